What follows belongs to an exercise in optimizing a design on an open flow for small area and a short achievable clock period; a production flow would make more cautious choices. At most, simulation tests tie the RTL to the original design; equivalence was not proved. The runs stand in the order in which they began. Some may have run side by side, so a run need not build on the results above it, and the first need not be the original design. The series may have gaps, and a smaller design here may also do less where the tests do not look. For runs 2 to 12, 18 to 21, 28 and 29, only the layout was checked, not whether the RTL still works. Power is estimated from default activity; no workload was simulated.

File: flow/config.mk
export PLATFORM = sky130hd
export DESIGN_NAME = kps_core
export DESIGN_NICKNAME = kps_core
export VERILOG_FILES = /design/flow/design.v
export SDC_FILE = /design/flow/constraint.sdc
export NUM_CORES = 4
export LEC_CHECK = 0
export CAP_MARGIN = 20
export CORE_MARGIN = 2
export CORE_UTILIZATION = 40
export SLEW_MARGIN = 20
File: flow/constraint.sdc
create_clock -name core_clock -period 8.0 [get_ports {clk}]
set_input_delay 1.6000 -clock core_clock [delete_from_list [all_inputs] [get_ports {clk}]]
set_output_delay 1.6000 -clock core_clock [all_outputs]
set_load 0.01 [all_outputs]
File: flow/design.v
module kps_core #(
    parameter [7:0]  SENTINEL        = 8'hA5,
    parameter [3:0]  P_POS           = 4'b1001,
    parameter [3:0]  P_NEG           = 4'b0110,
    parameter [16:0] INIT_TICKS_FAST = 17'd50,
    parameter [16:0] INIT_TICKS_SLOW = 17'd1000
) (
    input  wire        clk,
    input  wire        rst,           
    input  wire        rx_valid,
    input  wire [39:0] rx_frame,
    output wire        rx_ready,
    input  wire        tick_fast,
    input  wire        tick_slow,
    output reg  [3:0]  legs,
    output reg         tx_valid,
    output reg  [39:0] tx_frame
);
    localparam FAST = 0;
    localparam SLOW = 1;
    localparam [1:0] EXIT_NONE = 2'd0;
    localparam [1:0] EXIT_SOFT = 2'd1;
    localparam [1:0] EXIT_HARD = 2'd2;
    localparam [3:0] OP_SET      = 4'h1;
    localparam [3:0] OP_START    = 4'h2;
    localparam [3:0] OP_STOP     = 4'h3;
    localparam [3:0] OP_READBACK = 4'h4;
    localparam [3:0] P_OFF = 4'b0000;
    reg        cmd_ready;
    reg [39:0] cmd_buf;
    reg [15:0] cfg_period [0:1];
    reg [7:0]  cfg_flags  [0:1];
    reg        run_mode;              
    reg [1:0]  fast_phase;
    reg [1:0]  exit_req;
    reg        tmr_armed  [0:1];
    reg [16:0] tmr_period [0:1];
    reg [16:0] tmr_count  [0:1];
    assign rx_ready = !cmd_ready;
    wire [3:0]  op      = cmd_buf[15:12];
    wire        chan    = cmd_buf[8];
    wire [15:0] value   = cmd_buf[31:16];
    wire [7:0]  flags   = cmd_buf[39:32];
    wire [15:0] fast_p = (value < 16'd10)   ? 16'd10   :
                         (value > 16'd1000) ? 16'd1000 : value;
    wire [16:0] fast_t = ({1'b0, fast_p} + 17'd5) / 17'd10;
    wire [15:0] slow_p = (value < 16'd1)     ? 16'd1     :
                         (value > 16'd10000) ? 16'd10000 : value;
    wire [16:0] slow_t = {1'b0, slow_p} * 17'd10;
    reg        n_cmd_ready;
    reg [15:0] n_cfg_period [0:1];
    reg [7:0]  n_cfg_flags  [0:1];
    reg        n_run_mode;
    reg [1:0]  n_fast_phase;
    reg [1:0]  n_exit_req;
    reg        n_armed  [0:1];
    reg        n_pend   [0:1];
    reg [16:0] n_period [0:1];
    reg [16:0] n_count  [0:1];
    reg [3:0]  n_legs;
    reg        n_tx_valid;
    reg [39:0] n_tx_frame;
    integer c;
    always @(*) begin
        n_cmd_ready  = cmd_ready;
        n_run_mode   = run_mode;
        n_fast_phase = fast_phase;
        n_exit_req   = exit_req;
        n_legs       = legs;
        n_tx_valid   = 1'b0;
        n_tx_frame   = tx_frame;
        for (c = 0; c < 2; c = c + 1) begin
            n_cfg_period[c] = cfg_period[c];
            n_cfg_flags[c]  = cfg_flags[c];
            n_armed[c]      = tmr_armed[c];
            n_pend[c]       = 1'b0;
            n_period[c]     = tmr_period[c];
            n_count[c]      = tmr_count[c];
        end
        if (cmd_ready) begin
            n_cmd_ready = 1'b0;
            case (op)
                OP_SET: begin
                    n_armed[chan]  = 1'b0;
                    n_pend[chan]   = 1'b0;
                    n_count[chan]  = 17'd0;
                    n_cfg_flags[chan] = flags;
                    if (chan == FAST) begin
                        n_period[FAST]     = fast_t;
                        n_cfg_period[FAST] = fast_p;
                    end else begin
                        n_period[SLOW]     = slow_t;
                        n_cfg_period[SLOW] = slow_p;
                    end
                end
                OP_START: begin
                    if (!run_mode) begin
                        n_exit_req   = EXIT_NONE;
                        n_fast_phase = 2'd0;
                        n_count[FAST] = 17'd0;
                        n_count[SLOW] = 17'd0;
                        n_pend[FAST]  = 1'b0;
                        n_pend[SLOW]  = 1'b0;
                        n_armed[FAST] = 1'b1;
                        n_armed[SLOW] = 1'b1;
                        n_run_mode   = 1'b1;
                    end
                end
                OP_STOP: begin
                    if (exit_req == EXIT_HARD) begin
                        n_armed[FAST] = 1'b0;
                        n_armed[SLOW] = 1'b0;
                        n_pend[FAST]  = 1'b0;
                        n_pend[SLOW]  = 1'b0;
                        n_legs       = P_OFF;
                        n_run_mode   = 1'b0;
                        n_fast_phase = 2'd0;
                        n_exit_req   = EXIT_NONE;
                    end else begin
                        n_exit_req = EXIT_SOFT;
                    end
                end
                OP_READBACK: begin
                    n_tx_valid = 1'b1;
                    n_tx_frame = {cfg_flags[chan], cfg_period[chan],
                                  7'h20, chan, SENTINEL};
                end
                default: ;   
            endcase
        end
        if (n_armed[FAST] && tick_fast) begin
            n_count[FAST] = n_count[FAST] + 17'd1;
            if (n_count[FAST] == n_period[FAST]) begin
                n_count[FAST] = 17'd0;
                n_pend[FAST]  = 1'b1;
            end
        end
        if (n_armed[SLOW] && tick_slow) begin
            n_count[SLOW] = n_count[SLOW] + 17'd1;
            if (n_count[SLOW] == n_period[SLOW]) begin
                n_count[SLOW] = 17'd0;
                n_pend[SLOW]  = 1'b1;
            end
        end
        if (n_pend[FAST]) begin
            n_pend[FAST] = 1'b0;
            if (n_run_mode) begin
                case (n_fast_phase)
                    2'd0: begin
                        n_legs       = P_POS;
                        n_fast_phase = 2'd1;
                    end
                    2'd1: begin
                        n_legs       = P_NEG;
                        n_fast_phase = 2'd2;
                    end
                    default: begin
                        n_legs        = P_OFF;
                        n_armed[FAST] = 1'b0;
                    end
                endcase
            end
        end
        if (n_pend[SLOW]) begin
            n_pend[SLOW] = 1'b0;
            if (n_run_mode) begin
                if (n_exit_req == EXIT_SOFT) begin
                    n_armed[SLOW] = 1'b0;
                    n_run_mode    = 1'b0;
                    n_fast_phase  = 2'd0;
                    n_exit_req    = EXIT_NONE;
                end else begin
                    n_fast_phase  = 2'd0;
                    n_count[FAST] = 17'd0;
                    n_armed[FAST] = 1'b1;
                end
            end
        end
    end
    always @(posedge clk) begin
        if (rst) begin
            cmd_ready  <= 1'b0;
            run_mode   <= 1'b0;
            fast_phase <= 2'd0;
            exit_req   <= EXIT_NONE;
            legs       <= P_OFF;
            tx_valid   <= 1'b0;
            for (c = 0; c < 2; c = c + 1) begin
                cfg_period[c] <= 16'd0;
                cfg_flags[c]  <= 8'd0;
                tmr_armed[c]  <= 1'b0;
                tmr_count[c]  <= 17'd0;
            end
            tmr_period[FAST] <= INIT_TICKS_FAST;
            tmr_period[SLOW] <= INIT_TICKS_SLOW;
        end else begin
            cmd_ready  <= n_cmd_ready;
            run_mode   <= n_run_mode;
            fast_phase <= n_fast_phase;
            exit_req   <= n_exit_req;
            legs       <= n_legs;
            tx_valid   <= n_tx_valid;
            for (c = 0; c < 2; c = c + 1) begin
                cfg_period[c] <= n_cfg_period[c];
                cfg_flags[c]  <= n_cfg_flags[c];
                tmr_armed[c]  <= n_armed[c];
                tmr_period[c] <= n_period[c];
                tmr_count[c]  <= n_count[c];
            end
            if (!cmd_ready && rx_valid && rx_frame[7:0] == SENTINEL)
                cmd_ready <= 1'b1;
        end
        if (!cmd_ready && rx_valid)
            cmd_buf <= rx_frame;
        tx_frame <= n_tx_frame;
    end
endmodule
File: flow/run.sh
#!/bin/bash
# synth_recipe.tcl (not shown) runs the flow's synth.tcl, then flattens the netlist and writes it again
# the make line also repeats each setting of config.mk as NAME=value (left out here)
make -C /OpenROAD-flow-scripts/flow DESIGN_CONFIG=/design/flow/config.mk WORK_HOME=/design/flow/orfs CLKGATE_MAP_FILE= SYNTH_SCRIPT=/design/flow/synth_recipe.tcl finish
==> key figures, run 1 <==
Logic synthesis
  – Count of cell types in the netlist: 99
  – Xor and xnor area share after synthesis: 5.55%
  – Mux cell area share after synthesis: 4.28%
  – Ys async rst share: 0%
  – Mean post-synth cell area: 8.90 um2
  – Post-synthesis cell count: 1181
  – Yosys warnings: 12
  – Largest family of logic cells by synthesized area: simple AND/OR/NAND/NOR gates
  – Adder-cell share of the synthesized area: 4.24%
  – Sequential area share after synthesis: 40.0%
  – EDFF count, synth: 54
  – Top FF cell, synth: dfxtp_1
  – Post-synthesis compound-gate area fraction: 18.1%
  – Flops & latches, synth: 183
  – Simple-gate share of the synthesized area: 23.1%
  – Mapped cell area: 10500 um2

Clocking
  – CTS tree: built
  – Post-CTS setup buffers: 0
  – CTS Buf Count: 17
  – Hold buffer count at CTS: 0
  – Skew-Pair Late Insertion Delay: 0.45 ns
  – Root buffer cell: clkbuf_16
  – Post-CTS Resized: 0
  – # clock sinks: 183
  – H-tree Lvls: 4
  – CTS max path bufs: 2
  – Clock transition at path regs: 0.08 ns

Critical path
  – CP peak stage delay: 0.74 ns
  – Slowest CP cell: o32ai_2
  – Critical path cell sequence: nor3_4 -> o311ai_1 -> nor3b_1 -> ha_1 -> nor2_1 -> nor3_2 -> mux2i_1 -> a21oi_1 -> o32ai_2 -> o221ai_1 -> a221oi_2 -> a2111oi_4 -> a2111oi_4 -> o311ai_2 -> nor4_1 -> mux2i_2 -> mux2_4 -> nor3_2
  – CP Data Arrival Time: 7.15 ns
  – WP data required: 8.38 ns
  – Kind of critical path: flop to flop
  – Worst r2r path cells: 18
  – Worst Setup SP: cmd_buf[29]
  – Worst setup EP type: flop
  – R2R setup slack: 1.23 ns
  – Startpoint Class: flop
  – CP max FO: 11
  – R2R Path Start: cmd_buf[29]

Timing
  – Final hold violation count: 0
  – FMAX: 148 MHz
  – Max Clock Skew: 0.0152 ns
  – Pins Over Slew Limit: 0
  – Slew headroom: 35.2%
  – Fin crit period: 6.77 ns
  – RSZ-0062 raised after global routing: no
  – Tightest Pin Transition: 0.969 ns
  – Final Setup Violations: 0
  – Fin crit share: 84.7%
  – Setup_tns: 0 ns

Routing
  – Detail Route Antenna Nets: 0
  – Via count: 8782
  – Residual DRC count: 0
  – Detailed Routing Iterations Pass 1: 5
  – First DRT Iteration DRCs: 747
  – Wire per inst: 17.1 um
  – Routed WL: 26.9 mm
  – Via density per instance: 5.58

Cells and area
  – # fillers: 2519
  – Commonest non-fill, non-tap cells in the layout: nand2_1, dfxtp_1, nor2_1
  – Share of cells above drive strength 1: 9.85%
  – Number of antenna diodes: 0
  – Commonest non-fill, non-tap cell in the layout: nand2_1
  – Layout Nets: 1306
  – Synth-to-Final Area Change: 14.9%

Floorplanning
  – Die H: 166 um
  – DIE AREA: 27600 um2
  – Die width: 166 um
  – Initial Utilization: 40.5%
  – Core ar.: 25900 um2
  – Ports: 91
  – # rows: 59

Power
  – Pwr dens: 170 nW/um2
  – Static Leak: 0.00424 uW
  – Total Power: 2050 uW
  – Max VDD drop: 148 uV

Global routing
  – Global-route wire length before repair: 43.2 mm
  – Initial antenna violation count: 0
  – Tot GR Track Use: 19.3%
  – Largest net degree at the start of global routing: 79
  – Vias in the first global route: 7988
  – GRT overflow: 0

Status
  – Outcome: no timing/DRC/antenna violations

Placement
  – RePlAce Congestion: 0.903
  – Port-buffer cells: 72
  – Final HPWL DP: 18.8 mm

Min path
  – Hold Crit Class: flop to flop
  – Worst hold stages: 2
  – Worst Hold Launch: cfg_period[0][4]

Flow run
  – Max Cap Viol: 0
-- report_power, final --
part / total [uW] / switching, uW / internal [uW]
registers: 1000 / 30.2 / 971
logic: 175 / 99.9 / 75.5
clock network: 871 / 430 / 442
total: 2050 / 560 / 1490
-- cells in the mapped netlist (4+ instances only) --
cell,number,area share (%)
nor4_1,14,0.83
dfxtp_1,129,25
a211oi_1,15,1.1
o211ai_1,15,1.1
a21oi_1,73,3.5
buf_4,16,1.1
mux2_2,25,2.7
xnor2_1,49,4.1
o21ai_0,43,2.0
nand3_1,51,2.4
mux2i_1,8,0.76
and2_1,33,2.0
or3_1,5,0.30
a21o_1,6,0.43
xor2_1,15,1.3
nand2_1,135,4.8
nor2b_1,13,0.77
nand4_1,15,0.89
nor3_1,41,2.0
a22oi_1,8,0.57
and3_1,21,1.3
o21bai_1,4,0.29
nand3b_1,6,0.43
a211o_1,4,0.33
nor2_1,99,3.5
o21ai_1,6,0.29
inv_1,31,1.1
o31ai_1,9,0.64
clkbuf_1,43,1.5
ha_1,34,4.0
buf_2,6,0.29
o21a_1,11,0.79
buf_1,8,0.29
edfxtp_1,54,15
a221oi_1,4,0.33
nor3b_1,7,0.50
a31oi_1,12,0.71
or2_2,9,0.54
nand2b_1,10,0.60
-- layout make-up --
type | instances | area (um2) | share of cell area (%)
tap | 335 | 419 | 3.47
clock inverter | 14 | 163 | 1.35
sequential | 183 | 4200 | 34.8
inverter | 32 | 120 | 0.995
timing repair buffer | 88 | 836 | 6.93
multi-input combinational | 904 | 5870 | 48.7
clock buffer | 18 | 450 | 3.73
-- cell families after synthesis --
logic type,after synthesis
adder cells (fa/ha/maj),35
buffers and inverters,108
AO/OA/AOI/OAI,267
multiplexers,38
AND/OR/NAND/NOR,483
XOR/XNOR,65
other,2
flip-flops,183
-- sequential cells by signal, indices dropped and copies added (netlist names) --
register and count:
fast_phase 2, run_mode 1, tmr_armed 2, cmd_buf 29, tmr_period 34, legs 4
tx_frame 25, tmr_count 34, cmd_ready 1, exit_req 2, tx_valid 1, cfg_flags 16
cfg_period 32
-- path summary, 6_finish.rpt --
path,endpoint
setup / recovery,fast_phase[1]
hold / removal,cfg_period[0][4]
hold reg to reg,cfg_period[0][4]
setup reg to reg,fast_phase[1]
-- routing by layer --
metal / track usage, % / wire (um) / share of wire, %
met1: 28.5 / 13500 / 50
met4: 5.22 / 464 / 1.7
met5: 0 / 0 / 0
met3: 4.00 / 1390 / 5.2
met2: 28.5 / 11500 / 43
-- worst max-delay path: cells and delay by family, from the launching register on --
family	cells	cell delay, ns
AOI/OAI and AO/OA	8	2.66
adders and majority gates	1	0.50
DFF	1	0.45
muxes	3	1.11
and+or+nand+nor	6	1.97
-- stage by stage --
stage               setup WS (ns)  utilization (%)  area [um2]  hold WS, ns  std cells
floorplan                    2.52                -       10600        0.424       1195
global placement             1.43             44.2       11500        0.438       1542
detailed placement           1.31             44.2       11500        0.445       1542
CTS                          1.25             46.6       12100        0.454       1574
global route                0.609             46.6       12100        0.467       1574
finish                       1.23             46.6       12100        0.451       1574
==> run 2: changes to the inputs <==
==> flow/design.v (replaced) <==
module kps_core #(
    parameter [7:0]  SENTINEL        = 8'hA5,
    parameter [3:0]  P_POS           = 4'b1001,
    parameter [3:0]  P_NEG           = 4'b0110,
    parameter [16:0] INIT_TICKS_FAST = 17'd50,
    parameter [16:0] INIT_TICKS_SLOW = 17'd1000
) (
    input  wire        clk,
    input  wire        rst,           
    input  wire        rx_valid,
    input  wire [39:0] rx_frame,
    output wire        rx_ready,
    input  wire        tick_fast,
    input  wire        tick_slow,
    output wire [3:0]  legs,
    output reg         tx_valid,
    output wire [39:0] tx_frame
);
    localparam [9:0]  DEF_FAST = INIT_TICKS_FAST * 10;
    localparam [13:0] DEF_SLOW = INIT_TICKS_SLOW / 10;
    reg        cmd_ready;
    reg        op_set, op_start, op_stop, op_rb;
    reg        chan;
    reg        sel_f, sel_s;          
    reg        set_f, set_s;          
    reg [9:0]  per_f;
    reg [13:0] per_s;
    reg [7:0]  flg_f, flg_s;
    reg        run_mode;
    reg [1:0]  phase;
    reg        stop_req;
    reg        pos, neg;              
    reg        arm_f, arm_s;
    reg [9:0]  cnt_f;                 
    reg [3:0]  pre_s;                 
    reg [13:0] cnt_s;                 
    assign rx_ready = !cmd_ready;
    assign legs     = {pos, neg, neg, pos};
    assign tx_frame = {({8{sel_f}} & flg_f) | ({8{sel_s}} & flg_s),
                       2'b00,
                       ({4{sel_s}} & per_s[13:10]),
                       ({10{sel_f}} & per_f) | ({10{sel_s}} & per_s[9:0]),
                       7'h20, chan, SENTINEL};
    wire [3:0]  rx_op  = rx_frame[15:12];
    wire        rx_ch  = rx_frame[8];
    wire [15:0] rx_val = rx_frame[31:16];
    wire        take   = !cmd_ready && rx_valid && !rst && rx_frame[7:0] == SENTINEL;
    wire        we_f   = take && rx_op == 4'h1 && !rx_ch;
    wire        we_s   = take && rx_op == 4'h1 &&  rx_ch;
    wire [9:0]  new_f = (rx_val < 16'd10)   ? 10'd10 :
                        (rx_val > 16'd1000) ? 10'd1000 : rx_val[9:0];
    wire [13:0] new_s = (rx_val == 16'd0)   ? 14'd1 :
                        (rx_val > 16'd10000) ? 14'd10000 : rx_val[13:0];
    wire [9:0]  peff_f = set_f ? per_f : DEF_FAST;
    wire [13:0] peff_s = set_s ? per_s : DEF_SLOW;
    wire start_ok = op_start && !run_mode;
    wire run1     = run_mode || start_ok;
    wire stop1    = op_stop || (stop_req && !start_ok);
    wire arm_f1   = (arm_f && !(op_set && !chan)) || start_ok;
    wire arm_s1   = (arm_s && !(op_set &&  chan)) || start_ok;
    wire [9:0]  base_f = start_ok ? peff_f : cnt_f;
    wire [13:0] base_s = start_ok ? peff_s : cnt_s;
    wire [3:0]  bpre_s = start_ok ? 4'd0   : pre_s;
    wire        tk_f   = arm_f1 && tick_fast;
    wire        tk_s   = arm_s1 && tick_slow;
    wire        el_f   = tk_f && base_f < 10'd15;
    wire        wrap_s = bpre_s == 4'd9;
    wire        el_s   = tk_s && wrap_s && base_s == 14'd1;
    wire        f_act  = el_f && run1;
    wire        s_act  = el_s && run1;
    wire        sstop   = s_act && stop1;
    wire        rearm  = s_act && !stop1;
    reg  [9:0]  n_cnt_f;
    reg  [13:0] n_cnt_s;
    reg  [3:0]  n_pre_s;
    reg  [1:0]  n_phase;
    reg         n_pos, n_neg, n_arm_f;
    always @(*) begin
        if (el_f || rearm)   n_cnt_f = peff_f;
        else if (tk_f)       n_cnt_f = base_f - 10'd10;
        else                 n_cnt_f = base_f;
        if (el_s) begin
            n_cnt_s = peff_s;
            n_pre_s = 4'd0;
        end else if (tk_s) begin
            n_cnt_s = wrap_s ? base_s - 14'd1 : base_s;
            n_pre_s = wrap_s ? 4'd0 : bpre_s + 4'd1;
        end else begin
            n_cnt_s = base_s;
            n_pre_s = bpre_s;
        end
        n_phase = start_ok ? 2'd0 : phase;
        n_pos   = pos;
        n_neg   = neg;
        n_arm_f = arm_f1;
        if (f_act) begin
            case (n_phase)
                2'd0: begin n_pos = 1'b1; n_neg = 1'b0; n_phase = 2'd1; end
                2'd1: begin n_pos = 1'b0; n_neg = 1'b1; n_phase = 2'd2; end
                default: begin n_pos = 1'b0; n_neg = 1'b0; n_arm_f = 1'b0; end
            endcase
        end
        if (s_act) begin
            n_phase = 2'd0;
            if (!stop1) n_arm_f = 1'b1;
        end
    end
    always @(posedge clk) begin
        cmd_ready <= take;
        op_set    <= take && rx_op == 4'h1;
        op_start  <= take && rx_op == 4'h2;
        op_stop   <= take && rx_op == 4'h3;
        op_rb     <= take && rx_op == 4'h4;
        tx_valid  <= op_rb && !rst;
        if (!cmd_ready) begin
            chan  <= rx_ch;
            sel_f <= !rx_ch && set_f;
            sel_s <=  rx_ch && set_s;
        end
        if (we_f) begin
            per_f <= new_f;
            flg_f <= rx_frame[39:32];
        end
        if (we_s) begin
            per_s <= new_s;
            flg_s <= rx_frame[39:32];
        end
        cnt_f <= n_cnt_f;
        cnt_s <= n_cnt_s;
        pre_s <= n_pre_s;
        if (rst) begin
            set_f    <= 1'b0;
            set_s    <= 1'b0;
            run_mode <= 1'b0;
            phase    <= 2'd0;
            stop_req <= 1'b0;
            pos      <= 1'b0;
            neg      <= 1'b0;
            arm_f    <= 1'b0;
            arm_s    <= 1'b0;
        end else begin
            if (we_f) set_f <= 1'b1;
            if (we_s) set_s <= 1'b1;
            run_mode <= run1 && !sstop;
            phase    <= n_phase;
            stop_req <= stop1 && !sstop;
            pos      <= n_pos;
            neg      <= n_neg;
            arm_f    <= n_arm_f;
            arm_s    <= arm_s1 && !sstop;
        end
    end
endmodule
==> key figures, run 2 <==
Clocking
  – CTS tree: built
  – CTS Buf Count: 9
  – Post-CTS setup buffers: 0
  – Post-CTS Resized: 0
  – H-tree Lvls: 3
  – CTS max path bufs: 2
  – # clock sinks: 87
  – Root buffer cell: clkbuf_16
  – Skew-Pair Late Insertion Delay: 0.34 ns
  – Hold buffer count at CTS: 0
  – Clock transition at path regs: 0.06 ns

Routing
  – Max layer used: met4
  – Routed WL: 10.6 mm
  – Wire per inst: 16.0 um
  – Residual DRC count: 0
  – Detailed Routing Iterations Pass 1: 4
  – Routed wl met2: 5.28 mm
  – Detail Route Antenna Nets: 0
  – Via count: 3585
  – Via density per instance: 5.42
  – First DRT Iteration DRCs: 146
  – Wire length on met3: 397 um
  – Met1 wire length: 4.78 mm

Floorplanning
  – Ports: 91
  – Core ar.: 11000 um2
  – # rows: 38
  – Die H: 111 um
  – Initial Utilization: 41.4%
  – DIE AREA: 12200 um2
  – Die width: 111 um

Min path
  – Hold Crit Class: flop to flop

Cells and area
  – Number of antenna diodes: 0
  – Layout Nets: 567
  – Non-filler instance count after layout: 662
  – Commonest non-fill, non-tap cells in the layout: clkdlybuf4s50_1, nor2_1, dfxtp_1
  – Area of all placed cells without fillers: 5540 um2
  – Largest regs: cnt_s (14), per_s (14)
  – Share of cells above drive strength 1: 9.00%
  – # fillers: 1028
  – Commonest non-fill, non-tap cell in the layout: clkdlybuf4s50_1
  – Synth-to-Final Area Change: 21.9%

Placement
  – Port-buffer cells: 70
  – RePlAce Congestion: 0.777
  – Post-Place Worst Slack: 2.68 ns
  – Post-DP Area: 5240 um2
  – Final HPWL DP: 7.73 mm
  – Placed cell count: 646

Critical path
  – CP max FO: 22
  – Slowest CP cell: and2_1
  – CP peak stage delay: 0.93 ns
  – WP data required: 7.95 ns
  – Crit path max-delay family: simple AND/OR/NAND/NOR gates
  – Worst setup EP type: flop
  – Critical path cell sequence: clkdlybuf4s50_1 -> nor4bb_1 -> nand4_1 -> or4b_1 -> or2_2 -> nor4b_2 -> and2_1
  – R2R setup slack: 4.24 ns
  – Startpoint Class: primary input
  – Kind of critical path: primary input to flop
  – Buffers & Inverters on Critical Path: 1
  – CP Data Arrival Time: 4.84 ns

Logic synthesis
  – Sequential area share after synthesis: 47.8%
  – Yosys top cell by area: edfxtp_1
  – Count of cell types in the netlist: 73
  – Synth area leaders: edfxtp_1, dfxtp_1, buf_4
  – Mapped cell area: 4540 um2
  – Post-synth top cells: dfxtp_1, nor2_1, edfxtp_1
  – Ys async rst share: 0%
  – Flops & latches, synth: 87
  – Area share of the largest cell type after synthesis: 28.4%
  – Post-synthesis cell count: 459
  – Yosys warnings: 1
  – Mean post-synth cell area: 9.90 um2
  – EDFF count, synth: 43
  – Top FF cell, synth: dfxtp_1

Global routing
  – Initial antenna violation count: 0
  – Largest net degree at the start of global routing: 33
  – Vias in the first global route: 3536
  – Tot GR Track Use: 17.3%
  – Global-route wire length before repair: 17.2 mm
  – GRT overflow: 0

Timing
  – Final hold violation count: 0
  – Pins Over Slew Limit: 0
  – Setup_tns: 0 ns
  – Max Clock Skew: 0.00735 ns
  – RSZ-0062 raised after global routing: no
  – Slew headroom: 26.0%
  – Tightest Pin Transition: 1.11 ns
  – FMAX: 205 MHz
  – Final Setup Violations: 0
  – Setup ws final: 3.11 ns
  – Fin crit share: 61.1%
  – Fin crit period: 4.89 ns

Power
  – Static Leak: 0.00193 uW
  – Sequential share of power: 49.9%
  – Switch share: 21.6%
  – Sw Pwr: 205 uW
  – Pwr dens: 171 nW/um2
  – Max VDD drop: 106 uV
  – Combinational Power Share: 5.7%
  – Cell internal pwr: 742 uW
  – Clock power frac: 44.4%
  – Total Power: 946 uW

Status
  – Outcome: no timing/DRC/antenna violations

Flow run
  – Max Cap Viol: 0
## run 2: cell types whose count changed after synthesis, moves of 36 or more
| cell | previous run | this run |
|---|---|---|
| nand2_1 | 135 | 24 |
| dfxtp_1 | 129 | 44 |
| nor2_1 | 99 | 44 |
| a21oi_1 | 73 | 26 |
| xnor2_1 | 49 | 5 |
| nand3_1 | 51 | 15 |
## run 2: cell families (layout without fill, tap and decap cells)
family                     Yosys count  after routing  share of synthesized area, %
other                                2             17                         0.165
buffers and inverters               51             99                          6.53
DFF                                 87             87                          47.8
AOI/OAI and AO/OA                  107            107                          16.0
adders and majority gates            5              5                          1.38
xor gates and xnor gates            11             11                          2.12
muxes                               12             12                          2.86
and+or+nand+nor                    184            184                          23.1
## run 2: layout make-up
class	count	area [um2]	area share, %
clock buffer	9	225	4.07
clock inverter	7	71.3	1.29
inverter	10	37.5	0.678
multi-input combinational	336	2130	38.5
sequential	87	2170	39.2
tap	140	175	3.16
timing repair buffer	73	723	13.1
## run 2: path summary, 6_finish.rpt
check | from | endpoint | cells past startpoint
worst min-delay path | op_rb | tx_valid | 1
worst min register to register | op_rb | tx_valid | 1
worst max register to register | set_s | cnt_s[4] | 12
worst max-delay path | rst | flg_s[5] | 7
## run 2: power by group through the flow
stage                     combinational, uW  clock [uW]  sequential (uW)
after global placement                 53.1           0              482
after floorplan                        31.4           0              481
final                                  54.2         420              472
after detailed placement               54.2           0              482
after global routing                   59.8         446              472
after CTS                              54.4         429              472
## run 2: layer usage
layer	global-route usage [%]	vias up
met5	0	-
met4	6.75	0
met3	3.40	11
met2	29.4	82
met1	21.7	1733
li1	-	1759
## run 2: metrics by stage
step	utilization [%]	hold WS (ns)
3_5_place_dp	47.7	0.450
2_1_floorplan	-	0.414
3_3_place_gp	47.7	0.431
6_report	50.4	0.454
5_1_grt	50.4	0.463
4_1_cts	50.4	0.458
==> run 3: changes to the inputs <==
--- a/flow/config.mk
+++ b/flow/config.mk
@@ -6,6 +6,9 @@
 export NUM_CORES = 4
 export LEC_CHECK = 0
+export ABC_CLOCK_PERIOD_IN_PS = 1500
 export CAP_MARGIN = 20
 export CORE_MARGIN = 2
 export CORE_UTILIZATION = 40
+export SETUP_SLACK_MARGIN = 5
 export SLEW_MARGIN = 20
+export TNS_END_PERCENT = 100
==> key figures, run 3 <==
Status
  – Outcome: no timing/DRC/antenna violations

Flow run
  – Max Cap Viol: 0

Critical path
  – CP max FO: 5
  – R2R setup slack: 5.23 ns
  – Slowest CP cell: or4b_4
  – CP Data Arrival Time: 3.66 ns
  – Startpoint Class: primary input
  – Worst setup EP type: flop
  – Kind of critical path: primary input to flop
  – Worst r2r path cells: 8
  – WP data required: 8.07 ns
  – Crit path max-delay family: simple AND/OR/NAND/NOR gates
  – R2R Path Start: op_start
  – Critical path cell sequence: buf_12 -> nor4bb_4 -> nand4_1 -> or4b_4 -> or2_4 -> nor4b_4 -> buf_4 -> and2b_4 -> buf_6 -> buf_12 -> buf_16
  – Critical path's most frequent cell: buf_12
  – Reg2reg end: cnt_f[0]
  – CP peak stage delay: 0.49 ns
  – Buffers & Inverters on Critical Path: 5

Cells and area
  – Share of cells above drive strength 1: 30.0%
  – Largest regs: cnt_s (14), per_s (14)
  – Layout Nets: 628
  – Commonest non-fill, non-tap cells in the layout: edfxtp_1, nor2_1, dfxtp_1
  – # fillers: 935
  – Synth-to-Final Area Change: 39.4%
  – Commonest non-fill, non-tap cell in the layout: edfxtp_1
  – Non-filler instance count after layout: 723
  – Number of antenna diodes: 0

Logic synthesis
  – Area share of the largest cell type after synthesis: 28.4%
  – Mean post-synth cell area: 9.90 um2
  – Flops & latches, synth: 87
  – EDFF count, synth: 43
  – Yosys warnings: 1
  – Post-synth top cells: dfxtp_1, nor2_1, edfxtp_1
  – Sequential area share after synthesis: 47.8%
  – Top FF cell, synth: dfxtp_1
  – Synth area leaders: edfxtp_1, dfxtp_1, buf_4
  – Post-synthesis cell count: 459
  – Mapped cell area: 4540 um2
  – Count of cell types in the netlist: 73
  – Yosys top cell by area: edfxtp_1
  – Ys async rst share: 0%

Timing
  – Final Setup Violations: 0
  – Fin crit period: 3.60 ns
  – Setup_tns: 0 ns
  – Final hold violation count: 0
  – Slew headroom: 58.5%
  – Tightest Pin Transition: 0.623 ns
  – FMAX: 278 MHz
  – Fin crit share: 45.0%
  – RSZ-0062 raised after global routing: yes
  – Pins Over Slew Limit: 0
  – Max Clock Skew: 0.00739 ns
  – Hold slack: 0.438 ns

Min path
  – Worst hold stages: 1
  – Worst Hold Launch: op_rb
  – Hold path endpoint: tx_valid
  – Hold Crit Class: flop to flop

Clocking
  – CTS max path bufs: 2
  – Skew-Pair Late Insertion Delay: 0.34 ns
  – Clock transition at path regs: 0.07 ns
  – CTS Buf Count: 9
  – Hold buffer count at CTS: 0
  – H-tree Lvls: 3
  – CTS tree: built
  – # clock sinks: 87
  – Root buffer cell: clkbuf_16

Global routing
  – Vias in the first global route: 3804
  – Initial antenna violation count: 0
  – Largest net degree at the start of global routing: 31
  – Tot GR Track Use: 19.7%
  – Global-route wire length before repair: 19.3 mm
  – GRT overflow: 0

Power
  – Static Leak: 0.00248 uW
  – Pwr dens: 148 nW/um2
  – Total Power: 935 uW
  – Max VDD drop: 104 uV

Routing
  – First DRT Iteration DRCs: 309
  – Residual DRC count: 0
  – Detailed Routing Iterations Pass 1: 4
  – Via count: 3884
  – Wire per inst: 16.8 um
  – Via density per instance: 5.37
  – Detail Route Antenna Nets: 0
  – Routed WL: 12.1 mm

Floorplanning
  – Initial Utilization: 41.4%
  – Ports: 91
  – # rows: 38
  – Die width: 111 um
  – DIE AREA: 12200 um2
  – Die H: 111 um
  – Core ar.: 11000 um2

Placement
  – Final HPWL DP: 7.59 mm
  – Placed cell count: 646
  – RePlAce Congestion: 0.846
  – Port-buffer cells: 70
[run 3: kinds of logic (layout without fill, tap and decap cells)]
kind of cell	count (synthesis)	after routing	synth area share (%)
AOI/OAI and AO/OA	107	107	16.0
and+or+nand+nor	184	187	23.1
buffers and inverters	51	157	6.53
other	2	17	0.165
DFF	87	87	47.8
muxes	12	12	2.86
adders and majority gates	5	5	1.38
xor gates and xnor gates	11	11	2.12
[run 3: how the worst max path moves through the flow]
| stage | startpoint | to | slack [ns] | depth (start not counted) |
|---|---|---|---|---|
| 5_1_grt | rst | per_f[8] | 4.31 | 11 |
| 2_1_floorplan | rx_frame[30] | per_f[0] | 4.28 | 6 |
| 6_report | rst | flg_f[2] | 4.40 | 11 |
| 3_5_place_dp | rst | per_s[10] | 3.29 | 7 |
| 3_3_place_gp | rst | per_s[10] | 3.31 | 7 |
| 4_1_cts | rx_frame[31] | per_f[2] | 4.37 | 7 |
[run 3: layout make-up]
class | instances | area (um2) | share of cell area [%]
multi-input cells | 339 | 2370 | 37.5
flip-flops and latches | 87 | 2180 | 34.4
repair buffers | 131 | 1280 | 20.3
clock buffers | 9 | 225 | 3.56
well taps | 140 | 175 | 2.77
clock inverters | 7 | 56.3 | 0.889
inverters | 10 | 37.5 | 0.593
[run 3: where the power goes]
| part | switching [uW] | leakage, uW | internal [uW] | total (uW) |
|---|---|---|---|---|
| sequential | 2.57 | 0.000757 | 469 | 471 |
| clock | 185 | 0.000142 | 215 | 399 |
| combinational | 29.0 | 0.00158 | 35.0 | 64.0 |
| total | 216 | 0.00248 | 718 | 935 |
[run 3: stage by stage]
| stage | setup WS [ns] | area, um2 | util, % |
|---|---|---|---|
| 6_report | 4.40 | 6330 | 57.7 |
| 5_1_grt | 4.31 | 6330 | 57.7 |
| 4_1_cts | 4.37 | 6090 | 55.4 |
| 3_5_place_dp | 3.29 | 5280 | 48.1 |
| 3_3_place_gp | 3.31 | 5280 | 48.1 |
| 2_1_floorplan | 4.28 | 4640 | - |
[run 3: layer usage]
layer	GRT usage, %	up-vias	wire [um]
li1	-	1889	-
met1	25.7	1881	5450
met2	33.5	106	5980
met3	3.62	8	579
met4	5.17	0	119
met5	0	-	0
[run 3: what timing repair did]
action	CTS	global route
gates resized for setup	188	40
pin swaps	30	23
cloned	9	3
setup buffers	32	17
setup endpoints to repair	124	106
==> run 4: changes to the inputs <==
--- a/flow/config.mk
+++ b/flow/config.mk
@@ -6,5 +6,4 @@
 export NUM_CORES = 4
 export LEC_CHECK = 0
-export ABC_CLOCK_PERIOD_IN_PS = 1500
 export CAP_MARGIN = 20
 export CORE_MARGIN = 2
==> key figures, run 4 <==
Status
  – Outcome: no timing/DRC/antenna violations

Placement
  – RePlAce Congestion: 0.846
  – Final HPWL DP: 7.59 mm
  – Port-buffer cells: 70

Logic synthesis
  – Post-synthesis cell count: 459
  – Mean post-synth cell area: 9.90 um2
  – EDFF count, synth: 43
  – Post-synth top cells: dfxtp_1, nor2_1, edfxtp_1
  – Mapped cell area: 4540 um2
  – Yosys top cell by area: edfxtp_1
  – Synth area leaders: edfxtp_1, dfxtp_1, buf_4
  – Count of cell types in the netlist: 73
  – Area share of the largest cell type after synthesis: 28.4%
  – Flops & latches, synth: 87
  – Yosys warnings: 1
  – Ys async rst share: 0%
  – Top FF cell, synth: dfxtp_1
  – Sequential area share after synthesis: 47.8%

Floorplanning
  – Initial Utilization: 41.4%
  – Core ar.: 11000 um2
  – Die width: 111 um
  – # rows: 38
  – Ports: 91
  – Die H: 111 um
  – DIE AREA: 12200 um2

Clocking
  – CTS max path bufs: 2
  – # clock sinks: 87
  – Root buffer cell: clkbuf_16
  – CTS Buf Count: 9
  – CTS tree: built
  – Clock transition at path regs: 0.07 ns
  – Hold buffer count at CTS: 0
  – H-tree Lvls: 3
  – Skew-Pair Late Insertion Delay: 0.34 ns

Timing
  – Max Clock Skew: 0.00739 ns
  – FMAX: 278 MHz
  – Hold slack: 0.438 ns
  – RSZ-0062 raised after global routing: yes
  – Pins Over Slew Limit: 0
  – Fin crit share: 45.0%
  – Final hold violation count: 0
  – Setup_tns: 0 ns
  – Slew headroom: 58.5%
  – Fin crit period: 3.60 ns
  – Final Setup Violations: 0
  – Tightest Pin Transition: 0.623 ns

Critical path
  – Critical path's most frequent cell: buf_12
  – Worst setup EP type: flop
  – R2R Path Start: op_start
  – Startpoint Class: primary input
  – Critical path cell sequence: buf_12 -> nor4bb_4 -> nand4_1 -> or4b_4 -> or2_4 -> nor4b_4 -> buf_4 -> and2b_4 -> buf_6 -> buf_12 -> buf_16
  – CP max FO: 5
  – Kind of critical path: primary input to flop
  – CP peak stage delay: 0.49 ns
  – WP data required: 8.07 ns
  – Slowest CP cell: or4b_4
  – Worst Setup SP: rst
  – CP Data Arrival Time: 3.66 ns

Power
  – Pwr dens: 148 nW/um2
  – Switch share: 23.1%
  – Total Power: 935 uW
  – Clock power frac: 42.7%
  – Sw Pwr: 216 uW
  – Combinational Power Share: 6.8%
  – Static Leak: 0.00248 uW
  – Max VDD drop: 104 uV
  – Sequential share of power: 50.4%
  – Cell internal pwr: 718 uW

Routing
  – Via density per instance: 5.37
  – Via count: 3884
  – Detailed Routing Iterations Pass 1: 4
  – First DRT Iteration DRCs: 309
  – Detail Route Antenna Nets: 0
  – Wire per inst: 16.8 um
  – Residual DRC count: 0
  – Routed WL: 12.1 mm

Cells and area
  – Layout Nets: 628
  – Largest regs: cnt_s (14), per_s (14)
  – Synth-to-Final Area Change: 39.4%
  – Share of cells above drive strength 1: 30.0%
  – Number of antenna diodes: 0
  – Final core utilization: 57.7%
  – Commonest non-fill, non-tap cell in the layout: edfxtp_1
  – # fillers: 935
  – Commonest non-fill, non-tap cells in the layout: edfxtp_1, nor2_1, dfxtp_1

Global routing
  – Global-route wire length before repair: 19.3 mm
  – GRT overflow: 0
  – Vias in the first global route: 3804
  – Initial antenna violation count: 0
  – Largest net degree at the start of global routing: 31
  – Tot GR Track Use: 19.7%

Min path
  – Hold Crit Class: flop to flop
  – Worst Hold Launch: op_rb

Flow run
  – Max Cap Viol: 0
-- run 4: cell counts after synthesis --
No cell type changed its count.
-- run 4: kinds of logic after synthesis --
group                    Yosys count  share of synthesized area, %
AND/OR/NAND/NOR                  184                          23.1
AO/OA/AOI/OAI                    107                          16.0
flip-flops                        87                          47.8
buffers and inverters             51                          6.53
multiplexers                      12                          2.86
XOR/XNOR                          11                          2.12
adder cells (fa/ha/maj)            5                          1.38
other                              2                         0.165
-- run 4: power by group through the flow --
stage	registers [uW]	logic, uW	clock network, uW
2_1_floorplan	481	31.8	0
3_3_place_gp	482	53.9	0
3_5_place_dp	482	55.3	0
4_1_cts	471	59.9	408
5_1_grt	471	69.7	428
6_report	471	64.0	399
-- run 4: path summary, 6_finish.rpt --
path / slack (ns) / to / cells past startpoint
setup / recovery: 4.40 / flg_f[2] / 11
hold / removal: 0.44 / tx_valid / 1
setup reg to reg: 5.23 / cnt_f[0] / 8
hold reg to reg: 0.44 / tx_valid / 1
-- run 4: worst max-delay path: cells and delay by family --
family,cells,cell delay [ns]
and+or+nand+nor,6,1.48
buffers and inverters,5,0.58
-- run 4: cell type report --
| type | count | area [um2] | share of cell area (%) |
|---|---|---|---|
| multi-input combinational | 339 | 2370 | 37.5 |
| sequential | 87 | 2180 | 34.4 |
| timing repair buffer | 131 | 1280 | 20.3 |
| clock buffer | 9 | 225 | 3.56 |
| tap | 140 | 175 | 2.77 |
| clock inverter | 7 | 56.3 | 0.889 |
| inverter | 10 | 37.5 | 0.593 |
-- run 4: layer usage --
metal,global-route usage [%],up-vias,routed length (um)
li1,-,1889,-
met1,25.7,1881,5450
met2,33.5,106,5980
met3,3.62,8,579
met4,5.17,0,119
met5,0,-,0
-- run 4: timing repair --
action	CTS	global route
gates resized for setup	188	40
setup buffers	32	17
setup endpoints to repair	124	106
pin swaps	30	23
gates cloned	9	3
-- run 4: through the flow --
step,setup WS [ns],std cells,cell area [um2]
final,4.40,723,6330
after global placement,3.31,646,5280
after floorplan,4.28,474,4640
after detailed placement,3.29,646,5280
after global routing,4.31,723,6330
after CTS,4.37,703,6090
==> run 5: changes to the inputs <==
==> flow/design.v (replaced) <==
module kps_core #(
    parameter [7:0]  SENTINEL        = 8'hA5,
    parameter [3:0]  P_POS           = 4'b1001,
    parameter [3:0]  P_NEG           = 4'b0110,
    parameter [16:0] INIT_TICKS_FAST = 17'd50,
    parameter [16:0] INIT_TICKS_SLOW = 17'd1000
) (
    input  wire        clk,
    input  wire        rst,           
    input  wire        rx_valid,
    input  wire [39:0] rx_frame,
    output wire        rx_ready,
    input  wire        tick_fast,
    input  wire        tick_slow,
    output wire [3:0]  legs,
    output reg         tx_valid,
    output wire [39:0] tx_frame
);
    localparam [9:0]  DEF_FAST = INIT_TICKS_FAST * 10;
    localparam [13:0] DEF_SLOW = INIT_TICKS_SLOW / 10;
    reg        cmd_ready, rdy;        
    reg        op_set, op_start, op_stop, op_rb;
    reg        chan;
    reg [15:0] val;
    reg [7:0]  flg;
    reg        set_f, set_s;          
    reg [9:0]  per_f;
    reg [13:0] per_s;
    reg [7:0]  flg_f, flg_s;
    reg        run_mode;
    reg [1:0]  phase;
    reg        stop_req;
    reg        pos, neg;              
    reg        arm_f, arm_s;
    reg [9:1]  cnt_f;                 
    reg [3:0]  pre_s;                 
    reg [13:0] cnt_s;                 
    reg [21:0] txd;                   
    assign rx_ready = rdy;
    assign legs     = {pos, neg, neg, pos};
    assign tx_frame = {txd[21:14], 2'b00, txd[13:0], 7'h20, chan, SENTINEL};
    wire [3:0] rx_op = rx_frame[15:12];
    wire       take  = !cmd_ready && rx_valid && rx_frame[7:0] == SENTINEL;
    wire       tk    = take && !rst;
    wire [9:0]  new_f = (val < 16'd10)    ? 10'd10    :
                        (val > 16'd1000)  ? 10'd1000  : val[9:0];
    wire [13:0] new_s = (val == 16'd0)    ? 14'd1     :
                        (val > 16'd10000) ? 14'd10000 : val[13:0];
    wire        we_f  = op_set && !chan;
    wire        we_s  = op_set &&  chan;
    wire [9:0]  nper_f = we_f ? new_f : per_f;
    wire        nset_f = we_f || set_f;
    wire [9:0]  peff_f = set_f  ? per_f  : DEF_FAST;    
    wire [9:0]  ld_f   = nset_f ? nper_f : DEF_FAST;    
    wire [13:0] peff_s = set_s  ? per_s  : DEF_SLOW;
    wire start_ok = op_start && !run_mode;
    wire run1     = run_mode || start_ok;
    wire stop1    = op_stop || (stop_req && !start_ok);
    wire arm_f1   = (arm_f && !we_f) || start_ok;
    wire arm_s1   = (arm_s && !we_s) || start_ok;
    wire [9:0]  base_f = start_ok ? peff_f : {cnt_f, peff_f[0]};
    wire [13:0] base_s = start_ok ? peff_s : cnt_s;
    wire [3:0]  bpre_s = start_ok ? 4'd0   : pre_s;
    wire        lt15   = base_f < 10'd15;
    wire        wrap_s = bpre_s == 4'd9;
    wire        last_s = wrap_s && base_s == 14'd1;
    wire        el_f   = tick_fast && arm_f1 && lt15;
    wire        tk_s   = tick_slow && arm_s1;
    wire        el_s   = tk_s && last_s;
    wire        f_act  = el_f && run1;
    wire        s_act  = el_s && run1;
    wire        sstop  = s_act && stop1;
    wire        rearm  = s_act && !stop1;
    wire [9:0]  dec_f  = base_f - 10'd10;
    wire [9:0]  tck_f  = !arm_f1 ? base_f : lt15 ? peff_f : dec_f;
    reg  [9:0]  n_cnt_f;
    reg  [13:0] n_cnt_s;
    reg  [3:0]  n_pre_s;
    reg  [1:0]  n_phase;
    reg         n_pos, n_neg, n_arm_f;
    always @(*) begin
        if (rearm)          n_cnt_f = ld_f;
        else if (tick_fast) n_cnt_f = tck_f;
        else                n_cnt_f = base_f;
        if (el_s) begin
            n_cnt_s = peff_s;
            n_pre_s = 4'd0;
        end else if (tk_s) begin
            n_cnt_s = wrap_s ? base_s - 14'd1 : base_s;
            n_pre_s = wrap_s ? 4'd0 : bpre_s + 4'd1;
        end else begin
            n_cnt_s = base_s;
            n_pre_s = bpre_s;
        end
        n_phase = start_ok ? 2'd0 : phase;
        n_pos   = pos;
        n_neg   = neg;
        n_arm_f = arm_f1;
        if (f_act) begin
            case (n_phase)
                2'd0: begin n_pos = 1'b1; n_neg = 1'b0; n_phase = 2'd1; end
                2'd1: begin n_pos = 1'b0; n_neg = 1'b1; n_phase = 2'd2; end
                default: begin n_pos = 1'b0; n_neg = 1'b0; n_arm_f = 1'b0; end
            endcase
        end
        if (s_act) begin
            n_phase = 2'd0;
            if (!stop1) n_arm_f = 1'b1;
        end
    end
    always @(posedge clk) begin
        cmd_ready <= tk;
        rdy       <= !tk;
        op_set    <= tk && rx_op == 4'h1;
        op_start  <= tk && rx_op == 4'h2;
        op_stop   <= tk && rx_op == 4'h3;
        op_rb     <= tk && rx_op == 4'h4;
        tx_valid  <= op_rb && !rst;
        if (!cmd_ready) begin
            chan <= rx_frame[8];
            val  <= rx_frame[31:16];
            flg  <= rx_frame[39:32];
        end
        if (we_f) begin
            per_f <= new_f;
            flg_f <= flg;
        end
        if (we_s) begin
            per_s <= new_s;
            flg_s <= flg;
        end
        txd <= chan ? {flg_s & {8{set_s}}, per_s & {14{set_s}}}
                    : {flg_f & {8{set_f}}, 4'd0, per_f & {10{set_f}}};
        cnt_f <= n_cnt_f[9:1];
        cnt_s <= n_cnt_s;
        pre_s <= n_pre_s;
        if (rst) begin
            set_f    <= 1'b0;
            set_s    <= 1'b0;
            run_mode <= 1'b0;
            phase    <= 2'd0;
            stop_req <= 1'b0;
            pos      <= 1'b0;
            neg      <= 1'b0;
            arm_f    <= 1'b0;
            arm_s    <= 1'b0;
        end else begin
            set_f    <= nset_f;
            if (we_s) set_s <= 1'b1;
            run_mode <= run1 && !sstop;
            phase    <= n_phase;
            stop_req <= stop1 && !sstop;
            pos      <= n_pos;
            neg      <= n_neg;
            arm_f    <= n_arm_f;
            arm_s    <= arm_s1 && !sstop;
        end
    end
endmodule
==> key figures, run 5 <==
Global routing
  – Vias in the first global route: 4567
  – Initial antenna violation count: 0
  – GRT overflow: 0
  – Largest net degree at the start of global routing: 27
  – Global-route wire length before repair: 22.9 mm
  – Tot GR Track Use: 18.3%

Timing
  – Fin crit period: 3.01 ns
  – RSZ-0062 raised after global routing: yes
  – Tightest Pin Transition: 1.03 ns
  – Hold slack: 0.435 ns
  – Pins Over Slew Limit: 0
  – Fin crit share: 37.6%
  – Final hold violation count: 0
  – Slew headroom: 31.0%
  – Max Clock Skew: 0.00590 ns
  – Setup_tns: 0 ns
  – FMAX: 332 MHz
  – Setup ws final: 4.99 ns
  – Final Setup Violations: 0

Critical path
  – R2R setup slack: 5.10 ns
  – Reg2reg end: cnt_s[8]
  – Critical path cell sequence: buf_8 -> and4bb_2 -> nand4_4 -> or3_4 -> or4_4 -> buf_6 -> o32ai_2 -> nor3_1
  – R2R Path Start: op_start
  – CP max FO: 5
  – Worst r2r path cells: 8
  – CP Data Arrival Time: 3.30 ns
  – Kind of critical path: primary input to flop
  – Slowest CP cell: or4_4
  – WP data required: 8.30 ns
  – Worst setup EP type: flop
  – Crit path max-delay family: simple AND/OR/NAND/NOR gates
  – Startpoint Class: primary input
  – CP peak stage delay: 0.51 ns
  – Buffers & Inverters on Critical Path: 2

Logic synthesis
  – Yosys warnings: 1
  – Most common cell in the netlist: dfxtp_1
  – Post-synthesis cell count: 566
  – Mean post-synth cell area: 10.7 um2
  – Top FF cell, synth: dfxtp_1
  – EDFF count, synth: 56
  – Ys async rst share: 0%
  – Flops & latches, synth: 131
  – Yosys top cell by area: edfxtp_1
  – Count of cell types in the netlist: 80
  – Area share of the largest cell type after synthesis: 27.8%
  – Sequential area share after synthesis: 52.7%
  – Mapped cell area: 6040 um2
  – Post-synth top cells: dfxtp_1, edfxtp_1, nor2_1
  – Synth area leaders: edfxtp_1, dfxtp_1, mux2i_1

Routing
  – Residual DRC count: 0
  – Wire per inst: 16.9 um
  – Via density per instance: 5.44
  – Detailed Routing Iterations Pass 1: 5
  – Routed WL: 14.3 mm
  – First DRT Iteration DRCs: 370
  – Detail Route Antenna Nets: 0
  – Via count: 4604

Clocking
  – H-tree Lvls: 4
  – Root buffer cell: clkbuf_16
  – # clock sinks: 131
  – CTS max path bufs: 2
  – Hold buffer count at CTS: 0
  – Clock transition at path regs: 0.06 ns
  – CTS Buf Count: 17
  – Skew-Pair Late Insertion Delay: 0.41 ns
  – CTS tree: built

Power
  – Max VDD drop: 144 uV
  – Pwr dens: 200 nW/um2
  – Static Leak: 0.00285 uW
  – Total Power: 1540 uW

Placement
  – Post-Place Worst Slack: 3.79 ns
  – Port-buffer cells: 70
  – Placed cell count: 790
  – RePlAce Congestion: 0.878
  – Final HPWL DP: 9.85 mm

Cells and area
  – Commonest non-fill, non-tap cell in the layout: dfxtp_1
  – Reg with most FFs: txd
  – Largest register FFs: 22
  – Number of antenna diodes: 0
  – # fillers: 1320
  – Commonest non-fill, non-tap cells in the layout: dfxtp_1, clkdlybuf4s50_1, edfxtp_1
  – Synth-to-Final Area Change: 27.1%
  – Largest regs: txd (22), val (16)
  – Non-filler instance count after layout: 846
  – Layout Nets: 699
  – Share of cells above drive strength 1: 17.4%

Min path
  – Worst Hold Launch: op_rb
  – Hold Crit Class: flop to flop
  – Worst hold stages: 1
  – Hold path endpoint: tx_valid

Floorplanning
  – Die H: 127 um
  – Initial Utilization: 41.2%
  – Ports: 91
  – Die width: 127 um
  – Core ar.: 14600 um2
  – # rows: 44
  – DIE AREA: 16100 um2

Flow run
  – Max Cap Viol: 0

Status
  – Outcome: no timing/DRC/antenna violations
run 5: worst max path at each step:
stage	from	to	slack [ns]	cells past startpoint
2_1_floorplan	tick_slow	arm_s	4.69	6
3_3_place_gp	tick_slow	cnt_f[3]	3.79	7
3_5_place_dp	tick_slow	cnt_f[3]	3.79	7
4_1_cts	run_mode	cnt_f[3]	4.93	8
5_1_grt	op_start	cnt_s[8]	4.95	8
6_report	tick_slow	cnt_s[8]	4.99	8
run 5: per-layer routing:
metal	wire (um)	track usage [%]	part of all wire (%)	up-vias
li1	-	-	-	2196
met1	6460	24.2	45	2230
met2	6880	28.8	48	156
met3	664	4.47	4.6	22
met4	282	7.89	2.0	0
met5	0	0	0	-
run 5: final cells by class:
cell class	count	area, um2	area share [%]
Tap cell	184	230	3.00
Clock inverter	12	145	1.89
Inverter	13	52.6	0.684
Clock buffer	20	447	5.82
Multi-Input combinational cell	389	2680	34.8
Timing Repair Buffer	97	945	12.3
Sequential cell	131	3180	41.5
run 5: through the flow:
step           utilization, %  area (um2)
2_1_floorplan               -        6190
3_3_place_gp             46.4        6800
3_5_place_dp             46.4        6800
4_1_cts                  51.9        7600
5_1_grt                  52.4        7680
6_report                 52.4        7680
run 5: kinds of logic (layout without fill, tap and decap cells):
family,after synthesis,after routing,synth area share [%]
and+or+nand+nor,228,229,21.4
DFF,131,131,52.7
AOI/OAI and AO/OA,99,99,11.7
buffers and inverters,62,142,6.07
muxes,30,30,5.72
xor gates and xnor gates,9,9,1.31
adders and majority gates,5,5,1.04
other,2,17,0.124
run 5: repair_timing:
action                                  4_1_cts  5_1_grt
pin swaps                                    15       10
cloned                                        1        0
endpoints found under the setup margin       36       32
resized for setup                            33       16
setup buffers                                15        8
run 5: power by group:
part | internal (uW) | switching (uW) | leakage (uW)
logic | 28.0 | 23.9 | 0.00139
clock network | 474 | 300 | 0.000277
registers | 706 | 7.08 | 0.00118
total | 1210 | 331 | 0.00285
==> run 6: changes to the inputs <==
--- a/flow/design.v
+++ b/flow/design.v
@@ -36,8 +36,12 @@
     reg [3:0]  pre_s;                 
     reg [13:0] cnt_s;                 
-    reg [21:0] txd;                   
+    reg        sel_f, sel_s;          
     assign rx_ready = rdy;
     assign legs     = {pos, neg, neg, pos};
-    assign tx_frame = {txd[21:14], 2'b00, txd[13:0], 7'h20, chan, SENTINEL};
+    assign tx_frame = {({8{sel_f}} & flg_f) | ({8{sel_s}} & flg_s),
+                       2'b00,
+                       ({4{sel_s}} & per_s[13:10]),
+                       ({10{sel_f}} & per_f) | ({10{sel_s}} & per_s[9:0]),
+                       7'h20, chan, SENTINEL};
     wire [3:0] rx_op = rx_frame[15:12];
     wire       take  = !cmd_ready && rx_valid && rx_frame[7:0] == SENTINEL;
@@ -118,5 +122,7 @@
         tx_valid  <= op_rb && !rst;
         if (!cmd_ready) begin
-            chan <= rx_frame[8];
+            chan  <= rx_frame[8];
+            sel_f <= !rx_frame[8] && set_f;
+            sel_s <=  rx_frame[8] && set_s;
             val  <= rx_frame[31:16];
             flg  <= rx_frame[39:32];
@@ -130,6 +136,4 @@
             flg_s <= flg;
         end
-        txd <= chan ? {flg_s & {8{set_s}}, per_s & {14{set_s}}}
-                    : {flg_f & {8{set_f}}, 4'd0, per_f & {10{set_f}}};
         cnt_f <= n_cnt_f[9:1];
         cnt_s <= n_cnt_s;
==> key figures, run 6 <==
Timing
  – FMAX: 326 MHz
  – Final hold violation count: 0
  – Final Setup Violations: 0
  – Setup_tns: 0 ns
  – Fin crit period: 3.07 ns
  – Tightest Pin Transition: 0.813 ns
  – Max Clock Skew: 0.00562 ns
  – Hold slack: 0.452 ns
  – Slew headroom: 45.7%
  – Fin crit share: 38.4%
  – Pins Over Slew Limit: 0
  – RSZ-0062 raised after global routing: yes

Cells and area
  – Layout Nets: 654
  – Largest regs: val (16), cnt_s (14), per_s (14)
  – Synth-to-Final Area Change: 23.9%
  – Largest register FFs: 16
  – Area of all placed cells without fillers: 6810 um2
  – Commonest non-fill, non-tap cells in the layout: edfxtp_1, dfxtp_1, nor2_1
  – Reg with most FFs: val
  – Non-filler instance count after layout: 785
  – # fillers: 1185
  – Number of antenna diodes: 0
  – Share of cells above drive strength 1: 18.9%
  – Commonest non-fill, non-tap cell in the layout: edfxtp_1

Min path
  – Hold path endpoint: flg_f[1]
  – Worst hold stages: 0
  – Hold Crit Class: flop to flop
  – Worst Hold Launch: flg[1]

Power
  – Max VDD drop: 102 uV
  – Pwr dens: 173 nW/um2
  – Total Power: 1180 uW
  – Static Leak: 0.00260 uW

Logic synthesis
  – Yosys warnings: 1
  – Sequential area share after synthesis: 51.0%
  – Post-synthesis cell count: 526
  – Mapped cell area: 5490 um2
  – Flops & latches, synth: 111
  – Ys async rst share: 0%
  – Area share of the largest cell type after synthesis: 31.7%
  – EDFF count, synth: 58
  – Synth area leaders: edfxtp_1, dfxtp_1, nor2_1
  – Most common cell in the netlist: edfxtp_1
  – Count of cell types in the netlist: 72
  – Mean post-synth cell area: 10.4 um2
  – Post-synth top cells: edfxtp_1, dfxtp_1, nor2_1
  – Yosys top cell by area: edfxtp_1
  – Top FF cell, synth: edfxtp_1

Routing
  – Routed WL: 13.2 mm
  – Detail Route Antenna Nets: 0
  – Via density per instance: 5.33
  – Detailed Routing Iterations Pass 1: 7
  – Residual DRC count: 0
  – First DRT Iteration DRCs: 252
  – Wire per inst: 16.8 um
  – Via count: 4185

Clocking
  – Clock transition at path regs: 0.07 ns
  – Hold buffer count at CTS: 0
  – CTS tree: built
  – CTS Buf Count: 9
  – CTS max path bufs: 2
  – Skew-Pair Late Insertion Delay: 0.35 ns
  – # clock sinks: 111
  – H-tree Lvls: 3
  – Root buffer cell: clkbuf_16

Global routing
  – GRT overflow: 0
  – Tot GR Track Use: 18.7%
  – Vias in the first global route: 4031
  – Initial antenna violation count: 0
  – Largest net degree at the start of global routing: 24
  – Global-route wire length before repair: 20.8 mm

Floorplanning
  – Ports: 91
  – DIE AREA: 14700 um2
  – Core ar.: 13300 um2
  – Initial Utilization: 41.2%
  – Die width: 121 um
  – Die H: 121 um
  – # rows: 42

Critical path
  – Startpoint Class: flop
  – R2R Path Start: run_mode
  – Reg2reg end: cnt_f[4]
  – WP data required: 6.40 ns
  – R2R setup slack: 5.16 ns
  – CP max FO: 5
  – Worst setup EP type: output pin
  – Kind of critical path: flop to output pin
  – CP Data Arrival Time: 1.47 ns
  – Worst r2r path cells: 12

Placement
  – Port-buffer cells: 70
  – RePlAce Congestion: 0.850
  – Post-DP Area: 6220 um2
  – Placed cell count: 742
  – Final HPWL DP: 8.79 mm

Status
  – Outcome: no timing/DRC/antenna violations

Flow run
  – Max Cap Viol: 0
## run 6: cell types whose count changed after synthesis, moves of 5 or more
cell,change
a21oi_1,-9
a22o_1,+9
and3_1,-6
dfxtp_1,-22
nor2b_1,+6
nor4_1,-6
nor4b_1,-5
o32ai_1,+5
or3_1,+5
## run 6: final cells by class
class                   count  area (um2)  area share [%]
well taps                 176         220            3.24
inverters                   9        33.8           0.496
clock buffers               9         225            3.31
clock inverters             7        96.3            1.42
multi-input cells         376        2540            37.3
repair buffers             97         885            13.0
flip-flops and latches    111        2810            41.2
## run 6: power breakdown
part	leakage [uW]	switching [uW]	internal (uW)
clock	0.000155	209	276
sequential	0.00103	9.53	611
combinational	0.00141	34.5	37.0
total	0.00260	253	924
## run 6: how the worst max path moves through the flow
stage | slack [ns] | startpoint | endpoint
6_report | 4.93 | sel_s | tx_frame[28]
5_1_grt | 4.86 | sel_s | tx_frame[18]
4_1_cts | 4.90 | sel_s | tx_frame[28]
3_5_place_dp | 3.62 | tick_slow | cnt_s[9]
3_3_place_gp | 3.60 | tick_slow | cnt_s[11]
2_1_floorplan | 4.87 | tick_slow | cnt_s[10]
## run 6: worst max-delay path: stages, from the launching register on
cell	delay, ns
edfxtp_1	0.42
buf_6	0.16
buf_4	0.15
and2_1	0.15
clkdlybuf4s15_1	0.24
## run 6: cells by family after synthesis
kind of cell / share of synthesized area (%)
buffers and inverters: 6.13
muxes: 4.10
xor gates and xnor gates: 2.07
adders and majority gates: 1.14
other: 0.137
DFF: 51.0
and+or+nand+nor: 21.6
AOI/OAI and AO/OA: 13.8
## run 6: through the flow
stage	setup slack, ns	util (%)
after floorplan	4.87	-
after global placement	3.60	46.5
after detailed placement	3.62	46.6
after CTS	4.90	50.5
after global routing	4.86	51.0
final	4.93	51.0
## run 6: repair_timing
action	in CTS	in global routing
endpoints found under the setup margin	57	50
setup buffers	22	2
gates resized for setup	93	18
cloned	3	0
pin swaps	11	13
## run 6: layer usage
| layer | routed length, um | global-route usage (%) | vias up |
|---|---|---|---|
| li1 | - | - | 2037 |
| met1 | 5780 | 24.9 | 1997 |
| met4 | 236 | 7.11 | 0 |
| met5 | 0 | 0 | - |
| met3 | 827 | 4.09 | 19 |
| met2 | 6370 | 29.8 | 132 |
==> run 7: changes to the inputs <==
--- a/flow/design.v
+++ b/flow/design.v
@@ -22,6 +22,5 @@
     reg        op_set, op_start, op_stop, op_rb;
     reg        chan;
-    reg [15:0] val;
-    reg [7:0]  flg;
+    reg        sel_f, sel_s;          
     reg        set_f, set_s;          
     reg [9:0]  per_f;
@@ -36,5 +35,4 @@
     reg [3:0]  pre_s;                 
     reg [13:0] cnt_s;                 
-    reg        sel_f, sel_s;          
     assign rx_ready = rdy;
     assign legs     = {pos, neg, neg, pos};
@@ -44,23 +42,26 @@
                        ({10{sel_f}} & per_f) | ({10{sel_s}} & per_s[9:0]),
                        7'h20, chan, SENTINEL};
-    wire [3:0] rx_op = rx_frame[15:12];
-    wire       take  = !cmd_ready && rx_valid && rx_frame[7:0] == SENTINEL;
-    wire       tk    = take && !rst;
-    wire [9:0]  new_f = (val < 16'd10)    ? 10'd10    :
-                        (val > 16'd1000)  ? 10'd1000  : val[9:0];
-    wire [13:0] new_s = (val == 16'd0)    ? 14'd1     :
-                        (val > 16'd10000) ? 14'd10000 : val[13:0];
-    wire        we_f  = op_set && !chan;
-    wire        we_s  = op_set &&  chan;
-    wire [9:0]  nper_f = we_f ? new_f : per_f;
-    wire        nset_f = we_f || set_f;
-    wire [9:0]  peff_f = set_f  ? per_f  : DEF_FAST;    
-    wire [9:0]  ld_f   = nset_f ? nper_f : DEF_FAST;    
-    wire [13:0] peff_s = set_s  ? per_s  : DEF_SLOW;
+    wire [3:0]  rx_op  = rx_frame[15:12];
+    wire        rx_ch  = rx_frame[8];
+    wire [15:0] rx_val = rx_frame[31:16];
+    wire        take   = !cmd_ready && rx_valid && rx_frame[7:0] == SENTINEL;
+    wire        tk     = take && !rst;
+    wire        we_f   = take && rx_op == 4'h1 && !rx_ch;
+    wire        we_s   = take && rx_op == 4'h1 &&  rx_ch;
+    wire        f_lo = rx_val < 16'd10;
+    wire        f_hi = rx_val > 16'd1000;
+    wire        s_lo = rx_val == 16'd0;
+    wire        s_hi = rx_val > 16'd10000;
+    wire [9:0]  new_f = ({10{!f_lo && !f_hi}} & rx_val[9:0]) |
+                        ({10{f_lo}} & 10'd10) | ({10{f_hi}} & 10'd1000);
+    wire [13:0] new_s = ({14{!s_lo && !s_hi}} & rx_val[13:0]) |
+                        ({14{s_lo}} & 14'd1) | ({14{s_hi}} & 14'd10000);
+    wire [9:0]  peff_f = set_f ? per_f : DEF_FAST;
+    wire [13:0] peff_s = set_s ? per_s : DEF_SLOW;
     wire start_ok = op_start && !run_mode;
     wire run1     = run_mode || start_ok;
     wire stop1    = op_stop || (stop_req && !start_ok);
-    wire arm_f1   = (arm_f && !we_f) || start_ok;
-    wire arm_s1   = (arm_s && !we_s) || start_ok;
+    wire arm_f1   = (arm_f && !(op_set && !chan)) || start_ok;
+    wire arm_s1   = (arm_s && !(op_set &&  chan)) || start_ok;
     wire [9:0]  base_f = start_ok ? peff_f : {cnt_f, peff_f[0]};
     wire [13:0] base_s = start_ok ? peff_s : cnt_s;
@@ -84,5 +85,5 @@
     reg         n_pos, n_neg, n_arm_f;
     always @(*) begin
-        if (rearm)          n_cnt_f = ld_f;
+        if (rearm)          n_cnt_f = peff_f;
         else if (tick_fast) n_cnt_f = tck_f;
         else                n_cnt_f = base_f;
@@ -122,17 +123,15 @@
         tx_valid  <= op_rb && !rst;
         if (!cmd_ready) begin
-            chan  <= rx_frame[8];
-            sel_f <= !rx_frame[8] && set_f;
-            sel_s <=  rx_frame[8] && set_s;
-            val  <= rx_frame[31:16];
-            flg  <= rx_frame[39:32];
+            chan  <= rx_ch;
+            sel_f <= !rx_ch && set_f;
+            sel_s <=  rx_ch && set_s;
         end
         if (we_f) begin
             per_f <= new_f;
-            flg_f <= flg;
+            flg_f <= rx_frame[39:32];
         end
         if (we_s) begin
             per_s <= new_s;
-            flg_s <= flg;
+            flg_s <= rx_frame[39:32];
         end
         cnt_f <= n_cnt_f[9:1];
@@ -150,5 +149,5 @@
             arm_s    <= 1'b0;
         end else begin
-            set_f    <= nset_f;
+            if (we_f) set_f <= 1'b1;
             if (we_s) set_s <= 1'b1;
             run_mode <= run1 && !sstop;
==> key figures, run 7 <==
Logic synthesis
  – Adder-cell share of the synthesized area: 1.34%
  – Xor and xnor area share after synthesis: 3.01%
  – Top FF cell, synth: dfxtp_1
  – Post-synthesis compound-gate area fraction: 12.7%
  – Sequential area share after synthesis: 46.6%
  – Simple-gate share of the synthesized area: 21.9%
  – Count of cell types in the netlist: 71
  – Mapped cell area: 4660 um2
  – Most common cell in the netlist: dfxtp_1
  – Yosys top cell by area: edfxtp_1
  – Post-synthesis cell count: 453
  – Post-synth top cells: dfxtp_1, edfxtp_1, nor2_1
  – Largest family of logic cells by synthesized area: simple AND/OR/NAND/NOR gates
  – Mean post-synth cell area: 10.3 um2
  – Ys async rst share: 0%
  – Area share of the largest cell type after synthesis: 27.7%
  – Mux cell area share after synthesis: 6.77%
  – Synth area leaders: edfxtp_1, dfxtp_1, a22o_1
  – EDFF count, synth: 43
  – Yosys warnings: 1
  – Flops & latches, synth: 87

Global routing
  – Largest net degree at the start of global routing: 23
  – Vias in the first global route: 3748
  – GRT overflow: 0
  – Global-route wire length before repair: 19.4 mm
  – Initial antenna violation count: 0
  – Tot GR Track Use: 19.9%

Cells and area
  – Share of cells above drive strength 1: 30.5%
  – Commonest non-fill, non-tap cells in the layout: edfxtp_1, dfxtp_1, buf_4
  – Number of antenna diodes: 0
  – Layout Nets: 622
  – Final core utilization: 56.6%
  – # fillers: 985
  – Area of all placed cells without fillers: 6430 um2
  – Largest regs: cnt_s (14), per_s (14), per_f (10)
  – Commonest non-fill, non-tap cell in the layout: edfxtp_1
  – Synth-to-Final Area Change: 38.1%

Timing
  – Tightest Pin Transition: 0.793 ns
  – Max Clock Skew: 0.00770 ns
  – Fin crit share: 40.7%
  – Final Setup Violations: 0
  – Fin crit period: 3.25 ns
  – Slew headroom: 46.9%
  – Pins Over Slew Limit: 0
  – RSZ-0062 raised after global routing: yes
  – Final hold violation count: 0
  – FMAX: 307 MHz
  – Hold slack: 0.447 ns
  – Setup_tns: 0 ns

Clocking
  – Root buffer cell: clkbuf_16
  – Skew-Pair Late Insertion Delay: 0.35 ns
  – Clock transition at path regs: 0.07 ns
  – CTS Buf Count: 9
  – # clock sinks: 87
  – H-tree Lvls: 3
  – Hold buffer count at CTS: 0
  – CTS max path bufs: 2
  – CTS tree: built

Routing
  – Routed WL: 12.4 mm
  – Residual DRC count: 0
  – First DRT Iteration DRCs: 211
  – Via count: 3815
  – Via density per instance: 5.30
  – Detailed Routing Iterations Pass 1: 4
  – Wire per inst: 17.2 um
  – Detail Route Antenna Nets: 0

Placement
  – Port-buffer cells: 70
  – Post-DP Area: 5410 um2
  – Final HPWL DP: 7.58 mm
  – RePlAce Congestion: 0.836

Critical path
  – Worst Setup EP: per_f[0]
  – CP Data Arrival Time: 3.36 ns
  – R2R Path Start: op_start
  – R2R setup slack: 5.08 ns
  – CP max FO: 3
  – WP data required: 8.11 ns
  – Reg2reg end: cnt_f[8]
  – Kind of critical path: primary input to flop
  – Startpoint Class: primary input
  – Worst Setup SP: rx_frame[31]
  – Worst r2r path cells: 7
  – Worst setup EP type: flop

Power
  – Total Power: 934 uW
  – Max VDD drop: 117 uV
  – Static Leak: 0.00260 uW
  – Pwr dens: 145 nW/um2

Floorplanning
  – DIE AREA: 12500 um2
  – # rows: 39
  – Die width: 112 um
  – Ports: 91
  – Die H: 112 um
  – Core ar.: 11400 um2
  – Initial Utilization: 41.0%

Min path
  – Hold Crit Class: flop to flop
  – Worst Hold Launch: op_rb

Flow run
  – Max Cap Viol: 0

Status
  – Outcome: no timing/DRC/antenna violations
## run 7: metal layers
layer | vias to the layer above | wire length, um | track usage [%]
met3 | 22 | 711 | 4.52
met1 | 1836 | 5300 | 25.4
met2 | 118 | 5980 | 31.8
li1 | 1839 | - | -
met4 | 0 | 425 | 9.55
met5 | - | 0 | 0
## run 7: worst min path at each step
| stage | to | slack (ns) | depth (start not counted) |
|---|---|---|---|
| floorplan | tx_valid | 0.41 | 1 |
| global placement | tx_valid | 0.42 | 1 |
| detailed placement | tx_valid | 0.44 | 1 |
| CTS | tx_valid | 0.45 | 1 |
| global route | tx_valid | 0.46 | 1 |
| finish | tx_valid | 0.45 | 1 |
## run 7: where the power goes
| group | leakage (uW) | switching, uW | internal (uW) | total [uW] |
|---|---|---|---|---|
| clock network | 0.000125 | 182 | 210 | 392 |
| logic | 0.00172 | 33.3 | 35.3 | 68.6 |
| registers | 0.000757 | 3.12 | 471 | 474 |
## run 7: metrics by stage
step | setup WS (ns) | instances
final | 4.75 | 720
after global routing | 4.71 | 720
after CTS | 4.68 | 700
after detailed placement | 3.74 | 640
after global placement | 3.75 | 640
after floorplan | 4.53 | 468
## run 7: cell families (layout without fill, tap and decap cells)
group                    count (synthesis)  count (layout)
multiplexers                            26              26
AO/OA/AOI/OAI                           85              85
adder cells (fa/ha/maj)                  5               5
other                                    2              17
flip-flops                              87              87
buffers and inverters                   60             166
XOR/XNOR                                16              16
AND/OR/NAND/NOR                        172             175
## run 7: final cells by class
cell class                 instances  area, um2  area share (%)
timing repair buffer             131       1280            20.0
multi-input combinational        324       2440            38.0
tap                              143        179            2.78
sequential                        87       2180            33.9
clock inverter                     7       48.8           0.759
inverter                          19       71.3            1.11
clock buffer                       9        225            3.50
## run 7: repair_timing
| action | CTS | global route |
|---|---|---|
| setup endpoints to repair | 118 | 71 |
| resized for setup | 109 | 83 |
| gates cloned | 6 | 1 |
| setup buffers | 38 | 19 |
| pin swaps | 26 | 30 |
## run 7: worst max-delay path, stage by stage
cell     delay, ns
buf_8         0.09
or3_4         0.37
or4_4         0.43
or2_4         0.26
nor4b_4       0.35
a21oi_2       0.11
and2_4        0.15
==> run 8: changes to the inputs <==
--- a/flow/config.mk
+++ b/flow/config.mk
@@ -6,4 +6,5 @@
 export NUM_CORES = 4
 export LEC_CHECK = 0
+export ABC_AREA = 1
 export CAP_MARGIN = 20
 export CORE_MARGIN = 2
==> key figures, run 8 <==
Cells and area
  – Share of cells above drive strength 1: 15.6%
  – Area of all placed cells without fillers: 6390 um2
  – Largest regs: cnt_s (14), per_s (14), per_f (10)
  – Synth-to-Final Area Change: 26.2%
  – Non-filler instance count after layout: 940
  – Number of antenna diodes: 0
  – Commonest non-fill, non-tap cells in the layout: nand2_1, inv_1, nor2_1
  – Layout Nets: 813
  – Commonest non-fill, non-tap cell in the layout: nand2_1

Floorplanning
  – Ports: 91
  – Initial Utilization: 40.6%
  – Core ar.: 12500 um2
  – Die width: 117 um
  – # rows: 41
  – Die H: 117 um
  – DIE AREA: 13600 um2

Logic synthesis
  – Ys async rst share: 0%
  – Flops & latches, synth: 87
  – Sequential area share after synthesis: 42.9%
  – Yosys top cell by area: edfxtp_1
  – Yosys warnings: 1
  – Top FF cell, synth: dfxtp_1
  – Post-synthesis cell count: 675
  – Mapped cell area: 5060 um2
  – Most common cell in the netlist: nand2_1
  – Count of cell types in the netlist: 43
  – Mean post-synth cell area: 7.50 um2
  – EDFF count, synth: 43
  – Post-synth top cells: nand2_1, inv_1, nor2_1
  – Area share of the largest cell type after synthesis: 25.5%
  – Synth area leaders: edfxtp_1, dfxtp_1, nand2_1

Critical path
  – CP Data Arrival Time: 1.48 ns
  – WP data required: 6.40 ns
  – Kind of critical path: flop to output pin
  – CP max FO: 5
  – Worst setup EP type: output pin
  – Startpoint Class: flop
  – R2R setup slack: 5.46 ns

Global routing
  – Vias in the first global route: 4237
  – Tot GR Track Use: 19.7%
  – Global-route wire length before repair: 20.6 mm
  – Largest net degree at the start of global routing: 45
  – Initial antenna violation count: 0
  – GRT overflow: 0

Timing
  – FMAX: 325 MHz
  – Slew headroom: 61.5%
  – Setup_tns: 0 ns
  – Final hold violation count: 0
  – RSZ-0062 raised after global routing: yes
  – Final Setup Violations: 0
  – Max Clock Skew: 0.0112 ns
  – Pins Over Slew Limit: 0
  – Tightest Pin Transition: 0.577 ns
  – Fin crit period: 3.08 ns
  – Fin crit share: 38.5%

Routing
  – Via count: 4478
  – Detailed Routing Iterations Pass 1: 5
  – Via density per instance: 4.76
  – Detail Route Antenna Nets: 0
  – First DRT Iteration DRCs: 171
  – Routed WL: 13.0 mm
  – Wire per inst: 13.8 um
  – Residual DRC count: 0

Clocking
  – Skew-Pair Late Insertion Delay: 0.35 ns
  – # clock sinks: 87
  – Hold buffer count at CTS: 0
  – CTS tree: built
  – H-tree Lvls: 3
  – Clock transition at path regs: 0.07 ns
  – CTS Buf Count: 9
  – CTS max path bufs: 2
  – Root buffer cell: clkbuf_16

Power
  – Max VDD drop: 132 uV
  – Static Leak: 0.00305 uW
  – Pwr dens: 148 nW/um2

Placement
  – Final HPWL DP: 9.05 mm
  – Placed cell count: 893
  – Port-buffer cells: 70
  – RePlAce Congestion: 0.946
  – Post-DP Area: 5750 um2

Status
  – Outcome: no timing/DRC/antenna violations

Flow run
  – Max Cap Viol: 0

Min path
  – Hold Crit Class: flop to flop
run 8: cell types whose count changed after synthesis, sizes merged, moves of 9 or more:
cell,delta
mux2i,-16
nand2b,-17
nand4,+10
inv,+86
nand2,+178
mux2,-10
nor2,+47
xnor2,-12
nand3,+38
and2,-20
o21ai,+21
nor3,-9
run 8: path summary, 6_finish.rpt:
check / startpoint / end / cells after the start
worst min-delay path: op_rb / tx_valid / 2
worst max register to register: op_start / cnt_f[5] / 13
worst max-delay path: sel_f / tx_frame[37] / 4
worst min register to register: op_rb / tx_valid / 2
run 8: final cells by class:
class                      instances  area (um2)
clock buffer                      10         229
clock inverter                     6        68.8
fill                            1192        6070
inverter                         106         405
multi-input combinational        458        2350
sequential                        87        2170
tap                              172         215
timing repair buffer              98         928
timing repair inverter             3        22.5
run 8: power by group:
group          internal, uW  total [uW]  leakage [uW]  switching (uW)
logic                  24.9        49.5       0.00211            24.6
clock network           244         427      0.000143             183
registers               467         469      0.000805            1.70
total                   736         945       0.00305             209
run 8: worst max-delay path, cell delays in order (launching register included):
cell,delay [ns]
edfxtp_1,0.49
buf_6,0.18
buf_12,0.12
a22o_1,0.20
buf_2,0.14
run 8: stage by stage:
stage	power (uW)	hold slack (ns)	utilization (%)	setup WS [ns]
4_1_cts	952	0.412	49.6	4.91
5_1_grt	975	0.430	51.3	4.89
3_3_place_gp	525	0.393	46.2	4.26
2_1_floorplan	504	0.388	-	5.06
6_report	945	0.409	51.3	4.92
3_5_place_dp	526	0.401	46.2	4.27
run 8: repair_timing:
| item | in CTS | in global routing |
|---|---|---|
| pin swaps | 3 | 14 |
| gates resized for setup | 83 | 31 |
| gates cloned | 1 | 5 |
| setup endpoints to repair | 97 | 83 |
| setup buffers | 17 | 8 |
| hold endpoints to repair | 0 | 0 |
run 8: layer usage:
layer	GRT usage (%)	vias to the layer above	part of all wire, %
met2	30.6	116	47
met1	27.2	2038	46
met4	9.05	0	2.2
li1	-	2305	-
met5	0	-	0
met3	2.91	19	5.0
run 8: cells by family after synthesis:
logic type | Yosys count | share of synthesized area [%]
AO/OA/AOI/OAI | 82 | 10.3
XOR/XNOR | 2 | 0.346
adder cells (fa/ha/maj) | 5 | 1.24
buffers and inverters | 145 | 13.5
flip-flops | 87 | 42.9
other | 2 | 0.148
AND/OR/NAND/NOR | 352 | 31.6
==> run 9: changes to the inputs <==
--- a/flow/design.v
+++ b/flow/design.v
@@ -20,7 +20,6 @@
     localparam [13:0] DEF_SLOW = INIT_TICKS_SLOW / 10;
     reg        cmd_ready, rdy;        
-    reg        op_set, op_start, op_stop, op_rb;
-    reg        chan;
-    reg        sel_f, sel_s;          
+    reg        op_set_f, op_set_s, op_start, op_stop, op_rb_f, op_rb_s;
+    reg        sel_f, sel_s, tx_ch;   
     reg        set_f, set_s;          
     reg [9:0]  per_f;
@@ -41,5 +40,5 @@
                        ({4{sel_s}} & per_s[13:10]),
                        ({10{sel_f}} & per_f) | ({10{sel_s}} & per_s[9:0]),
-                       7'h20, chan, SENTINEL};
+                       7'h20, tx_ch, SENTINEL};
     wire [3:0]  rx_op  = rx_frame[15:12];
     wire        rx_ch  = rx_frame[8];
@@ -62,9 +61,9 @@
     wire run1     = run_mode || start_ok;
     wire stop1    = op_stop || (stop_req && !start_ok);
-    wire arm_f1   = (arm_f && !(op_set && !chan)) || start_ok;
-    wire arm_s1   = (arm_s && !(op_set &&  chan)) || start_ok;
-    wire [9:0]  base_f = start_ok ? peff_f : {cnt_f, peff_f[0]};
-    wire [13:0] base_s = start_ok ? peff_s : cnt_s;
-    wire [3:0]  bpre_s = start_ok ? 4'd0   : pre_s;
+    wire arm_f1   = (arm_f && !op_set_f) || start_ok;
+    wire arm_s1   = (arm_s && !op_set_s) || start_ok;
+    wire [9:0]  base_f = {cnt_f, peff_f[0]};
+    wire [13:0] base_s = cnt_s;
+    wire [3:0]  bpre_s = pre_s;
     wire        lt15   = base_f < 10'd15;
     wire        wrap_s = bpre_s == 4'd9;
@@ -85,8 +84,8 @@
     reg         n_pos, n_neg, n_arm_f;
     always @(*) begin
-        if (rearm)          n_cnt_f = peff_f;
+        if (s_act || !run1) n_cnt_f = peff_f;
         else if (tick_fast) n_cnt_f = tck_f;
         else                n_cnt_f = base_f;
-        if (el_s) begin
+        if (el_s || !run1) begin
             n_cnt_s = peff_s;
             n_pre_s = 4'd0;
@@ -117,14 +116,14 @@
         cmd_ready <= tk;
         rdy       <= !tk;
-        op_set    <= tk && rx_op == 4'h1;
+        op_set_f  <= tk && rx_op == 4'h1 && !rx_ch;
+        op_set_s  <= tk && rx_op == 4'h1 &&  rx_ch;
         op_start  <= tk && rx_op == 4'h2;
         op_stop   <= tk && rx_op == 4'h3;
-        op_rb     <= tk && rx_op == 4'h4;
-        tx_valid  <= op_rb && !rst;
-        if (!cmd_ready) begin
-            chan  <= rx_ch;
-            sel_f <= !rx_ch && set_f;
-            sel_s <=  rx_ch && set_s;
-        end
+        op_rb_f   <= tk && rx_op == 4'h4 && !rx_ch;
+        op_rb_s   <= tk && rx_op == 4'h4 &&  rx_ch;
+        tx_valid  <= (op_rb_f || op_rb_s) && !rst;
+        sel_f     <= op_rb_f && set_f;
+        sel_s     <= op_rb_s && set_s;
+        tx_ch     <= op_rb_s;
         if (we_f) begin
             per_f <= new_f;
==> flow/flow/run.sh (new file) <==
#!/bin/bash
set -euo pipefail
bash standard.sh synth > synth.log 2>&1
bash standard.sh SETUP_SLACK_MARGIN=5.6 finish > finish.log 2>&1
==> flow/standard.sh (new file) <==
#!/bin/bash
# synth_recipe.tcl (not shown) runs the flow's synth.tcl, then flattens the netlist and writes it again
# the make line also repeats each setting of config.mk as NAME=value (left out here)
make -C /OpenROAD-flow-scripts/flow DESIGN_CONFIG=/design/flow/config.mk WORK_HOME=/design/flow/orfs CLKGATE_MAP_FILE= SYNTH_SCRIPT=/design/flow/synth_recipe.tcl "${@:-finish}"
removed: flow/run.sh
==> key figures, run 9 <==
Logic synthesis
  – Yosys top cell by area: edfxtp_1
  – Yosys warnings: 1
  – Post-synthesis cell count: 547
  – Count of cell types in the netlist: 34
  – Mapped cell area: 4680 um2
  – Largest family of logic cells by synthesized area: simple AND/OR/NAND/NOR gates
  – Flops & latches, synth: 89
  – Mean post-synth cell area: 8.55 um2
  – Simple-gate share of the synthesized area: 26.0%
  – Post-synth top cells: nand2_1, inv_1, edfxtp_1
  – Most common cell in the netlist: nand2_1
  – Adder-cell share of the synthesized area: 1.61%
  – Xor and xnor area share after synthesis: 2.44%
  – EDFF count, synth: 63
  – Post-synthesis compound-gate area fraction: 6.85%
  – Top FF cell, synth: edfxtp_1
  – Area share of the largest cell type after synthesis: 40.5%
  – Ys async rst share: 0%
  – Sequential area share after synthesis: 51.6%
  – Mux cell area share after synthesis: 0%
  – Synth area leaders: edfxtp_1, dfxtp_1, nand2_1

Routing
  – Detail Route Antenna Nets: 0
  – Routed WL: 12.5 mm
  – Detailed Routing Iterations Pass 1: 5
  – Residual DRC count: 0
  – First DRT Iteration DRCs: 306
  – Wire per inst: 15.1 um
  – Via count: 4031
  – Via density per instance: 4.87

Power
  – Clock power frac: 42.8%
  – Combinational Power Share: 7.7%
  – Max VDD drop: 111 uV
  – Pwr dens: 144 nW/um2
  – Static Leak: 0.00296 uW
  – Sw Pwr: 217 uW
  – Sequential share of power: 49.5%
  – Switch share: 22.0%
  – Cell internal pwr: 770 uW

Flow run
  – Max Cap Viol: 0

Clocking
  – H-tree Lvls: 3
  – Root buffer cell: clkbuf_16
  – CTS max path bufs: 2
  – Clock transition at path regs: 0.07 ns
  – # clock sinks: 89
  – CTS Buf Count: 9
  – Skew-Pair Late Insertion Delay: 0.33 ns
  – CTS tree: built
  – Hold buffer count at CTS: 0

Timing
  – Pins Over Slew Limit: 0
  – RSZ-0062 raised after global routing: yes
  – Setup_tns: 0 ns
  – Max Clock Skew: 0.00786 ns
  – Slew headroom: 60.9%
  – Tightest Pin Transition: 0.580 ns
  – FMAX: 356 MHz
  – Final hold violation count: 0
  – Fin crit period: 2.81 ns
  – Fin crit share: 35.1%
  – Final Setup Violations: 0
  – Hold slack: 0.362 ns

Critical path
  – Kind of critical path: flop to output pin
  – Worst Setup EP: tx_frame[38]
  – R2R Path Start: set_f
  – Startpoint Class: flop
  – CP max FO: 12
  – Reg2reg end: cnt_f[7]
  – Worst r2r path cells: 7
  – R2R setup slack: 6.09 ns
  – Worst Setup SP: sel_f
  – WP data required: 6.40 ns
  – Worst setup EP type: output pin
  – CP Data Arrival Time: 1.21 ns

Placement
  – Port-buffer cells: 70
  – Final HPWL DP: 7.51 mm
  – Placed cell count: 742
  – RePlAce Congestion: 0.878

Global routing
  – Global-route wire length before repair: 19.6 mm
  – Tot GR Track Use: 19.6%
  – GRT overflow: 0
  – Vias in the first global route: 3954
  – Initial antenna violation count: 0
  – Largest net degree at the start of global routing: 22

Cells and area
  – Final core utilization: 60.1%
  – Commonest non-fill, non-tap cells in the layout: nand2_1, edfxtp_1, inv_1
  – Number of antenna diodes: 0
  – Synth-to-Final Area Change: 46.8%
  – Layout Nets: 730
  – Non-filler instance count after layout: 827
  – Share of cells above drive strength 1: 36.0%
  – Largest regs: cnt_s (14), per_s (14), per_f (10)
  – Commonest non-fill, non-tap cell in the layout: nand2_1

Min path
  – Hold Crit Class: flop to flop

Floorplanning
  – Die H: 112 um
  – Die width: 112 um
  – DIE AREA: 12600 um2
  – # rows: 39
  – Core ar.: 11400 um2
  – Ports: 91
  – Initial Utilization: 40.9%

Status
  – Outcome: no timing/DRC/antenna violations
## run 9: power by group through the flow
stage | Combinational [uW] | Clock (uW) | Sequential (uW)
3_3_place_gp | 47.2 | 0 | 499
5_1_grt | 81.0 | 452 | 488
2_1_floorplan | 24.9 | 0 | 499
3_5_place_dp | 48.0 | 0 | 499
6_report | 76.2 | 422 | 488
4_1_cts | 60.2 | 431 | 488
## run 9: stage by stage
step                instance area [um2]  power, uW  setup WS [ns]
finish                             6860        987           5.19
global route                       6860       1020           5.14
CTS                                6540        979           5.18
detailed placement                 5580        547           4.42
global placement                   5580        546           4.41
floorplan                          4960        524           5.19
## run 9: metal layers
layer	vias to the layer above	share of wire, %	track usage [%]	wire length [um]
li1	2033	-	-	-
met5	-	0	0	0
met1	1866	40	23.2	4970
met2	112	54	35.7	6750
met4	0	2.2	6.34	274
met3	20	4.3	3.94	535
## run 9: repair_timing
item,in CTS,in global routing
setup endpoints to repair,160,133
gates cloned,6,0
pin swaps,30,31
gates resized for setup,299,80
setup buffers,49,14
## run 9: worst min-delay path by stage
stage	start	endpoint	slack [ns]	cells past startpoint
4_1_cts	op_rb_s	tx_ch	0.36	0
3_5_place_dp	op_rb_s	tx_ch	0.36	0
5_1_grt	op_rb_s	tx_ch	0.37	0
6_report	op_rb_s	tx_ch	0.36	0
3_3_place_gp	op_rb_s	tx_ch	0.36	0
2_1_floorplan	op_rb_s	tx_ch	0.35	0
## run 9: area by class of cell
class                           count  area, um2
Inverter                           77        393
Multi-Input combinational cell    365       2230
Fill cell                         958       4560
Timing Repair Buffer              137       1340
Clock buffer                        9        225
Tap cell                          143        179
Clock inverter                      7       76.3
Sequential cell                    89       2420
## run 9: worst max-delay path, cell delays in order, from the launching register on
cell	delay [ns]
dfxtp_4	0.37
buf_12	0.15
a22o_1	0.22
buf_2	0.13
## run 9: logic make-up (layout without fill, tap and decap cells)
group | count (synthesis) | after routing
AND/OR/NAND/NOR | 277 | 279
adder cells (fa/ha/maj) | 6 | 6
flip-flops | 89 | 89
XOR/XNOR | 13 | 13
buffers and inverters | 110 | 230
AO/OA/AOI/OAI | 50 | 50
other | 2 | 17
==> run 10: changes to the inputs <==
==> flow/run.sh (new file) <==
#!/bin/bash
# synth_recipe.tcl (not shown) runs the flow's synth.tcl, then flattens the netlist and writes it again
# the make line also repeats each setting of config.mk as NAME=value (left out here)
make -C /OpenROAD-flow-scripts/flow DESIGN_CONFIG=/design/flow/config.mk WORK_HOME=/design/flow/orfs CLKGATE_MAP_FILE= SYNTH_SCRIPT=/design/flow/synth_recipe.tcl finish
removed: flow/flow/run.sh
removed: flow/standard.sh
==> key figures, run 10 <==
Status
  – Outcome: no timing/DRC/antenna violations

Timing
  – Fin crit share: 37.0%
  – Setup_tns: 0 ns
  – Slew headroom: 51.9%
  – Fin crit period: 2.96 ns
  – Pins Over Slew Limit: 0
  – Max Clock Skew: 0.00634 ns
  – RSZ-0062 raised after global routing: yes
  – Final Setup Violations: 0
  – Final hold violation count: 0
  – Hold slack: 0.384 ns
  – FMAX: 338 MHz
  – Tightest Pin Transition: 0.713 ns

Routing
  – Residual DRC count: 0
  – Detailed Routing Iterations Pass 1: 4
  – Via density per instance: 4.84
  – First DRT Iteration DRCs: 148
  – Routed WL: 11.1 mm
  – Wire per inst: 14.4 um
  – Via count: 3734
  – Detail Route Antenna Nets: 0

Floorplanning
  – Ports: 91
  – DIE AREA: 12600 um2
  – # rows: 39
  – Die width: 112 um
  – Core ar.: 11400 um2
  – Initial Utilization: 40.9%
  – Die H: 112 um

Critical path
  – CP peak stage delay: 0.46 ns
  – Critical path cell sequence: clkdlybuf4s50_1 -> nand4_1 -> nor2_1 -> nand3_2 -> buf_4 -> nor2_4 -> buf_12
  – Kind of critical path: primary input to flop
  – Slowest CP cell: clkdlybuf4s50_1
  – Worst setup EP type: flop
  – CP Data Arrival Time: 3.01 ns
  – R2R setup slack: 6.15 ns
  – CP max FO: 19
  – Startpoint Class: primary input
  – WP data required: 8.05 ns

Global routing
  – Largest net degree at the start of global routing: 28
  – GRT overflow: 0
  – Global-route wire length before repair: 18.2 mm
  – Vias in the first global route: 3747
  – Tot GR Track Use: 18.2%
  – Initial antenna violation count: 0

Clocking
  – Clock transition at path regs: 0.06 ns
  – Skew-Pair Late Insertion Delay: 0.34 ns
  – Root buffer cell: clkbuf_16
  – CTS tree: built
  – CTS Buf Count: 9
  – Hold buffer count at CTS: 0
  – CTS max path bufs: 2
  – H-tree Lvls: 3
  – # clock sinks: 89

Placement
  – Port-buffer cells: 70
  – Final HPWL DP: 7.83 mm
  – RePlAce Congestion: 0.927
  – Post-DP Area: 5390 um2

Cells and area
  – Final core utilization: 52.0%
  – Layout Nets: 674
  – Area of all placed cells without fillers: 5940 um2
  – Synth-to-Final Area Change: 26.9%
  – Number of antenna diodes: 0
  – Commonest non-fill, non-tap cell in the layout: nand2_1
  – Commonest non-fill, non-tap cells in the layout: nand2_1, inv_1, edfxtp_1
  – Register area: 2420 um2
  – # fillers: 1059
  – Area of the multi-input gates: 1870 um2
  – Share of cells above drive strength 1: 9.55%
  – Largest regs: cnt_s (14), per_s (14), per_f (10)

Power
  – Max VDD drop: 107 uV
  – Combinational Power Share: 4.4%
  – Sw Pwr: 204 uW
  – Pwr dens: 162 nW/um2
  – Sequential share of power: 50.9%
  – Clock power frac: 44.6%
  – Switch share: 21.3%
  – Static Leak: 0.00258 uW
  – Cell internal pwr: 755 uW
  – Total Power: 959 uW

Logic synthesis
  – Synth area leaders: edfxtp_1, dfxtp_1, nand2_1
  – Sequential area share after synthesis: 51.6%
  – Mapped cell area: 4680 um2
  – Top FF cell, synth: edfxtp_1
  – Ys async rst share: 0%
  – Yosys warnings: 1
  – Post-synthesis cell count: 547
  – Post-synth top cells: nand2_1, inv_1, edfxtp_1
  – Flops & latches, synth: 89
  – Area share of the largest cell type after synthesis: 40.5%
  – Count of cell types in the netlist: 34
  – EDFF count, synth: 63
  – Mean post-synth cell area: 8.55 um2
  – Yosys top cell by area: edfxtp_1
  – Most common cell in the netlist: nand2_1

Flow run
  – Max Cap Viol: 0

Min path
  – Hold Crit Class: flop to flop
[run 10: cell counts after synthesis]
No cell type changed its count.
[run 10: power by group through the flow]
stage          sequential (uW)  combinational (uW)  clock (uW)
2_1_floorplan              499                20.1           0
3_3_place_gp               499                39.1           0
3_5_place_dp               499                40.2           0
4_1_cts                    488                40.9         438
5_1_grt                    488                46.7         459
6_report                   488                42.5         428
[run 10: cells by family (layout without fill, tap and decap cells)]
family,count (synthesis),after routing,synth area share [%]
simple gates,277,277,26.0
buf+inv,110,176,11.4
flops,89,89,51.6
compound gates,50,50,6.85
xor+xnor,13,13,2.44
fa+ha+maj,6,6,1.61
other cells,2,17,0.161
[run 10: final timing paths]
| path | from | to | cells after the start |
|---|---|---|---|
| worst max register to register | set_f | cnt_f[7] | 7 |
| worst max-delay path | rx_frame[2] | flg_f[2] | 7 |
| worst min register to register | op_rb_s | tx_ch | 0 |
| worst min-delay path | op_rb_s | tx_ch | 0 |
[run 10: stage by stage]
step / setup WS, ns / instances
6_report: 5.04 / 771
4_1_cts: 4.82 / 767
3_3_place_gp: 4.10 / 744
2_1_floorplan: 4.98 / 562
3_5_place_dp: 4.12 / 744
5_1_grt: 5.00 / 771
[run 10: metal layers]
layer	wire (um)	track usage [%]	up-vias
met3	403	3.62	10
met1	4860	22.9	1738
met5	0	0	-
li1	-	-	1912
met2	5670	31.4	74
met4	179	5.93	0
[run 10: cell type report]
cell class              count  area share (%)
well taps                 143            3.01
multi-input cells         363            31.5
inverters                  77            4.91
clock buffers               9            3.79
clock inverters             7            1.29
flip-flops and latches     89            40.8
repair buffers             83            14.8
[run 10: critical path: cells and delay by family]
kind,cells,cell delay (ns)
buffers and inverters,3,0.80
and+or+nand+nor,4,0.58
[run 10: what timing repair did]
item	4_1_cts	5_1_grt
gates cloned	0	3
endpoints found under the setup margin	81	74
pin swaps	3	3
resized for setup	37	21
setup buffers	7	1
==> run 11: changes to the inputs <==
--- a/flow/config.mk
+++ b/flow/config.mk
@@ -10,5 +10,5 @@
 export CORE_MARGIN = 2
 export CORE_UTILIZATION = 40
-export SETUP_SLACK_MARGIN = 5
+export SETUP_SLACK_MARGIN = 4.5
 export SLEW_MARGIN = 20
 export TNS_END_PERCENT = 100
==> key figures, run 11 <==
Status
  – Outcome: no timing/DRC/antenna violations

Timing
  – Fin crit period: 3.33 ns
  – Fin crit share: 41.6%
  – Max Clock Skew: 0.0112 ns
  – Final hold violation count: 0
  – Final Setup Violations: 0
  – Setup_tns: 0 ns
  – FMAX: 301 MHz
  – Pins Over Slew Limit: 0
  – RSZ-0062 raised after global routing: no
  – Tightest Pin Transition: 0.720 ns
  – Setup ws final: 4.67 ns
  – Slew headroom: 51.5%

Clocking
  – CTS tree: built
  – Skew-Pair Late Insertion Delay: 0.34 ns
  – Post-CTS Resized: 2
  – Post-CTS setup buffers: 0
  – CTS Buf Count: 9
  – Hold buffer count at CTS: 0
  – Clock transition at path regs: 0.06 ns
  – # clock sinks: 89
  – CTS max path bufs: 2
  – Root buffer cell: clkbuf_16
  – H-tree Lvls: 3

Logic synthesis
  – Mean post-synth cell area: 8.55 um2
  – Area share of the largest cell type after synthesis: 40.5%
  – Sequential area share after synthesis: 51.6%
  – Count of cell types in the netlist: 34
  – Post-synth top cells: nand2_1, inv_1, edfxtp_1
  – Flops & latches, synth: 89
  – Yosys warnings: 1
  – Synth area leaders: edfxtp_1, dfxtp_1, nand2_1
  – Ys async rst share: 0%
  – Most common cell in the netlist: nand2_1
  – EDFF count, synth: 63
  – Top FF cell, synth: edfxtp_1
  – Post-synthesis cell count: 547
  – Mapped cell area: 4680 um2
  – Yosys top cell by area: edfxtp_1

Routing
  – Wire per inst: 13.7 um
  – Via density per instance: 4.84
  – Routed WL: 10.5 mm
  – Residual DRC count: 0
  – First DRT Iteration DRCs: 197
  – Detail Route Antenna Nets: 0
  – Detailed Routing Iterations Pass 1: 5
  – Via count: 3687

Flow run
  – Max Cap Viol: 0

Cells and area
  – Synth-to-Final Area Change: 21.8%
  – Layout Nets: 664
  – Number of antenna diodes: 0
  – Area of all placed cells without fillers: 5700 um2
  – Commonest non-fill, non-tap cell in the layout: nand2_1
  – Largest regs: cnt_s (14), per_s (14), per_f (10)
  – Share of cells above drive strength 1: 6.47%
  – Final core utilization: 49.9%
  – Commonest non-fill, non-tap cells in the layout: nand2_1, inv_1, clkdlybuf4s50_1

Global routing
  – GRT overflow: 0
  – Initial antenna violation count: 0
  – Global-route wire length before repair: 17.1 mm
  – Largest net degree at the start of global routing: 28
  – Vias in the first global route: 3622
  – Tot GR Track Use: 17.2%

Floorplanning
  – Ports: 91
  – # rows: 39
  – Core ar.: 11400 um2
  – DIE AREA: 12600 um2
  – Die H: 112 um
  – Die width: 112 um
  – Initial Utilization: 40.9%

Placement
  – Post-Place Worst Slack: 4.42 ns
  – Post-DP Area: 5400 um2
  – Port-buffer cells: 70
  – Final HPWL DP: 7.84 mm
  – RePlAce Congestion: 0.926

Critical path
  – CP peak stage delay: 0.59 ns
  – Kind of critical path: flop to output pin
  – Worst setup EP type: output pin
  – WP data required: 6.40 ns
  – Critical path cell sequence: a22o_1 -> clkdlybuf4s50_1
  – Buffers & Inverters on Critical Path: 1
  – CP Data Arrival Time: 1.73 ns
  – Slowest CP cell: dfxtp_2
  – Crit path max-delay family: flip-flops
  – Startpoint Class: flop
  – CP max FO: 22

Power
  – Static Leak: 0.00239 uW
  – Pwr dens: 166 nW/um2
  – Max VDD drop: 117 uV

Min path
  – Hold Crit Class: flop to flop
-- run 11: cell counts after synthesis --
No cell type changed its count.
-- run 11: path summary, 6_finish.rpt --
check / start / end / slack, ns / depth (start not counted)
worst max-delay path: sel_s / tx_frame[23] / 4.67 / 2
worst min-delay path: op_rb_s / tx_ch / 0.39 / 0
worst max register to register: cnt_s[1] / cnt_f[7] / 5.83 / 8
worst min register to register: op_rb_s / tx_ch / 0.39 / 0
-- run 11: metrics by stage --
stage,instances,hold WS (ns),total power [uW]
after global routing,761,0.394,979
after detailed placement,745,0.373,539
final,761,0.387,948
after floorplan,562,0.351,519
after global placement,745,0.368,538
after CTS,761,0.383,958
-- run 11: final cells by class --
class | count | area [um2]
Clock buffer | 10 | 229
Sequential cell | 89 | 2410
Multi-Input combinational cell | 363 | 1790
Clock inverter | 6 | 67.6
Inverter | 77 | 292
Tap cell | 143 | 179
Timing Repair Buffer | 73 | 723
Fill cell | 1106 | 5720
-- run 11: cell families (layout without fill, tap and decap cells) --
| family | after synthesis | count (layout) | share of synthesized area (%) |
|---|---|---|---|
| AOI/OAI and AO/OA | 50 | 50 | 6.85 |
| xor gates and xnor gates | 13 | 13 | 2.44 |
| adders and majority gates | 6 | 6 | 1.61 |
| and+or+nand+nor | 277 | 277 | 26.0 |
| buffers and inverters | 110 | 166 | 11.4 |
| DFF | 89 | 89 | 51.6 |
| other | 2 | 17 | 0.161 |
-- run 11: report_power, final --
part | total [uW] | switching [uW] | internal, uW
registers | 489 | 0.0635 | 489
logic | 40.2 | 19.3 | 20.9
clock network | 419 | 176 | 243
total | 948 | 195 | 753
-- run 11: per-layer routing --
| metal | wire (um) | global-route usage [%] | vias up |
|---|---|---|---|
| li1 | - | - | 1881 |
| met1 | 4790 | 21.9 | 1703 |
| met2 | 5090 | 29.0 | 90 |
| met3 | 395 | 2.86 | 13 |
| met4 | 188 | 7.07 | 0 |
| met5 | 0 | 0 | - |
==> run 12: changes to the inputs <==
--- a/flow/config.mk
+++ b/flow/config.mk
@@ -10,5 +10,5 @@
 export CORE_MARGIN = 2
 export CORE_UTILIZATION = 40
-export SETUP_SLACK_MARGIN = 4.5
+export SETUP_SLACK_MARGIN = 4.0
 export SLEW_MARGIN = 20
 export TNS_END_PERCENT = 100
==> key figures, run 12 <==
Power
  – Sequential share of power: 51.6%
  – Switch share: 20.6%
  – Combinational Power Share: 4.2%
  – Max VDD drop: 117 uV
  – Static Leak: 0.00238 uW
  – Clock power frac: 44.2%
  – Sw Pwr: 195 uW
  – Pwr dens: 167 nW/um2
  – Cell internal pwr: 753 uW

Cells and area
  – Commonest non-fill, non-tap cell in the layout: nand2_1
  – Number of antenna diodes: 0
  – Layout Nets: 664
  – Register area: 2410 um2
  – Share of cells above drive strength 1: 6.15%
  – Synth-to-Final Area Change: 21.8%
  – Largest regs: cnt_s (14), per_s (14), per_f (10)
  – Area of the multi-input gates: 1790 um2
  – # fillers: 1103
  – Commonest non-fill, non-tap cells in the layout: nand2_1, inv_1, clkdlybuf4s50_1

Timing
  – Fin crit share: 45.0%
  – Slew headroom: 48.7%
  – Final Setup Violations: 0
  – FMAX: 278 MHz
  – Tightest Pin Transition: 0.769 ns
  – Final hold violation count: 0
  – Pins Over Slew Limit: 0
  – RSZ-0062 raised after global routing: no
  – Hold slack: 0.383 ns
  – Setup_tns: 0 ns
  – Fin crit period: 3.60 ns
  – Max Clock Skew: 0.0113 ns

Routing
  – Residual DRC count: 0
  – Via count: 3663
  – Via density per instance: 4.81
  – Detailed Routing Iterations Pass 1: 5
  – Wire per inst: 13.7 um
  – Detail Route Antenna Nets: 0
  – Routed WL: 10.4 mm
  – First DRT Iteration DRCs: 181

Clocking
  – CTS max path bufs: 2
  – # clock sinks: 89
  – CTS Buf Count: 9
  – Root buffer cell: clkbuf_16
  – H-tree Lvls: 3
  – Post-CTS setup buffers: 0
  – Clock transition at path regs: 0.06 ns
  – Post-CTS Resized: 0
  – Skew-Pair Late Insertion Delay: 0.34 ns
  – CTS tree: built
  – Hold buffer count at CTS: 0

Floorplanning
  – Ports: 91
  – Die width: 112 um
  – DIE AREA: 12600 um2
  – Die H: 112 um
  – Initial Utilization: 40.9%
  – Core ar.: 11400 um2
  – # rows: 39

Min path
  – Hold Crit Class: flop to flop

Placement
  – Port-buffer cells: 70
  – RePlAce Congestion: 0.926
  – Final HPWL DP: 7.84 mm

Critical path
  – CP max FO: 22
  – Startpoint Class: flop
  – CP Data Arrival Time: 2.00 ns
  – Kind of critical path: flop to output pin
  – Worst setup EP type: output pin
  – WP data required: 6.40 ns

Logic synthesis
  – Yosys top cell by area: edfxtp_1
  – EDFF count, synth: 63
  – Synth area leaders: edfxtp_1, dfxtp_1, nand2_1
  – Ys async rst share: 0%
  – Most common cell in the netlist: nand2_1
  – Count of cell types in the netlist: 34
  – Mapped cell area: 4680 um2
  – Sequential area share after synthesis: 51.6%
  – Mean post-synth cell area: 8.55 um2
  – Yosys warnings: 1
  – Flops & latches, synth: 89
  – Area share of the largest cell type after synthesis: 40.5%
  – Post-synthesis cell count: 547
  – Post-synth top cells: nand2_1, inv_1, edfxtp_1
  – Top FF cell, synth: edfxtp_1

Global routing
  – Global-route wire length before repair: 17.1 mm
  – Initial antenna violation count: 0
  – GRT overflow: 0
  – Vias in the first global route: 3617
  – Tot GR Track Use: 17.2%
  – Largest net degree at the start of global routing: 28

Status
  – Outcome: no timing/DRC/antenna violations

Flow run
  – Max Cap Viol: 0
[run 12: changes by cell type in the layout (fill, tap and decap cells not counted)]
cell	delta
dfxtp_1	+2
dfxtp_2	-2
[run 12: power groups by stage]
| stage | registers, uW | clock network (uW) | logic [uW] |
|---|---|---|---|
| finish | 489 | 419 | 40.1 |
| floorplan | 499 | 0 | 20.0 |
| global route | 489 | 445 | 44.6 |
| CTS | 489 | 429 | 40.0 |
| global placement | 499 | 0 | 39.1 |
| detailed placement | 499 | 0 | 40.0 |
[run 12: kinds of logic (layout without fill, tap and decap cells)]
kind of cell	Yosys count	after routing	share of synthesized area, %
DFF	89	89	51.6
and+or+nand+nor	277	277	26.0
AOI/OAI and AO/OA	50	50	6.85
other	2	17	0.161
buffers and inverters	110	166	11.4
xor gates and xnor gates	13	13	2.44
adders and majority gates	6	6	1.61
[run 12: final cells by class]
class	count	area share [%]
sequential	89	42.4
inverter	77	5.12
timing repair buffer	73	12.7
multi-input combinational	363	31.5
clock buffer	10	4.02
clock inverter	6	1.19
tap	143	3.14
[run 12: through the flow]
step | setup WS (ns) | cell area, um2 | instances | power, uW | utilization [%]
after global routing | 4.31 | 5690 | 761 | 979 | 49.9
after floorplan | 4.64 | 4730 | 562 | 519 | -
final | 4.40 | 5690 | 761 | 948 | 49.9
after CTS | 4.36 | 5690 | 761 | 958 | 49.9
after detailed placement | 4.42 | 5400 | 745 | 539 | 47.3
after global placement | 4.43 | 5400 | 745 | 538 | 47.3
[run 12: routing by layer]
metal  vias up  share of wire [%]  wire (um)  GRT usage, %
met5         -                  0          0             0
met4         0                2.1        223          7.07
met3        18                4.0        414          2.86
met2        86                 48       5040          29.0
met1      1679                 45       4720          22.0
li1       1880                  -          -             -
[run 12: critical path, cell delays in order, from the launching register on]
cell and delay [ns]:
dfxtp_1 0.82, a22o_1 0.29, clkdlybuf4s50_1 0.55
[run 12: worst paths after layout]
kind / endpoint / startpoint / slack (ns) / cells past startpoint
max: tx_frame[23] / sel_s / 4.40 / 2
min: tx_ch / op_rb_s / 0.38 / 0
max reg2reg: cnt_f[7] / cnt_s[1] / 5.82 / 8
min reg2reg: tx_ch / op_rb_s / 0.38 / 0
==> run 13: changes to the inputs <==
--- a/flow/design.v
+++ b/flow/design.v
@@ -19,5 +19,5 @@
     localparam [9:0]  DEF_FAST = INIT_TICKS_FAST * 10;
     localparam [13:0] DEF_SLOW = INIT_TICKS_SLOW / 10;
-    reg        cmd_ready, rdy;        
+    reg        rdy;                   
     reg        op_set_f, op_set_s, op_start, op_stop, op_rb_f, op_rb_s;
     reg        sel_f, sel_s, tx_ch;   
@@ -44,5 +44,5 @@
     wire        rx_ch  = rx_frame[8];
     wire [15:0] rx_val = rx_frame[31:16];
-    wire        take   = !cmd_ready && rx_valid && rx_frame[7:0] == SENTINEL;
+    wire        take   = rdy && rx_valid && rx_frame[7:0] == SENTINEL;
     wire        tk     = take && !rst;
     wire        we_f   = take && rx_op == 4'h1 && !rx_ch;
@@ -114,5 +114,4 @@
     end
     always @(posedge clk) begin
-        cmd_ready <= tk;
         rdy       <= !tk;
         op_set_f  <= tk && rx_op == 4'h1 && !rx_ch;
==> flow/flow/run.sh (new file) <==
#!/bin/bash
# Standard ORFS layout (standard.sh); the only change is the cell
# buffer_ports uses for the port buffers (buf_1 instead of the delay cell it
# picks by default). Every port still gets its own buffer.
set -euo pipefail
bash standard.sh synth > synth.log 2>&1
bash standard.sh "BUFFER_PORTS_ARGS=-buffer_cell sky130_fd_sc_hd__buf_1" finish > finish.log 2>&1
==> flow/standard.sh (new file) <==
#!/bin/bash
# synth_recipe.tcl (not shown) runs the flow's synth.tcl, then flattens the netlist and writes it again
# the make line also repeats each setting of config.mk as NAME=value (left out here)
make -C /OpenROAD-flow-scripts/flow DESIGN_CONFIG=/design/flow/config.mk WORK_HOME=/design/flow/orfs CLKGATE_MAP_FILE= SYNTH_SCRIPT=/design/flow/synth_recipe.tcl "${@:-finish}"
--- a/flow/config.mk
+++ b/flow/config.mk
@@ -10,5 +10,5 @@
 export CORE_MARGIN = 2
 export CORE_UTILIZATION = 40
-export SETUP_SLACK_MARGIN = 4.0
+export SETUP_SLACK_MARGIN = 5
 export SLEW_MARGIN = 20
 export TNS_END_PERCENT = 100
removed: flow/run.sh
==> key figures, run 13 <==
Status
  – Outcome: no timing/DRC/antenna violations

Routing
  – First DRT Iteration DRCs: 220
  – Via density per instance: 4.83
  – Routed WL: 9.79 mm
  – Residual DRC count: 0
  – Wire per inst: 12.9 um
  – Via count: 3658
  – Detail Route Antenna Nets: 0
  – Detailed Routing Iterations Pass 1: 4

Cells and area
  – Layout Nets: 661
  – # fillers: 1134
  – Share of cells above drive strength 1: 6.99%
  – Commonest non-fill, non-tap cell in the layout: nand2_1
  – Area of all placed cells without fillers: 5240 um2
  – Synth-to-Final Area Change: 12.2%
  – Number of antenna diodes: 0
  – Register area: 2400 um2
  – Largest regs: cnt_s (14), per_s (14), per_f (10)
  – Area of the multi-input gates: 1820 um2
  – Commonest non-fill, non-tap cells in the layout: nand2_1, buf_1, nor2_1

Logic synthesis
  – Sequential area share after synthesis: 51.2%
  – Most common cell in the netlist: nand2_1
  – Ys async rst share: 0%
  – Area share of the largest cell type after synthesis: 40.5%
  – Flops & latches, synth: 88
  – Post-synthesis cell count: 546
  – Count of cell types in the netlist: 34
  – Top FF cell, synth: edfxtp_1
  – EDFF count, synth: 63
  – Mean post-synth cell area: 8.55 um2
  – Yosys top cell by area: edfxtp_1
  – Mapped cell area: 4670 um2
  – Synth area leaders: edfxtp_1, dfxtp_1, nand2_1
  – Yosys warnings: 1
  – Post-synth top cells: nand2_1, inv_1, nor2_1

Power
  – Sw Pwr: 203 uW
  – Clock power frac: 43.8%
  – Max VDD drop: 94.0 uV
  – Sequential share of power: 53.1%
  – Static Leak: 0.00213 uW
  – Switch share: 22.2%
  – Cell internal pwr: 708 uW
  – Total Power: 910 uW
  – Combinational Power Share: 3.1%
  – Pwr dens: 174 nW/um2

Timing
  – RSZ-0062 raised after global routing: yes
  – Tightest Pin Transition: 0.619 ns
  – Fin crit share: 35.5%
  – Slew headroom: 58.3%
  – Pins Over Slew Limit: 0
  – Fin crit period: 2.84 ns
  – FMAX: 352 MHz
  – Final hold violation count: 0
  – Final Setup Violations: 0
  – Setup_tns: 0 ns
  – Max Clock Skew: 0.00541 ns

Clocking
  – H-tree Lvls: 3
  – Root buffer cell: clkbuf_16
  – # clock sinks: 88
  – CTS Buf Count: 9
  – CTS max path bufs: 2
  – Hold buffer count at CTS: 0
  – CTS tree: built
  – Skew-Pair Late Insertion Delay: 0.34 ns
  – Clock transition at path regs: 0.06 ns

Critical path
  – Worst r2r path cells: 7
  – Startpoint Class: flop
  – CP max FO: 17
  – R2R Path Start: cnt_s[4]
  – Worst Setup SP: sel_f
  – CP Data Arrival Time: 1.24 ns
  – WP data required: 6.40 ns
  – Worst setup EP type: output pin
  – Kind of critical path: flop to output pin

Min path
  – Worst Hold Launch: op_rb_s
  – Hold Crit Class: flop to flop
  – Worst hold stages: 0

Global routing
  – Global-route wire length before repair: 16.3 mm
  – GRT overflow: 0
  – Largest net degree at the start of global routing: 28
  – Vias in the first global route: 3546
  – Tot GR Track Use: 16.1%
  – Initial antenna violation count: 0

Floorplanning
  – Ports: 91
  – Die H: 112 um
  – Die width: 112 um
  – # rows: 39
  – Core ar.: 11400 um2
  – DIE AREA: 12600 um2
  – Initial Utilization: 40.9%

Flow run
  – Max Cap Viol: 0

Placement
  – Final HPWL DP: 7.33 mm
  – RePlAce Congestion: 0.853
  – Post-DP Area: 4930 um2
  – Port-buffer cells: 70
-- run 13: through the flow --
step	hold slack [ns]	setup slack [ns]	utilization, %	instances
final	0.396	5.16	45.9	758
after global routing	0.409	4.96	45.9	758
after floorplan	0.351	5.03	-	561
after global placement	0.393	4.54	43.2	742
after detailed placement	0.388	4.53	43.2	742
after CTS	0.398	5.01	45.8	758
-- run 13: logic make-up (layout without fill, tap and decap cells) --
| group | count (synthesis) | count (layout) | synth area share, % |
|---|---|---|---|
| adders and majority gates | 6 | 6 | 1.61 |
| buffers and inverters | 105 | 159 | 11.0 |
| AOI/OAI and AO/OA | 54 | 54 | 7.29 |
| xor gates and xnor gates | 13 | 13 | 2.44 |
| DFF | 88 | 88 | 51.2 |
| other | 2 | 17 | 0.161 |
| and+or+nand+nor | 278 | 278 | 26.3 |
-- run 13: what timing repair did --
action	4_1_cts	5_1_grt
setup endpoints to repair	62	35
setup buffers	0	0
gates resized for setup	4	3
-- run 13: cell type report --
class / count / share of cell area (%)
Clock inverter: 7 / 1.17
Tap cell: 143 / 3.42
Inverter: 72 / 5.35
Multi-Input combinational cell: 368 / 34.8
Sequential cell: 88 / 45.8
Clock buffer: 9 / 4.30
Timing Repair Buffer: 71 / 5.16
-- run 13: critical path, cell delays in order, from the launching register on --
cell	delay [ns]
dfxtp_4	0.47
inv_1	0.07
o21ai_0	0.15
buf_1	0.21
-- run 13: routing by layer --
| metal | track usage (%) | wire (um) |
|---|---|---|
| met1 | 20.8 | 4610 |
| met2 | 27.4 | 4670 |
| met3 | 2.92 | 373 |
| met4 | 5.85 | 142 |
| met5 | 0 | 0 |
-- run 13: worst paths after layout --
| check | to | slack (ns) |
|---|---|---|
| worst max-delay path | tx_frame[22] | 5.16 |
| worst min-delay path | tx_ch | 0.40 |
| worst max register to register | cnt_f[6] | 5.95 |
| worst min register to register | tx_ch | 0.40 |
-- run 13: power by group through the flow --
stage	clock network [uW]	registers [uW]	logic, uW
global route	425	483	32.6
detailed placement	0	494	28.2
global placement	0	494	27.1
floorplan	0	494	20.4
CTS	408	484	28.3
finish	398	483	28.5
==> run 14: changes to the inputs <==
==> flow/flow/run.sh (replaced) <==
#!/bin/bash
# Standard ORFS layout (standard.sh); the only change is the cell
# buffer_ports uses for the port buffers (buf_2 instead of the delay cell it
# picks by default). Every port still gets its own buffer.
set -euo pipefail
bash standard.sh synth > synth.log 2>&1
bash standard.sh "BUFFER_PORTS_ARGS=-buffer_cell sky130_fd_sc_hd__buf_2" finish > finish.log 2>&1
==> key figures, run 14 <==
Status
  – Outcome: no timing/DRC/antenna violations

Floorplanning
  – Ports: 91
  – DIE AREA: 12600 um2
  – Die width: 112 um
  – Initial Utilization: 40.9%
  – # rows: 39
  – Die H: 112 um
  – Core ar.: 11400 um2

Placement
  – RePlAce Congestion: 0.881
  – Post-DP Area: 5020 um2
  – Placed cell count: 742
  – Final HPWL DP: 7.65 mm
  – Port-buffer cells: 70

Logic synthesis
  – Synth area leaders: edfxtp_1, dfxtp_1, nand2_1
  – Count of cell types in the netlist: 34
  – Yosys warnings: 1
  – Yosys top cell by area: edfxtp_1
  – Post-synthesis cell count: 546
  – Area share of the largest cell type after synthesis: 40.5%
  – Ys async rst share: 0%
  – Sequential area share after synthesis: 51.2%
  – Most common cell in the netlist: nand2_1
  – Flops & latches, synth: 88
  – Mapped cell area: 4670 um2
  – Post-synth top cells: nand2_1, inv_1, nor2_1
  – EDFF count, synth: 63
  – Mean post-synth cell area: 8.55 um2
  – Top FF cell, synth: edfxtp_1

Global routing
  – Vias in the first global route: 3580
  – Largest net degree at the start of global routing: 28
  – Tot GR Track Use: 17.1%
  – Initial antenna violation count: 0
  – Global-route wire length before repair: 17.0 mm
  – Busiest layer in global routing: met2
  – Met1 Use GR: 21.9%
  – Met3 Use GR: 3.89%
  – Met2 Resource Use GR: 28.5%
  – GRT overflow: 0

Timing
  – Fin crit share: 35.9%
  – Pins Over Slew Limit: 0
  – Slew headroom: 55.7%
  – FMAX: 348 MHz
  – Hold slack: 0.414 ns
  – Fin crit period: 2.87 ns
  – Final hold violation count: 0
  – Setup_tns: 0 ns
  – Max Clock Skew: 0.00720 ns
  – Tightest Pin Transition: 0.658 ns
  – Final Setup Violations: 0
  – RSZ-0062 raised after global routing: yes

Cells and area
  – Commonest non-fill, non-tap cells in the layout: nand2_1, buf_2, nor2_1
  – Number of antenna diodes: 0
  – Non-filler instance count after layout: 760
  – Share of cells above drive strength 1: 18.5%
  – Layout Nets: 663
  – Area of all placed cells without fillers: 5360 um2
  – Synth-to-Final Area Change: 14.8%
  – Commonest non-fill, non-tap cell in the layout: nand2_1
  – Largest regs: cnt_s (14), per_s (14), per_f (10)
  – # fillers: 1129

Clocking
  – H-tree Lvls: 3
  – CTS max path bufs: 2
  – CTS tree: built
  – Clock transition at path regs: 0.07 ns
  – Hold buffer count at CTS: 0
  – CTS Buf Count: 9
  – Root buffer cell: clkbuf_16
  – Skew-Pair Late Insertion Delay: 0.35 ns
  – # clock sinks: 88

Power
  – Static Leak: 0.00238 uW
  – Sequential share of power: 52.0%
  – Switch share: 23.1%
  – Sw Pwr: 215 uW
  – Pwr dens: 174 nW/um2
  – Cell internal pwr: 715 uW
  – Max VDD drop: 110 uV
  – Clock power frac: 44.7%
  – Combinational Power Share: 3.4%

Flow run
  – Max Cap Viol: 0

Min path
  – Hold Crit Class: flop to flop

Critical path
  – CP max FO: 11
  – Critical path cell sequence: buf_2 -> nor2_1 -> nand3_1 -> nor3_1 -> nand3_1 -> clkinvlp_4
  – CP peak stage delay: 0.35 ns
  – WP data required: 8.04 ns
  – Crit path max-delay family: simple AND/OR/NAND/NOR gates
  – Buffers & Inverters on Critical Path: 2
  – Kind of critical path: primary input to flop
  – Startpoint Class: primary input
  – Critical path's most frequent cell: nand3_1
  – Slowest CP cell: nand3_1
  – CP Data Arrival Time: 2.91 ns
  – Worst setup EP type: flop

Routing
  – Residual DRC count: 0
  – First DRT Iteration DRCs: 251
  – Via density per instance: 4.92
  – Routed WL: 10.3 mm
  – Wire per inst: 13.6 um
  – Detailed Routing Iterations Pass 1: 5
  – Detail Route Antenna Nets: 0
  – Via count: 3739
==> run 14: logic make-up (layout without fill, tap and decap cells) <==
family	after synthesis	in the layout	synth area share, %
AND/OR/NAND/NOR	278	278	26.3
buffers and inverters	105	161	11.0
flip-flops	88	88	51.2
AO/OA/AOI/OAI	54	54	7.29
XOR/XNOR	13	13	2.44
adder cells (fa/ha/maj)	6	6	1.61
other	2	17	0.161
==> run 14: final cells by class <==
cell class                      count  area [um2]  area share, %
Multi-Input combinational cell    368        1820           34.0
Timing Repair inverter              1        7.51          0.140
Sequential cell                    88        2400           44.8
Clock buffer                        9         225           4.20
Inverter                           72         280           5.23
Timing Repair Buffer               72         378           7.05
Tap cell                          143         179           3.34
Clock inverter                      7        68.8           1.28
==> run 14: worst reg2reg max path, delay by kind of cell, from the launching register on <==
kind,cells,cell delay [ns]
buf+inv,1,0.19
flops,1,0.47
simple gates,6,1.23
==> run 14: what timing repair did <==
action	in CTS	in global routing
resized for setup	4	3
setup buffers	0	1
setup endpoints to repair	62	26
gates cloned	0	1
==> run 14: power groups by stage <==
| stage | logic [uW] | clock network (uW) | registers, uW |
|---|---|---|---|
| 6_report | 31.5 | 415 | 483 |
| 2_1_floorplan | 20.4 | 0 | 494 |
| 5_1_grt | 35.4 | 447 | 483 |
| 4_1_cts | 31.3 | 430 | 484 |
| 3_5_place_dp | 31.2 | 0 | 494 |
| 3_3_place_gp | 29.9 | 0 | 494 |
==> run 14: final timing paths <==
path | from | endpoint | slack (ns) | depth (start not counted)
hold / removal | op_rb_s | tx_ch | 0.41 | 0
setup / recovery | rx_frame[4] | per_s[2] | 5.13 | 6
hold reg to reg | op_rb_s | tx_ch | 0.41 | 0
setup reg to reg | cnt_s[4] | cnt_f[3] | 5.76 | 7
==> run 14: layer usage <==
layer	vias to the layer above	part of all wire [%]
met5	-	0
li1	1891	-
met1	1734	45
met3	17	4.6
met2	97	49
met4	0	2.1
==> run 14: metrics by stage <==
stage,setup WS [ns],total power [uW],utilization [%]
after floorplan,5.03,515,-
after global placement,4.54,524,44.0
after detailed placement,4.46,525,44.0
after CTS,5.03,945,46.6
after global routing,4.98,965,46.9
final,5.13,930,46.9
==> run 15: changes to the inputs <==
==> flow/flow/run.sh (replaced) <==
#!/bin/bash
# Standard ORFS layout (standard.sh) with the standard synthesis; the
# port buffers use buf_1 instead of the delay cell buffer_ports picks by
# default (every port still gets its own buffer), and setup repair aims at a 5.4 ns margin.
set -euo pipefail
bash standard.sh synth > synth.log 2>&1
bash standard.sh "BUFFER_PORTS_ARGS=-buffer_cell sky130_fd_sc_hd__buf_1" SETUP_SLACK_MARGIN=5.4 finish > finish.log 2>&1
==> key figures, run 15 <==
Timing
  – Pins Over Slew Limit: 0
  – Fin crit share: 34.9%
  – RSZ-0062 raised after global routing: yes
  – Max Clock Skew: 0.00611 ns
  – Slew headroom: 44.8%
  – Final hold violation count: 0
  – Tightest Pin Transition: 0.828 ns
  – FMAX: 358 MHz
  – Setup ws final: 5.21 ns
  – Fin crit period: 2.79 ns
  – Setup_tns: 0 ns
  – Final Setup Violations: 0

Critical path
  – CP Data Arrival Time: 1.19 ns
  – Startpoint Class: flop
  – Kind of critical path: flop to output pin
  – WP data required: 6.40 ns
  – CP max FO: 10
  – Worst setup EP type: output pin

Logic synthesis
  – Top FF cell, synth: edfxtp_1
  – EDFF count, synth: 63
  – Post-synthesis cell count: 546
  – Flops & latches, synth: 88
  – Mean post-synth cell area: 8.55 um2
  – Count of cell types in the netlist: 34
  – Sequential area share after synthesis: 51.2%
  – Area share of the largest cell type after synthesis: 40.5%
  – Mapped cell area: 4670 um2
  – Post-synth top cells: nand2_1, inv_1, nor2_1
  – Ys async rst share: 0%
  – Most common cell in the netlist: nand2_1
  – Yosys top cell by area: edfxtp_1
  – Synth area leaders: edfxtp_1, dfxtp_1, nand2_1
  – Yosys warnings: 1

Clocking
  – # clock sinks: 88
  – CTS tree: built
  – Root buffer cell: clkbuf_16
  – H-tree Lvls: 3
  – CTS Buf Count: 9
  – Clock transition at path regs: 0.06 ns
  – Hold buffer count at CTS: 0
  – Skew-Pair Late Insertion Delay: 0.33 ns
  – CTS max path bufs: 2

Global routing
  – Met1 Use GR: 22.1%
  – Global-route wire length before repair: 17.7 mm
  – Initial antenna violation count: 0
  – Vias in the first global route: 3770
  – Tot GR Track Use: 17.4%
  – Met3 Use GR: 2.48%
  – Busiest layer in global routing: met2
  – Largest net degree at the start of global routing: 28
  – GRT overflow: 0
  – Met2 Resource Use GR: 29.6%

Cells and area
  – Layout Nets: 673
  – Largest regs: cnt_s (14), per_s (14), per_f (10)
  – Commonest non-fill, non-tap cells in the layout: nand2_1, inv_1, nor2_1
  – Commonest non-fill, non-tap cell in the layout: nand2_1
  – Synth-to-Final Area Change: 18.9%
  – Share of cells above drive strength 1: 15.0%
  – Final core utilization: 48.6%
  – Area of all placed cells without fillers: 5550 um2
  – Number of antenna diodes: 0

Placement
  – RePlAce Congestion: 0.844
  – Final HPWL DP: 7.67 mm
  – Post-DP Area: 4990 um2
  – Port-buffer cells: 70
  – Post-Place Worst Slack: 4.93 ns

Floorplanning
  – # rows: 39
  – Ports: 91
  – Die H: 112 um
  – Core ar.: 11400 um2
  – DIE AREA: 12600 um2
  – Die width: 112 um
  – Initial Utilization: 40.9%

Status
  – Outcome: no timing/DRC/antenna violations

Power
  – Max VDD drop: 74.2 uV
  – Total Power: 933 uW
  – Static Leak: 0.00231 uW
  – Pwr dens: 168 nW/um2

Routing
  – Via density per instance: 4.84
  – Routed WL: 10.7 mm
  – Via count: 3724
  – Residual DRC count: 0
  – Detailed Routing Iterations Pass 1: 4
  – Detail Route Antenna Nets: 0
  – First DRT Iteration DRCs: 208
  – Wire per inst: 13.9 um

Min path
  – Hold Crit Class: flop to flop

Flow run
  – Max Cap Viol: 0
## run 15: per-layer routing
| metal | share of wire, % | wire length, um |
|---|---|---|
| met1 | 45 | 4820 |
| met2 | 49 | 5270 |
| met3 | 3.5 | 370 |
| met4 | 2.4 | 258 |
| met5 | 0 | 0 |
## run 15: worst paths after layout
kind | from | end | slack [ns] | cells after the start
hold reg to reg | op_rb_s | tx_ch | 0.38 | 0
setup / recovery | sel_f | tx_frame[35] | 5.21 | 3
setup reg to reg | set_f | cnt_f[7] | 6.16 | 7
hold / removal | op_rb_s | tx_ch | 0.38 | 0
## run 15: report_power, final
part	leakage [uW]	internal (uW)	total, uW	switching, uW
clock network	0.000137	243	417	173
registers	0.000860	483	484	0.0652
logic	0.00131	9.98	32.4	22.4
## run 15: cells by family (layout without fill, tap and decap cells)
group	Yosys count	in the layout	synth area share [%]
simple gates	278	279	26.3
buf+inv	105	170	11.0
flops	88	88	51.2
compound gates	54	54	7.29
xor+xnor	13	13	2.44
fa+ha+maj	6	6	1.61
other cells	2	17	0.161
## run 15: area by class of cell
class                           instances  area (um2)
Timing Repair Buffer                   79         433
Tap cell                              143         179
Sequential cell                        88        2400
Multi-Input combinational cell        369        1940
Fill cell                            1120        5870
Timing Repair inverter                  3        22.5
Inverter                               72         283
Clock buffer                           10         229
Clock inverter                          6        66.3
## run 15: what timing repair did
action                                  in CTS  in global routing
hold endpoints to repair                     0                  0
cloned                                       2                  2
pin swaps                                    3                  9
setup buffers                                5                  4
endpoints found under the setup margin      80                 84
gates resized for setup                     24                 35
## run 15: per-stage QoR
| stage | instances | hold WS, ns |
|---|---|---|
| 3_3_place_gp | 741 | 0.371 |
| 4_1_cts | 764 | 0.384 |
| 2_1_floorplan | 561 | 0.351 |
| 3_5_place_dp | 741 | 0.375 |
| 5_1_grt | 770 | 0.406 |
| 6_report | 770 | 0.380 |
## run 15: critical path, cell delays in order, from the launching register on
cell      delay, ns
dfxtp_4        0.38
buf_12         0.14
a22o_1         0.21
clkbuf_2       0.13
==> run 16: changes to the inputs <==
==> flow/flow/run.sh (replaced) <==
#!/bin/bash
# Standard ORFS layout (standard.sh) with the standard synthesis; the
# port buffers use buf_1 instead of the delay cell buffer_ports picks by
# default (every port still gets its own buffer).
set -euo pipefail
bash standard.sh synth > synth.log 2>&1
bash standard.sh "BUFFER_PORTS_ARGS=-buffer_cell sky130_fd_sc_hd__buf_1"  finish > finish.log 2>&1
--- a/flow/config.mk
+++ b/flow/config.mk
@@ -10,4 +10,5 @@
 export CORE_MARGIN = 2
 export CORE_UTILIZATION = 40
+export CTS_BUF_LIST = sky130_fd_sc_hd__clkbuf_8
 export SETUP_SLACK_MARGIN = 5
 export SLEW_MARGIN = 20
==> key figures, run 16 <==
Global routing
  – Met2 Resource Use GR: 27.0%
  – Vias in the first global route: 3486
  – Met3 Use GR: 3.24%
  – Tot GR Track Use: 16.3%
  – Global-route wire length before repair: 16.2 mm
  – Met1 Use GR: 20.9%
  – Busiest layer in global routing: met2
  – Initial antenna violation count: 0
  – GRT overflow: 0
  – Largest net degree at the start of global routing: 28

Timing
  – Fin crit period: 2.87 ns
  – Final Setup Violations: 0
  – Hold slack: 0.398 ns
  – FMAX: 349 MHz
  – Final hold violation count: 0
  – Tightest Pin Transition: 0.619 ns
  – Slew headroom: 58.3%
  – Setup_tns: 0 ns
  – Max Clock Skew: 0.0110 ns
  – Pins Over Slew Limit: 0
  – RSZ-0062 raised after global routing: no
  – Fin crit share: 35.9%

Routing
  – Detail Route Antenna Nets: 0
  – Via density per instance: 4.83
  – Detailed Routing Iterations Pass 1: 5
  – Residual DRC count: 0
  – Wire per inst: 12.9 um
  – Via count: 3672
  – Routed WL: 9.82 mm
  – First DRT Iteration DRCs: 233

Logic synthesis
  – Yosys top cell by area: edfxtp_1
  – Mapped cell area: 4670 um2
  – Flops & latches, synth: 88
  – Most common cell in the netlist: nand2_1
  – Synth area leaders: edfxtp_1, dfxtp_1, nand2_1
  – Sequential area share after synthesis: 51.2%
  – Post-synthesis cell count: 546
  – Yosys warnings: 1
  – Post-synth top cells: nand2_1, inv_1, nor2_1
  – Ys async rst share: 0%
  – Area share of the largest cell type after synthesis: 40.5%
  – EDFF count, synth: 63
  – Count of cell types in the netlist: 34
  – Mean post-synth cell area: 8.55 um2
  – Top FF cell, synth: edfxtp_1

Floorplanning
  – Ports: 91
  – # rows: 39
  – DIE AREA: 12600 um2
  – Die H: 112 um
  – Initial Utilization: 40.9%
  – Core ar.: 11400 um2
  – Die width: 112 um

Critical path
  – WP data required: 6.40 ns
  – Kind of critical path: flop to output pin
  – CP Data Arrival Time: 1.27 ns
  – Startpoint Class: flop
  – CP max FO: 7
  – R2R setup slack: 5.77 ns
  – Worst setup EP type: output pin

Min path
  – Hold Crit Class: flop to flop

Placement
  – Final HPWL DP: 7.33 mm
  – RePlAce Congestion: 0.853
  – Post-DP Area: 4930 um2
  – Port-buffer cells: 70

Clocking
  – # clock sinks: 88
  – Root buffer cell: clkbuf_8
  – Skew-Pair Late Insertion Delay: 0.37 ns
  – CTS max path bufs: 2
  – CTS Buf Count: 9
  – H-tree Lvls: 3
  – Clock transition at path regs: 0.09 ns
  – CTS tree: built
  – Hold buffer count at CTS: 0

Cells and area
  – Share of cells above drive strength 1: 7.28%
  – Commonest non-fill, non-tap cell in the layout: nand2_1
  – Area of all placed cells without fillers: 5160 um2
  – Synth-to-Final Area Change: 10.5%
  – Commonest non-fill, non-tap cells in the layout: nand2_1, buf_1, nor2_1
  – Final core utilization: 45.2%
  – Number of antenna diodes: 0
  – # fillers: 1152
  – Layout Nets: 664
  – Largest regs: cnt_s (14), per_s (14), per_f (10)

Flow run
  – Max Cap Viol: 0

Power
  – Static Leak: 0.00210 uW
  – Max VDD drop: 85.8 uV
  – Pwr dens: 156 nW/um2

Status
  – Outcome: no timing/DRC/antenna violations
run 16: cell counts after synthesis:
Identical to the previous run, type by type.
run 16: layout make-up:
type                       count  area [um2]  share of cell area [%]
clock buffer                   9         124                    2.40
clock inverter                 7        61.3                    1.19
inverter                      72         280                    5.43
multi-input combinational    368        1820                    35.3
sequential                    88        2400                    46.5
tap                          143         179                    3.47
timing repair buffer          74         293                    5.68
run 16: per-stage QoR:
stage / std cells / total power [uW] / setup slack [ns]
after floorplan: 561 / 515 / 5.03
after global placement: 742 / 521 / 4.54
after detailed placement: 742 / 522 / 4.53
after CTS: 758 / 813 / 5.00
after global routing: 761 / 831 / 5.01
final: 761 / 805 / 5.13
run 16: logic make-up (layout without fill, tap and decap cells):
| kind of cell | after synthesis | after routing | share of synthesized area (%) |
|---|---|---|---|
| DFF | 88 | 88 | 51.2 |
| xor gates and xnor gates | 13 | 13 | 2.44 |
| other | 2 | 17 | 0.161 |
| and+or+nand+nor | 278 | 278 | 26.3 |
| buffers and inverters | 105 | 162 | 11.0 |
| adders and majority gates | 6 | 6 | 1.61 |
| AOI/OAI and AO/OA | 54 | 54 | 7.29 |
run 16: path summary, 6_finish.rpt:
| check | start | end | cells past startpoint |
|---|---|---|---|
| worst max-delay path | sel_f | tx_frame[38] | 3 |
| worst min-delay path | op_rb_s | tx_ch | 0 |
| worst max register to register | cnt_s[4] | cnt_f[3] | 7 |
| worst min register to register | op_rb_s | tx_ch | 0 |
run 16: worst max-delay path, cell delays in order, from the launching register on:
cell	delay, ns
dfxtp_4	0.38
buf_4	0.16
a22o_1	0.23
buf_1	0.12
run 16: routing by layer:
metal | up-vias | routed length, um
met5 | - | 0
met4 | 0 | 169
met1 | 1679 | 4490
li1 | 1886 | -
met2 | 97 | 4640
met3 | 10 | 508
run 16: timing repair:
item,CTS,global route
cloned,0,0
endpoints found under the hold margin,0,0
setup buffers,0,3
endpoints found under the setup margin,44,39
gates resized for setup,4,2
run 16: where the power goes:
group	switching, uW	total, uW	leakage (uW)	internal [uW]
logic	20.3	28.5	0.00115	8.18
registers	0.0627	483	0.000860	483
clock network	175	294	0.0000888	119
==> run 17: changes to the inputs <==
--- a/flow/config.mk
+++ b/flow/config.mk
@@ -6,5 +6,4 @@
 export NUM_CORES = 4
 export LEC_CHECK = 0
-export ABC_AREA = 1
 export CAP_MARGIN = 20
 export CORE_MARGIN = 2
==> key figures, run 17 <==
Timing
  – Fin crit period: 2.95 ns
  – Slew headroom: 46.9%
  – RSZ-0062 raised after global routing: no
  – Tightest Pin Transition: 0.794 ns
  – Final hold violation count: 0
  – Setup ws final: 5.05 ns
  – FMAX: 339 MHz
  – Final Setup Violations: 0
  – Fin crit share: 36.9%
  – Setup_tns: 0 ns
  – Pins Over Slew Limit: 0
  – Max Clock Skew: 0.0109 ns

Logic synthesis
  – Synth area leaders: edfxtp_1, dfxtp_1, mux2i_1
  – Post-synthesis cell count: 393
  – Mean post-synth cell area: 11.4 um2
  – Top FF cell, synth: edfxtp_1
  – Yosys top cell by area: edfxtp_1
  – Sequential area share after synthesis: 53.4%
  – Adder-cell share of the synthesized area: 1.68%
  – EDFF count, synth: 63
  – Simple-gate share of the synthesized area: 20.1%
  – Flops & latches, synth: 88
  – Post-synthesis compound-gate area fraction: 9.64%
  – Post-synth top cells: edfxtp_1, nand2_1, dfxtp_1
  – Area share of the largest cell type after synthesis: 42.2%
  – Ys async rst share: 0%
  – Mux cell area share after synthesis: 4.25%
  – Most common cell in the netlist: edfxtp_1
  – Yosys warnings: 1
  – Count of cell types in the netlist: 61
  – Xor and xnor area share after synthesis: 4.11%
  – Mapped cell area: 4480 um2
  – Largest family of logic cells by synthesized area: simple AND/OR/NAND/NOR gates

Global routing
  – Global-route wire length before repair: 14.5 mm
  – GRT overflow: 0
  – Tot GR Track Use: 16.0%
  – Initial antenna violation count: 0
  – Largest net degree at the start of global routing: 25
  – Vias in the first global route: 2975

Critical path
  – R2R setup slack: 5.80 ns
  – Worst r2r path cells: 6
  – CP max FO: 8
  – Startpoint Class: primary input
  – WP data required: 8.11 ns
  – Kind of critical path: primary input to flop
  – Reg2reg end: cnt_s[6]
  – R2R Path Start: cnt_s[1]
  – Worst setup EP type: flop
  – CP Data Arrival Time: 3.07 ns

Placement
  – Placed cell count: 582
  – RePlAce Congestion: 0.783
  – Port-buffer cells: 70
  – Post-Place Worst Slack: 4.41 ns
  – Final HPWL DP: 6.67 mm

Routing
  – Detailed Routing Iterations Pass 1: 4
  – Via density per instance: 5.02
  – Residual DRC count: 0
  – Routed WL: 9.32 mm
  – Met1 wire length: 4.20 mm
  – Wire length on met3: 286 um
  – Detail Route Antenna Nets: 0
  – Max layer used: met4
  – First DRT Iteration DRCs: 127
  – Wire per inst: 15.4 um
  – Via count: 3040
  – Routed wl met2: 4.61 mm

Cells and area
  – Commonest non-fill, non-tap cell in the layout: buf_1
  – Share of cells above drive strength 1: 11.2%
  – Number of antenna diodes: 0
  – Non-filler instance count after layout: 605
  – Commonest non-fill, non-tap cells in the layout: buf_1, edfxtp_1, nand2_1
  – Synth-to-Final Area Change: 12.1%
  – Layout Nets: 511
  – Largest regs: cnt_s (14), per_s (14), per_f (10)

Clocking
  – # clock sinks: 88
  – H-tree Lvls: 3
  – Skew-Pair Late Insertion Delay: 0.35 ns
  – Clock transition at path regs: 0.09 ns
  – Root buffer cell: clkbuf_8
  – CTS tree: built
  – CTS Buf Count: 9
  – CTS max path bufs: 2
  – Hold buffer count at CTS: 0

Floorplanning
  – Core ar.: 10900 um2
  – Die H: 110 um
  – Initial Utilization: 41.1%
  – # rows: 38
  – Ports: 91
  – DIE AREA: 12100 um2
  – Die width: 110 um

Min path
  – Worst Hold Launch: op_rb_s
  – Hold path endpoint: tx_ch
  – Hold Crit Class: flop to flop
  – Worst hold stages: 0

Power
  – Clock power frac: 34.4%
  – Cell internal pwr: 609 uW
  – Combinational Power Share: 3.4%
  – Sequential share of power: 62.2%
  – Pwr dens: 155 nW/um2
  – Sw Pwr: 168 uW
  – Max VDD drop: 104 uV
  – Static Leak: 0.00181 uW
  – Switch share: 21.6%
  – Total Power: 777 uW

Flow run
  – Max Cap Viol: 0

Status
  – Outcome: no timing/DRC/antenna violations
[run 17: how the worst max path moves through the flow]
| stage | startpoint | to | slack, ns | depth (start not counted) |
|---|---|---|---|---|
| after global routing | rx_frame[29] | per_f[3] | 5.01 | 6 |
| final | rx_frame[29] | per_f[3] | 5.05 | 6 |
| after detailed placement | rx_frame[4] | per_s[3] | 4.41 | 5 |
| after CTS | rx_frame[21] | per_s[10] | 5.01 | 6 |
| after global placement | rx_frame[4] | per_s[2] | 4.47 | 5 |
| after floorplan | rx_frame[4] | flg_s[0] | 4.86 | 4 |
[run 17: timing repair]
action                                 4_1_cts  5_1_grt
pin swaps                                    3        1
gates resized for setup                      4        2
setup buffers                                5        0
endpoints found under the hold margin        0        0
setup endpoints to repair                   64       22
cloned                                       1        1
[run 17: cells by family (layout without fill, tap and decap cells)]
logic type	after synthesis	after routing
buffers and inverters	51	106
muxes	19	19
xor gates and xnor gates	21	21
DFF	88	88
adders and majority gates	6	6
and+or+nand+nor	149	150
AOI/OAI and AO/OA	57	58
other	2	17
[run 17: metal layers]
metal / vias up / track usage (%)
met2: 71 / 28.1
li1: 1506 / -
met3: 16 / 2.25
met1: 1447 / 19.5
met5: - / 0
met4: 0 / 7.05
[run 17: final cells by class]
cell class	instances	area (um2)
clock inverter	6	31.3
multi-input combinational	271	1910
clock buffer	10	138
inverter	15	56.3
sequential	88	2400
fill	1033	5870
timing repair buffer	75	313
tap	140	175
[run 17: power groups by stage]
stage	sequential (uW)	clock, uW	combinational (uW)
floorplan	494	0	17.5
global placement	494	0	24.8
detailed placement	494	0	25.6
CTS	483	275	26.2
global route	483	292	29.7
finish	483	267	26.2
[run 17: critical path, cell delays in order]
cell,delay [ns]
buf_1,0.14
nor3_4,0.25
inv_2,0.07
or4_1,0.55
nand3b_4,0.23
or2_1,0.22
[run 17: stage by stage]
step / instance area, um2 / hold slack [ns] / util, %
after floorplan: 4570 / 0.345 / -
after detailed placement: 4770 / 0.369 / 43.8
after global routing: 5020 / 0.409 / 46.1
after CTS: 5000 / 0.384 / 45.9
final: 5020 / 0.385 / 46.1
after global placement: 4770 / 0.374 / 43.8
==> run 18: changes to the inputs <==
--- a/flow/design.v
+++ b/flow/design.v
@@ -48,8 +48,20 @@
     wire        we_f   = take && rx_op == 4'h1 && !rx_ch;
     wire        we_s   = take && rx_op == 4'h1 &&  rx_ch;
-    wire        f_lo = rx_val < 16'd10;
-    wire        f_hi = rx_val > 16'd1000;
+    function gt_const;
+        input [15:0] x;
+        input [15:0] k;
+        integer i;
+        reg r;
+        begin
+            r = 1'b0;
+            for (i = 0; i < 16; i = i + 1)
+                r = k[i] ? (x[i] & r) : (x[i] | r);
+            gt_const = r;
+        end
+    endfunction
+    wire        f_lo = !gt_const(rx_val, 16'd9);
+    wire        f_hi = gt_const(rx_val, 16'd1000);
     wire        s_lo = rx_val == 16'd0;
-    wire        s_hi = rx_val > 16'd10000;
+    wire        s_hi = gt_const(rx_val, 16'd10000);
     wire [9:0]  new_f = ({10{!f_lo && !f_hi}} & rx_val[9:0]) |
                         ({10{f_lo}} & 10'd10) | ({10{f_hi}} & 10'd1000);
--- a/flow/config.mk
+++ b/flow/config.mk
@@ -6,4 +6,5 @@
 export NUM_CORES = 4
 export LEC_CHECK = 0
+export ABC_AREA = 1
 export CAP_MARGIN = 20
 export CORE_MARGIN = 2
==> key figures, run 18 <==
Clocking
  – # clock sinks: 88
  – CTS tree: built
  – CTS Buf Count: 9
  – Hold buffer count at CTS: 0
  – Skew-Pair Late Insertion Delay: 0.38 ns
  – Post-CTS setup buffers: 0
  – Root buffer cell: clkbuf_8
  – H-tree Lvls: 3
  – CTS max path bufs: 2
  – Clock transition at path regs: 0.09 ns

Routing
  – Via count: 3521
  – Met1 wire length: 4.47 mm
  – Routed WL: 9.48 mm
  – Residual DRC count: 0
  – Wire length on met3: 414 um
  – First DRT Iteration DRCs: 178
  – Detail Route Antenna Nets: 0
  – Wire per inst: 12.7 um
  – Routed wl met2: 4.40 mm
  – Via density per instance: 4.71
  – Detailed Routing Iterations Pass 1: 4
  – Max layer used: met4

Logic synthesis
  – Mean post-synth cell area: 8.62 um2
  – Post-synthesis compound-gate area fraction: 8.12%
  – Largest family of logic cells by synthesized area: simple AND/OR/NAND/NOR gates
  – Flops & latches, synth: 88
  – Sequential area share after synthesis: 51.8%
  – Area share of the largest cell type after synthesis: 40.9%
  – Most common cell in the netlist: nand2_1
  – Simple-gate share of the synthesized area: 24.7%
  – Post-synthesis cell count: 536
  – Post-synth top cells: nand2_1, nor2_1, edfxtp_1, inv_1, nand3_1
  – Xor and xnor area share after synthesis: 2.27%
  – Adder-cell share of the synthesized area: 1.62%
  – Mux cell area share after synthesis: 0%
  – Count of cell types in the netlist: 31
  – Mapped cell area: 4620 um2
  – EDFF count, synth: 63
  – Yosys top cell by area: edfxtp_1
  – Yosys warnings: 1
  – Top FF cell, synth: edfxtp_1
  – Synth area leaders: edfxtp_1, dfxtp_1, nand2_1
  – Ys async rst share: 0%

Power
  – Max VDD drop: 123 uV
  – Pwr dens: 159 nW/um2
  – Static Leak: 0.00209 uW
  – Total Power: 807 uW

Placement
  – Final HPWL DP: 7.02 mm
  – Port-buffer cells: 70
  – RePlAce Congestion: 0.841
  – Placed cell count: 731

Critical path
  – Startpoint Class: flop
  – Kind of critical path: flop to output pin
  – Critical path cell sequence: a22o_1 -> buf_1
  – Slowest CP cell: dfxtp_4
  – Worst Setup SP: sel_s
  – Buffers & Inverters on Critical Path: 1
  – Crit path max-delay family: flip-flops
  – CP max FO: 22
  – WP data required: 6.40 ns
  – R2R setup slack: 5.78 ns
  – Worst setup EP type: output pin
  – Worst r2r path cells: 5
  – Reg2reg end: cnt_f[3]
  – CP Data Arrival Time: 1.25 ns
  – CP peak stage delay: 0.50 ns
  – WP depth: 2
  – Worst Setup EP: tx_frame[20]
  – R2R Path Start: cnt_s[0]

Flow run
  – Max Cap Viol: 0

Global routing
  – GRT overflow: 0
  – Initial antenna violation count: 0
  – Vias in the first global route: 3443
  – Global-route wire length before repair: 15.6 mm
  – Tot GR Track Use: 15.8%
  – Largest net degree at the start of global routing: 26

Timing
  – Slew headroom: 46.2%
  – RSZ-0062 raised after global routing: no
  – Max Clock Skew: 0.0159 ns
  – Final hold violation count: 0
  – Setup_tns: 0 ns
  – Pins Over Slew Limit: 0
  – Fin crit period: 2.85 ns
  – Tightest Pin Transition: 0.807 ns
  – FMAX: 350 MHz
  – Fin crit share: 35.7%
  – Final Setup Violations: 0

Floorplanning
  – Die width: 111 um
  – DIE AREA: 12400 um2
  – # rows: 39
  – Core ar.: 11400 um2
  – Initial Utilization: 40.6%
  – Ports: 91
  – Die H: 111 um

Cells and area
  – # fillers: 1127
  – Largest regs: cnt_s (14), per_s (14), per_f (10)
  – Non-filler instance count after layout: 747
  – Number of antenna diodes: 0
  – Commonest non-fill, non-tap cell in the layout: nand2_1
  – Share of cells above drive strength 1: 7.78%
  – Layout Nets: 650
  – Commonest non-fill, non-tap cells in the layout: nand2_1, buf_1, nor2_1
  – Synth-to-Final Area Change: 9.75%

Min path
  – Hold Crit Class: flop to flop

Status
  – Outcome: no timing/DRC/antenna violations
## run 18: worst min-delay path by stage
stage          startpoint     to  slack (ns)  cells after the start
5_1_grt           op_rb_s  tx_ch        0.39                      0
6_report          op_rb_s  tx_ch        0.38                      0
2_1_floorplan     op_rb_s  tx_ch        0.35                      0
3_3_place_gp      op_rb_s  tx_ch        0.36                      0
3_5_place_dp      op_rb_s  tx_ch        0.37                      0
4_1_cts           op_rb_s  tx_ch        0.38                      0
## run 18: logic make-up (layout without fill, tap and decap cells)
group,after synthesis,count (layout)
adders and majority gates,6,6
buffers and inverters,107,160
and+or+nand+nor,262,262
other,2,17
xor gates and xnor gates,12,12
DFF,88,88
AOI/OAI and AO/OA,59,59
## run 18: power by group
part	internal, uW	switching (uW)	total [uW]
logic	8.12	18.2	26.3
clock network	119	179	297
registers	483	0.0638	483
## run 18: repair_timing
item | CTS | global route
setup endpoints to repair | 22 | 31
gates cloned | 0 | 0
gates resized for setup | 3 | 2
## run 18: area by class of cell
class                           count  area, um2  share of cell area [%]
Sequential cell                    88       2400                    47.3
Multi-Input combinational cell    356       1760                    34.7
Inverter                           73        278                    5.48
Timing Repair Buffer               71        270                    5.33
Tap cell                          143        179                    3.53
Clock buffer                        9        124                    2.44
Clock inverter                      7       61.3                    1.21
## run 18: stage by stage
stage / instance area (um2) / hold slack, ns / setup WS [ns] / util [%]
CTS: 5060 / 0.379 / 5.02 / 44.5
detailed placement: 4870 / 0.369 / 4.70 / 42.9
floorplan: 4680 / 0.351 / 5.13 / -
finish: 5070 / 0.378 / 5.15 / 44.6
global placement: 4870 / 0.363 / 4.72 / 42.9
global route: 5070 / 0.386 / 5.01 / 44.6
## run 18: routing by layer
| metal | vias up | GRT usage, % |
|---|---|---|
| li1 | 1826 | - |
| met1 | 1602 | 19.8 |
| met2 | 81 | 26.1 |
| met3 | 12 | 4.14 |
| met4 | 0 | 6.67 |
| met5 | - | 0 |
==> run 19: changes to the inputs <==
--- a/flow/config.mk
+++ b/flow/config.mk
@@ -6,5 +6,4 @@
 export NUM_CORES = 4
 export LEC_CHECK = 0
-export ABC_AREA = 1
 export CAP_MARGIN = 20
 export CORE_MARGIN = 2
==> key figures, run 19 <==
Logic synthesis
  – Post-synth top cells: edfxtp_1, nand2_1, dfxtp_1
  – Top FF cell, synth: edfxtp_1
  – Post-synthesis cell count: 389
  – Yosys warnings: 1
  – Most common cell in the netlist: edfxtp_1
  – Sequential area share after synthesis: 54.6%
  – Mean post-synth cell area: 11.3 um2
  – EDFF count, synth: 63
  – Flops & latches, synth: 88
  – Area share of the largest cell type after synthesis: 43.2%
  – Mapped cell area: 4380 um2
  – Synth area leaders: edfxtp_1, dfxtp_1, mux2i_1
  – Ys async rst share: 0%
  – Yosys top cell by area: edfxtp_1
  – Count of cell types in the netlist: 53

Cells and area
  – Area of all placed cells without fillers: 4990 um2
  – Final core utilization: 46.5%
  – Commonest non-fill, non-tap cell in the layout: buf_1
  – Share of cells above drive strength 1: 7.99%
  – Synth-to-Final Area Change: 13.9%
  – Commonest non-fill, non-tap cells in the layout: buf_1, edfxtp_1, nand2_1
  – Layout Nets: 509
  – # fillers: 1050
  – Largest regs: cnt_s (14), per_s (14), per_f (10)
  – Number of antenna diodes: 0

Routing
  – Wire per inst: 14.4 um
  – Via density per instance: 4.94
  – Detail Route Antenna Nets: 0
  – Residual DRC count: 0
  – Detailed Routing Iterations Pass 1: 4
  – First DRT Iteration DRCs: 106
  – Via count: 2979
  – Routed WL: 8.70 mm

Min path
  – Hold Crit Class: flop to flop

Floorplanning
  – # rows: 38
  – Ports: 91
  – Die width: 109 um
  – Die H: 109 um
  – Initial Utilization: 40.8%
  – Core ar.: 10700 um2
  – DIE AREA: 11800 um2

Timing
  – Final Setup Violations: 0
  – FMAX: 345 MHz
  – Fin crit period: 2.89 ns
  – Setup ws final: 5.11 ns
  – Pins Over Slew Limit: 0
  – Max Clock Skew: 0.0194 ns
  – Tightest Pin Transition: 0.720 ns
  – RSZ-0062 raised after global routing: no
  – Fin crit share: 36.2%
  – Setup_tns: 0 ns
  – Slew headroom: 52.0%
  – Final hold violation count: 0

Global routing
  – Global-route wire length before repair: 13.8 mm
  – Initial antenna violation count: 0
  – Tot GR Track Use: 15.6%
  – GRT overflow: 0
  – Largest net degree at the start of global routing: 25
  – Vias in the first global route: 2824

Power
  – Sequential share of power: 58.3%
  – Static Leak: 0.00182 uW
  – Switch share: 21.2%
  – Combinational Power Share: 3.0%
  – Sw Pwr: 176 uW
  – Pwr dens: 166 nW/um2
  – Clock power frac: 38.7%
  – Cell internal pwr: 653 uW
  – Max VDD drop: 93.0 uV

Critical path
  – Worst setup EP type: flop
  – CP Data Arrival Time: 2.89 ns
  – Startpoint Class: primary input
  – Slowest CP cell: nand2b_1
  – Crit path max-delay family: simple AND/OR/NAND/NOR gates
  – Kind of critical path: primary input to flop
  – WP data required: 7.99 ns
  – CP peak stage delay: 0.63 ns
  – Critical path cell sequence: buf_1 -> nand2_1 -> a2111oi_4 -> nand2b_1
  – Buffers & Inverters on Critical Path: 1
  – CP max FO: 14

Clocking
  – H-tree Lvls: 3
  – Root buffer cell: clkbuf_8
  – Skew-Pair Late Insertion Delay: 0.37 ns
  – CTS tree: built
  – Clock transition at path regs: 0.09 ns
  – CTS max path bufs: 2
  – # clock sinks: 88
  – Hold buffer count at CTS: 0
  – CTS Buf Count: 9

Placement
  – Final HPWL DP: 6.18 mm
  – RePlAce Congestion: 0.797
  – Post-Place Worst Slack: 4.47 ns
  – Post-DP Area: 4690 um2
  – Port-buffer cells: 70

Status
  – Outcome: no timing/DRC/antenna violations

Flow run
  – Max Cap Viol: 0
[run 19: cell count changes after synthesis, sizes merged, moves of 5 or more]
cell	previous run	this run
nor2	73	23
xor2	11	6
nand2b	0	14
nor2b	0	10
nand4	6	1
xnor2	1	13
nor4	1	9
nand2	135	39
nand3	38	5
inv	73	14
nor3	2	8
o21ai	28	11
mux2i	0	18
and2	0	19
[run 19: worst paths after layout]
path,slack [ns],endpoint,cells after the start,from
hold reg to reg,0.38,tx_ch,0,op_rb_s
setup reg to reg,5.68,cnt_f[7],5,cnt_s[0]
hold / removal,0.38,tx_ch,0,op_rb_s
setup / recovery,5.11,cnt_s[6],4,tick_slow
[run 19: repair_timing]
item / CTS / global route
pin swaps: 3 / 1
setup buffers: 5 / 1
endpoints found under the setup margin: 62 / 54
endpoints found under the hold margin: 0 / 0
gates cloned: 1 / 0
resized for setup: 4 / 2
[run 19: per-layer routing]
layer / vias to the layer above / GRT usage [%] / share of wire, %
met5: - / 0 / 0
met4: 0 / 7.88 / 2.2
met3: 12 / 2.99 / 3.3
met2: 50 / 24.3 / 48
met1: 1419 / 20.7 / 47
li1: 1498 / - / -
[run 19: worst reg2reg max path, delay by kind of cell (launching register included)]
family,cells,cell delay [ns]
adder cells (fa/ha/maj),1,0.22
AND/OR/NAND/NOR,3,0.71
flip-flops,1,0.47
AO/OA/AOI/OAI,1,0.58
[run 19: per-stage QoR]
stage | instances | hold slack [ns] | power (uW)
final | 603 | 0.379 | 828
after global placement | 580 | 0.377 | 518
after global routing | 603 | 0.397 | 855
after floorplan | 404 | 0.345 | 512
after CTS | 602 | 0.382 | 835
after detailed placement | 580 | 0.367 | 518
[run 19: layout make-up]
class / count / area [um2] / area share (%)
tap: 140 / 175 / 3.51
clock inverter: 5 / 53.8 / 1.08
clock buffer: 11 / 151 / 3.03
inverter: 14 / 52.6 / 1.05
sequential: 88 / 2400 / 48.1
timing repair buffer: 76 / 333 / 6.67
multi-input combinational: 269 / 1830 / 36.6
[run 19: cell families (layout without fill, tap and decap cells)]
kind of cell	count (synthesis)	count (layout)	synth area share (%)
AO/OA/AOI/OAI	60	60	10.1
multiplexers	18	18	4.11
buffers and inverters	48	106	6.11
XOR/XNOR	19	19	3.80
flip-flops	88	88	54.6
AND/OR/NAND/NOR	148	149	19.4
other	2	17	0.171
adder cells (fa/ha/maj)	6	6	1.71
[run 19: power by group through the flow]
stage	combinational, uW	sequential [uW]	clock [uW]
global placement	23.6	494	0
detailed placement	24.1	494	0
floorplan	17.7	494	0
CTS	24.5	483	327
finish	24.9	483	320
global route	28.6	483	343
==> run 20: changes to the inputs <==
--- a/flow/design.v
+++ b/flow/design.v
@@ -20,5 +20,5 @@
     localparam [13:0] DEF_SLOW = INIT_TICKS_SLOW / 10;
     reg        rdy;                   
-    reg        op_set_f, op_set_s, op_start, op_stop, op_rb_f, op_rb_s;
+    reg        op_start, op_rb_f, op_rb_s;
     reg        sel_f, sel_s, tx_ch;   
     reg        set_f, set_s;          
@@ -48,4 +48,5 @@
     wire        we_f   = take && rx_op == 4'h1 && !rx_ch;
     wire        we_s   = take && rx_op == 4'h1 &&  rx_ch;
+    wire        rx_stp = take && rx_op == 4'h3;
     function gt_const;
         input [15:0] x;
@@ -72,7 +73,7 @@
     wire start_ok = op_start && !run_mode;
     wire run1     = run_mode || start_ok;
-    wire stop1    = op_stop || (stop_req && !start_ok);
-    wire arm_f1   = (arm_f && !op_set_f) || start_ok;
-    wire arm_s1   = (arm_s && !op_set_s) || start_ok;
+    wire stop1    = stop_req && !start_ok;
+    wire arm_f1   = arm_f || start_ok;
+    wire arm_s1   = arm_s || start_ok;
     wire [9:0]  base_f = {cnt_f, peff_f[0]};
     wire [13:0] base_s = cnt_s;
@@ -127,8 +128,5 @@
     always @(posedge clk) begin
         rdy       <= !tk;
-        op_set_f  <= tk && rx_op == 4'h1 && !rx_ch;
-        op_set_s  <= tk && rx_op == 4'h1 &&  rx_ch;
         op_start  <= tk && rx_op == 4'h2;
-        op_stop   <= tk && rx_op == 4'h3;
         op_rb_f   <= tk && rx_op == 4'h4 && !rx_ch;
         op_rb_s   <= tk && rx_op == 4'h4 &&  rx_ch;
@@ -163,9 +161,9 @@
             run_mode <= run1 && !sstop;
             phase    <= n_phase;
-            stop_req <= stop1 && !sstop;
+            stop_req <= (stop1 && !sstop) || rx_stp;
             pos      <= n_pos;
             neg      <= n_neg;
-            arm_f    <= n_arm_f;
-            arm_s    <= arm_s1 && !sstop;
+            arm_f    <= n_arm_f && !we_f;
+            arm_s    <= arm_s1 && !sstop && !we_s;
         end
     end
--- a/flow/config.mk
+++ b/flow/config.mk
@@ -6,4 +6,5 @@
 export NUM_CORES = 4
 export LEC_CHECK = 0
+export ABC_AREA = 1
 export CAP_MARGIN = 20
 export CORE_MARGIN = 2
==> key figures, run 20 <==
Timing
  – Fin crit share: 35.5%
  – FMAX: 352 MHz
  – Fin crit period: 2.84 ns
  – Pins Over Slew Limit: 0
  – Final hold violation count: 0
  – Final Setup Violations: 0
  – RSZ-0062 raised after global routing: no
  – Max Clock Skew: 0.00705 ns
  – Slew headroom: 58.5%
  – Tightest Pin Transition: 0.620 ns
  – Setup ws final: 5.16 ns
  – Setup_tns: 0 ns

Logic synthesis
  – Sequential area share after synthesis: 50.6%
  – Post-synth top cells: nand2_1, edfxtp_1, inv_1
  – Yosys top cell by area: edfxtp_1
  – EDFF count, synth: 63
  – Flops & latches, synth: 85
  – Ys async rst share: 0%
  – Yosys warnings: 1
  – Most common cell in the netlist: nand2_1
  – Post-synthesis cell count: 534
  – Top FF cell, synth: edfxtp_1
  – Count of cell types in the netlist: 34
  – Mean post-synth cell area: 8.63 um2
  – Mapped cell area: 4610 um2
  – Synth area leaders: edfxtp_1, nand2_1, dfxtp_1
  – Area share of the largest cell type after synthesis: 41.0%

Global routing
  – Initial antenna violation count: 0
  – GRT overflow: 0
  – Tot GR Track Use: 16.0%
  – Global-route wire length before repair: 15.8 mm
  – Largest net degree at the start of global routing: 27
  – Vias in the first global route: 3444

Clocking
  – Skew-Pair Late Insertion Delay: 0.35 ns
  – Root buffer cell: clkbuf_8
  – CTS tree: built
  – CTS Buf Count: 9
  – # clock sinks: 85
  – H-tree Lvls: 3
  – Hold buffer count at CTS: 0
  – Clock transition at path regs: 0.08 ns
  – CTS max path bufs: 2

Routing
  – Routed WL: 9.60 mm
  – Detailed Routing Iterations Pass 1: 4
  – Via density per instance: 4.83
  – First DRT Iteration DRCs: 180
  – Wire per inst: 12.9 um
  – Residual DRC count: 0
  – Via count: 3601
  – Detail Route Antenna Nets: 0

Status
  – Outcome: no timing/DRC/antenna violations

Critical path
  – CP Data Arrival Time: 2.83 ns
  – WP data required: 7.99 ns
  – Startpoint Class: primary input
  – Worst setup EP type: flop
  – CP max FO: 24
  – Kind of critical path: primary input to flop

Floorplanning
  – Core ar.: 11300 um2
  – DIE AREA: 12400 um2
  – # rows: 39
  – Die H: 111 um
  – Ports: 91
  – Die width: 111 um
  – Initial Utilization: 40.7%

Cells and area
  – Synth-to-Final Area Change: 10.9%
  – Final core utilization: 45.2%
  – Largest regs: cnt_s (14), per_s (14), per_f (10)
  – Commonest non-fill, non-tap cell in the layout: nand2_1
  – Layout Nets: 649
  – Commonest non-fill, non-tap cells in the layout: nand2_1, buf_1, edfxtp_1
  – Non-filler instance count after layout: 746
  – Share of cells above drive strength 1: 8.62%
  – Number of antenna diodes: 0

Placement
  – Placed cell count: 730
  – Post-Place Worst Slack: 4.70 ns
  – Final HPWL DP: 7.21 mm
  – RePlAce Congestion: 0.838
  – Port-buffer cells: 70

Min path
  – Hold Crit Class: flop to flop

Power
  – Pwr dens: 155 nW/um2
  – Max VDD drop: 83.9 uV
  – Total Power: 794 uW
  – Static Leak: 0.00206 uW

Flow run
  – Max Cap Viol: 0
## run 20: cell count changes after synthesis, sizes merged, moves of 9 or more
| cell | delta |
|---|---|
| nand2 | +100 |
| inv | +52 |
| nor2 | +46 |
| nand3 | +40 |
| and2 | -19 |
| mux2i | -18 |
| nand2b | -14 |
| o21ai | +14 |
| nor2b | -10 |
| nor4 | -9 |
## run 20: what timing repair did
action / 4_1_cts / 5_1_grt
setup buffers: 0 / 0
cloned: 0 / 0
resized for setup: 3 / 2
endpoints found under the hold margin: 0 / 0
setup endpoints to repair: 22 / 27
pin swaps: 0 / 0
## run 20: final cells by class
class	instances	area (um2)
Clock buffer	9	124
Clock inverter	7	68.8
Fill cell	1120	6210
Inverter	66	251
Multi-Input combinational cell	364	1870
Sequential cell	85	2340
Tap cell	143	179
Timing Repair Buffer	72	285
## run 20: per-layer routing
metal | GRT usage [%] | wire length, um | up-vias
met1 | 20.5 | 4390 | 1661
met4 | 6.34 | 140 | 0
met3 | 3.38 | 514 | 11
li1 | - | - | 1832
met5 | 0 | 0 | -
met2 | 26.5 | 4550 | 97
## run 20: worst max-delay path, stage by stage
cell and delay (ns):
buf_1 0.11, nand3_2 0.15, nor2_4 0.07, nor2_4 0.44, nand2_1 0.45
## run 20: power by group
| part | switching (uW) | internal, uW |
|---|---|---|
| registers | 0.0466 | 468 |
| logic | 19.7 | 8.60 |
| clock network | 155 | 143 |
## run 20: metrics by stage
stage	hold slack [ns]	cell area (um2)
2_1_floorplan	0.351	4690
3_5_place_dp	0.394	4910
3_3_place_gp	0.389	4890
5_1_grt	0.406	5110
6_report	0.395	5110
4_1_cts	0.400	5110
## run 20: path summary, 6_finish.rpt
check | depth (start not counted) | start | slack (ns) | to
max | 5 | tick_slow | 5.16 | cnt_f[3]
min | 0 | op_rb_s | 0.40 | tx_ch
max reg2reg | 7 | cnt_s[0] | 5.78 | cnt_f[3]
min reg2reg | 0 | op_rb_s | 0.40 | tx_ch
## run 20: kinds of logic (layout without fill, tap and decap cells)
logic type	after synthesis	count (layout)	synth area share, %
and+or+nand+nor	272	272	26.3
DFF	85	85	50.6
other	2	17	0.163
adders and majority gates	6	6	1.63
buffers and inverters	100	154	10.7
xor gates and xnor gates	12	12	2.28
AOI/OAI and AO/OA	57	57	8.28
==> run 21: changes to the inputs <==
--- a/flow/config.mk
+++ b/flow/config.mk
@@ -6,5 +6,4 @@
 export NUM_CORES = 4
 export LEC_CHECK = 0
-export ABC_AREA = 1
 export CAP_MARGIN = 20
 export CORE_MARGIN = 2
==> key figures, run 21 <==
Status
  – Outcome: no timing/DRC/antenna violations

Clocking
  – # clock sinks: 85
  – CTS tree: built
  – Root buffer cell: clkbuf_8
  – Clock transition at path regs: 0.09 ns
  – Skew-Pair Late Insertion Delay: 0.36 ns
  – CTS max path bufs: 2
  – H-tree Lvls: 3
  – CTS Buf Count: 9

Logic synthesis
  – Mean post-synth cell area: 11.6 um2
  – Top FF cell, synth: edfxtp_1
  – Post-synthesis cell count: 372
  – Yosys top cell by area: edfxtp_1
  – Yosys warnings: 1
  – Sequential area share after synthesis: 54.1%
  – Ys async rst share: 0%
  – Synth area leaders: edfxtp_1, dfxtp_1, mux2i_1
  – Most common cell in the netlist: edfxtp_1
  – Flops & latches, synth: 85
  – Post-synth top cells: edfxtp_1, nand2_1, nor2_1
  – EDFF count, synth: 63
  – Mapped cell area: 4310 um2
  – Count of cell types in the netlist: 64
  – Area share of the largest cell type after synthesis: 43.9%

Power
  – Pwr dens: 156 nW/um2
  – Max VDD drop: 82.2 uV
  – Static Leak: 0.00181 uW

Floorplanning
  – Die H: 108 um
  – Core ar.: 10400 um2
  – DIE AREA: 11600 um2
  – Ports: 91
  – Initial Utilization: 41.4%
  – Die width: 108 um
  – # rows: 37

Critical path
  – WP data required: 8.11 ns
  – Startpoint Class: primary input
  – Worst setup EP type: flop
  – Kind of critical path: primary input to flop
  – Buffers & Inverters on Critical Path: 3
  – CP Data Arrival Time: 3.07 ns
  – Critical path's most frequent cell: buf_4
  – Crit path max-delay family: simple AND/OR/NAND/NOR gates
  – Critical path cell sequence: buf_1 -> or4_1 -> or3_4 -> buf_4 -> buf_4 -> or2_1
  – CP max FO: 4
  – CP peak stage delay: 0.53 ns
  – Slowest CP cell: or4_1

Timing
  – Fin crit share: 37.0%
  – Final Setup Violations: 0
  – Tightest Pin Transition: 0.651 ns
  – Setup ws final: 5.04 ns
  – Max Clock Skew: 0.00934 ns
  – Hold slack: 0.384 ns
  – Slew headroom: 56.6%
  – Final hold violation count: 0
  – FMAX: 337 MHz
  – Pins Over Slew Limit: 0
  – Fin crit period: 2.96 ns
  – Setup_tns: 0 ns
  – RSZ-0062 raised after global routing: no

Cells and area
  – # fillers: 1011
  – Layout Nets: 499
  – Number of antenna diodes: 0
  – Share of cells above drive strength 1: 11.0%
  – Commonest non-fill, non-tap cells in the layout: buf_1, edfxtp_1, nor2_1, nand2_1, dfxtp_1
  – Largest regs: cnt_s (14), per_s (14), per_f (10)
  – Commonest non-fill, non-tap cell in the layout: buf_1
  – Synth-to-Final Area Change: 14.2%

Routing
  – Via density per instance: 5.12
  – First DRT Iteration DRCs: 154
  – Residual DRC count: 0
  – Wire per inst: 15.5 um
  – Routed WL: 9.11 mm
  – Via count: 3017
  – Detailed Routing Iterations Pass 1: 4
  – Detail Route Antenna Nets: 0

Flow run
  – Max Cap Viol: 0

Min path
  – Hold Crit Class: flop to flop

Global routing
  – Initial antenna violation count: 0
  – Global-route wire length before repair: 14.4 mm
  – Tot GR Track Use: 16.4%
  – Vias in the first global route: 2922
  – Largest net degree at the start of global routing: 25
  – GRT overflow: 0

Placement
  – Final HPWL DP: 6.29 mm
  – RePlAce Congestion: 0.779
  – Port-buffer cells: 70
  – Post-Place Worst Slack: 4.33 ns
run 21: changes by cell type after synthesis, sizes merged, moves of 8 or more:
| cell | change |
|---|---|
| and2 | +18 |
| inv | -58 |
| mux2i | +18 |
| nand2 | -115 |
| nand3 | -39 |
| nor2 | -45 |
| nor2b | +8 |
| o21ai | -15 |
| xnor2 | +10 |
run 21: kinds of logic after synthesis:
family	after synthesis	synth area share (%)
buffers and inverters	41	5.86
flip-flops	85	54.1
AO/OA/AOI/OAI	60	10.3
other	2	0.174
multiplexers	20	4.87
AND/OR/NAND/NOR	139	19.1
adder cells (fa/ha/maj)	6	1.74
XOR/XNOR	19	3.86
run 21: where the power goes:
group / total, uW / internal, uW / switching (uW)
Clock: 273 / 113 / 159
Combinational: 25.9 / 8.91 / 17.0
Sequential: 468 / 468 / 0.0431
run 21: what timing repair did:
action                     4_1_cts  5_1_grt
hold buffers                     0        0
setup buffers                    6        4
setup endpoints to repair       47       52
resized for setup                6        2
gates cloned                     1        0
pin swaps                        4        4
run 21: final cells by class:
type	count	area, um2	area share (%)
clock buffers	9	124	2.51
clock inverters	7	48.8	0.991
inverters	8	30.0	0.610
multi-input cells	262	1840	37.3
flip-flops and latches	85	2340	47.5
well taps	136	170	3.45
repair buffers	82	378	7.67
run 21: final timing paths:
path                                    from        to  slack [ns]  cells past startpoint
worst max register to register      cnt_s[1]  cnt_f[6]        5.54                      7
worst max-delay path            rx_frame[30]  per_f[6]        5.04                      6
worst min-delay path                 op_rb_s     tx_ch        0.38                      0
worst min register to register       op_rb_s     tx_ch        0.38                      0
run 21: through the flow:
step | util, % | instances | total power [uW] | cell area (um2)
2_1_floorplan | - | 387 | 496 | 4400
3_3_place_gp | 44.4 | 562 | 503 | 4620
3_5_place_dp | 44.4 | 562 | 503 | 4620
4_1_cts | 47.0 | 585 | 775 | 4890
5_1_grt | 47.3 | 589 | 796 | 4930
6_report | 47.3 | 589 | 766 | 4930
run 21: routing by layer:
| metal | vias up | track usage (%) | share of wire, % |
|---|---|---|---|
| li1 | 1478 | - | - |
| met1 | 1450 | 21.5 | 45 |
| met2 | 82 | 27.2 | 49 |
| met3 | 7 | 3.39 | 5.0 |
| met4 | 0 | 5.22 | 1.1 |
| met5 | - | 0 | 0 |
==> run 22: changes to the inputs <==
--- a/flow/design.v
+++ b/flow/design.v
@@ -27,5 +27,5 @@
     reg [7:0]  flg_f, flg_s;
     reg        run_mode;
-    reg [1:0]  phase;
+    reg        ph_nz;                 
     reg        stop_req;
     reg        pos, neg;              
@@ -94,5 +94,5 @@
     reg  [13:0] n_cnt_s;
     reg  [3:0]  n_pre_s;
-    reg  [1:0]  n_phase;
+    reg         n_ph_nz;
     reg         n_pos, n_neg, n_arm_f;
     always @(*) begin
@@ -110,17 +110,19 @@
             n_pre_s = bpre_s;
         end
-        n_phase = start_ok ? 2'd0 : phase;
+        n_ph_nz = ph_nz && !start_ok;
         n_pos   = pos;
         n_neg   = neg;
         n_arm_f = arm_f1;
         if (f_act) begin
-            case (n_phase)
-                2'd0: begin n_pos = 1'b1; n_neg = 1'b0; n_phase = 2'd1; end
-                2'd1: begin n_pos = 1'b0; n_neg = 1'b1; n_phase = 2'd2; end
-                default: begin n_pos = 1'b0; n_neg = 1'b0; n_arm_f = 1'b0; end
-            endcase
+            if (!n_ph_nz) begin         
+                n_pos = 1'b1; n_neg = 1'b0; n_ph_nz = 1'b1;
+            end else if (pos) begin     
+                n_pos = 1'b0; n_neg = 1'b1;
+            end else begin              
+                n_pos = 1'b0; n_neg = 1'b0; n_arm_f = 1'b0;
+            end
         end
         if (s_act) begin
-            n_phase = 2'd0;
+            n_ph_nz = 1'b0;
             if (!stop1) n_arm_f = 1'b1;
         end
@@ -150,5 +152,5 @@
             set_s    <= 1'b0;
             run_mode <= 1'b0;
-            phase    <= 2'd0;
+            ph_nz    <= 1'b0;
             stop_req <= 1'b0;
             pos      <= 1'b0;
@@ -160,5 +162,5 @@
             if (we_s) set_s <= 1'b1;
             run_mode <= run1 && !sstop;
-            phase    <= n_phase;
+            ph_nz    <= n_ph_nz;
             stop_req <= (stop1 && !sstop) || rx_stp;
             pos      <= n_pos;
--- a/flow/flow/run.sh
+++ b/flow/flow/run.sh
@@ -5,3 +5,3 @@
 set -euo pipefail
 bash standard.sh synth > synth.log 2>&1
-bash standard.sh "BUFFER_PORTS_ARGS=-buffer_cell sky130_fd_sc_hd__buf_1"  finish > finish.log 2>&1
+bash standard.sh "BUFFER_PORTS_ARGS=-buffer_cell sky130_fd_sc_hd__buf_1"  REMOVE_ABC_BUFFERS=1 finish > finish.log 2>&1
--- a/flow/config.mk
+++ b/flow/config.mk
@@ -6,4 +6,5 @@
 export NUM_CORES = 4
 export LEC_CHECK = 0
+export ABC_AREA = 1
 export CAP_MARGIN = 20
 export CORE_MARGIN = 2
==> key figures, run 22 <==
Critical path
  – Startpoint Class: flop
  – CP Data Arrival Time: 1.25 ns
  – WP data required: 6.40 ns
  – Worst setup EP type: output pin
  – Worst r2r path cells: 7
  – Kind of critical path: flop to output pin
  – CP max FO: 22

Clocking
  – H-tree Lvls: 3
  – Post-CTS setup buffers: 0
  – Root buffer cell: clkbuf_8
  – Clock transition at path regs: 0.09 ns
  – CTS tree: built
  – CTS max path bufs: 2
  – # clock sinks: 84
  – Skew-Pair Late Insertion Delay: 0.36 ns
  – Hold buffer count at CTS: 0
  – CTS Buf Count: 9

Floorplanning
  – Ports: 91
  – Core ar.: 10800 um2
  – Die width: 110 um
  – Initial Utilization: 41.1%
  – # rows: 38
  – DIE AREA: 12000 um2
  – Die H: 110 um

Cells and area
  – Synth-to-Final Area Change: 10.5%
  – Area of the multi-input gates: 1720 um2
  – Share of cells above drive strength 1: 6.69%
  – Commonest non-fill, non-tap cells in the layout: nand2_1, buf_1, edfxtp_1
  – # fillers: 1060
  – Largest regs: cnt_s (14), per_s (14), per_f (10)
  – Number of antenna diodes: 0
  – Non-filler instance count after layout: 723
  – Register area: 2320 um2
  – Layout Nets: 626
  – Commonest non-fill, non-tap cell in the layout: nand2_1

Power
  – Pwr dens: 162 nW/um2
  – Max VDD drop: 97.1 uV
  – Static Leak: 0.00196 uW

Logic synthesis
  – Count of cell types in the netlist: 32
  – Area share of the largest cell type after synthesis: 42.5%
  – Flops & latches, synth: 84
  – Most common cell in the netlist: nand2_1
  – Mapped cell area: 4460 um2
  – Top FF cell, synth: edfxtp_1
  – Sequential area share after synthesis: 51.9%
  – EDFF count, synth: 63
  – Yosys warnings: 1
  – Post-synthesis cell count: 515
  – Mean post-synth cell area: 8.65 um2
  – Synth area leaders: edfxtp_1, nand2_1, dfxtp_1
  – Yosys top cell by area: edfxtp_1
  – Ys async rst share: 0%
  – Post-synth top cells: nand2_1, edfxtp_1, inv_1

Global routing
  – Largest net degree at the start of global routing: 27
  – GRT overflow: 0
  – Initial antenna violation count: 0
  – Global-route wire length before repair: 15.2 mm
  – Vias in the first global route: 3251
  – Tot GR Track Use: 16.5%

Status
  – Outcome: no timing/DRC/antenna violations

Timing
  – Final hold violation count: 0
  – Pins Over Slew Limit: 0
  – Slew headroom: 54.7%
  – Max Clock Skew: 0.0107 ns
  – Fin crit share: 35.6%
  – FMAX: 351 MHz
  – Fin crit period: 2.85 ns
  – Setup ws final: 5.15 ns
  – Hold slack: 0.387 ns
  – Setup_tns: 0 ns
  – Final Setup Violations: 0
  – RSZ-0062 raised after global routing: no
  – Tightest Pin Transition: 0.678 ns

Routing
  – Wire per inst: 13.3 um
  – Routed wl met2: 4.44 mm
  – First DRT Iteration DRCs: 175
  – Detail Route Antenna Nets: 0
  – Residual DRC count: 0
  – Detailed Routing Iterations Pass 1: 5
  – Met1 wire length: 4.55 mm
  – Via density per instance: 4.86
  – Max layer used: met4
  – Routed WL: 9.62 mm
  – Via count: 3515
  – Wire length on met3: 443 um

Placement
  – Port-buffer cells: 70
  – RePlAce Congestion: 0.845
  – Final HPWL DP: 7.06 mm
  – Post-Place Worst Slack: 4.64 ns
  – Placed cell count: 707

Min path
  – Hold Crit Class: flop to flop
  – Worst hold stages: 0

Flow run
  – Max Cap Viol: 0
## run 22: cell count changes after synthesis, moves of 7 or more
cell	previous run	this run
xnor2_1	15	5
nand3_1	5	39
mux2i_1	18	0
nor2_1	24	52
or2_1	7	0
inv_1	8	60
nand2_1	24	135
nor2b_1	8	0
o21ai_0	5	24
nor2_2	0	8
and2_1	18	0
## run 22: per-stage QoR
step / cell area, um2 / util [%] / total power, uW
2_1_floorplan: 4260 / - / 487
3_3_place_gp: 4710 / 43.5 / 500
3_5_place_dp: 4710 / 43.5 / 500
4_1_cts: 4920 / 45.4 / 804
5_1_grt: 4920 / 45.4 / 821
6_report: 4920 / 45.4 / 797
## run 22: final timing paths
path	from	to	slack, ns
max	sel_s	tx_frame[20]	5.15
max reg2reg	cnt_s[0]	cnt_f[2]	5.79
min reg2reg	op_rb_s	tx_ch	0.39
min	op_rb_s	tx_ch	0.39
## run 22: area by class of cell
type / count / area share (%)
tap: 140 / 3.56
multi-input combinational: 350 / 35.0
clock inverter: 7 / 1.52
timing repair buffer: 71 / 5.49
inverter: 62 / 4.80
clock buffer: 9 / 2.52
sequential: 84 / 47.1
## run 22: routing by layer
| layer | global-route usage (%) | vias to the layer above |
|---|---|---|
| met2 | 25.9 | 87 |
| met1 | 22.8 | 1631 |
| met3 | 2.85 | 18 |
| met5 | 0 | - |
| met4 | 6.78 | 0 |
| li1 | - | 1779 |
## run 22: cells by family after synthesis
group	after synthesis	synth area share [%]
buf+inv	96	10.8
fa+ha+maj	3	0.843
compound gates	60	8.71
xor+xnor	14	2.75
other cells	2	0.169
flops	84	51.9
simple gates	256	24.9
## run 22: where the power goes
group | total, uW | switching [uW] | leakage (uW) | internal (uW)
combinational | 26.4 | 18.5 | 0.00104 | 7.97
sequential | 463 | 0.0430 | 0.000828 | 463
clock | 307 | 162 | 0.0000976 | 146
## run 22: what timing repair did
action | CTS | global route
endpoints found under the setup margin | 22 | 25
endpoints found under the hold margin | 0 | 0
cloned | 0 | 0
pin swaps | 0 | 0
gates resized for setup | 3 | 2
## run 22: critical path, stage by stage, from the launching register on
cell and delay [ns]:
dfxtp_4 0.51, a22o_1 0.22, buf_1 0.16
==> run 23: changes to the inputs <==
--- a/flow/flow/run.sh
+++ b/flow/flow/run.sh
@@ -5,3 +5,3 @@
 set -euo pipefail
 bash standard.sh synth > synth.log 2>&1
-bash standard.sh "BUFFER_PORTS_ARGS=-buffer_cell sky130_fd_sc_hd__buf_1"  REMOVE_ABC_BUFFERS=1 finish > finish.log 2>&1
+bash standard.sh "BUFFER_PORTS_ARGS=-buffer_cell sky130_fd_sc_hd__buf_1"  finish > finish.log 2>&1
==> key figures, run 23 <==
Floorplanning
  – DIE AREA: 12000 um2
  – Ports: 91
  – Die H: 110 um
  – Initial Utilization: 41.1%
  – # rows: 38
  – Core ar.: 10800 um2
  – Die width: 110 um

Clocking
  – Hold buffer count at CTS: 0
  – CTS max path bufs: 2
  – H-tree Lvls: 3
  – CTS tree: built
  – CTS Buf Count: 9
  – Clock transition at path regs: 0.09 ns
  – Root buffer cell: clkbuf_8
  – # clock sinks: 84
  – Skew-Pair Late Insertion Delay: 0.36 ns

Cells and area
  – # fillers: 1081
  – Layout Nets: 626
  – Number of antenna diodes: 0
  – Area of the multi-input gates: 1750 um2
  – Commonest non-fill, non-tap cell in the layout: nand2_1
  – Non-filler instance count after layout: 723
  – Register area: 2320 um2
  – Synth-to-Final Area Change: 10.6%
  – Largest regs: cnt_s (14), per_s (14), per_f (10)
  – Share of cells above drive strength 1: 7.20%
  – Commonest non-fill, non-tap cells in the layout: nand2_1, buf_1, edfxtp_1

Routing
  – Routed WL: 9.29 mm
  – Via count: 3469
  – Via density per instance: 4.80
  – Detailed Routing Iterations Pass 1: 4
  – Wire per inst: 12.9 um
  – First DRT Iteration DRCs: 281
  – Detail Route Antenna Nets: 0
  – Residual DRC count: 0

Placement
  – Placed cell count: 707
  – Port-buffer cells: 70
  – RePlAce Congestion: 0.850
  – Final HPWL DP: 6.89 mm

Global routing
  – Global-route wire length before repair: 15.4 mm
  – Initial antenna violation count: 0
  – GRT overflow: 0
  – Tot GR Track Use: 16.9%
  – Largest net degree at the start of global routing: 27
  – Vias in the first global route: 3280

Timing
  – Fin crit share: 35.5%
  – FMAX: 352 MHz
  – Hold slack: 0.402 ns
  – Final hold violation count: 0
  – Slew headroom: 52.8%
  – Setup_tns: 0 ns
  – Final Setup Violations: 0
  – Tightest Pin Transition: 0.700 ns
  – RSZ-0062 raised after global routing: no
  – Max Clock Skew: 0.00900 ns
  – Fin crit period: 2.84 ns
  – Pins Over Slew Limit: 0

Min path
  – Hold path endpoint: tx_ch
  – Worst hold stages: 0
  – Worst Hold Launch: op_rb_s
  – Hold Crit Class: flop to flop

Power
  – Combinational Power Share: 3.5%
  – Clock power frac: 36.5%
  – Pwr dens: 157 nW/um2
  – Cell internal pwr: 589 uW
  – Sw Pwr: 183 uW
  – Static Leak: 0.00197 uW
  – Max VDD drop: 111 uV
  – Sequential share of power: 60.0%
  – Switch share: 23.8%

Flow run
  – Max Cap Viol: 0

Logic synthesis
  – Largest family of logic cells by synthesized area: simple AND/OR/NAND/NOR gates
  – Area share of the largest cell type after synthesis: 42.5%
  – Post-synthesis cell count: 515
  – Post-synthesis compound-gate area fraction: 8.71%
  – Sequential area share after synthesis: 51.9%
  – Post-synth top cells: nand2_1, edfxtp_1, inv_1
  – Mean post-synth cell area: 8.65 um2
  – Flops & latches, synth: 84
  – Yosys warnings: 1
  – Mux cell area share after synthesis: 0%
  – Ys async rst share: 0%
  – Simple-gate share of the synthesized area: 24.9%
  – Yosys top cell by area: edfxtp_1
  – EDFF count, synth: 63
  – Mapped cell area: 4460 um2
  – Count of cell types in the netlist: 32
  – Most common cell in the netlist: nand2_1
  – Adder-cell share of the synthesized area: 0.842%
  – Top FF cell, synth: edfxtp_1
  – Synth area leaders: edfxtp_1, nand2_1, dfxtp_1
  – Xor and xnor area share after synthesis: 2.75%

Status
  – Outcome: no timing/DRC/antenna violations

Critical path
  – WP data required: 6.40 ns
  – Reg2reg end: cnt_f[3]
  – CP max FO: 22
  – R2R setup slack: 5.87 ns
  – Kind of critical path: flop to output pin
  – Worst setup EP type: output pin
  – CP Data Arrival Time: 1.24 ns
  – Startpoint Class: flop
  – R2R Path Start: cnt_s[0]
  – Worst r2r path cells: 7
[run 23: final cells by class]
type	instances	area share, %
clock buffer	9	2.51
clock inverter	7	1.14
inverter	62	4.80
multi-input combinational	350	35.4
sequential	84	47.1
tap	140	3.55
timing repair buffer	71	5.48
[run 23: how the worst max path moves through the flow]
stage | from | to | slack [ns]
floorplan | rx_frame[3] | flg_s[0] | 5.00
global placement | rx_frame[12] | flg_f[3] | 4.73
detailed placement | rx_frame[12] | flg_f[6] | 4.72
CTS | sel_f | tx_frame[22] | 5.00
global route | sel_s | tx_frame[21] | 5.07
finish | sel_s | tx_frame[25] | 5.16
[run 23: power groups by stage]
| stage | Clock, uW | Sequential, uW | Combinational [uW] |
|---|---|---|---|
| global route | 314 | 463 | 31.5 |
| detailed placement | 0 | 474 | 26.8 |
| finish | 282 | 463 | 26.9 |
| floorplan | 0 | 474 | 20.1 |
| global placement | 0 | 474 | 26.0 |
| CTS | 294 | 463 | 26.9 |
[run 23: layer usage]
layer / up-vias / track usage, % / wire, um
li1: 1779 / - / -
met1: 1596 / 22.3 / 4210
met2: 81 / 26.7 / 4500
met3: 13 / 3.32 / 416
met4: 0 / 8.50 / 169
met5: - / 0 / 0
[run 23: critical path: stages (launching register included)]
cell	delay (ns)
dfxtp_4	0.51
a22o_1	0.19
buf_1	0.18
[run 23: repair_timing]
action,in CTS,in global routing
setup endpoints to repair,22,27
gates resized for setup,3,2
setup buffers,0,0
[run 23: cell families (layout without fill, tap and decap cells)]
kind of cell    Yosys count  count (layout)
simple gates            256             256
buf+inv                  96             149
flops                    84              84
compound gates           60              60
xor+xnor                 14              14
fa+ha+maj                 3               3
other cells               2              17
[run 23: through the flow]
| step | util, % | cell area [um2] | setup WS [ns] | total power, uW |
|---|---|---|---|---|
| 3_5_place_dp | 43.7 | 4740 | 4.72 | 501 |
| 5_1_grt | 45.5 | 4930 | 5.07 | 808 |
| 3_3_place_gp | 43.7 | 4740 | 4.73 | 500 |
| 4_1_cts | 45.4 | 4920 | 5.00 | 785 |
| 6_report | 45.5 | 4930 | 5.16 | 772 |
| 2_1_floorplan | - | 4540 | 5.00 | 494 |
==> run 24: changes to the inputs <==
--- a/flow/config.mk
+++ b/flow/config.mk
@@ -9,5 +9,5 @@
 export CAP_MARGIN = 20
 export CORE_MARGIN = 2
-export CORE_UTILIZATION = 40
+export CORE_UTILIZATION = 60
 export CTS_BUF_LIST = sky130_fd_sc_hd__clkbuf_8
 export SETUP_SLACK_MARGIN = 5
==> key figures, run 24 <==
Status
  – Outcome: no timing/DRC/antenna violations

Critical path
  – WP data required: 6.40 ns
  – Startpoint Class: flop
  – CP max FO: 18
  – Worst Setup SP: sel_f
  – CP Data Arrival Time: 1.32 ns
  – R2R Path Start: cnt_s[0]
  – Worst setup EP type: output pin
  – Kind of critical path: flop to output pin

Cells and area
  – Commonest non-fill, non-tap cells in the layout: nand2_1, buf_1, edfxtp_1
  – Largest regs: cnt_s (14), per_s (14), per_f (10)
  – Share of cells above drive strength 1: 7.02%
  – Synth-to-Final Area Change: 11.0%
  – Commonest non-fill, non-tap cell in the layout: nand2_1
  – Number of antenna diodes: 0
  – # fillers: 647
  – Layout Nets: 627
  – Non-filler instance count after layout: 683

Floorplanning
  – Die width: 90.2 um
  – Die H: 90.2 um
  – # rows: 31
  – Ports: 91
  – Initial Utilization: 61.8%
  – DIE AREA: 8130 um2
  – Core ar.: 7210 um2

Routing
  – Detailed Routing Iterations Pass 1: 7
  – Detail Route Antenna Nets: 0
  – Via count: 3507
  – Via density per instance: 5.13
  – Residual DRC count: 0
  – Wire per inst: 13.7 um
  – Routed WL: 9.38 mm
  – First DRT Iteration DRCs: 171

Timing
  – Fin crit period: 2.92 ns
  – RSZ-0062 raised after global routing: no
  – Tightest Pin Transition: 0.678 ns
  – Setup_tns: 0 ns
  – Setup ws final: 5.08 ns
  – Pins Over Slew Limit: 0
  – Fin crit share: 36.5%
  – Slew headroom: 54.7%
  – Final Setup Violations: 0
  – Max Clock Skew: 0.0107 ns
  – FMAX: 343 MHz
  – Final hold violation count: 0

Global routing
  – Initial antenna violation count: 0
  – Vias in the first global route: 3242
  – GRT overflow: 0
  – Tot GR Track Use: 24.0%
  – Largest net degree at the start of global routing: 27
  – Global-route wire length before repair: 15.3 mm

Flow run
  – Max Cap Viol: 0

Min path
  – Hold Crit Class: flop to flop
  – Worst Hold Launch: op_rb_s

Power
  – Max VDD drop: 119 uV
  – Total Power: 821 uW
  – Pwr dens: 166 nW/um2
  – Static Leak: 0.00200 uW

Clocking
  – CTS max path bufs: 2
  – Hold buffer count at CTS: 0
  – Clock transition at path regs: 0.08 ns
  – Root buffer cell: clkbuf_8
  – CTS Buf Count: 9
  – CTS tree: built
  – # clock sinks: 84
  – H-tree Lvls: 3
  – Skew-Pair Late Insertion Delay: 0.35 ns

Logic synthesis
  – Ys async rst share: 0%
  – Count of cell types in the netlist: 32
  – Sequential area share after synthesis: 51.9%
  – Mapped cell area: 4460 um2
  – EDFF count, synth: 63
  – Yosys top cell by area: edfxtp_1
  – Post-synth top cells: nand2_1, edfxtp_1, inv_1
  – Most common cell in the netlist: nand2_1
  – Yosys warnings: 1
  – Synth area leaders: edfxtp_1, nand2_1, dfxtp_1
  – Mean post-synth cell area: 8.65 um2
  – Area share of the largest cell type after synthesis: 42.5%
  – Post-synthesis cell count: 515
  – Top FF cell, synth: edfxtp_1
  – Flops & latches, synth: 84

Placement
  – RePlAce Congestion: 0.854
  – Placed cell count: 665
  – Final HPWL DP: 6.71 mm
  – Post-Place Worst Slack: 4.60 ns
  – Port-buffer cells: 70
-- run 24: stage by stage --
stage                     util (%)  instance area [um2]  hold slack, ns
after floorplan                  -                 4540           0.351
after global placement        64.8                 4680           0.369
after detailed placement      64.8                 4680           0.373
after CTS                     68.1                 4910           0.384
after global routing          68.5                 4940           0.391
final                         68.5                 4940           0.379
-- run 24: layout make-up --
cell class	instances	area [um2]	area share (%)
timing repair buffer	71	283	5.72
sequential	84	2320	46.9
tap	99	124	2.51
clock inverter	7	93.8	1.90
inverter	62	236	4.78
clock buffer	9	124	2.51
multi-input combinational	351	1770	35.7
-- run 24: what timing repair did --
item	4_1_cts	5_1_grt
hold endpoints to repair	0	0
setup buffers	0	1
endpoints found under the setup margin	44	33
resized for setup	2	3
cloned	1	0
pin swaps	1	0
-- run 24: worst max-delay path, stage by stage (launching register included) --
cell,delay [ns]
dfxtp_2,0.57
a22o_1,0.24
buf_1,0.16
-- run 24: cell families after synthesis --
kind of cell	count (synthesis)	synth area share (%)
buf+inv	96	10.8
compound gates	60	8.71
simple gates	256	24.9
xor+xnor	14	2.75
fa+ha+maj	3	0.843
flops	84	51.9
other cells	2	0.169
-- run 24: worst paths after layout --
path / to / slack [ns] / cells after the start
worst max-delay path: tx_frame[33] / 5.08 / 2
worst min-delay path: tx_ch / 0.38 / 0
worst max register to register: cnt_f[3] / 5.83 / 7
worst min register to register: tx_ch / 0.38 / 0
-- run 24: report_power, final --
group	total (uW)	switching [uW]	internal, uW
Combinational	28.1	19.8	8.25
Clock	329	154	175
Sequential	463	0.0434	463
-- run 24: layer usage --
layer  up-vias  share of wire (%)  GRT usage [%]
met2       110                 49           40.2
met4         0                2.2           9.23
met5         -                  0              0
met1      1594                 45           31.4
met3        17                4.0           4.11
li1       1786                  -              -
==> run 25: changes to the inputs <==
--- a/flow/config.mk
+++ b/flow/config.mk
@@ -7,9 +7,9 @@
 export LEC_CHECK = 0
 export ABC_AREA = 1
-export CAP_MARGIN = 20
+export CAP_MARGIN = 0
 export CORE_MARGIN = 2
-export CORE_UTILIZATION = 60
+export CORE_UTILIZATION = 40
 export CTS_BUF_LIST = sky130_fd_sc_hd__clkbuf_8
 export SETUP_SLACK_MARGIN = 5
-export SLEW_MARGIN = 20
+export SLEW_MARGIN = 0
 export TNS_END_PERCENT = 100
==> key figures, run 25 <==
Status
  – Outcome: no timing/DRC/antenna violations

Floorplanning
  – Die width: 110 um
  – DIE AREA: 12000 um2
  – Die H: 110 um
  – # rows: 38
  – Initial Utilization: 41.1%
  – Ports: 91
  – Core ar.: 10800 um2

Global routing
  – GRT overflow: 0
  – Global-route wire length before repair: 15.4 mm
  – Largest net degree at the start of global routing: 27
  – Initial antenna violation count: 0
  – Vias in the first global route: 3280
  – Tot GR Track Use: 16.9%

Routing
  – Detailed Routing Iterations Pass 1: 4
  – Residual DRC count: 0
  – Routed WL: 9.29 mm
  – First DRT Iteration DRCs: 281
  – Via count: 3469
  – Detail Route Antenna Nets: 0
  – Wire per inst: 12.9 um
  – Via density per instance: 4.80

Timing
  – FMAX: 352 MHz
  – Setup_tns: 0 ns
  – Tightest Pin Transition: 0.700 ns
  – Pins Over Slew Limit: 0
  – Fin crit period: 2.84 ns
  – Fin crit share: 35.5%
  – Final hold violation count: 0
  – Max Clock Skew: 0.00900 ns
  – Final Setup Violations: 0
  – Slew headroom: 52.8%
  – RSZ-0062 raised after global routing: no
  – Hold slack: 0.402 ns

Clocking
  – # clock sinks: 84
  – CTS tree: built
  – Clock transition at path regs: 0.09 ns
  – CTS Buf Count: 9
  – H-tree Lvls: 3
  – CTS max path bufs: 2
  – Post-CTS setup buffers: 0
  – Root buffer cell: clkbuf_8
  – Hold buffer count at CTS: 0
  – Skew-Pair Late Insertion Delay: 0.36 ns

Logic synthesis
  – Post-synth top cells: nand2_1, edfxtp_1, inv_1
  – Simple-gate share of the synthesized area: 24.9%
  – Yosys warnings: 1
  – Adder-cell share of the synthesized area: 0.842%
  – Largest family of logic cells by synthesized area: simple AND/OR/NAND/NOR gates
  – Xor and xnor area share after synthesis: 2.75%
  – Sequential area share after synthesis: 51.9%
  – Yosys top cell by area: edfxtp_1
  – Post-synthesis compound-gate area fraction: 8.71%
  – Mux cell area share after synthesis: 0%
  – Flops & latches, synth: 84
  – Ys async rst share: 0%
  – Post-synthesis cell count: 515
  – Top FF cell, synth: edfxtp_1
  – Area share of the largest cell type after synthesis: 42.5%
  – Synth area leaders: edfxtp_1, nand2_1, dfxtp_1
  – EDFF count, synth: 63
  – Mapped cell area: 4460 um2
  – Count of cell types in the netlist: 32
  – Most common cell in the netlist: nand2_1
  – Mean post-synth cell area: 8.65 um2

Power
  – Max VDD drop: 111 uV
  – Static Leak: 0.00197 uW
  – Pwr dens: 157 nW/um2

Critical path
  – CP Data Arrival Time: 1.24 ns
  – CP peak stage delay: 0.51 ns
  – CP max FO: 22
  – Critical path cell sequence: a22o_1 -> buf_1
  – Buffers & Inverters on Critical Path: 1
  – Startpoint Class: flop
  – R2R setup slack: 5.87 ns
  – WP data required: 6.40 ns
  – Worst setup EP type: output pin
  – Slowest CP cell: dfxtp_4
  – Kind of critical path: flop to output pin
  – Crit path max-delay family: flip-flops

Cells and area
  – Share of cells above drive strength 1: 7.20%
  – Number of antenna diodes: 0
  – Commonest non-fill, non-tap cells in the layout: nand2_1, buf_1, edfxtp_1
  – Synth-to-Final Area Change: 10.6%
  – Layout Nets: 626
  – Commonest non-fill, non-tap cell in the layout: nand2_1
  – Largest regs: cnt_s (14), per_s (14), per_f (10)

Placement
  – Final HPWL DP: 6.89 mm
  – Port-buffer cells: 70
  – RePlAce Congestion: 0.850

Flow run
  – Max Cap Viol: 0

Min path
  – Hold Crit Class: flop to flop
[run 25: cell counts after synthesis]
Identical to the previous run, type by type.
[run 25: power by group]
| group | internal [uW] | switching, uW |
|---|---|---|
| combinational | 8.16 | 18.7 |
| sequential | 463 | 0.0426 |
| clock | 117 | 165 |
| total | 589 | 183 |
[run 25: timing repair]
| action | CTS | global route |
|---|---|---|
| gates resized for setup | 3 | 2 |
| cloned | 0 | 0 |
| setup endpoints to repair | 22 | 27 |
[run 25: final timing paths]
check / to / depth (start not counted) / start
hold / removal: tx_ch / 0 / op_rb_s
setup / recovery: tx_frame[25] / 2 / sel_s
setup reg to reg: cnt_f[3] / 7 / cnt_s[0]
hold reg to reg: tx_ch / 0 / op_rb_s
[run 25: layout make-up]
cell class | instances | area (um2)
inverters | 62 | 236
multi-input cells | 350 | 1750
clock inverters | 7 | 56.3
fillers | 1081 | 5910
repair buffers | 71 | 270
well taps | 140 | 175
flip-flops and latches | 84 | 2320
clock buffers | 9 | 124
[run 25: worst register-to-register path, cell delays in order (launching register included)]
cell and delay, ns:
edfxtp_1 0.43, ha_1 0.24, nand3_1 0.10, nor2_2 0.05
nand2_4 0.09, nor2_4 0.05, nor2_4 0.43, nand2_1 0.41
[run 25: metal layers]
| layer | vias to the layer above | global-route usage (%) | share of wire [%] |
|---|---|---|---|
| met5 | - | 0 | 0 |
| li1 | 1779 | - | - |
| met4 | 0 | 8.50 | 1.8 |
| met3 | 13 | 3.32 | 4.5 |
| met2 | 81 | 26.7 | 48 |
| met1 | 1596 | 22.3 | 45 |
[run 25: kinds of logic after synthesis]
family	count (synthesis)
other	2
adder cells (fa/ha/maj)	3
AO/OA/AOI/OAI	60
buffers and inverters	96
flip-flops	84
AND/OR/NAND/NOR	256
XOR/XNOR	14
[run 25: metrics by stage]
stage	utilization (%)	total power (uW)	worst slack [ns]	area (um2)	cells
finish	45.5	772	5.16	4930	723
global route	45.5	808	5.07	4930	723
CTS	45.4	785	5.00	4920	723
detailed placement	43.7	501	4.72	4740	707
global placement	43.7	500	4.73	4740	707
floorplan	-	494	5.00	4540	530
==> run 26: changes to the inputs <==
--- a/flow/config.mk
+++ b/flow/config.mk
@@ -6,10 +6,9 @@
 export NUM_CORES = 4
 export LEC_CHECK = 0
-export ABC_AREA = 1
-export CAP_MARGIN = 0
+export CAP_MARGIN = 20
 export CORE_MARGIN = 2
 export CORE_UTILIZATION = 40
 export CTS_BUF_LIST = sky130_fd_sc_hd__clkbuf_8
 export SETUP_SLACK_MARGIN = 5
-export SLEW_MARGIN = 0
+export SLEW_MARGIN = 20
 export TNS_END_PERCENT = 100
==> key figures, run 26 <==
Status
  – Outcome: no timing/DRC/antenna violations

Timing
  – Fin crit period: 2.96 ns
  – Max Clock Skew: 0.0122 ns
  – Setup_tns: 0 ns
  – Fin crit share: 36.9%
  – FMAX: 338 MHz
  – RSZ-0062 raised after global routing: yes
  – Tightest Pin Transition: 0.690 ns
  – Final hold violation count: 0
  – Pins Over Slew Limit: 0
  – Final Setup Violations: 0
  – Slew headroom: 54.0%

Logic synthesis
  – Post-synth top cells: edfxtp_1, nor2_1, buf_4
  – Sequential area share after synthesis: 56.1%
  – Post-synthesis cell count: 369
  – Mean post-synth cell area: 11.2 um2
  – Mapped cell area: 4120 um2
  – Area share of the largest cell type after synthesis: 45.9%
  – Synth area leaders: edfxtp_1, dfxtp_1, buf_4
  – Count of cell types in the netlist: 53
  – Most common cell in the netlist: edfxtp_1
  – Top FF cell, synth: edfxtp_1
  – Flops & latches, synth: 84
  – Ys async rst share: 0%
  – Yosys top cell by area: edfxtp_1
  – EDFF count, synth: 63
  – Yosys warnings: 1

Critical path
  – Buffers & Inverters on Critical Path: 1
  – Reg2reg end: arm_f
  – Worst setup EP type: flop
  – R2R setup slack: 5.50 ns
  – Worst r2r path cells: 5
  – Critical path cell sequence: buf_1 -> and2_1 -> o2111ai_2 -> or3_1 -> or4b_1 -> a21oi_1
  – CP Data Arrival Time: 3.26 ns
  – Worst Setup SP: tick_slow
  – CP max FO: 6
  – CP peak stage delay: 0.51 ns
  – R2R Path Start: cnt_s[6]
  – WP data required: 8.30 ns
  – Kind of critical path: primary input to flop
  – Crit path max-delay family: simple AND/OR/NAND/NOR gates
  – Startpoint Class: primary input
  – Slowest CP cell: or3_1

Cells and area
  – Largest regs: cnt_s (14), per_s (14), per_f (10)
  – Number of antenna diodes: 0
  – Layout Nets: 491
  – Commonest non-fill, non-tap cells in the layout: buf_1, edfxtp_1, nor2_1
  – Share of cells above drive strength 1: 10.3%
  – Commonest non-fill, non-tap cell in the layout: buf_1
  – Synth-to-Final Area Change: 17.3%

Clocking
  – Clock transition at path regs: 0.10 ns
  – CTS max path bufs: 2
  – CTS tree: built
  – CTS Buf Count: 9
  – Root buffer cell: clkbuf_8
  – Hold buffer count at CTS: 0
  – # clock sinks: 84
  – Skew-Pair Late Insertion Delay: 0.37 ns
  – H-tree Lvls: 3

Global routing
  – Initial antenna violation count: 0
  – Tot GR Track Use: 16.3%
  – Largest net degree at the start of global routing: 23
  – Global-route wire length before repair: 14.1 mm
  – GRT overflow: 0
  – Vias in the first global route: 2854

Min path
  – Worst Hold Launch: op_rb_s
  – Worst hold stages: 0
  – Hold path endpoint: tx_ch
  – Hold Crit Class: flop to flop

Power
  – Max VDD drop: 84.1 uV
  – Pwr dens: 163 nW/um2
  – Combinational Power Share: 3.1%
  – Switch share: 24.6%
  – Clock power frac: 38.0%
  – Static Leak: 0.00167 uW
  – Sequential share of power: 58.9%
  – Sw Pwr: 194 uW
  – Cell internal pwr: 593 uW
  – Total Power: 787 uW

Floorplanning
  – Initial Utilization: 40.6%
  – Die H: 105 um
  – DIE AREA: 11100 um2
  – Ports: 91
  – # rows: 37
  – Core ar.: 10100 um2
  – Die width: 105 um

Routing
  – Wire per inst: 15.2 um
  – Detail Route Antenna Nets: 0
  – First DRT Iteration DRCs: 149
  – Residual DRC count: 0
  – Detailed Routing Iterations Pass 1: 4
  – Via density per instance: 5.07
  – Routed WL: 8.90 mm
  – Via count: 2962

Placement
  – Port-buffer cells: 70
  – Final HPWL DP: 6.14 mm
  – RePlAce Congestion: 0.761

Flow run
  – Max Cap Viol: 0
run 26: cell count changes in the layout (fill, tap and decap cells not counted), moves of 9 or more:
cell / change
and2_1: +18
inv_1: -49
mux2i_1: +10
nand2_1: -122
nand2b_1: +12
nand3_1: -23
nor2_1: -20
nor2b_1: +9
o21ai_0: -19
run 26: cell type report:
cell class                      count  area, um2
Multi-Input combinational cell    256       1720
Clock inverter                      7       67.6
Clock buffer                        9        124
Tap cell                          136        170
Timing Repair Buffer               81        390
Inverter                           11       41.3
Sequential cell                    84       2320
Fill cell                         955       5310
run 26: worst max-delay path by stage:
stage	slack (ns)	endpoint	depth (start not counted)
after floorplan	4.77	flg_s[0]	3
after global placement	4.27	per_s[11]	4
after detailed placement	4.36	per_f[7]	4
after CTS	4.92	cnt_f[3]	6
after global routing	4.96	arm_f	6
final	5.04	arm_f	6
run 26: repair_timing:
action | 4_1_cts | 5_1_grt
pin swaps | 4 | 2
setup buffers | 3 | 7
resized for setup | 4 | 6
cloned | 2 | 0
endpoints found under the setup margin | 71 | 74
run 26: stage by stage:
stage                     hold WS [ns]  cell area (um2)  cells  utilization [%]  setup WS (ns)
after global routing             0.410             4830    584             47.7           4.96
after CTS                        0.393             4720    577             46.6           4.92
after detailed placement         0.365             4460    556             44.0           4.36
after global placement           0.373             4440    555             43.8           4.27
final                            0.389             4830    584             47.7           5.04
after floorplan                  0.345             4210    384                -           4.77
run 26: metal layers:
layer / vias to the layer above / track usage (%) / routed length (um)
li1: 1455 / - / -
met1: 1403 / 21.7 / 4050
met2: 92 / 26.5 / 4240
met3: 12 / 2.78 / 460
met4: 0 / 6.57 / 155
met5: - / 0 / 0
run 26: cell families (layout without fill, tap and decap cells):
group	Yosys count	in the layout	share of synthesized area [%]
AND/OR/NAND/NOR	147	148	20.2
AO/OA/AOI/OAI	57	58	9.66
adder cells (fa/ha/maj)	3	3	0.911
buffers and inverters	46	108	6.23
XOR/XNOR	20	20	4.25
other	2	17	0.182
multiplexers	10	10	2.43
flip-flops	84	84	56.1
run 26: power groups by stage:
stage	clock (uW)	combinational [uW]	sequential, uW
2_1_floorplan	0	17.0	474
3_3_place_gp	0	22.3	474
3_5_place_dp	0	23.3	474
4_1_cts	302	23.9	464
5_1_grt	322	27.5	463
6_report	299	24.6	463
==> run 27: changes to the inputs <==
--- a/flow/flow/run.sh
+++ b/flow/flow/run.sh
@@ -5,3 +5,3 @@
 set -euo pipefail
 bash standard.sh synth > synth.log 2>&1
-bash standard.sh "BUFFER_PORTS_ARGS=-buffer_cell sky130_fd_sc_hd__buf_1"  finish > finish.log 2>&1
+bash standard.sh "BUFFER_PORTS_ARGS=-buffer_cell sky130_fd_sc_hd__buf_1"  SETUP_SLACK_MARGIN=5.25 finish > finish.log 2>&1
--- a/flow/config.mk
+++ b/flow/config.mk
@@ -6,4 +6,5 @@
 export NUM_CORES = 4
 export LEC_CHECK = 0
+export ABC_AREA = 1
 export CAP_MARGIN = 20
 export CORE_MARGIN = 2
==> key figures, run 27 <==
Timing
  – Final Setup Violations: 0
  – Setup_tns: 0 ns
  – Max Clock Skew: 0.00988 ns
  – Tightest Pin Transition: 0.667 ns
  – Fin crit period: 2.85 ns
  – Final hold violation count: 0
  – Hold slack: 0.393 ns
  – Fin crit share: 35.7%
  – FMAX: 350 MHz
  – RSZ-0062 raised after global routing: yes
  – Slew headroom: 55.4%
  – Setup ws final: 5.15 ns
  – Pins Over Slew Limit: 0

Logic synthesis
  – Count of cell types in the netlist: 32
  – Synth area leaders: edfxtp_1, nand2_1, dfxtp_1
  – Yosys top cell by area: edfxtp_1
  – Post-synth top cells: nand2_1, edfxtp_1, inv_1
  – Top FF cell, synth: edfxtp_1
  – Ys async rst share: 0%
  – Flops & latches, synth: 84
  – Sequential area share after synthesis: 51.9%
  – Mean post-synth cell area: 8.65 um2
  – Post-synthesis cell count: 515
  – Mapped cell area: 4460 um2
  – EDFF count, synth: 63
  – Yosys warnings: 1
  – Most common cell in the netlist: nand2_1
  – Area share of the largest cell type after synthesis: 42.5%

Cells and area
  – Share of cells above drive strength 1: 12.9%
  – Largest regs: cnt_s (14), per_s (14), per_f (10)
  – Commonest non-fill, non-tap cell in the layout: nand2_1
  – Synth-to-Final Area Change: 14.7%
  – Number of antenna diodes: 0
  – Commonest non-fill, non-tap cells in the layout: nand2_1, edfxtp_1, inv_1
  – Layout Nets: 634

Critical path
  – Critical path cell sequence: buf_12 -> a22o_1 -> buf_2
  – Crit path max-delay family: flip-flops
  – Startpoint Class: flop
  – Buffers & Inverters on Critical Path: 2
  – Worst Setup SP: sel_s
  – Reg2reg end: cnt_s[6]
  – CP peak stage delay: 0.38 ns
  – CP Data Arrival Time: 1.25 ns
  – R2R Path Start: cnt_s[1]
  – Kind of critical path: flop to output pin
  – Slowest CP cell: dfxtp_4
  – CP max FO: 10
  – WP data required: 6.40 ns
  – Worst setup EP type: output pin
  – R2R setup slack: 6.00 ns
  – Worst r2r path cells: 8

Routing
  – Via count: 3519
  – Routed WL: 9.93 mm
  – Via density per instance: 4.81
  – Detail Route Antenna Nets: 0
  – Detailed Routing Iterations Pass 1: 5
  – Residual DRC count: 0
  – Wire per inst: 13.6 um
  – First DRT Iteration DRCs: 216

Placement
  – RePlAce Congestion: 0.858
  – Post-Place Worst Slack: 4.80 ns
  – Port-buffer cells: 70
  – Final HPWL DP: 6.82 mm

Clocking
  – H-tree Lvls: 3
  – CTS tree: built
  – Skew-Pair Late Insertion Delay: 0.36 ns
  – Root buffer cell: clkbuf_8
  – # clock sinks: 84
  – CTS max path bufs: 2
  – CTS Buf Count: 9
  – Clock transition at path regs: 0.09 ns

Power
  – Max VDD drop: 103 uV
  – Static Leak: 0.00212 uW
  – Total Power: 802 uW
  – Pwr dens: 157 nW/um2

Min path
  – Worst Hold Launch: op_rb_s
  – Hold path endpoint: tx_ch
  – Worst hold stages: 0
  – Hold Crit Class: flop to flop

Floorplanning
  – Die H: 110 um
  – Initial Utilization: 41.1%
  – Die width: 110 um
  – Ports: 91
  – Core ar.: 10800 um2
  – # rows: 38
  – DIE AREA: 12000 um2

Global routing
  – Global-route wire length before repair: 15.5 mm
  – GRT overflow: 0
  – Initial antenna violation count: 0
  – Largest net degree at the start of global routing: 27
  – Tot GR Track Use: 17.0%
  – Vias in the first global route: 3308

Flow run
  – Max Cap Viol: 0

Status
  – Outcome: no timing/DRC/antenna violations
run 27: cell types whose count changed after synthesis, sizes merged, moves of 12 or more:
cell,change
and2,-19
inv,+51
nand2,+124
nand2b,-12
nand3,+22
nor2,+32
run 27: cells by family after synthesis:
group / share of synthesized area, %
AO/OA/AOI/OAI: 8.71
XOR/XNOR: 2.75
adder cells (fa/ha/maj): 0.843
buffers and inverters: 10.8
flip-flops: 51.9
other: 0.169
AND/OR/NAND/NOR: 24.9
run 27: per-layer routing:
layer	up-vias	routed length, um	track usage, %
met3	13	620	4.33
met1	1619	4580	23.1
met4	0	154	6.24
met5	-	0	0
met2	98	4570	26.3
li1	1789	-	-
run 27: worst register-to-register path: stages (launching register included):
cell,delay [ns]
edfxtp_1,0.40
inv_1,0.10
ha_1,0.20
nand3_1,0.10
nor2_2,0.13
nand2_4,0.08
o21ai_4,0.53
o21ai_0,0.24
nand2_1,0.10
run 27: layout make-up:
cell class | instances | area (um2)
clock buffers | 9 | 124
clock inverters | 7 | 81.3
fillers | 1096 | 5730
inverters | 62 | 244
multi-input cells | 351 | 1760
flip-flops and latches | 84 | 2320
well taps | 140 | 175
repair buffers | 78 | 408
run 27: worst max path at each step:
| stage | to | slack, ns | cells past startpoint |
|---|---|---|---|
| floorplan | flg_s[0] | 5.01 | 5 |
| global placement | cnt_f[2] | 4.78 | 5 |
| detailed placement | cnt_f[2] | 4.80 | 5 |
| CTS | tx_frame[22] | 5.15 | 2 |
| global route | tx_frame[22] | 5.11 | 3 |
| finish | tx_frame[22] | 5.15 | 3 |
run 27: what timing repair did:
item / CTS / global route
setup buffers: 3 / 4
pin swaps: 0 / 6
gates cloned: 0 / 1
gates resized for setup: 12 / 26
hold buffers: 0 / 0
setup endpoints to repair: 31 / 58
run 27: through the flow:
| stage | util (%) | instances | cell area (um2) |
|---|---|---|---|
| floorplan | - | 530 | 4550 |
| global placement | 43.8 | 707 | 4750 |
| detailed placement | 43.8 | 707 | 4750 |
| CTS | 46.3 | 726 | 5010 |
| global route | 47.1 | 731 | 5110 |
| finish | 47.1 | 731 | 5110 |
run 27: power breakdown:
| part | internal [uW] | switching, uW |
|---|---|---|
| Clock | 149 | 163 |
| Sequential | 463 | 0.0443 |
| Combinational | 8.34 | 19.0 |
| Total | 620 | 182 |
==> run 28: changes to the inputs <==
--- a/flow/design.v
+++ b/flow/design.v
@@ -69,6 +69,6 @@
     wire [13:0] new_s = ({14{!s_lo && !s_hi}} & rx_val[13:0]) |
                         ({14{s_lo}} & 14'd1) | ({14{s_hi}} & 14'd10000);
-    wire [9:0]  peff_f = set_f ? per_f : DEF_FAST;
-    wire [13:0] peff_s = set_s ? per_s : DEF_SLOW;
+    wire [9:0]  peff_f = per_f;
+    wire [13:0] peff_s = per_s;
     wire start_ok = op_start && !run_mode;
     wire run1     = run_mode || start_ok;
@@ -137,12 +137,13 @@
         sel_s     <= op_rb_s && set_s;
         tx_ch     <= op_rb_s;
-        if (we_f) begin
-            per_f <= new_f;
-            flg_f <= rx_frame[39:32];
+        if (rst) begin
+            per_f <= DEF_FAST;
+            per_s <= DEF_SLOW;
+        end else begin
+            if (we_f) per_f <= new_f;
+            if (we_s) per_s <= new_s;
         end
-        if (we_s) begin
-            per_s <= new_s;
-            flg_s <= rx_frame[39:32];
-        end
+        if (we_f) flg_f <= rx_frame[39:32];
+        if (we_s) flg_s <= rx_frame[39:32];
         cnt_f <= n_cnt_f[9:1];
         cnt_s <= n_cnt_s;
--- a/flow/flow/run.sh
+++ b/flow/flow/run.sh
@@ -5,3 +5,3 @@
 set -euo pipefail
 bash standard.sh synth > synth.log 2>&1
-bash standard.sh "BUFFER_PORTS_ARGS=-buffer_cell sky130_fd_sc_hd__buf_1"  SETUP_SLACK_MARGIN=5.25 finish > finish.log 2>&1
+bash standard.sh "BUFFER_PORTS_ARGS=-buffer_cell sky130_fd_sc_hd__buf_1"  finish > finish.log 2>&1
==> key figures, run 28 <==
Min path
  – Hold Crit Class: flop to flop
  – Worst Hold Launch: op_rb_s
  – Hold path endpoint: tx_ch
  – Worst hold stages: 0

Global routing
  – Vias in the first global route: 3367
  – Largest net degree at the start of global routing: 26
  – Initial antenna violation count: 0
  – Global-route wire length before repair: 16.1 mm
  – Tot GR Track Use: 17.9%
  – GRT overflow: 0

Logic synthesis
  – Flops & latches, synth: 84
  – Count of cell types in the netlist: 38
  – Ys async rst share: 0%
  – Most common cell in the netlist: nand2_1
  – Mean post-synth cell area: 8.13 um2
  – Post-synthesis cell count: 538
  – Top FF cell, synth: dfxtp_1
  – Synth area leaders: edfxtp_1, dfxtp_1, nand2_1
  – Post-synth top cells: nand2_1, inv_1, nor2_1
  – Mapped cell area: 4370 um2
  – Yosys warnings: 1
  – Area share of the largest cell type after synthesis: 26.8%
  – Sequential area share after synthesis: 47.4%
  – EDFF count, synth: 39
  – Yosys top cell by area: edfxtp_1

Placement
  – Port-buffer cells: 70
  – Final HPWL DP: 7.39 mm
  – Placed cell count: 729
  – RePlAce Congestion: 0.831

Floorplanning
  – Die width: 109 um
  – Initial Utilization: 40.7%
  – # rows: 38
  – Die H: 109 um
  – Ports: 91
  – DIE AREA: 11800 um2
  – Core ar.: 10700 um2

Status
  – Outcome: no timing/DRC/antenna violations

Timing
  – Slew headroom: 65.7%
  – FMAX: 344 MHz
  – Final Setup Violations: 0
  – Setup_tns: 0 ns
  – Final hold violation count: 0
  – Pins Over Slew Limit: 0
  – Fin crit share: 36.4%
  – Fin crit period: 2.91 ns
  – Max Clock Skew: 0.0128 ns
  – RSZ-0062 raised after global routing: no
  – Hold slack: 0.375 ns
  – Tightest Pin Transition: 0.509 ns

Critical path
  – Critical path cell sequence: clkinvlp_4 -> o22ai_1 -> buf_1
  – CP max FO: 8
  – Worst setup EP type: output pin
  – Crit path max-delay family: flip-flops
  – Buffers & Inverters on Critical Path: 2
  – R2R Path Start: cnt_s[4]
  – Reg2reg end: cnt_f[3]
  – WP data required: 6.40 ns
  – Kind of critical path: flop to output pin
  – Startpoint Class: flop
  – Worst r2r path cells: 7
  – CP Data Arrival Time: 1.31 ns
  – Worst Setup SP: sel_f
  – CP peak stage delay: 0.39 ns
  – R2R setup slack: 5.86 ns
  – Slowest CP cell: dfxtp_4

Routing
  – Residual DRC count: 0
  – Routed WL: 10.0 mm
  – Via density per instance: 4.81
  – First DRT Iteration DRCs: 164
  – Wire per inst: 13.3 um
  – Detail Route Antenna Nets: 0
  – Via count: 3611
  – Detailed Routing Iterations Pass 1: 4

Power
  – Static Leak: 0.00198 uW
  – Clock power frac: 40.1%
  – Max VDD drop: 114 uV
  – Sequential share of power: 56.0%
  – Pwr dens: 163 nW/um2
  – Cell internal pwr: 602 uW
  – Combinational Power Share: 4.0%
  – Switch share: 24.3%
  – Sw Pwr: 194 uW

Clocking
  – CTS Buf Count: 9
  – Clock transition at path regs: 0.10 ns
  – CTS max path bufs: 2
  – Hold buffer count at CTS: 0
  – H-tree Lvls: 3
  – Root buffer cell: clkbuf_8
  – # clock sinks: 84
  – CTS tree: built
  – Skew-Pair Late Insertion Delay: 0.37 ns

Cells and area
  – Layout Nets: 653
  – Share of cells above drive strength 1: 8.69%
  – Number of antenna diodes: 0
  – Commonest non-fill, non-tap cell in the layout: nand2_1
  – Largest regs: cnt_s (14), per_s (14), per_f (10)
  – Final core utilization: 45.5%
  – Non-filler instance count after layout: 750
  – Synth-to-Final Area Change: 11.9%
  – Commonest non-fill, non-tap cells in the layout: nand2_1, inv_1, buf_1

Flow run
  – Max Cap Viol: 0
## run 28: per-layer routing
metal,up-vias,part of all wire (%),global-route usage [%],wire (um)
met5,-,0,0,0
met4,0,1.6,6.50,163
met3,12,4.1,4.28,415
met2,100,47,28.8,4690
met1,1642,47,23.5,4740
li1,1857,-,-,-
## run 28: layout make-up
cell class | instances | area, um2
clock inverter | 7 | 81.3
multi-input combinational | 360 | 1840
fill | 1104 | 5850
tap | 140 | 175
sequential | 84 | 2080
timing repair inverter | 1 | 5.00
inverter | 74 | 285
clock buffer | 9 | 124
timing repair buffer | 75 | 302
## run 28: what timing repair did
action | in CTS | in global routing
endpoints found under the hold margin | 0 | 0
gates cloned | 0 | 1
setup buffers | 3 | 1
setup endpoints to repair | 22 | 19
gates resized for setup | 7 | 8
## run 28: worst reg2reg max path: stages (launching register included)
cell and delay (ns):
edfxtp_1 0.46, nor2_1 0.13, nand2_1 0.09, nor2_1 0.20, nand3_2 0.10, nand2_2 0.35, inv_2 0.24, nand2_2 0.26
## run 28: how the worst max path moves through the flow
stage              endpoint  slack, ns  cells past startpoint
2_1_floorplan      cnt_s[0]       5.23                      2
6_report       tx_frame[19]       5.09                      3
3_3_place_gp        op_rb_f       4.65                      6
5_1_grt        tx_frame[21]       5.02                      3
3_5_place_dp        op_rb_f       4.62                      6
4_1_cts        tx_frame[24]       4.99                      3
## run 28: logic make-up after synthesis
kind of cell,share of synthesized area [%]
XOR/XNOR,3.61
AND/OR/NAND/NOR,23.8
buffers and inverters,12.0
other,0.172
flip-flops,47.4
AO/OA/AOI/OAI,12.2
adder cells (fa/ha/maj),0.859
## run 28: metrics by stage
step / instance area [um2] / power, uW / setup WS [ns]
6_report: 4890 / 796 / 5.09
5_1_grt: 4890 / 825 / 5.02
3_5_place_dp: 4630 / 487 / 4.62
3_3_place_gp: 4630 / 486 / 4.65
4_1_cts: 4860 / 802 / 4.99
2_1_floorplan: 4430 / 480 / 5.23
## run 28: power groups by stage
stage | Combinational [uW] | Sequential, uW | Clock (uW)
floorplan | 23.3 | 456 | 0
global route | 35.3 | 446 | 344
CTS | 30.6 | 446 | 326
finish | 31.5 | 446 | 319
global placement | 29.8 | 456 | 0
detailed placement | 30.5 | 456 | 0
==> run 29: changes to the inputs <==
--- a/flow/config.mk
+++ b/flow/config.mk
@@ -6,5 +6,4 @@
 export NUM_CORES = 4
 export LEC_CHECK = 0
-export ABC_AREA = 1
 export CAP_MARGIN = 20
 export CORE_MARGIN = 2
==> key figures, run 29 <==
Clocking
  – CTS Buf Count: 9
  – Root buffer cell: clkbuf_8
  – CTS tree: built
  – CTS max path bufs: 2
  – Clock transition at path regs: 0.08 ns
  – Skew-Pair Late Insertion Delay: 0.36 ns
  – H-tree Lvls: 3
  – # clock sinks: 84
  – Hold buffer count at CTS: 0

Logic synthesis
  – Most common cell in the netlist: dfxtp_1
  – EDFF count, synth: 39
  – Yosys top cell by area: edfxtp_1
  – Mapped cell area: 4270 um2
  – Count of cell types in the netlist: 62
  – Synth area leaders: edfxtp_1, dfxtp_1, mux2_2
  – Area share of the largest cell type after synthesis: 27.4%
  – Post-synthesis cell count: 419
  – Flops & latches, synth: 84
  – Sequential area share after synthesis: 48.5%
  – Post-synth top cells: dfxtp_1, edfxtp_1, nor2_1
  – Ys async rst share: 0%
  – Yosys warnings: 1
  – Mean post-synth cell area: 10.2 um2
  – Top FF cell, synth: dfxtp_1

Global routing
  – Global-route wire length before repair: 15.8 mm
  – Met2 Resource Use GR: 27.1%
  – Tot GR Track Use: 17.9%
  – Largest net degree at the start of global routing: 38
  – Met1 Use GR: 24.7%
  – Met3 Use GR: 3.21%
  – Vias in the first global route: 3109
  – Initial antenna violation count: 0
  – Busiest layer in global routing: met2
  – GRT overflow: 0

Routing
  – First DRT Iteration DRCs: 194
  – Detailed Routing Iterations Pass 1: 5
  – Routed WL: 10.4 mm
  – Residual DRC count: 0
  – Via count: 3447
  – Detail Route Antenna Nets: 0
  – Via density per instance: 5.45
  – Wire per inst: 16.4 um

Critical path
  – R2R Path Start: cnt_s[6]
  – Worst setup EP type: flop
  – Startpoint Class: primary input
  – WP data required: 8.08 ns
  – Slowest CP cell: or4_4
  – CP max FO: 8
  – Critical path cell sequence: buf_6 -> or4b_4 -> buf_4 -> or4_4 -> inv_6
  – CP peak stage delay: 0.55 ns
  – CP Data Arrival Time: 3.10 ns
  – Worst Setup SP: rx_frame[13]
  – Kind of critical path: primary input to flop

Cells and area
  – Number of antenna diodes: 0
  – Commonest non-fill, non-tap cell in the layout: buf_1
  – # fillers: 998
  – Largest regs: cnt_s (14), per_s (14), per_f (10)
  – Synth-to-Final Area Change: 15.5%
  – Commonest non-fill, non-tap cells in the layout: buf_1, dfxtp_1, edfxtp_1
  – Share of cells above drive strength 1: 13.9%
  – Layout Nets: 540

Timing
  – FMAX: 331 MHz
  – Fin crit period: 3.02 ns
  – RSZ-0062 raised after global routing: yes
  – Final hold violation count: 0
  – Max Clock Skew: 0.0100 ns
  – Setup ws final: 4.98 ns
  – Fin crit share: 37.8%
  – Tightest Pin Transition: 0.895 ns
  – Pins Over Slew Limit: 0
  – Setup_tns: 0 ns
  – Final Setup Violations: 0
  – Slew headroom: 39.9%

Placement
  – Port-buffer cells: 70
  – RePlAce Congestion: 0.833
  – Final HPWL DP: 7.16 mm
  – Post-Place Worst Slack: 4.39 ns

Power
  – Combinational Power Share: 3.9%
  – Cell internal pwr: 627 uW
  – Clock power frac: 40.4%
  – Static Leak: 0.00175 uW
  – Switch share: 21.5%
  – Max VDD drop: 65.7 uV
  – Sequential share of power: 55.8%
  – Pwr dens: 162 nW/um2
  – Sw Pwr: 172 uW
  – Total Power: 799 uW

Flow run
  – Max Cap Viol: 0

Min path
  – Hold Crit Class: flop to flop
  – Worst Hold Launch: op_rb_s

Floorplanning
  – # rows: 37
  – Die width: 107 um
  – Initial Utilization: 41.2%
  – Core ar.: 10400 um2
  – Ports: 91
  – Die H: 107 um
  – DIE AREA: 11500 um2

Status
  – Outcome: no timing/DRC/antenna violations
==> run 29: cell count changes after synthesis, sizes merged, moves of 6 or more <==
cell,before,now
and2,1,10
nor4,1,7
nand2,113,26
o21ai,52,17
nor2,66,37
a22o,8,18
nand3,25,8
inv,74,16
nor3,9,15
mux2,0,18
nand2b,0,7
==> run 29: worst max-delay path: cells and delay by family <==
| kind | cells | cell delay (ns) |
|---|---|---|
| buf+inv | 3 | 0.40 |
| simple gates | 2 | 1.08 |
==> run 29: cell families (layout without fill, tap and decap cells) <==
group	after synthesis	count (layout)	synth area share (%)
simple gates	144	145	18.4
fa+ha+maj	3	3	0.879
xor+xnor	17	17	3.49
mux	23	23	5.92
compound gates	92	92	15.2
flops	84	84	48.5
buf+inv	54	116	7.50
other cells	2	17	0.176
==> run 29: metal layers <==
metal	wire, um	up-vias
met5	0	-
met4	235	0
met3	728	19
met2	4670	143
met1	4770	1637
li1	-	1648
==> run 29: path summary, 6_finish.rpt <==
| check | end | slack, ns | cells past startpoint |
|---|---|---|---|
| max reg2reg | cnt_f[7] | 5.43 | 4 |
| min | tx_ch | 0.37 | 0 |
| max | flg_f[6] | 4.98 | 5 |
| min reg2reg | tx_ch | 0.37 | 0 |
==> run 29: per-stage QoR <==
stage          instance area (um2)  utilization, %  instances  hold WS, ns
2_1_floorplan                 4410               -        434        0.345
3_3_place_gp                  4600            44.4        606        0.362
3_5_place_dp                  4600            44.4        606        0.364
4_1_cts                       4900            47.2        630        0.376
5_1_grt                       4930            47.6        633        0.388
6_report                      4930            47.6        633        0.375
==> run 29: power by group through the flow <==
stage                     registers, uW  clock network, uW  logic, uW
after CTS                           446                329       29.5
after floorplan                     456                  0       18.8
final                               445                323       30.8
after global routing                445                345       34.1
after global placement              456                  0       28.0
after detailed placement            456                  0       28.4
==> run 29: timing repair <==
action / CTS / global route
setup buffers: 6 / 1
gates resized for setup: 6 / 4
gates cloned: 2 / 2
pin swaps: 3 / 1
endpoints found under the setup margin: 37 / 35
==> run 29: area by class of cell <==
| type | count | area [um2] | share of cell area [%] |
|---|---|---|---|
| Clock inverter | 7 | 83.8 | 1.70 |
| Clock buffer | 9 | 124 | 2.51 |
| Sequential cell | 84 | 2080 | 42.1 |
| Inverter | 18 | 92.6 | 1.88 |
| Timing Repair inverter | 3 | 28.8 | 0.583 |
| Multi-Input combinational cell | 297 | 2000 | 40.6 |
| Timing Repair Buffer | 79 | 352 | 7.12 |
| Tap cell | 136 | 170 | 3.45 |
==> run 30: changes to the inputs <==
--- a/flow/design.v
+++ b/flow/design.v
@@ -69,6 +69,6 @@
     wire [13:0] new_s = ({14{!s_lo && !s_hi}} & rx_val[13:0]) |
                         ({14{s_lo}} & 14'd1) | ({14{s_hi}} & 14'd10000);
-    wire [9:0]  peff_f = per_f;
-    wire [13:0] peff_s = per_s;
+    wire [9:0]  peff_f = set_f ? per_f : DEF_FAST;
+    wire [13:0] peff_s = set_s ? per_s : DEF_SLOW;
     wire start_ok = op_start && !run_mode;
     wire run1     = run_mode || start_ok;
@@ -137,13 +137,12 @@
         sel_s     <= op_rb_s && set_s;
         tx_ch     <= op_rb_s;
-        if (rst) begin
-            per_f <= DEF_FAST;
-            per_s <= DEF_SLOW;
-        end else begin
-            if (we_f) per_f <= new_f;
-            if (we_s) per_s <= new_s;
+        if (we_f) begin
+            per_f <= new_f;
+            flg_f <= rx_frame[39:32];
         end
-        if (we_f) flg_f <= rx_frame[39:32];
-        if (we_s) flg_s <= rx_frame[39:32];
+        if (we_s) begin
+            per_s <= new_s;
+            flg_s <= rx_frame[39:32];
+        end
         cnt_f <= n_cnt_f[9:1];
         cnt_s <= n_cnt_s;
--- a/flow/config.mk
+++ b/flow/config.mk
@@ -10,5 +10,5 @@
 export CORE_UTILIZATION = 40
 export CTS_BUF_LIST = sky130_fd_sc_hd__clkbuf_8
-export SETUP_SLACK_MARGIN = 5
+export SETUP_SLACK_MARGIN = 4.6
 export SLEW_MARGIN = 20
 export TNS_END_PERCENT = 100
==> key figures, run 30 <==
Cells and area
  – # fillers: 990
  – Number of antenna diodes: 0
  – Commonest non-fill, non-tap cell in the layout: buf_1
  – Layout Nets: 482
  – Commonest non-fill, non-tap cells in the layout: buf_1, edfxtp_1, nor2_1
  – Area of the multi-input gates: 1640 um2
  – Synth-to-Final Area Change: 13.0%
  – Register area: 2310 um2
  – Share of cells above drive strength 1: 6.61%
  – Largest regs: cnt_s (14), per_s (14), per_f (10)

Logic synthesis
  – Ys async rst share: 0%
  – Area share of the largest cell type after synthesis: 45.9%
  – Post-synthesis cell count: 369
  – Flops & latches, synth: 84
  – Yosys warnings: 1
  – Most common cell in the netlist: edfxtp_1
  – Mapped cell area: 4120 um2
  – Count of cell types in the netlist: 53
  – EDFF count, synth: 63
  – Synth area leaders: edfxtp_1, dfxtp_1, buf_4
  – Mean post-synth cell area: 11.2 um2
  – Post-synth top cells: edfxtp_1, nor2_1, buf_4
  – Sequential area share after synthesis: 56.1%
  – Top FF cell, synth: edfxtp_1
  – Yosys top cell by area: edfxtp_1

Critical path
  – Worst Setup EP: tx_frame[25]
  – Reg2reg end: cnt_f[2]
  – WP data required: 6.40 ns
  – Buffers & Inverters on Critical Path: 1
  – Worst Setup SP: sel_s
  – WP depth: 2
  – CP peak stage delay: 0.83 ns
  – Kind of critical path: flop to output pin
  – Worst r2r path cells: 5
  – CP Data Arrival Time: 1.64 ns
  – Critical path cell sequence: a22o_1 -> buf_1
  – R2R Path Start: cnt_s[6]
  – Slowest CP cell: dfxtp_1
  – R2R setup slack: 5.53 ns
  – Crit path max-delay family: flip-flops
  – Startpoint Class: flop
  – Worst setup EP type: output pin
  – CP max FO: 22

Status
  – Outcome: no timing/DRC/antenna violations

Placement
  – RePlAce Congestion: 0.766
  – Port-buffer cells: 70
  – Final HPWL DP: 6.04 mm

Global routing
  – Initial antenna violation count: 0
  – Tot GR Track Use: 15.6%
  – Largest net degree at the start of global routing: 32
  – Global-route wire length before repair: 13.7 mm
  – GRT overflow: 0
  – Vias in the first global route: 2842

Timing
  – Pins Over Slew Limit: 0
  – Max Clock Skew: 0.00776 ns
  – Fin crit period: 3.24 ns
  – FMAX: 309 MHz
  – Final Setup Violations: 0
  – RSZ-0062 raised after global routing: no
  – Final hold violation count: 0
  – Fin crit share: 40.5%
  – Tightest Pin Transition: 0.778 ns
  – Slew headroom: 48.0%
  – Hold slack: 0.395 ns
  – Setup_tns: 0 ns

Routing
  – Via density per instance: 5.05
  – Wire per inst: 14.4 um
  – Detailed Routing Iterations Pass 1: 4
  – First DRT Iteration DRCs: 119
  – Via count: 2902
  – Routed WL: 8.26 mm
  – Detail Route Antenna Nets: 0
  – Residual DRC count: 0

Floorplanning
  – # rows: 37
  – Core ar.: 10100 um2
  – Die H: 105 um
  – Ports: 91
  – Die width: 105 um
  – Initial Utilization: 40.6%
  – DIE AREA: 11100 um2

Clocking
  – Skew-Pair Late Insertion Delay: 0.36 ns
  – Hold buffer count at CTS: 0
  – Clock transition at path regs: 0.09 ns
  – CTS tree: built
  – Root buffer cell: clkbuf_8
  – CTS Buf Count: 9
  – Post-CTS setup buffers: 0
  – Post-CTS Resized: 0
  – H-tree Lvls: 3
  – # clock sinks: 84
  – CTS max path bufs: 2

Min path
  – Worst hold stages: 0
  – Hold Crit Class: flop to flop

Power
  – Pwr dens: 169 nW/um2
  – Total Power: 786 uW
  – Static Leak: 0.00161 uW
  – Max VDD drop: 73.4 uV

Flow run
  – Max Cap Viol: 0
-- run 30: cell types whose count changed after synthesis, sizes merged, moves of 6 or more --
cell	previous run	this run
a21oi	23	6
and2	10	19
dfxtp	45	21
edfxtp	39	63
mux2	18	0
nand2	26	13
nand3	8	18
nand4	7	1
nor2b	4	10
o21bai	6	0
-- run 30: final cells by class --
cell class / instances / area share, %
clock buffer: 9 / 2.66
clock inverter: 7 / 1.45
inverter: 11 / 0.887
multi-input combinational: 254 / 35.2
sequential: 84 / 49.7
tap: 136 / 3.65
timing repair buffer: 74 / 6.53
-- run 30: worst min-delay path by stage --
stage,from,to,slack [ns]
2_1_floorplan,op_rb_s,tx_ch,0.34
3_3_place_gp,op_rb_s,tx_ch,0.37
3_5_place_dp,op_rb_s,tx_ch,0.37
4_1_cts,op_rb_s,tx_ch,0.40
5_1_grt,op_rb_s,tx_ch,0.40
6_report,op_rb_s,tx_ch,0.40
-- run 30: stage by stage --
stage	util, %	setup slack [ns]	std cells	area [um2]
CTS	45.8	4.72	574	4640
detailed placement	43.9	4.40	558	4450
global placement	43.8	4.34	557	4440
floorplan	-	4.63	384	4190
global route	45.9	4.64	575	4660
finish	45.9	4.76	575	4660
-- run 30: per-layer routing --
| metal | track usage (%) | up-vias | part of all wire, % |
|---|---|---|---|
| met5 | 0 | - | 0 |
| met4 | 6.95 | 0 | 1.3 |
| met3 | 2.78 | 8 | 3.9 |
| met2 | 25.4 | 69 | 49 |
| met1 | 20.3 | 1392 | 46 |
| li1 | - | 1433 | - |
-- run 30: cell families after synthesis --
logic type | count (synthesis) | share of synthesized area, %
AOI/OAI and AO/OA | 57 | 9.66
and+or+nand+nor | 147 | 20.2
muxes | 10 | 2.43
xor gates and xnor gates | 20 | 4.25
other | 2 | 0.182
DFF | 84 | 56.1
buffers and inverters | 46 | 6.23
adders and majority gates | 3 | 0.911
-- run 30: power by group --
part	internal, uW	switching (uW)	total (uW)
Clock	143	156	299
Combinational	8.38	14.6	23.0
Sequential	464	0.0414	464
-- run 30: worst reg2reg max path, cell delays in order, from the launching register on --
cell and delay (ns):
edfxtp_1 0.46, nor4_4 0.40, nand3b_1 0.23, or3_1 0.51, nand3_1 0.45, mux2i_1 0.15
==> run 31: changes to the inputs <==
--- a/flow/config.mk
+++ b/flow/config.mk
@@ -10,5 +10,5 @@
 export CORE_UTILIZATION = 40
 export CTS_BUF_LIST = sky130_fd_sc_hd__clkbuf_8
-export SETUP_SLACK_MARGIN = 4.6
+export SETUP_SLACK_MARGIN = 4.0
 export SLEW_MARGIN = 20
 export TNS_END_PERCENT = 100
==> key figures, run 31 <==
Critical path
  – Worst setup EP type: output pin
  – WP data required: 6.40 ns
  – Buffers & Inverters on Critical Path: 1
  – CP peak stage delay: 0.82 ns
  – Critical path cell sequence: a22o_1 -> buf_1
  – Kind of critical path: flop to output pin
  – Startpoint Class: flop
  – Slowest CP cell: dfxtp_1
  – Crit path max-delay family: flip-flops
  – CP max FO: 22
  – CP Data Arrival Time: 1.61 ns

Logic synthesis
  – Post-synthesis cell count: 369
  – Largest family of logic cells by synthesized area: simple AND/OR/NAND/NOR gates
  – Top FF cell, synth: edfxtp_1
  – Yosys top cell by area: edfxtp_1
  – EDFF count, synth: 63
  – Ys async rst share: 0%
  – Mux cell area share after synthesis: 2.43%
  – Mean post-synth cell area: 11.2 um2
  – Post-synth top cells: edfxtp_1, nor2_1, buf_4
  – Area share of the largest cell type after synthesis: 45.9%
  – Count of cell types in the netlist: 53
  – Post-synthesis compound-gate area fraction: 9.66%
  – Synth area leaders: edfxtp_1, dfxtp_1, buf_4
  – Mapped cell area: 4120 um2
  – Most common cell in the netlist: edfxtp_1
  – Xor and xnor area share after synthesis: 4.25%
  – Yosys warnings: 1
  – Flops & latches, synth: 84
  – Simple-gate share of the synthesized area: 20.2%
  – Sequential area share after synthesis: 56.1%
  – Adder-cell share of the synthesized area: 0.911%

Clocking
  – H-tree Lvls: 3
  – Root buffer cell: clkbuf_8
  – Post-CTS Resized: 0
  – Clock transition at path regs: 0.08 ns
  – CTS Buf Count: 9
  – CTS max path bufs: 2
  – Skew-Pair Late Insertion Delay: 0.36 ns
  – Post-CTS setup buffers: 0
  – # clock sinks: 84
  – CTS tree: built
  – Hold buffer count at CTS: 0

Routing
  – Residual DRC count: 0
  – First DRT Iteration DRCs: 134
  – Via count: 2895
  – Detail Route Antenna Nets: 0
  – Via density per instance: 5.03
  – Detailed Routing Iterations Pass 1: 4
  – Routed WL: 8.22 mm
  – Wire per inst: 14.3 um

Flow run
  – Max Cap Viol: 0

Placement
  – RePlAce Congestion: 0.769
  – Port-buffer cells: 70
  – Post-Place Worst Slack: 4.51 ns
  – Final HPWL DP: 6.04 mm
  – Post-DP Area: 4460 um2

Cells and area
  – Area of the multi-input gates: 1640 um2
  – # fillers: 967
  – Synth-to-Final Area Change: 13.5%
  – Number of antenna diodes: 0
  – Commonest non-fill, non-tap cell in the layout: buf_1
  – Commonest non-fill, non-tap cells in the layout: buf_1, edfxtp_1, nor2_1
  – Largest regs: cnt_s (14), per_s (14), per_f (10)
  – Area of all placed cells without fillers: 4680 um2
  – Share of cells above drive strength 1: 6.38%
  – Register area: 2310 um2
  – Layout Nets: 482

Timing
  – Setup_tns: 0 ns
  – Final Setup Violations: 0
  – Final hold violation count: 0
  – FMAX: 311 MHz
  – Fin crit share: 40.2%
  – Pins Over Slew Limit: 0
  – Hold slack: 0.381 ns
  – Tightest Pin Transition: 0.766 ns
  – Slew headroom: 48.9%
  – Setup ws final: 4.79 ns
  – Fin crit period: 3.21 ns
  – Max Clock Skew: 0.00948 ns
  – RSZ-0062 raised after global routing: no

Global routing
  – Met2 Resource Use GR: 24.9%
  – Met3 Use GR: 2.72%
  – Largest net degree at the start of global routing: 23
  – Global-route wire length before repair: 13.5 mm
  – Busiest layer in global routing: met2
  – Met1 Use GR: 20.2%
  – Initial antenna violation count: 0
  – Vias in the first global route: 2757
  – GRT overflow: 0
  – Tot GR Track Use: 15.5%

Power
  – Pwr dens: 174 nW/um2
  – Max VDD drop: 87.2 uV
  – Static Leak: 0.00162 uW

Floorplanning
  – Die width: 105 um
  – Ports: 91
  – DIE AREA: 11100 um2
  – Core ar.: 10100 um2
  – Initial Utilization: 40.6%
  – # rows: 37
  – Die H: 105 um

Min path
  – Hold Crit Class: flop to flop

Status
  – Outcome: no timing/DRC/antenna violations
-- run 31: power breakdown --
group	internal, uW	leakage, uW	total (uW)	switching [uW]
clock network	175	0.000112	327	152
logic	8.37	0.000686	22.8	14.4
registers	464	0.000826	464	0.0416
total	647	0.00162	813	166
-- run 31: cell families after synthesis --
group / count (synthesis)
buffers and inverters: 46
AOI/OAI and AO/OA: 57
and+or+nand+nor: 147
xor gates and xnor gates: 20
muxes: 10
adders and majority gates: 3
DFF: 84
other: 2
-- run 31: area by class of cell --
cell class	instances	share of cell area, %
clock buffers	9	2.65
clock inverters	7	1.98
inverters	11	0.883
multi-input cells	254	35.0
flip-flops and latches	84	49.4
well taps	136	3.64
repair buffers	74	6.42
-- run 31: path summary, 6_finish.rpt --
path | cells past startpoint | slack [ns] | from | endpoint
max reg2reg | 6 | 5.45 | cnt_s[10] | cnt_s[3]
max | 2 | 4.79 | sel_s | tx_frame[25]
min | 0 | 0.38 | op_rb_s | tx_ch
min reg2reg | 0 | 0.38 | op_rb_s | tx_ch
-- run 31: through the flow --
stage	util, %	std cells	total power (uW)
final	46.1	575	813
after global routing	46.1	575	840
after CTS	46.1	575	822
after detailed placement	44.0	559	497
after global placement	43.8	558	496
after floorplan	-	384	491
-- run 31: per-layer routing --
layer | up-vias | wire length, um
li1 | 1429 | -
met4 | 0 | 185
met2 | 76 | 3950
met5 | - | 0
met3 | 13 | 354
met1 | 1377 | 3720
==> run 32: changes to the inputs <==
--- a/flow/config.mk
+++ b/flow/config.mk
@@ -6,9 +6,11 @@
 export NUM_CORES = 4
 export LEC_CHECK = 0
+export ABC_AREA = 1
 export CAP_MARGIN = 20
 export CORE_MARGIN = 2
 export CORE_UTILIZATION = 40
 export CTS_BUF_LIST = sky130_fd_sc_hd__clkbuf_8
-export SETUP_SLACK_MARGIN = 4.0
+export PLACE_DENSITY = 0.9
+export SETUP_SLACK_MARGIN = 5
 export SLEW_MARGIN = 20
 export TNS_END_PERCENT = 100
==> key figures, run 32 <==
Logic synthesis
  – Post-synthesis compound-gate area fraction: 8.71%
  – EDFF count, synth: 63
  – Mapped cell area: 4460 um2
  – Sequential area share after synthesis: 51.9%
  – Count of cell types in the netlist: 32
  – Ys async rst share: 0%
  – Most common cell in the netlist: nand2_1
  – Synth area leaders: edfxtp_1, nand2_1, dfxtp_1
  – Mean post-synth cell area: 8.65 um2
  – Mux cell area share after synthesis: 0%
  – Post-synthesis cell count: 515
  – Area share of the largest cell type after synthesis: 42.5%
  – Simple-gate share of the synthesized area: 24.9%
  – Yosys warnings: 1
  – Yosys top cell by area: edfxtp_1
  – Flops & latches, synth: 84
  – Adder-cell share of the synthesized area: 0.842%
  – Top FF cell, synth: edfxtp_1
  – Xor and xnor area share after synthesis: 2.75%
  – Largest family of logic cells by synthesized area: simple AND/OR/NAND/NOR gates
  – Post-synth top cells: nand2_1, edfxtp_1, inv_1

Timing
  – Final Setup Violations: 0
  – Tightest Pin Transition: 0.831 ns
  – Setup_tns: 0 ns
  – Fin crit period: 2.96 ns
  – Max Clock Skew: 0.0125 ns
  – RSZ-0062 raised after global routing: yes
  – Slew headroom: 44.4%
  – Pins Over Slew Limit: 0
  – Fin crit share: 37.0%
  – FMAX: 338 MHz
  – Final hold violation count: 0

Routing
  – Residual DRC count: 0
  – Via density per instance: 5.02
  – First DRT Iteration DRCs: 341
  – Detailed Routing Iterations Pass 1: 6
  – Routed WL: 9.45 mm
  – Detail Route Antenna Nets: 0
  – Wire per inst: 13.1 um
  – Via count: 3630

Clocking
  – Hold buffer count at CTS: 0
  – H-tree Lvls: 3
  – CTS Buf Count: 9
  – CTS max path bufs: 2
  – Post-CTS setup buffers: 0
  – Clock transition at path regs: 0.09 ns
  – CTS tree: built
  – Skew-Pair Late Insertion Delay: 0.35 ns
  – # clock sinks: 84
  – Root buffer cell: clkbuf_8

Cells and area
  – Synth-to-Final Area Change: 11.2%
  – # fillers: 1003
  – Register area: 2320 um2
  – Largest regs: cnt_s (14), per_s (14), per_f (10)
  – Layout Nets: 626
  – Commonest non-fill, non-tap cell in the layout: nand2_1
  – Number of antenna diodes: 0
  – Commonest non-fill, non-tap cells in the layout: nand2_1, buf_1, edfxtp_1
  – Share of cells above drive strength 1: 7.03%
  – Final core utilization: 45.7%
  – Area of the multi-input gates: 1760 um2

Critical path
  – Kind of critical path: primary input to flop
  – Slowest CP cell: inv_1
  – CP max FO: 18
  – Critical path cell sequence: buf_1 -> inv_1 -> nor3_2 -> nand4_1 -> inv_1
  – CP Data Arrival Time: 2.94 ns
  – Startpoint Class: primary input
  – Worst setup EP type: flop
  – WP data required: 7.98 ns
  – Critical path's most frequent cell: inv_1
  – CP peak stage delay: 0.60 ns
  – Worst r2r path cells: 7

Floorplanning
  – Die width: 110 um
  – Initial Utilization: 41.1%
  – Ports: 91
  – Core ar.: 10800 um2
  – DIE AREA: 12000 um2
  – # rows: 38
  – Die H: 110 um

Global routing
  – Tot GR Track Use: 16.4%
  – GRT overflow: 0
  – Global-route wire length before repair: 15.3 mm
  – Initial antenna violation count: 0
  – Vias in the first global route: 3363
  – Largest net degree at the start of global routing: 27

Min path
  – Worst hold stages: 0
  – Hold Crit Class: flop to flop

Power
  – Max VDD drop: 75.1 uV
  – Pwr dens: 161 nW/um2
  – Static Leak: 0.00199 uW

Flow run
  – Max Cap Viol: 0

Placement
  – Final HPWL DP: 6.85 mm
  – Port-buffer cells: 70
  – RePlAce Congestion: 0.918

Status
  – Outcome: no timing/DRC/antenna violations
[run 32: logic make-up (layout without fill, tap and decap cells)]
group,after synthesis,after routing
compound gates,60,60
xor+xnor,14,14
fa+ha+maj,3,3
buf+inv,96,148
flops,84,84
other cells,2,17
simple gates,256,257
[run 32: through the flow]
step / hold slack (ns) / cells / total power (uW) / setup WS [ns] / cell area, um2
final: 0.373 / 723 / 800 / 5.04 / 4950
after global routing: 0.382 / 723 / 828 / 4.93 / 4950
after CTS: 0.372 / 722 / 803 / 5.01 / 4940
after detailed placement: 0.366 / 706 / 501 / 4.62 / 4730
after global placement: 0.363 / 706 / 500 / 4.60 / 4730
after floorplan: 0.351 / 530 / 494 / 5.00 / 4540
[run 32: critical path, delay by kind of cell]
family	cells	cell delay, ns
buffers and inverters	3	0.77
AND/OR/NAND/NOR	2	0.56
[run 32: metal layers]
layer	up-vias	share of wire (%)	global-route usage, %
li1	1779	-	-
met1	1674	40	19.9
met2	149	50	27.7
met3	28	6.4	3.68
met4	0	3.5	7.59
met5	-	0	0
[run 32: final cells by class]
| type | instances | area share [%] |
|---|---|---|
| clock buffer | 9 | 2.50 |
| timing repair buffer | 70 | 5.30 |
| clock inverter | 7 | 1.64 |
| multi-input combinational | 351 | 35.5 |
| sequential | 84 | 46.8 |
| inverter | 62 | 4.70 |
| tap | 140 | 3.54 |
[run 32: repair_timing]
| item | 4_1_cts | 5_1_grt |
|---|---|---|
| resized for setup | 2 | 2 |
| setup endpoints to repair | 44 | 34 |
| endpoints found under the hold margin | 0 | 0 |
| cloned | 0 | 1 |
| pin swaps | 1 | 1 |
[run 32: power by group]
group	internal [uW]	leakage [uW]	switching (uW)	total (uW)
Combinational	8.21	0.00106	19.2	27.4
Sequential	463	0.000828	0.0442	463
Clock	149	0.000102	161	310
Total	620	0.00199	180	800
[run 32: worst paths after layout]
| path | from | end | slack [ns] |
|---|---|---|---|
| max reg2reg | cnt_s[0] | cnt_f[5] | 5.82 |
| min reg2reg | op_rb_s | tx_ch | 0.37 |
| max | rx_frame[12] | per_f[1] | 5.04 |
| min | op_rb_s | tx_ch | 0.37 |
==> run 33: changes to the inputs <==
--- a/flow/config.mk
+++ b/flow/config.mk
@@ -11,5 +11,5 @@
 export CORE_UTILIZATION = 40
 export CTS_BUF_LIST = sky130_fd_sc_hd__clkbuf_8
-export PLACE_DENSITY = 0.9
+export PLACE_DENSITY = 0.7
 export SETUP_SLACK_MARGIN = 5
 export SLEW_MARGIN = 20
==> key figures, run 33 <==
Cells and area
  – Largest regs: cnt_s (14), per_s (14), per_f (10)
  – Layout Nets: 626
  – Non-filler instance count after layout: 723
  – Commonest non-fill, non-tap cell in the layout: nand2_1
  – Commonest non-fill, non-tap cells in the layout: nand2_1, buf_1, edfxtp_1
  – Number of antenna diodes: 0
  – Share of cells above drive strength 1: 7.38%
  – Synth-to-Final Area Change: 11.3%

Clocking
  – Post-CTS setup buffers: 0
  – Skew-Pair Late Insertion Delay: 0.36 ns
  – Clock transition at path regs: 0.08 ns
  – Root buffer cell: clkbuf_8
  – CTS Buf Count: 9
  – H-tree Lvls: 3
  – CTS tree: built
  – CTS max path bufs: 2
  – # clock sinks: 84

Logic synthesis
  – Most common cell in the netlist: nand2_1
  – Yosys warnings: 1
  – Count of cell types in the netlist: 32
  – Mean post-synth cell area: 8.65 um2
  – Mapped cell area: 4460 um2
  – Ys async rst share: 0%
  – Post-synthesis cell count: 515
  – Synth area leaders: edfxtp_1, nand2_1, dfxtp_1
  – Flops & latches, synth: 84
  – Post-synth top cells: nand2_1, edfxtp_1, inv_1
  – Top FF cell, synth: edfxtp_1
  – Area share of the largest cell type after synthesis: 42.5%
  – Yosys top cell by area: edfxtp_1
  – Sequential area share after synthesis: 51.9%
  – EDFF count, synth: 63

Timing
  – Pins Over Slew Limit: 0
  – Fin crit share: 36.8%
  – Tightest Pin Transition: 0.655 ns
  – FMAX: 340 MHz
  – Fin crit period: 2.94 ns
  – Final Setup Violations: 0
  – Max Clock Skew: 0.0111 ns
  – Setup_tns: 0 ns
  – Slew headroom: 56.3%
  – Final hold violation count: 0
  – RSZ-0062 raised after global routing: no

Power
  – Pwr dens: 160 nW/um2
  – Static Leak: 0.00198 uW
  – Max VDD drop: 98.8 uV

Floorplanning
  – Initial Utilization: 41.1%
  – # rows: 38
  – Die width: 110 um
  – DIE AREA: 12000 um2
  – Die H: 110 um
  – Ports: 91
  – Core ar.: 10800 um2

Routing
  – Residual DRC count: 0
  – Detail Route Antenna Nets: 0
  – Detailed Routing Iterations Pass 1: 4
  – Routed WL: 9.74 mm
  – Wire per inst: 13.5 um
  – Via density per instance: 4.90
  – Via count: 3541
  – First DRT Iteration DRCs: 278

Critical path
  – Worst Setup SP: rx_frame[12]
  – R2R Path Start: cnt_s[0]
  – CP Data Arrival Time: 2.96 ns
  – CP peak stage delay: 0.44 ns
  – Worst r2r path cells: 7
  – Critical path cell sequence: buf_1 -> inv_1 -> nor3_2 -> nand4_1 -> clkinvlp_4
  – Kind of critical path: primary input to flop
  – Worst Setup EP: flg_f[6]
  – R2R setup slack: 5.92 ns
  – CP max FO: 18
  – WP data required: 8.02 ns
  – Worst setup EP type: flop
  – Reg2reg end: cnt_f[2]
  – Slowest CP cell: clkinvlp_4
  – Startpoint Class: primary input

Global routing
  – Tot GR Track Use: 17.2%
  – Largest net degree at the start of global routing: 27
  – Global-route wire length before repair: 15.8 mm
  – Vias in the first global route: 3396
  – Initial antenna violation count: 0
  – GRT overflow: 0

Min path
  – Hold Crit Class: flop to flop
  – Worst Hold Launch: op_rb_s

Placement
  – Port-buffer cells: 70
  – Final HPWL DP: 6.99 mm
  – Placed cell count: 706
  – RePlAce Congestion: 0.885

Status
  – Outcome: no timing/DRC/antenna violations

Flow run
  – Max Cap Viol: 0
## run 33: how the worst min path moves through the flow
| stage | end | slack, ns | cells past startpoint |
|---|---|---|---|
| after floorplan | tx_ch | 0.35 | 0 |
| after global placement | tx_ch | 0.39 | 0 |
| after detailed placement | tx_ch | 0.39 | 0 |
| after CTS | tx_ch | 0.40 | 0 |
| after global routing | tx_ch | 0.40 | 0 |
| final | tx_ch | 0.40 | 0 |
## run 33: cell families (layout without fill, tap and decap cells)
group	count (synthesis)	in the layout	synth area share (%)
AND/OR/NAND/NOR	256	257	24.9
buffers and inverters	96	148	10.8
flip-flops	84	84	51.9
AO/OA/AOI/OAI	60	60	8.71
XOR/XNOR	14	14	2.75
adder cells (fa/ha/maj)	3	3	0.843
other	2	17	0.169
## run 33: where the power goes
group          leakage [uW]  switching, uW  internal (uW)  total (uW)
clock network     0.0000918            159            145         305
logic               0.00106           19.3           8.25        27.6
registers          0.000828         0.0460            463         463
## run 33: area by class of cell
cell class / instances / area, um2
Sequential cell: 84 / 2320
Timing Repair Buffer: 70 / 263
Clock buffer: 9 / 124
Tap cell: 140 / 175
Fill cell: 1069 / 5880
Clock inverter: 7 / 75.1
Multi-Input combinational cell: 351 / 1770
Inverter: 62 / 236
## run 33: critical path, delay by kind of cell
kind	cells	cell delay, ns
simple gates	2	0.74
buf+inv	3	0.61
## run 33: layer usage
layer | vias up | global-route usage (%) | share of wire, %
li1 | 1779 | - | -
met1 | 1653 | 21.0 | 42
met2 | 91 | 29.5 | 50
met3 | 18 | 2.96 | 4.8
met4 | 0 | 7.87 | 2.7
met5 | - | 0 | 0
## run 33: metrics by stage
stage	total power, uW	util [%]	setup WS, ns	hold WS [ns]	cell area, um2
floorplan	494	-	5.00	0.351	4540
finish	795	45.8	5.06	0.400	4960
global placement	500	43.6	4.56	0.388	4730
detailed placement	501	43.6	4.47	0.390	4730
global route	821	45.8	5.00	0.402	4960
CTS	801	45.6	4.88	0.396	4940
## run 33: what timing repair did
item	4_1_cts	5_1_grt
gates resized for setup	2	5
gates cloned	1	0
setup endpoints to repair	44	45
pin swaps	1	0
hold buffers	0	0

==> port drivers added, routing unchanged <==
Ports are ideal in the flow. The routed layouts listed here were re-timed in OpenROAD. Step 1 sets driving cells, clkbuf_16 on the clock port and buf_2 on the other inputs (assumed; they add their load-dependent delay and slew). Step 2, shift: input delay + t, output delay - t, t = (earliest + latest rising clock arrival at the registers) / 2. This alone moves slack from input paths to output paths. Slacks: ideal ports / drivers / drivers and shift; pairs: ideal ports / drivers.
run	shift t [ns]	setup WS [ns]	worst hold slack (ns)	latest minus earliest clock arrival (ns)	worst register clock-pin slew, ns
run 1	0.488	1.227 / 1.227 / 1.227	0.451 / 0.451 / 0.451	0.016 / 0.016	0.08 / 0.08
run 2	0.374	3.110 / 3.127 / 2.753	0.454 / 0.454 / 0.454	0.008 / 0.008	0.07 / 0.07
run 3	0.378	4.404 / 4.396 / 4.018	0.438 / 0.438 / 0.438	0.008 / 0.008	0.07 / 0.07
run 4	0.378	4.404 / 4.396 / 4.018	0.438 / 0.438 / 0.438	0.008 / 0.008	0.07 / 0.07
run 5	0.445	4.991 / 4.975 / 4.530	0.435 / 0.435 / 0.435	0.008 / 0.008	0.06 / 0.06
run 6	0.388	4.928 / 4.889 / 4.645	0.452 / 0.452 / 0.452	0.006 / 0.006	0.07 / 0.07
run 7	0.385	4.747 / 4.749 / 4.364	0.447 / 0.447 / 0.447	0.009 / 0.009	0.07 / 0.07
run 8	0.391	4.924 / 4.881 / 4.670	0.409 / 0.409 / 0.409	0.011 / 0.011	0.07 / 0.07
run 9	0.370	5.193 / 5.153 / 4.934	0.362 / 0.362 / 0.362	0.008 / 0.008	0.07 / 0.07
run 10	0.376	5.042 / 5.006 / 4.668	0.384 / 0.384 / 0.384	0.007 / 0.007	0.07 / 0.07
run 11	0.372	4.673 / 4.634 / 4.437	0.387 / 0.387 / 0.387	0.012 / 0.012	0.07 / 0.07
run 12	0.372	4.404 / 4.365 / 4.435	0.383 / 0.383 / 0.383	0.011 / 0.011	0.07 / 0.07
run 13	0.370	5.156 / 5.121 / 4.802	0.396 / 0.396 / 0.396	0.008 / 0.008	0.07 / 0.07
run 14	0.382	5.127 / 5.144 / 4.763	0.414 / 0.414 / 0.414	0.007 / 0.007	0.07 / 0.07
run 15	0.367	5.208 / 5.171 / 5.051	0.380 / 0.380 / 0.380	0.006 / 0.007	0.07 / 0.07
run 16	0.400	5.132 / 5.096 / 4.773	0.398 / 0.398 / 0.398	0.012 / 0.012	0.10 / 0.10
run 17	0.379	5.048 / 5.058 / 4.680	0.385 / 0.385 / 0.385	0.012 / 0.011	0.09 / 0.09
run 18	0.407	5.146 / 5.114 / 4.767	0.378 / 0.378 / 0.378	0.018 / 0.017	0.10 / 0.10
run 19	0.398	5.105 / 5.084 / 4.711	0.379 / 0.379 / 0.379	0.020 / 0.019	0.10 / 0.10
run 20	0.383	5.158 / 5.127 / 4.785	0.395 / 0.395 / 0.395	0.008 / 0.008	0.09 / 0.09
run 21	0.383	5.037 / 5.044 / 4.662	0.384 / 0.384 / 0.384	0.009 / 0.009	0.09 / 0.09
run 22	0.382	5.153 / 5.124 / 4.817	0.387 / 0.387 / 0.387	0.011 / 0.011	0.09 / 0.09
run 23	0.393	5.160 / 5.125 / 4.877	0.402 / 0.402 / 0.402	0.010 / 0.010	0.09 / 0.09
run 24	0.378	5.083 / 5.052 / 4.826	0.379 / 0.379 / 0.379	0.011 / 0.011	0.09 / 0.09
run 25	0.393	5.160 / 5.125 / 4.877	0.402 / 0.402 / 0.402	0.010 / 0.010	0.09 / 0.09
run 26	0.394	5.045 / 5.022 / 4.653	0.389 / 0.389 / 0.389	0.015 / 0.015	0.11 / 0.11
run 27	0.396	5.146 / 5.110 / 5.024	0.393 / 0.393 / 0.393	0.010 / 0.011	0.09 / 0.09
run 28	0.401	5.089 / 5.056 / 4.837	0.375 / 0.375 / 0.375	0.014 / 0.014	0.10 / 0.10
run 29	0.392	4.980 / 4.983 / 4.591	0.375 / 0.375 / 0.375	0.010 / 0.010	0.08 / 0.08
run 30	0.387	4.760 / 4.728 / 4.575	0.395 / 0.395 / 0.395	0.008 / 0.008	0.09 / 0.09
run 31	0.385	4.786 / 4.754 / 4.484	0.381 / 0.381 / 0.381	0.010 / 0.010	0.09 / 0.09
run 32	0.378	5.042 / 5.048 / 4.671	0.373 / 0.373 / 0.373	0.013 / 0.013	0.09 / 0.09
run 33	0.385	5.055 / 5.065 / 4.680	0.400 / 0.400 / 0.400	0.011 / 0.011	0.09 / 0.09
After both steps setup and hold are still met in every run listed. For run 5, which loses most, drivers alone change the setup slack by -0.016 ns; drivers and shift together by -0.461 ns.
